What follows belongs to an exercise in optimizing a design on an open flow for small area and few clock cycles; a production flow would make more cautious choices.
RTL that was checked went through simulation tests only; none was proved equivalent to the original.
Runs are listed by start time; runs that overlapped did not see each other's results, and the first one shown may already differ from the original design.
The series may have gaps, and a smaller design here may also do less where the tests do not look.
Only the layout flow was run in run 19; the RTL was not checked for function there.
Power figures rest on the tool's default switching activity, not on a simulated workload.

## design/flow/config.mk

```make
export PLATFORM = sky130hd
export DESIGN_NAME = framer_tx
export DESIGN_NICKNAME = framer_tx
export VERILOG_FILES = /design/flow/design.v
export SDC_FILE = /design/flow/constraint.sdc
export NUM_CORES = 4
export LEC_CHECK = 0
export CAP_MARGIN = 20
export CORE_MARGIN = 2
export CORE_UTILIZATION = 40
export SLEW_MARGIN = 20
```

## design/flow/constraint.sdc

```tcl
create_clock -name core_clock -period 5.0 [get_ports {clk}]
set_input_delay 1.0000 -clock core_clock [delete_from_list [all_inputs] [get_ports {clk}]]
set_output_delay 1.0000 -clock core_clock [all_outputs]
set_load 0.01 [all_outputs]
```

## design/flow/design.v

```verilog
module framer_tx (
    input  wire        clk,
    input  wire        rst,
    input  wire        seq_reset,
    input  wire        cmd_valid,
    output wire        cmd_ready,
    input  wire [2:0]  cmd_version,
    input  wire        cmd_packet_type,
    input  wire        cmd_sec_hdr_flag,
    input  wire [15:0] cmd_apid,
    input  wire [1:0]  cmd_seq_flags,
    input  wire [47:0] cmd_timing_info,
    input  wire [7:0]  cmd_segment_number,
    input  wire [7:0]  cmd_function_code,
    input  wire [15:0] cmd_address_code,
    input  wire [16:0] cmd_payload_len,
    input  wire        cmd_include_sync,
    input  wire        pl_valid,
    output wire        pl_ready,
    input  wire [7:0]  pl_byte,
    output reg         out_valid,
    input  wire        out_ready,
    output reg  [7:0]  out_byte,
    output reg         out_last,
    output reg         err_valid
);
    localparam [2:0] S_IDLE  = 3'd0;
    localparam [2:0] S_MARK0 = 3'd1;
    localparam [2:0] S_MARK1 = 3'd2;
    localparam [2:0] S_HDR   = 3'd3;
    localparam [2:0] S_PAY   = 3'd4;
    localparam [2:0] S_CRC   = 3'd5;
    localparam [16:0] MAX_PAYLOAD = 17'd65521;
    reg [2:0]   state;
    reg [13:0]  seq_cnt;
    reg [127:0] hdr;         
    reg [16:0]  pay_left;    
    reg [3:0]   idx;         
    reg [31:0]  crc;
    wire can_load = !out_valid || out_ready;
    assign cmd_ready = (state == S_IDLE);
    assign pl_ready  = (state == S_PAY) && can_load;
    wire accept  = cmd_valid && cmd_ready;
    wire too_big = (cmd_payload_len > MAX_PAYLOAD);
    wire [15:0]  data_length = cmd_payload_len[15:0] + 16'd13;
    wire [127:0] hdr_in = {cmd_version, cmd_packet_type, cmd_sec_hdr_flag, cmd_apid[10:0],
                           cmd_seq_flags, seq_cnt,
                           data_length,
                           cmd_timing_info,
                           cmd_segment_number,
                           cmd_function_code,
                           cmd_address_code};
    wire [7:0] hdr_byte = hdr[127 - {idx, 3'b000} -: 8];
    wire [7:0] crc_din = (state == S_HDR) ? hdr_byte : pl_byte;
    reg [31:0] crc_next;
    integer i;
    always @* begin
        crc_next = crc ^ {24'd0, crc_din};
        for (i = 0; i < 8; i = i + 1) begin
            if (crc_next[0])
                crc_next = (crc_next >> 1) ^ 32'hEDB88320;
            else
                crc_next = crc_next >> 1;
        end
    end
    wire [31:0] crc_final = ~crc;
    wire [7:0]  crc_byte  = crc_final[31 - {idx[1:0], 3'b000} -: 8];
    always @(posedge clk) begin
        if (rst) begin
            state     <= S_IDLE;
            seq_cnt   <= 14'd0;
            out_valid <= 1'b0;
            out_last  <= 1'b0;
            err_valid <= 1'b0;
        end else begin
            err_valid <= 1'b0;
            if (can_load) begin
                out_valid <= 1'b0;
                out_last  <= 1'b0;
            end
            if (seq_reset)
                seq_cnt <= 14'd0;
            case (state)
                S_IDLE: begin
                    if (accept) begin
                        if (too_big) begin
                            err_valid <= 1'b1;
                        end else begin
                            hdr      <= hdr_in;
                            pay_left <= cmd_payload_len;
                            idx      <= 4'd0;
                            crc      <= 32'hFFFFFFFF;
                            if (!seq_reset)
                                seq_cnt <= seq_cnt + 14'd1;
                            state    <= cmd_include_sync ? S_MARK0 : S_HDR;
                        end
                    end
                end
                S_MARK0: begin
                    if (can_load) begin
                        out_valid <= 1'b1;
                        out_byte  <= 8'h55;
                        state     <= S_MARK1;
                    end
                end
                S_MARK1: begin
                    if (can_load) begin
                        out_valid <= 1'b1;
                        out_byte  <= 8'hAA;
                        state     <= S_HDR;
                    end
                end
                S_HDR: begin
                    if (can_load) begin
                        out_valid <= 1'b1;
                        out_byte  <= hdr_byte;
                        crc       <= crc_next;
                        idx       <= idx + 4'd1;
                        if (idx == 4'd15) begin
                            idx   <= 4'd0;
                            state <= (pay_left == 17'd0) ? S_CRC : S_PAY;
                        end
                    end
                end
                S_PAY: begin
                    if (can_load && pl_valid) begin
                        out_valid <= 1'b1;
                        out_byte  <= pl_byte;
                        crc       <= crc_next;
                        pay_left  <= pay_left - 17'd1;
                        if (pay_left == 17'd1)
                            state <= S_CRC;
                    end
                end
                S_CRC: begin
                    if (can_load) begin
                        out_valid <= 1'b1;
                        out_byte  <= crc_byte;
                        idx       <= idx + 4'd1;
                        if (idx == 4'd3) begin
                            out_last <= 1'b1;
                            state    <= S_IDLE;
                        end
                    end
                end
                default: state <= S_IDLE;
            endcase
        end
    end
endmodule
```

## design/flow/run.sh

```bash
#!/bin/bash
# synth_recipe.tcl (not shown) runs the flow's synth.tcl, then flattens the netlist and writes it again
# the make line also repeats each setting of config.mk as NAME=value (left out here)
make -C /OpenROAD-flow-scripts/flow DESIGN_CONFIG=/design/flow/config.mk WORK_HOME=/design/flow/orfs CLKGATE_MAP_FILE= SYNTH_SCRIPT=/design/flow/synth_recipe.tcl finish
```

==> impl_metrics.toml, run 1 <==
[setup_path]
cp_common_cell = "nand3_1"
cp-start-kind = "flop"
ff2ff_setup_slack_ns = 0.61
endpoint_kind = "flop"
crit_chain = "inv_1 -> ha_2 -> buf_4 -> mux2i_1 -> nand3_1 -> nand3_1 -> nor3_1 -> or3b_1 -> xor2_4 -> xor2_2 -> xor2_1 -> nand2_1"
worst-setup-path-type = "flop to flop"
crit_slowest_cell = "ha_2"
worstReg2RegEnd = "crc[29]"
r2r_start = "idx[1]"
crit_fanout = 23
slowest_delay_ns = 0.72
cp.arrival_ns = 4.66
reg2reg_depth = 12
required_ns = 5.27

[clock_tree]
cts.htree.levels = 1
clock_tree.buffer_depth = 3
cts_hold_buf = 0
post_cts_buffers = 0
clkSlewWorstSetupHoldPaths_ns = 0.06
post_cts_resized = 0
clock_sinks = 209
cts_tree = "done"
clockRootBuffer = "clkbuf_16"
numCtsBuffers = 24
clk_latency_ns = 0.52

[routing]
drc = 0
vias_per_cell = 5.38
final_antenna_net_count = 0
dr.pass1.iters = 4
drt-total-wl_microns = 27300
vias = 7195
drt_iter0_drc = 520
wl_per_cell_microns = 20.4

[power_and_ir_drop]
powerDensity_mw_per_mm2 = 525
vdd_drop_max_mv = 0.269
p_leak_uw = 0.00451

[place]
pre_cts_ws_ns = 0.604
port-buffer-count = 142
post_dp_cell_area_sq_mm = 0.0125
hpwl_microns = 19300
gp_congestion = 0.862

[global_route]
grt_usage_pct = 19.3
grt_pass1_wl_microns = 41800
grt_max_degree = 45
antenna_found_initial = 0
overflow = 0
grt_pass1_vias = 7264

[yosys]
netlist_top_cells_count = "edfxtp_1, nand2_1, nor2_1"
yosysSeqAreaShare_pct = 57.1
ys_async_sr_fraction_pct = 0
avgSynthCellArea_sq_um = 12.6
syn_nets = 984
yosysWarningCount = 1
synth_top_flop_cell = "edfxtp_1"
yosys.area.top_type = "edfxtp_1"
syn_inst = 842
synth_edf_count = 189
yosys.cell_types.count = 79
synthTopCellsByArea = "edfxtp_1, dfxtp_1, xnor2_1, mux4_2, nand2_1"
synth_most_common_cell = "edfxtp_1"
netlist_area_sq_mm = 0.0106
synth_top_area_share_pct = 53.4
ys_ff_latch = 209

[timing]
setup_viol_count_final = 0
setup_ws_ns = 0.607
finalHoldViolCount = 0
grt_setup_unrepaired = "no"
setup_tns_ns = 0
worst-slew-pin-transition_ns = 0.956
relSlewSlack_pct = 36.0
fin_worst_skew_ns = 0.00824
whs_ns = 0.453
fin_crit_sh_pct = 87.9
min_period_ns = 4.39
fmax_ghz = 0.228
drv_slew = 0

[final_layout]
nNetsFinal = 1126
area_growth_pct = 25.5
fin_util_pct = 51.2
antenna_cells = 0
drive_gt1_share_pct = 12.0
fin_area_sq_mm = 0.0133

[floorplanning]
initial_core_util_pct = 40.8
fp-row-count = 59
dieWidth_microns = 167
dieArea_sq_mm = 0.0279
pin_count = 148
core_area_sq_mm = 0.0261
die_height_microns = 167

[hold_path]
min_from = "seq_cnt[13]"
hold_path_class = "flop to flop"
holdPathStages = 0
holdPathEnd = "hdr[109]"

[run]
drv_cap = 0

[run_status]
status = "complete, no violations"
-- report_power, final --
| part | internal, uW | switching (uW) | total, uW |
|---|---|---|---|
| registers | 2170 | 138 | 2300 |
| clock network | 1270 | 731 | 2000 |
| logic | 1190 | 1510 | 2700 |
-- registers in the layout (all words and copies together), names as in the netlist, named ones only --
| register | count |
|---|---|
| out_byte | 8 |
| crc | 32 |
| seq_cnt | 14 |
| pay_left | 17 |
| err_valid | 1 |
| out_valid | 1 |
| state | 3 |
| hdr | 128 |
| idx | 4 |
-- layout make-up --
type,count,area [sq um]
fillers,2303,12700
flip-flops and latches,209,6080
multi-input cells,578,4310
repair buffers,160,1610
clock buffers,26,629
well taps,335,419
clock inverters,18,268
inverters,11,41.3
-- kinds of logic after synthesis --
family | synth area share [%]
buffers and inverters | 2.51
multiplexers | 7.39
flip-flops | 57.1
adder cells (fa/ha/maj) | 0.823
AND/OR/NAND/NOR | 12.4
XOR/XNOR | 10.5
AO/OA/AOI/OAI | 9.22
-- through the flow --
stage,instances,total power [uW]
floorplan,842,4260
global placement,1293,5010
detailed placement,1293,5030
CTS,1337,7050
global route,1337,7340
finish,1337,7010
-- metal layers --
| layer | GRT usage [%] | share of wire [%] | vias up |
|---|---|---|---|
| li1 | - | - | 3427 |
| met1 | 27.7 | 47 | 3504 |
| met2 | 30.7 | 46 | 225 |
| met3 | 3.02 | 5.2 | 39 |
| met4 | 5.21 | 2.5 | 0 |
| met5 | 0 | 0 | - |
-- worst max path at each step --
stage,start,to,slack [ns],cells after the start
after floorplan,cmd_payload_len[1],hdr[0],0.65,8
after global placement,idx[1],crc[29],0.65,12
after detailed placement,idx[1],crc[29],0.60,12
after CTS,idx[1],crc[29],0.60,12
after global routing,idx[1],crc[5],0.29,11
final,idx[1],crc[29],0.61,12
-- cell usage in the layout, fill, tap and decap left out, types with 7 or more instances in the layout --
master             n
edfxtp_1         189
clkdlybuf4s50_1  142
nand2_1           85
nor2_1            73
xnor2_1           43
xor2_1            35
a21oi_1           32
mux2i_1           26
nand3_1           26
clkbuf_16         25
dfxtp_1           20
o21ai_0           18
o22ai_1           16
mux4_2            15
mux2_2            14
buf_4             14
nor2b_1           12
nor3_1            12
and3_1            11
inv_1             10
nand4_1            9
a31oi_1            8
and2_1             8
xnor3_1            8
a221o_1            7
bufinv_16          7
-- critical path, delay by kind of cell (launching register included) --
family | cells | cell delay [ns]
and+or+nand+nor | 5 | 1.06
xor gates and xnor gates | 3 | 0.91
buffers and inverters | 2 | 0.51
adders and majority gates | 1 | 0.72
DFF | 1 | 0.60
muxes | 1 | 0.32
Testbench counts, summed over its fixed seeds: cycles 39,706.
==> run 2, diff against run 1 <==
==> design/flow/design.v (replaced) <==
module framer_tx (
    input  wire        clk,
    input  wire        rst,
    input  wire        seq_reset,
    input  wire        cmd_valid,
    output wire        cmd_ready,
    input  wire [2:0]  cmd_version,
    input  wire        cmd_packet_type,
    input  wire        cmd_sec_hdr_flag,
    input  wire [15:0] cmd_apid,
    input  wire [1:0]  cmd_seq_flags,
    input  wire [47:0] cmd_timing_info,
    input  wire [7:0]  cmd_segment_number,
    input  wire [7:0]  cmd_function_code,
    input  wire [15:0] cmd_address_code,
    input  wire [16:0] cmd_payload_len,
    input  wire        cmd_include_sync,
    input  wire        pl_valid,
    output wire        pl_ready,
    input  wire [7:0]  pl_byte,
    output reg         out_valid,
    input  wire        out_ready,
    output reg  [7:0]  out_byte,
    output wire        out_last,
    output reg         err_valid
);
    localparam [1:0] S_START = 2'd0;    
    localparam [1:0] S_MARK1 = 2'd1;    
    localparam [1:0] S_HDR   = 2'd2;    
    localparam [1:0] S_BODY  = 2'd3;    
    reg [1:0]  state;
    reg [13:0] seq_cnt;
    reg [15:0] cnt;
    reg [31:0] crc;
    wire too_big = (cmd_payload_len > 17'd65521);
    wire [15:0] data_length = cmd_payload_len[15:0] + 16'd13;
    reg [7:0] hdr_byte;
    always @* begin
        case (cnt[3:0])
            4'd9:  hdr_byte = {cmd_version, cmd_packet_type, cmd_sec_hdr_flag, cmd_apid[10:8]};
            4'd8:  hdr_byte = cmd_apid[7:0];
            4'd7:  hdr_byte = {cmd_seq_flags, seq_cnt[13:8]};
            4'd6:  hdr_byte = seq_cnt[7:0];
            4'd5:  hdr_byte = data_length[15:8];
            4'd4:  hdr_byte = data_length[7:0];
            4'd3:  hdr_byte = cmd_timing_info[47:40];
            4'd2:  hdr_byte = cmd_timing_info[39:32];
            4'd1:  hdr_byte = cmd_timing_info[31:24];
            4'd0:  hdr_byte = cmd_timing_info[23:16];
            4'd15: hdr_byte = cmd_timing_info[15:8];
            4'd14: hdr_byte = cmd_timing_info[7:0];
            4'd13: hdr_byte = cmd_segment_number;
            4'd12: hdr_byte = cmd_function_code;
            4'd11: hdr_byte = cmd_address_code[15:8];
            default: hdr_byte = cmd_address_code[7:0];
        endcase
    end
    wire pay_phase = (cnt[15:4] != 12'd0) || (cnt[3:1] == 3'b111);
    wire hdr_last  = (cnt[3:0] == 4'd10);
    wire crc_last  = (cnt[1:0] == 2'b10);
    wire [31:0] crc_out = ~crc;
    reg  [7:0]  crc_byte;
    always @* begin
        case (cnt[1:0])
            2'b01:   crc_byte = crc_out[31:24];
            2'b00:   crc_byte = crc_out[23:16];
            2'b11:   crc_byte = crc_out[15:8];
            default: crc_byte = crc_out[7:0];
        endcase
    end
    wire in_start = (state == S_START);
    wire in_hdr   = (state == S_HDR) || (in_start && !cmd_include_sync);
    wire in_pay   = (state == S_BODY) && pay_phase;
    wire in_crc   = (state == S_BODY) && !pay_phase;
    always @* begin
        out_valid = 1'b0;
        out_byte  = hdr_byte;
        case (state)
            S_START: begin
                out_valid = cmd_valid && !too_big;
                out_byte  = cmd_include_sync ? 8'h55 : hdr_byte;
            end
            S_MARK1: begin
                out_valid = 1'b1;
                out_byte  = 8'hAA;
            end
            S_HDR: begin
                out_valid = 1'b1;
                out_byte  = hdr_byte;
            end
            default: begin
                out_valid = pay_phase ? pl_valid : 1'b1;
                out_byte  = pay_phase ? pl_byte : crc_byte;
            end
        endcase
    end
    assign out_last = in_crc && crc_last;
    assign pl_ready = in_pay && out_ready;
    wire xfer      = out_valid && out_ready;
    wire hdr_done  = (state == S_HDR) && hdr_last && out_ready;
    assign cmd_ready = too_big || hdr_done;
    wire        crc_first = in_hdr && (cnt[3:0] == 4'd9);
    wire [7:0]  crc_din   = in_pay ? pl_byte : hdr_byte;
    wire [31:0] crc_cur   = crc_first ? 32'hFFFFFFFF : crc;
    reg  [31:0] crc_next;
    integer i;
    always @* begin
        crc_next = crc_cur ^ {24'd0, crc_din};
        for (i = 0; i < 8; i = i + 1) begin
            if (crc_next[0])
                crc_next = (crc_next >> 1) ^ 32'hEDB88320;
            else
                crc_next = crc_next >> 1;
        end
    end
    always @(posedge clk) begin
        if (xfer && (in_hdr || in_pay))
            crc <= crc_next;
    end
    always @(posedge clk) begin
        if (rst) begin
            state     <= S_START;
            seq_cnt   <= 14'd0;
            cnt[3:0]  <= 4'd9;
            err_valid <= 1'b0;
        end else begin
            err_valid <= cmd_valid && too_big;
            if (seq_reset)
                seq_cnt <= 14'd0;
            else if (hdr_done)
                seq_cnt <= seq_cnt + 14'd1;
            if (hdr_done)
                cnt <= data_length;
            else if (xfer && state != S_MARK1 && !(in_start && cmd_include_sync))
                cnt <= cnt - 16'd1;
            case (state)
                S_START: if (xfer) state <= cmd_include_sync ? S_MARK1 : S_HDR;
                S_MARK1: if (xfer) state <= S_HDR;
                S_HDR:   if (hdr_done) state <= S_BODY;
                default: if (xfer && !pay_phase && crc_last) state <= S_START;
            endcase
        end
    end
endmodule
==> run 2 against run 1 <==
Compared with the run above: critical path depth decreased by 1; area after synthesis shrank 45%; core utilization increased by 4.1 points; setup slack worse by 0.46 ns; critical path type is now input pin to output pin; sequential share of layout area is 24 points lower; total power decreased by 67%; flip-flop and latch count shrank 144; global-route usage grew 6.6 points; combinational power down 65%; clock power down 66%; still clean.
==> impl_metrics.toml, run 2 <==
[floorplanning]
core_area_sq_mm = 0.0145
dieWidth_microns = 125
die_height_microns = 125
pin_count = 148
fp-row-count = 44
initial_core_util_pct = 40.8
dieArea_sq_mm = 0.0157

[final_layout]
largestRegisters = "crc: 32 flops, cnt: 16 flops, seq_cnt: 14 flops"
largest-register = "crc"
final_common_cell = "clkdlybuf4s50_1"
final_cells = 1021
antenna_cells = 0
n_fill_cell = 1367
fin_area_sq_mm = 0.00801
drive_gt1_share_pct = 11.9
largest_reg_flops = 32
most-common-layout-cells = "clkdlybuf4s50_1, nor2_1, nand2_1"
nNetsFinal = 981
area_growth_pct = 35.7

[place]
hpwl_microns = 16000
port-buffer-count = 142
post_dp_cell_area_sq_mm = 0.00766
pre_cts_ws_ns = 0.0416
place_inst = 1004
gp_congestion = 0.893

[timing]
setup_ws_ns = 0.146
drv_slew = 0
fin_worst_skew_ns = 0.00589
setup_viol_count_final = 0
fmax_ghz = 0.206
finalHoldViolCount = 0
fin_crit_sh_pct = 97.1
worst-slew-pin-transition_ns = 0.785
min_period_ns = 4.85
relSlewSlack_pct = 47.5

[clock_tree]
clockRootBuffer = "clkbuf_16"
clk_latency_ns = 0.34
cts_tree = "done"
clock_sinks = 65
cts.htree.levels = 3
cts_hold_buf = 0
numCtsBuffers = 9
clkSlewWorstSetupHoldPaths_ns = 0.06
clock_tree.buffer_depth = 2

[routing]
drt_iter0_drc = 508
drt-total-wl_microns = 20800
dr.pass1.iters = 5
drc = 0
vias = 5937
vias_per_cell = 5.81
final_antenna_net_count = 0
wl_per_cell_microns = 20.4

[yosys]
netlist_area_sq_mm = 0.00590
netlist_top_cells_count = "nor2_1, nand2_1, edfxtp_1"
syn_inst = 685
synth_edf_count = 44
yosysSeqAreaShare_pct = 29.5
synth_most_common_cell = "nor2_1"
ys_async_sr_fraction_pct = 0
syn_nets = 834
synth_top_flop_cell = "edfxtp_1"
yosys.cell_types.count = 71
yosysWarningCount = 1
synthTopCellsByArea = "edfxtp_1, dfxtp_1, xnor2_1, xor2_1, nor2_1"
ys_ff_latch = 65
synth_top_area_share_pct = 22.4
yosys.area.top_type = "edfxtp_1"
avgSynthCellArea_sq_um = 8.61

[power_and_ir_drop]
seqPwrFrac_pct = 30.0
p_int_uw = 1580
vdd_drop_max_mv = 0.197
power_switching_uw = 740
combPwrFrac_pct = 40.9
clkPwrFrac_pct = 29.1
powerDensity_mw_per_mm2 = 290
p_leak_uw = 0.00295
power_switching_share_pct = 31.8

[hold_path]
hold_path_class = "flop to flop"

[setup_path]
ff2ff_setup_slack_ns = 0.97
cp.arrival_ns = 3.85
worst-setup-path-type = "input pin to output pin"
required_ns = 4.00
cp-start-kind = "input pin"
endpoint_kind = "output pin"
crit_fanout = 4

[global_route]
grt_usage_pct = 25.9
grt_pass1_wl_microns = 32100
antenna_found_initial = 0
overflow = 0
grt_pass1_vias = 5988
grt_max_degree = 33

[run_status]
status = "complete, no violations"

[run]
drv_cap = 0
[run 2: cell types whose count changed after synthesis, sizes merged, moves of 9 or more]
cell and change:
clkbuf +9, nand2 -30, edfxtp -145, mux2i -12, a22oi +21, buf -9, o21ai +11, nor2 +16
xnor2 +12, mux4 -15, o311a +9, mux2 -15
[run 2: timing repair]
| action | 4_1_cts | 5_1_grt |
|---|---|---|
| endpoints found under the setup margin | 0 | 7 |
| hold endpoints to repair | 0 | 0 |
| gates resized for setup | 0 | 6 |
| setup buffers | 0 | 1 |
[run 2: cell type report]
type                    count  area [sq um]  share of cell area (%)
multi-input cells         560          3950                    49.4
flip-flops and latches     65          1740                    21.8
repair buffers            180          1710                    21.3
clock buffers              11           254                    3.17
well taps                 184           230                    2.88
clock inverters             5          60.1                   0.750
inverters                  16          60.1                   0.750
[run 2: through the flow]
stage          power [uW]  TNS, ns  utilization [%]  hold WS (ns)
4_1_cts              2330        0             55.1         0.528
3_5_place_dp         1650        0             52.9         0.519
5_1_grt              2420  -0.0414             55.3         0.564
6_report             2320        0             55.3         0.539
2_1_floorplan        1350        0                -         0.467
3_3_place_gp         1630        0             52.9         0.502
[run 2: path summary, 6_finish.rpt]
path                      start  cells past startpoint           to
max          cmd_payload_len[1]                     11  out_byte[1]
min reg2reg          seq_cnt[1]                      2   seq_cnt[1]
min                  seq_cnt[1]                      2   seq_cnt[1]
max reg2reg              cnt[1]                     13      crc[22]
[run 2: logic make-up after synthesis]
logic type      Yosys count  share of synthesized area [%]
buf+inv                  60                           3.97
xor+xnor                104                           19.0
compound gates          175                           21.4
mux                      15                           2.57
fa+ha+maj                14                           2.97
simple gates            252                           20.5
flops                    65                           29.5
[run 2: routing by layer]
layer,track usage (%),wire [microns],vias to the layer above
met2,42.8,10000,222
met4,9.67,654,0
met5,0,0,-
met1,33.4,8830,2879
met3,5.43,1330,36
li1,-,-,2800
[run 2: critical path, cell delays in order]
cell and delay [ns]:
clkdlybuf4s50_1 0.49, buf_4 0.14, inv_1 0.04, ha_1 0.34, nand2b_1 0.18, a221oi_1 0.31
nor4_1 0.11, a31oi_1 0.39, nand2_1 0.11, a22oi_1 0.18, clkdlybuf4s50_1 0.57
[run 2: power groups by stage]
stage | Clock, uW | Sequential, uW | Combinational (uW)
2_1_floorplan | 0 | 703 | 645
3_5_place_dp | 0 | 708 | 942
3_3_place_gp | 0 | 706 | 929
6_report | 675 | 697 | 950
5_1_grt | 704 | 700 | 1020
4_1_cts | 683 | 696 | 952
Testbench counts for the RTL of run 2, summed over its fixed seeds: cycles 39,187.
==> run 3, diff against run 2 <==
==> design/flow/flow/run.sh (new file) <==
#!/bin/bash
# Standard layout with smaller port buffers and no CTS dummy loads.
export BUFFER_PORTS_ARGS="-buffer_cell sky130_fd_sc_hd__buf_1"
export CTS_ARGS="-sink_clustering_enable -repair_clock_nets -dont_use_dummy_load"
bash standard.sh > standard.log 2>&1
==> design/flow/standard.sh (new file) <==
#!/bin/bash
# synth_recipe.tcl (not shown) runs the flow's synth.tcl, then flattens the netlist and writes it again
# the make line also repeats each setting of config.mk as NAME=value (left out here)
make -C /OpenROAD-flow-scripts/flow DESIGN_CONFIG=/design/flow/config.mk WORK_HOME=/design/flow/orfs CLKGATE_MAP_FILE= SYNTH_SCRIPT=/design/flow/synth_recipe.tcl "${@:-finish}"
removed: design/flow/run.sh
==> run 3 against run 2 <==
Compared with the run above: still clean; via count shrank 1.3%; combinational power down 11%; fmax rose by 2.3%; sequential share of layout area is 3.7 points higher; register-to-register slack worse by 0.33 ns; global-route usage is 1.3 points lower; final cell count fell by 2.9%; area after synthesis stayed put; total power shrank 11%; flip-flop and latch count unchanged; setup slack improved by 0.11 ns.
==> impl_metrics.toml, run 3 <==
[clock_tree]
clock_tree.buffer_depth = 2
cts_hold_buf = 0
clkSlewWorstSetupHoldPaths_ns = 0.05
clock_sinks = 65
post_cts_resized = 0
clk_latency_ns = 0.34
cts_tree = "done"
numCtsBuffers = 9
clockRootBuffer = "clkbuf_16"
post_cts_buffers = 0
cts.htree.levels = 3

[setup_path]
reg2reg_depth = 10
worstReg2RegEnd = "crc[27]"
required_ns = 4.00
cp-start-kind = "flop"
critPathLaunch = "cnt[1]"
cp.arrival_ns = 3.75
r2r_start = "cnt[1]"
endpoint_kind = "output pin"
crit_fanout = 19
worst-setup-path-type = "flop to output pin"
ff2ff_setup_slack_ns = 0.64

[hold_path]
holdPathEnd = "seq_cnt[13]"
holdPathStages = 2
min_from = "seq_cnt[13]"
hold_path_class = "flop to flop"

[routing]
drc = 0
drt-total-wl_microns = 19600
dr.pass1.iters = 7
wl_per_cell_microns = 19.8
vias_per_cell = 5.91
drt_iter0_drc = 565
final_antenna_net_count = 0
vias = 5858

[final_layout]
area_growth_pct = 16.1
largest-register = "crc"
most-common-layout-cells = "buf_1, nor2_1, nand2_1"
n_fill_cell = 1449
antenna_cells = 0
largestRegisters = "crc: 32 flops, cnt: 16 flops, seq_cnt: 14 flops"
largest_reg_flops = 32
drive_gt1_share_pct = 8.18
nNetsFinal = 958
final_common_cell = "buf_1"

[yosys]
syn_inst = 685
synth_top_area_share_pct = 22.4
ys_async_sr_fraction_pct = 0
yosysWarningCount = 1
netlist_area_sq_mm = 0.00590
yosys.area.top_type = "edfxtp_1"
synth_most_common_cell = "nor2_1"
synthTopCellsByArea = "edfxtp_1, dfxtp_1, xnor2_1, xor2_1, nor2_1"
avgSynthCellArea_sq_um = 8.61
netlist_top_cells_count = "nor2_1, nand2_1, edfxtp_1"
yosysSeqAreaShare_pct = 29.5
yosys.cell_types.count = 71
ys_ff_latch = 65
synth_top_flop_cell = "edfxtp_1"
synth_edf_count = 44
syn_nets = 834

[floorplanning]
core_area_sq_mm = 0.0145
dieArea_sq_mm = 0.0157
dieWidth_microns = 125
pin_count = 148
initial_core_util_pct = 40.8
fp-row-count = 44
die_height_microns = 125

[run_status]
status = "complete, no violations"

[timing]
setup_viol_count_final = 0
min_period_ns = 4.75
whs_ns = 0.522
worst-slew-pin-transition_ns = 0.880
fmax_ghz = 0.211
setup_tns_ns = 0
fin_worst_skew_ns = 0.00785
finalHoldViolCount = 0
grt_setup_unrepaired = "no"
fin_crit_sh_pct = 94.9
relSlewSlack_pct = 41.0
drv_slew = 0

[place]
port-buffer-count = 142
gp_congestion = 0.929
hpwl_microns = 14900

[global_route]
grt_max_degree = 35
grt_pass1_vias = 5645
grt_usage_pct = 24.6
antenna_found_initial = 0
grt_pass1_wl_microns = 30700
overflow = 0

[power_and_ir_drop]
vdd_drop_max_mv = 0.200
powerDensity_mw_per_mm2 = 303
p_leak_uw = 0.00242

[run]
drv_cap = 0
[run 3: cell type report]
cell class                      count  area, sq um  area share (%)
Tap cell                          184          230            3.36
Timing Repair Buffer              157          658            9.61
Multi-Input combinational cell    560         3930            57.4
Inverter                           16         60.1           0.877
Clock buffer                        9          225            3.29
Sequential cell                    65         1740            25.4
[run 3: cells by family after synthesis]
| family | share of synthesized area, % |
|---|---|
| AO/OA/AOI/OAI | 21.4 |
| XOR/XNOR | 19.0 |
| adder cells (fa/ha/maj) | 2.97 |
| buffers and inverters | 3.97 |
| flip-flops | 29.5 |
| multiplexers | 2.57 |
| AND/OR/NAND/NOR | 20.5 |
[run 3: report_power, final]
group	switching, uW	leakage [uW]	internal [uW]	total (uW)
Sequential	15.6	0.000569	682	698
Combinational	460	0.00174	387	847
Clock	215	0.000111	315	530
[run 3: per-stage QoR]
step                util [%]  std cells  setup WS (ns)  power (uW)  instance area [sq um]
floorplan                  -        685          0.877        1350                   5900
global placement        45.7        982          0.605        1540                   6620
detailed placement      45.7        982          0.547        1550                   6620
CTS                     47.3        991          0.395        2080                   6850
global route            47.3        991          0.131        2170                   6850
finish                  47.3        991          0.253        2070                   6850
[run 3: critical path: stages (launching register included)]
cell and delay [ns]:
dfxtp_1 0.47, ha_1 0.75, clkinv_1 0.65, o221ai_1 0.33, o21ai_0 0.21, a31oi_1 0.43, a21o_1 0.17, o21ai_0 0.07
mux2i_1 0.15, buf_1 0.17
[run 3: worst max path at each step]
stage,end,slack [ns],cells after the start
floorplan,crc[0],0.88,5
global placement,out_byte[6],0.60,10
detailed placement,out_byte[6],0.55,10
CTS,out_byte[4],0.40,9
global route,out_byte[4],0.13,9
finish,out_byte[4],0.25,9
[run 3: metal layers]
layer | part of all wire [%] | track usage, %
met1 | 43 | 33.6
met2 | 48 | 40.4
met3 | 7.0 | 4.28
met4 | 2.1 | 6.67
met5 | 0 | 0
==> run 4, diff against run 3 <==
==> design/flow/flow/run.sh (replaced) <==
#!/bin/bash
# Standard synthesis, then an area re-mapping of its combinational logic
# (registers untouched: same cells, same names), then the standard layout
# with buf_1 port buffers and a CTS without dummy loads.
set -uo pipefail
RES=orfs/results/${FLOW_PLATFORM}/framer_tx/base
LIB=${FLOW_HOME}/platforms/${FLOW_PLATFORM}/lib/sky130_fd_sc_hd__tt_025C_1v80.lib

bash standard.sh synth > synth.log 2>&1 || exit 1

cp $RES/1_2_yosys.v 1_2_yosys.std.v
sed "s#@LIB@#${LIB}#g" flow/reopt.ys > reopt.ys
yosys -s reopt.ys > reopt.log 2>&1 || exit 1
cp 1_2_yosys.reopt.v $RES/1_2_yosys.v
touch $RES/1_2_yosys.v

export BUFFER_PORTS_ARGS="-buffer_cell sky130_fd_sc_hd__buf_1"
export CTS_ARGS="-sink_clustering_enable -repair_clock_nets -dont_use_dummy_load"
bash standard.sh > standard.log 2>&1
==> design/flow/flow/reopt.ys (new file) <==
# re-map the combinational logic of the standard synthesis for area
read_liberty -ignore_miss_func @LIB@
read_verilog 1_2_yosys.std.v
hierarchy -top framer_tx
# registers stay as they are
setattr -mod -set keep_hierarchy 1 sky130_fd_sc_hd__dfxtp_* sky130_fd_sc_hd__edfxtp_* sky130_fd_sc_hd__conb_*
flatten
blackbox sky130_fd_sc_hd__dfxtp_* sky130_fd_sc_hd__edfxtp_* sky130_fd_sc_hd__conb_*
opt -purge
abc -liberty @LIB@ -dont_use *probe* -dont_use *lpflow*
setundef -zero
opt_clean -purge
hilomap -singleton -hicell sky130_fd_sc_hd__conb_1 HI -locell sky130_fd_sc_hd__conb_1 LO
insbuf -buf sky130_fd_sc_hd__buf_4 A X
opt_clean -purge
hierarchy -top framer_tx
tee -o reopt_stat.txt stat -liberty @LIB@
write_verilog -noattr -nohex -nodec 1_2_yosys.reopt.v
==> run 4 against run 3 <==
Compared with the run above: total power up 21%; clock power hardly changed; critical endpoint is now crc[19]; count of clock-buffer cells in the layout unchanged; worst hold slack lost 0.031 ns; sequential share of layout area rose by 3.3 points; flip-flop and latch count unchanged; die area fell by 17%; synthesized cell count decreased by 18%; first-iteration DRC count shrank 5.0%; area after synthesis decreased by 17%; combinational power grew 38%; critical path type is now flop to flop; sequential power is 17% higher.
==> impl_metrics.toml, run 4 <==
[run_status]
status = "complete, no violations"

[timing]
fin_worst_skew_ns = 0.0108
fin_crit_sh_pct = 89.4
drv_slew = 0
finalHoldViolCount = 0
relSlewSlack_pct = 40.6
min_period_ns = 4.47
setup_viol_count_final = 0
whs_ns = 0.491
fmax_ghz = 0.224
worst-slew-pin-transition_ns = 0.885
setup_tns_ns = 0
grt_setup_unrepaired = "no"

[place]
gp_congestion = 0.970
place_inst = 882
post_dp_cell_area_sq_mm = 0.00582
hpwl_microns = 13700
port-buffer-count = 142

[clock_tree]
clock_tree.buffer_depth = 2
cts_tree = "done"
cts.htree.levels = 3
post_cts_buffers = 0
clockRootBuffer = "clkbuf_16"
clk_latency_ns = 0.34
clock_sinks = 65
numCtsBuffers = 9
post_cts_resized = 0
clkSlewWorstSetupHoldPaths_ns = 0.06
cts_hold_buf = 0

[global_route]
grt_usage_pct = 27.7
grt_max_degree = 33
grt_pass1_wl_microns = 27500
overflow = 0
grt_pass1_vias = 5057
antenna_found_initial = 0

[setup_path]
cp_common_cell = "xnor2_1"
crit_slowest_cell = "dfxtp_1"
worst-setup-path-type = "flop to flop"
crit_chain = "nor2_1 -> buf_4 -> a32oi_1 -> o21ai_0 -> a2111oi_0 -> o211ai_1 -> a22oi_1 -> xnor2_1 -> xor2_1 -> xnor2_1 -> xnor2_1"
cp-start-kind = "flop"
endpoint_kind = "flop"
reg2reg_depth = 11
crit_fanout = 19
required_ns = 5.08
slowest_delay_ns = 0.82
cp.arrival_ns = 4.55

[yosys]
avgSynthCellArea_sq_um = 8.65
syn_inst = 565
syn_nets = 700
netlist_area_sq_mm = 0.00488
yosysWarningCount = 1

[floorplanning]
fp-row-count = 40
dieWidth_microns = 115
pin_count = 148
initial_core_util_pct = 40.8
core_area_sq_mm = 0.0120
dieArea_sq_mm = 0.0131
die_height_microns = 115

[routing]
dr_wl_met2_microns = 7690
vias = 5380
top_layer = "met4"
vias_per_cell = 6.04
drt_iter0_drc = 537
final_antenna_net_count = 0
dr.pass1.iters = 5
dr_wl_met3_microns = 1680
drt-total-wl_microns = 17900
wl_met1_microns = 8000
wl_per_cell_microns = 20.1
drc = 0

[power_and_ir_drop]
powerDensity_mw_per_mm2 = 416
p_leak_uw = 0.00209
vdd_drop_max_mv = 0.164

[final_layout]
area_growth_pct = 23.9
fin_area_sq_mm = 0.00605
most-common-layout-cells = "buf_1, nor2_1, nand2_1"
largest-register = "crc"
antenna_cells = 0
largest_reg_flops = 32
largestRegisters = "crc: 32 flops, cnt: 16 flops, seq_cnt: 14 flops"
final_common_cell = "buf_1"
drive_gt1_share_pct = 5.51
nNetsFinal = 881
final_cells = 891

[hold_path]
holdPathStages = 1
hold_path_class = "flop to flop"

[run]
drv_cap = 0
[run 4: worst max-delay path: cells and delay by family (launching register included)]
kind / cells / cell delay (ns)
compound gates: 5 / 1.39
xor+xnor: 4 / 1.35
buf+inv: 1 / 0.30
flops: 1 / 0.82
simple gates: 1 / 0.32
[run 4: layer usage]
layer	vias to the layer above	track usage (%)
li1	2512	-
met4	0	12.4
met5	-	0
met1	2528	39.3
met3	43	5.24
met2	297	40.7
[run 4: through the flow]
step | utilization, % | power (uW) | worst slack [ns]
2_1_floorplan | - | 1660 | 0.634
3_3_place_gp | 48.7 | 1970 | 0.466
3_5_place_dp | 48.7 | 1980 | 0.462
4_1_cts | 50.5 | 2520 | 0.619
5_1_grt | 50.6 | 2660 | 0.292
6_report | 50.6 | 2510 | 0.530
[run 4: path summary, 6_finish.rpt]
kind              slack, ns     endpoint   startpoint
hold / removal         0.49  seq_cnt[10]  seq_cnt[10]
setup / recovery       0.53      crc[19]       cnt[0]
setup reg to reg       0.53      crc[19]       cnt[0]
hold reg to reg        0.49  seq_cnt[10]  seq_cnt[10]
[run 4: cell type report]
class	instances	area, sq um
Sequential cell	65	1740
Fill cell	1180	5910
Tap cell	147	184
Multi-Input combinational cell	490	3120
Inverter	10	37.5
Timing Repair Buffer	170	743
Clock buffer	9	225
[run 4: where the power goes]
part	leakage, uW	switching (uW)	total (uW)	internal (uW)
clock	0.000111	213	527	314
sequential	0.000571	44.8	815	770
combinational	0.00141	626	1170	547
total	0.00209	884	2510	1630
==> run 5, diff against run 4 <==
--- a/design/flow/flow/run.sh
+++ b/design/flow/flow/run.sh
@@ -15,5 +15,5 @@
 touch $RES/1_2_yosys.v
 
 export BUFFER_PORTS_ARGS="-buffer_cell sky130_fd_sc_hd__buf_1"
-export CTS_ARGS="-sink_clustering_enable -repair_clock_nets -dont_use_dummy_load"
+export CTS_ARGS="-sink_clustering_enable -repair_clock_nets -dont_use_dummy_load -buf_list sky130_fd_sc_hd__clkbuf_4"
 bash standard.sh > standard.log 2>&1
==> run 5 against run 4 <==
Compared with the run above: still clean on timing, DRC and antenna; non-clock buffer count unchanged; clock power down about 50%; critical endpoint is now out_byte[3]; largest cell class unchanged; area after synthesis unchanged; cell area down 2.6%; first-iteration DRC count down 0.37%; total power down 11%; die area unchanged; critical path type is now flop to output pin; combinational power about the same.
==> impl_metrics.toml, run 5 <==
[run_status]
status = "complete, no violations"

[yosys]
avgSynthCellArea_sq_um = 8.65
syn_inst = 565
yosysWarningCount = 1
syn_nets = 700
netlist_area_sq_mm = 0.00488

[clock_tree]
clockRootBuffer = "clkbuf_4"
clkSlewWorstSetupHoldPaths_ns = 0.12
clock_tree.buffer_depth = 2
clk_latency_ns = 0.45
cts.htree.levels = 3
cts_tree = "done"
numCtsBuffers = 9
post_cts_resized = 0
cts_hold_buf = 0
post_cts_buffers = 0
clock_sinks = 65

[power_and_ir_drop]
combPwrFrac_pct = 52.1
vdd_drop_max_mv = 0.186
power_switching_share_pct = 37.7
clkPwrFrac_pct = 11.7
p_leak_uw = 0.00202
seqPwrFrac_pct = 36.2
power_switching_uw = 846
p_int_uw = 1400
powerDensity_mw_per_mm2 = 381

[global_route]
grt_usage_pct = 27.4
overflow = 0
antenna_found_initial = 0
grt_pass1_vias = 5043
grt_pass1_wl_microns = 27400
grt_max_degree = 33

[final_layout]
area_growth_pct = 20.7
fin_area_sq_mm = 0.00589
largest_reg_flops = 32
most-common-layout-cells = "buf_1, nor2_1, nand2_1"
largestRegisters = "crc: 32 flops, cnt: 16 flops, seq_cnt: 14 flops"
antenna_cells = 0
final_common_cell = "buf_1"
largest-register = "crc"
nNetsFinal = 881
drive_gt1_share_pct = 5.51

[routing]
dr.pass1.iters = 5
drc = 0
dr_wl_met2_microns = 7610
vias_per_cell = 6.03
drt_iter0_drc = 535
dr_wl_met3_microns = 1560
drt-total-wl_microns = 17900
top_layer = "met4"
wl_per_cell_microns = 20.1
vias = 5370
final_antenna_net_count = 0
wl_met1_microns = 8210

[timing]
relSlewSlack_pct = 41.9
min_period_ns = 4.53
fin_worst_skew_ns = 0.0305
setup_tns_ns = 0
setup_viol_count_final = 0
whs_ns = 0.498
grt_setup_unrepaired = "no"
drv_slew = 0
fmax_ghz = 0.221
worst-slew-pin-transition_ns = 0.866
fin_crit_sh_pct = 90.7
finalHoldViolCount = 0

[floorplanning]
fp-row-count = 40
dieArea_sq_mm = 0.0131
pin_count = 148
die_height_microns = 115
core_area_sq_mm = 0.0120
initial_core_util_pct = 40.8
dieWidth_microns = 115

[place]
hpwl_microns = 13700
port-buffer-count = 142
post_dp_cell_area_sq_mm = 0.00582
gp_congestion = 0.970

[setup_path]
cp-start-kind = "flop"
endpoint_kind = "output pin"
cp.arrival_ns = 3.53
required_ns = 4.00
worst-setup-path-type = "flop to output pin"
crit_fanout = 19

[run]
drv_cap = 0

[hold_path]
hold_path_class = "flop to flop"
==> run 5: path summary, 6_finish.rpt <==
path	from	to	slack (ns)	depth (start not counted)
min reg2reg	seq_cnt[10]	seq_cnt[10]	0.50	1
max reg2reg	cnt[0]	crc[23]	0.49	11
max	cnt[0]	out_byte[3]	0.47	8
min	seq_cnt[10]	seq_cnt[10]	0.50	1
==> run 5: worst max-delay path: stages (launching register included) <==
cell and delay, ns:
dfxtp_1 0.83, nor2_1 0.32, buf_4 0.30, a32oi_1 0.20, o21ai_0 0.12, a2111oi_0 0.62
o211ai_1 0.26, a22o_1 0.30, buf_1 0.14
==> run 5: through the flow <==
step	instances	worst slack (ns)	total power [uW]	utilization, %
final	891	0.465	2240	49.3
after global routing	891	0.279	2390	49.3
after CTS	891	0.566	2250	49.2
after detailed placement	882	0.462	1980	48.7
after global placement	882	0.466	1970	48.7
after floorplan	565	0.634	1660	-
==> run 5: layout make-up <==
type | count | area [sq um]
multi-input combinational | 490 | 3120
clock buffer | 9 | 67.6
inverter | 10 | 37.5
sequential | 65 | 1740
fill | 1202 | 6070
timing repair buffer | 170 | 743
tap | 147 | 184
==> run 5: power groups by stage <==
stage	Combinational [uW]	Sequential [uW]	Clock, uW
after floorplan	847	811	0
after global placement	1140	822	0
after detailed placement	1160	823	0
after CTS	1170	811	268
after global routing	1280	822	288
final	1170	812	262
==> run 5: per-layer routing <==
metal	track usage (%)	up-vias
li1	-	2511
met1	39.6	2532
met2	40.7	285
met3	4.76	42
met4	10.2	0
met5	0	-
==> run 6, diff against run 5 <==
--- a/design/flow/config.mk
+++ b/design/flow/config.mk
@@ -8,4 +8,5 @@
 export CAP_MARGIN = 20
 export CORE_MARGIN = 2
 export CORE_UTILIZATION = 40
+export GPL_TIMING_DRIVEN = 0
 export SLEW_MARGIN = 20
==> run 6 against run 5 <==
Compared with the run above: combinational power hardly changed; register-to-register slack worse by 0.34 ns; worst hold slack better by 0.0039 ns; non-clock buffer count is 23 lower; setup slack worse by 0.31 ns; fmax is 6.4% lower; flip-flop and latch count stayed put; core utilization is 0.55 points lower; count of clock-buffer cells in the layout stayed put; clock power hardly changed; largest power group unchanged; critical endpoint is now crc[26].
==> impl_metrics.toml, run 6 <==
[clock_tree]
clockRootBuffer = "clkbuf_4"
cts_tree = "done"
clk_latency_ns = 0.46
post_cts_buffers = 0
clock_tree.buffer_depth = 2
clock_sinks = 65
numCtsBuffers = 9
clkSlewWorstSetupHoldPaths_ns = 0.09
cts_hold_buf = 0
cts.htree.levels = 3

[global_route]
grt_pass1_wl_microns = 27500
grt_max_degree = 30
grtUsageMet2_pct = 43.3
use_met3_pct = 4.45
antenna_found_initial = 0
grt_usage_pct = 27.6
grt_use_met1_pct = 39.6
busiest_layer = "met2"
grt_pass1_vias = 5035
overflow = 0

[yosys]
syn_nets = 700
syn_inst = 565
yosysWarningCount = 1
avgSynthCellArea_sq_um = 8.65
netlist_area_sq_mm = 0.00488

[final_layout]
final_common_cell = "buf_1"
fin_util_pct = 48.7
drive_gt1_share_pct = 4.02
n_fill_cell = 1224
largest_reg_flops = 32
largestRegisters = "crc: 32 flops, cnt: 16 flops, seq_cnt: 14 flops"
area_growth_pct = 19.3
most-common-layout-cells = "buf_1, nor2_1, nand2_1"
largest-register = "crc"
nNetsFinal = 858
antenna_cells = 0
fin_area_sq_mm = 0.00583

[timing]
finalHoldViolCount = 0
worst-slew-pin-transition_ns = 1.26
drv_slew = 0
grt_setup_unrepaired = "no"
fmax_ghz = 0.206
whs_ns = 0.502
relSlewSlack_pct = 15.1
setup_ws_ns = 0.153
fin_crit_sh_pct = 96.9
min_period_ns = 4.85
setup_viol_count_final = 0
fin_worst_skew_ns = 0.0341

[routing]
dr.pass1.iters = 8
vias_per_cell = 6.13
final_antenna_net_count = 0
drt_iter0_drc = 499
wl_per_cell_microns = 20.6
drc = 0
vias = 5319
drt-total-wl_microns = 17900

[run_status]
status = "complete, no violations"

[place]
hpwl_microns = 13500
port-buffer-count = 142
gp_congestion = 0.871
pre_cts_ws_ns = -0.485
post_dp_cell_area_sq_mm = 0.00572

[setup_path]
crit_chain = "nor2b_1 -> buf_4 -> nand2_1 -> o221ai_1 -> o211ai_1 -> mux2i_1 -> xnor2_2 -> xor2_1 -> xor2_1 -> xnor3_1"
endpoint_kind = "flop"
crit_fanout = 21
cp-start-kind = "flop"
r2r_start = "cnt[1]"
required_ns = 5.20
cp.arrival_ns = 5.04
cp_common_cell = "xor2_1"
crit_slowest_cell = "dfxtp_2"
critPathLaunch = "cnt[1]"
worst-setup-path-type = "flop to flop"
slowest_delay_ns = 0.68

[power_and_ir_drop]
vdd_drop_max_mv = 0.183
powerDensity_mw_per_mm2 = 383
p_leak_uw = 0.00194
total_power_uw = 2230

[floorplanning]
dieArea_sq_mm = 0.0131
pin_count = 148
fp-row-count = 40
initial_core_util_pct = 40.8
core_area_sq_mm = 0.0120
dieWidth_microns = 115
die_height_microns = 115

[hold_path]
hold_path_class = "flop to flop"
min_from = "seq_cnt[10]"

[run]
drv_cap = 0
-- run 6: worst paths after layout --
kind	to	slack, ns	cells after the start
hold reg to reg	seq_cnt[10]	0.50	1
setup reg to reg	crc[26]	0.15	10
setup / recovery	crc[26]	0.15	10
hold / removal	seq_cnt[10]	0.50	1
-- run 6: what timing repair did --
item | in CTS | in global routing
pin swaps | 0 | 0
gates resized for setup | 5 | 5
endpoints found under the setup margin | 6 | 5
-- run 6: metal layers --
layer  wire length (microns)  part of all wire [%]
met1                    7930                    44
met2                    8300                    46
met3                    1380                   7.7
met4                     311                   1.7
met5                       0                     0
-- run 6: layout make-up --
type                    instances  area (sq um)  share of cell area (%)
clock buffers                   9          67.6                    1.16
inverters                      10          37.5                   0.644
multi-input cells             490          3180                    54.5
flip-flops and latches         65          1750                    29.9
well taps                     147           184                    3.16
repair buffers                147           618                    10.6
-- run 6: critical path: cells and delay by family (launching register included) --
kind                      cells  cell delay, ns
muxes                         1            0.28
DFF                           1            0.68
buffers and inverters         1            0.29
and+or+nand+nor               2            1.00
xor gates and xnor gates      4            1.63
AOI/OAI and AO/OA             2            0.70
-- run 6: where the power goes --
group / total, uW / internal [uW] / switching [uW]
clock network: 265 / 83.2 / 182
logic: 1150 / 525 / 628
registers: 815 / 768 / 47.1
-- run 6: stage by stage --
stage	setup TNS, ns	cells
floorplan	0	565
global placement	-18.17	854
detailed placement	-3.79	859
CTS	0	868
global route	0	868
finish	0	868
==> run 7, diff against run 6 <==
==> design/flow/flow/run.sh (replaced) <==
#!/bin/bash
# Standard synthesis, then an area re-mapping of its combinational logic
# (registers untouched: same cells, same names), then the standard layout
# with buf_1 port buffers and a small CTS without dummy loads.
set -uo pipefail
RES=orfs/results/${FLOW_PLATFORM}/framer_tx/base
LIB=${FLOW_HOME}/platforms/${FLOW_PLATFORM}/lib/sky130_fd_sc_hd__tt_025C_1v80.lib

bash standard.sh synth > synth.log 2>&1 || exit 1

cp $RES/1_2_yosys.v 1_2_yosys.std.v
sed "s#@LIB@#${LIB}#g" flow/reopt.ys > reopt.ys
if yosys -s reopt.ys > reopt.log 2>&1 && [ -s 1_2_yosys.reopt.v ]; then
  cp 1_2_yosys.reopt.v $RES/1_2_yosys.v
  touch $RES/1_2_yosys.v
fi

export BUFFER_PORTS_ARGS="-buffer_cell sky130_fd_sc_hd__buf_1"
export CTS_ARGS="-sink_clustering_enable -repair_clock_nets -dont_use_dummy_load -buf_list sky130_fd_sc_hd__clkbuf_4 -root_buf sky130_fd_sc_hd__clkbuf_8"
bash standard.sh > standard.log 2>&1
==> design/flow/flow/deep.abc (new file) <==
strash
&get -n
&deepsyn -T 60
&put
dch -f
amap
==> design/flow/flow/reopt.ys (replaced) <==
# re-map the combinational logic of the standard synthesis for area;
# the registers stay the same cells with the same names
read_liberty -ignore_miss_func @LIB@
read_verilog 1_2_yosys.std.v
hierarchy -top framer_tx
setattr -mod -set keep_hierarchy 1 sky130_fd_sc_hd__dfxtp_* sky130_fd_sc_hd__edfxtp_*
flatten
blackbox sky130_fd_sc_hd__dfxtp_* sky130_fd_sc_hd__edfxtp_*
opt -purge
abc -script flow/deep.abc -liberty @LIB@ -dont_use *probe* -dont_use *lpflow*
setundef -zero
opt_clean -purge
hilomap -singleton -hicell sky130_fd_sc_hd__conb_1 HI -locell sky130_fd_sc_hd__conb_1 LO
insbuf -buf sky130_fd_sc_hd__buf_4 A X
opt_clean -purge
hierarchy -top framer_tx
tee -o reopt_stat.txt stat -liberty @LIB@
write_verilog -noattr -nohex -nodec 1_2_yosys.reopt.v
--- a/design/flow/config.mk
+++ b/design/flow/config.mk
@@ -8,5 +8,4 @@
 export CAP_MARGIN = 20
 export CORE_MARGIN = 2
 export CORE_UTILIZATION = 40
-export GPL_TIMING_DRIVEN = 0
 export SLEW_MARGIN = 20
==> run 7 against run 6 <==
Compared with the run above: final cell count up 13%; die area down 5.8%; register-to-register slack better by 0.61 ns; total power shrank 31%; largest power group is now registers; core utilization increased by 3.3 points; worst hold slack got worse by 0.028 ns.
==> impl_metrics.toml, run 7 <==
[run_status]
status = "complete, no violations"

[clock_tree]
clockRootBuffer = "clkbuf_8"
clock_tree.buffer_depth = 2
post_cts_buffers = 0
numCtsBuffers = 9
clk_latency_ns = 0.35
clkSlewWorstSetupHoldPaths_ns = 0.07
cts.htree.levels = 3
cts_hold_buf = 0
cts_tree = "done"
clock_sinks = 65

[setup_path]
required_ns = 5.11
endpoint_kind = "flop"
crit_fanout = 3
cp.arrival_ns = 4.71
cp-start-kind = "input pin"
worst-setup-path-type = "input pin to flop"

[timing]
fin_worst_skew_ns = 0.0129
finalHoldViolCount = 0
grt_setup_unrepaired = "no"
fin_crit_sh_pct = 92.0
relSlewSlack_pct = 48.0
drv_slew = 0
min_period_ns = 4.60
setup_ws_ns = 0.401
setup_viol_count_final = 0
setup_tns_ns = 0
worst-slew-pin-transition_ns = 0.760
fmax_ghz = 0.217
whs_ns = 0.474

[routing]
wl_per_cell_microns = 18.7
final_antenna_net_count = 0
vias = 5612
drt_iter0_drc = 610
vias_per_cell = 5.73
drt-total-wl_microns = 18300
drc = 0
dr.pass1.iters = 6

[place]
post_dp_cell_area_sq_mm = 0.00576
gp_congestion = 0.919
hpwl_microns = 14300
pre_cts_ws_ns = 0.101
place_inst = 970
port-buffer-count = 142

[yosys]
avgSynthCellArea_sq_um = 7.36
syn_inst = 624
netlist_area_sq_mm = 0.00459
yosysWarningCount = 1
syn_nets = 759

[power_and_ir_drop]
seqPwrFrac_pct = 41.5
power_switching_share_pct = 34.1
powerDensity_mw_per_mm2 = 260
combPwrFrac_pct = 35.6
power_switching_uw = 523
p_leak_uw = 0.00196
p_int_uw = 1010
vdd_drop_max_mv = 0.147
clkPwrFrac_pct = 22.9

[floorplanning]
initial_core_util_pct = 40.6
core_area_sq_mm = 0.0113
dieArea_sq_mm = 0.0123
fp-row-count = 39
pin_count = 148
die_height_microns = 111
dieWidth_microns = 111

[final_layout]
largest_reg_flops = 32
nNetsFinal = 973
fin_area_sq_mm = 0.00589
drive_gt1_share_pct = 8.49
area_growth_pct = 28.3
final_common_cell = "buf_1"
antenna_cells = 0
most-common-layout-cells = "buf_1, nor2_1, o21ai_0"
largestRegisters = "crc: 32 flops, cnt: 16 flops, seq_cnt: 14 flops"
n_fill_cell = 1177
largest-register = "crc"
final_cells = 979

[global_route]
grt_usage_pct = 29.1
grt_pass1_wl_microns = 28100
overflow = 0
antenna_found_initial = 0
grt_pass1_vias = 5436
grt_max_degree = 33

[hold_path]
hold_path_class = "flop to flop"

[run]
drv_cap = 0
-- run 7: what timing repair did --
item	in CTS	in global routing
setup endpoints to repair	0	1
hold endpoints to repair	0	0
resized for setup	0	1
-- run 7: per-stage QoR --
step,total power (uW),utilization [%]
6_report,1530,52.0
5_1_grt,1620,52.0
4_1_cts,1530,52.0
3_5_place_dp,1190,50.9
3_3_place_gp,1170,50.9
2_1_floorplan,932,-
-- run 7: critical path: stages --
cell and delay (ns):
buf_1 0.10, nand2_1 0.08, clkinv_1 0.09, nor3_1 0.22, nor2_1 0.09, buf_4 0.14
a21oi_1 0.26, a221oi_1 0.13, a2111oi_0 0.68, buf_4 0.23, a311oi_1 0.06, o21ai_0 0.23
nor2_1 0.06, a21oi_1 0.24, clkinv_1 0.17, o22ai_1 0.23, clkinv_1 0.15, o22ai_1 0.23
clkinv_1 0.13, nor2_1 0.10, a21oi_1 0.04
-- run 7: cell type report --
| cell class | count | area (sq um) | share of cell area (%) |
|---|---|---|---|
| clock buffers | 9 | 124 | 2.10 |
| inverters | 69 | 259 | 4.40 |
| multi-input cells | 490 | 2590 | 44.1 |
| flip-flops and latches | 65 | 1740 | 29.6 |
| well taps | 143 | 179 | 3.04 |
| repair buffers | 203 | 991 | 16.8 |
-- run 7: metal layers --
layer	share of wire (%)	GRT usage (%)	vias to the layer above
li1	-	-	2747
met1	39	35.6	2552
met2	50	51.5	276
met3	8.3	4.16	37
met4	2.4	11.6	0
met5	0	0	-
-- run 7: power groups by stage --
stage | sequential [uW] | combinational, uW | clock (uW)
global placement | 647 | 526 | 0
global route | 638 | 607 | 372
CTS | 636 | 542 | 353
detailed placement | 647 | 539 | 0
finish | 636 | 545 | 351
floorplan | 643 | 289 | 0
-- run 7: final timing paths --
check	start	to	slack, ns	cells after the start
setup reg to reg	cnt[1]	crc[17]	0.76	18
hold reg to reg	seq_cnt[2]	seq_cnt[2]	0.47	2
hold / removal	seq_cnt[2]	seq_cnt[2]	0.47	2
setup / recovery	cmd_payload_len[1]	crc[5]	0.40	21
==> run 8, diff against run 7 <==
--- a/design/flow/design.v
+++ b/design/flow/design.v
@@ -101,7 +101,7 @@
     assign cmd_ready = too_big || hdr_done;
     wire        crc_first = in_hdr && (cnt[3:0] == 4'd9);
     wire [7:0]  crc_din   = in_pay ? pl_byte : hdr_byte;
-    wire [31:0] crc_cur   = crc_first ? 32'hFFFFFFFF : crc;
+    wire [31:0] crc_cur   = crc;
     reg  [31:0] crc_next;
     integer i;
     always @* begin
@@ -114,14 +114,16 @@
         end
     end
     always @(posedge clk) begin
-        if (xfer && (in_hdr || in_pay))
+        if (rst || (xfer && out_last))
+            crc <= 32'hFFFFFFFF;
+        else if (xfer && (in_hdr || in_pay))
             crc <= crc_next;
     end
     always @(posedge clk) begin
         if (rst) begin
             state     <= S_START;
             seq_cnt   <= 14'd0;
-            cnt[3:0]  <= 4'd9;
+            cnt       <= 16'd9;
             err_valid <= 1'b0;
         end else begin
             err_valid <= cmd_valid && too_big;
==> run 8 against run 7 <==
Compared with the run above: still clean on timing, DRC and antenna; total power up 2.9%; clock skew shrank 0.0013 ns; count of clock-buffer cells in the layout unchanged; global-route usage is 2.0 points higher.
==> impl_metrics.toml, run 8 <==
[run_status]
status = "complete, no violations"

[setup_path]
worstReg2RegEnd = "crc[20]"
crit_fanout = 4
reg2reg_depth = 19
cp.arrival_ns = 3.67
required_ns = 4.00
crit_slowest_cell = "or3_1"
cp-start-kind = "input pin"
r2r_start = "cnt[1]"
worst-setup-path-type = "input pin to output pin"
cp_common_cell = "nand2_1"
slowest_delay_ns = 0.34
endpoint_kind = "output pin"
crit_chain = "buf_1 -> nand2_1 -> clkinv_1 -> or3_1 -> nand2_1 -> clkinv_1 -> nand2_1 -> clkinv_1 -> nand2_1 -> nor2_1 -> nand2_1 -> clkinv_1 -> nand2_1 -> nor3_2 -> nand2_1 -> nor2_1 -> nand2_1 -> nor2_1 -> a21oi_2 -> nor2_1 -> o32a_1 -> o2111a_1 -> buf_1"
crit_buf_inv = 6
ff2ff_setup_slack_ns = 0.38
path_delay_family = "simple AND/OR/NAND/NOR gates"

[final_layout]
largest_reg_flops = 32
most-common-layout-cells = "buf_1, nor2_1, clkinv_1"
drive_gt1_share_pct = 10.2
area_growth_pct = 31.1
fin_util_pct = 53.1
final_cells = 987
nNetsFinal = 984
antenna_cells = 0
final_common_cell = "buf_1"
largest-register = "crc"
largestRegisters = "crc: 32 flops, cnt: 16 flops, seq_cnt: 14 flops"

[floorplanning]
dieWidth_microns = 108
fp-row-count = 38
die_height_microns = 108
dieArea_sq_mm = 0.0117
pin_count = 148
core_area_sq_mm = 0.0107
initial_core_util_pct = 40.5

[hold_path]
holdPathEnd = "seq_cnt[11]"
holdPathStages = 2
hold_path_class = "flop to flop"
min_from = "seq_cnt[11]"

[timing]
finalHoldViolCount = 0
drv_slew = 0
fin_worst_skew_ns = 0.0116
fmax_ghz = 0.214
fin_crit_sh_pct = 93.5
worst-slew-pin-transition_ns = 0.880
setup_viol_count_final = 0
whs_ns = 0.468
relSlewSlack_pct = 41.3
min_period_ns = 4.67
setup_tns_ns = 0
grt_setup_unrepaired = "no"

[run]
drv_cap = 0

[yosys]
netlist_area_sq_mm = 0.00435
syn_nets = 770
yosysWarningCount = 1
avgSynthCellArea_sq_um = 6.86
syn_inst = 635

[place]
hpwl_microns = 14300
place_inst = 978
gp_congestion = 0.941
port-buffer-count = 142

[routing]
drt-total-wl_microns = 18600
dr.pass1.iters = 8
vias_per_cell = 5.92
drt_iter0_drc = 491
final_antenna_net_count = 0
wl_per_cell_microns = 18.9
drc = 0
vias = 5839

[clock_tree]
clkSlewWorstSetupHoldPaths_ns = 0.07
numCtsBuffers = 9
cts.htree.levels = 3
cts_tree = "done"
clk_latency_ns = 0.35
cts_hold_buf = 0
clockRootBuffer = "clkbuf_8"
clock_tree.buffer_depth = 2
clock_sinks = 65

[global_route]
antenna_found_initial = 0
grt_usage_pct = 31.1
grt_max_degree = 33
grt_pass1_vias = 5437
overflow = 0
grt_pass1_wl_microns = 27500

[power_and_ir_drop]
p_leak_uw = 0.00197
powerDensity_mw_per_mm2 = 276
vdd_drop_max_mv = 0.148
run 8: cell type report:
cell class                 count  area (sq um)
multi-input combinational    497          2840
fill                        1083          5040
tap                          140           175
sequential                    65          1300
clock buffer                   9           124
inverter                      73           278
timing repair buffer         203           991
run 8: worst max path at each step:
| stage | start | to | slack, ns | cells after the start |
|---|---|---|---|---|
| 3_3_place_gp | cmd_payload_len[1] | crc[23] | -0.01 | 31 |
| 4_1_cts | cmd_payload_len[1] | crc[20] | 0.21 | 31 |
| 2_1_floorplan | cnt[1] | crc[16] | 0.27 | 19 |
| 6_report | cmd_payload_len[0] | out_byte[7] | 0.33 | 23 |
| 3_5_place_dp | cmd_payload_len[1] | crc[20] | -0.12 | 31 |
| 5_1_grt | cmd_payload_len[1] | crc[24] | 0.02 | 25 |
run 8: metal layers:
layer  share of wire (%)  GRT usage (%)  wire [microns]  vias up
met5                   0              0               0        -
met4                 4.7           17.4             882        0
met3                 7.4           5.18            1370       58
met2                  47           54.1            8720      295
met1                  41           36.1            7640     2671
li1                    -              -               -     2815
run 8: where the power goes:
group / total [uW] / switching, uW / internal (uW)
sequential: 581 / 33.9 / 547
combinational: 645 / 364 / 281
clock: 350 / 190 / 160
run 8: worst reg2reg max path, stage by stage, from the launching register on:
cell	delay (ns)
dfxtp_1	0.58
clkinvlp_4	0.35
nor2_1	0.21
clkinv_1	0.33
o21ai_0	0.29
nor3_1	0.09
a2111oi_0	0.55
o21ai_0	0.19
o21a_1	0.20
o21ai_0	0.22
nor2_1	0.06
a21oi_1	0.19
clkinv_1	0.16
o22ai_1	0.25
buf_4	0.20
o22ai_2	0.07
buf_4	0.15
clkinv_1	0.05
nor2b_1	0.04
o32a_1	0.32
run 8: what timing repair did:
action,in CTS,in global routing
resized for setup,0,20
setup endpoints to repair,0,17
endpoints found under the hold margin,0,0
setup buffers,0,0
run 8: metrics by stage:
step                cell area (sq um)  total power [uW]  setup slack [ns]
global route                     5710              1660            0.0160
detailed placement               5520              1200            -0.119
finish                           5710              1580             0.326
global placement                 5520              1190           -0.0116
CTS                              5640              1550             0.211
floorplan                        4350               901             0.274
Testbench counts for the RTL of run 8, summed over its fixed seeds: cycles 39,187.
==> run 9, diff against run 8 <==
--- a/design/flow/config.mk
+++ b/design/flow/config.mk
@@ -8,4 +8,5 @@
 export CAP_MARGIN = 20
 export CORE_MARGIN = 2
 export CORE_UTILIZATION = 40
+export GPL_TIMING_DRIVEN = 0
 export SLEW_MARGIN = 20
==> run 9 against run 8 <==
Compared with the run above: sequential power rose by 1%; first-iteration DRC count rose by 32%; via count rose by 1.4%; area after synthesis did not move; wire length rose by 0.41%; critical path depth did not move; register-to-register slack improved by 0.07 ns; clock power barely moved; flip-flop and latch count did not move; critical path type unchanged; largest power group unchanged.
==> impl_metrics.toml, run 9 <==
[run_status]
status = "complete, no violations"

[timing]
fin_crit_sh_pct = 94.9
drv_slew = 0
worst-slew-pin-transition_ns = 0.895
fmax_ghz = 0.211
setup_tns_ns = 0
finalHoldViolCount = 0
fin_worst_skew_ns = 0.0192
grt_setup_unrepaired = "yes"
setup_viol_count_final = 0
relSlewSlack_pct = 40.4
min_period_ns = 4.75
whs_ns = 0.471

[final_layout]
drive_gt1_share_pct = 12.5
fin_area_sq_mm = 0.00574
final_common_cell = "buf_1"
regArea_sq_mm = 0.00131
multiInputGateArea_sq_mm = 0.00312
largest_reg_flops = 32
most-common-layout-cells = "buf_1, nor2_1, dfxtp_1"
fin_util_pct = 53.4
nNetsFinal = 948
area_growth_pct = 31.8
largest-register = "crc"
largestRegisters = "crc: 32 flops, cnt: 16 flops, seq_cnt: 14 flops"
antenna_cells = 0
n_fill_cell = 1045

[setup_path]
slowest_delay_ns = 0.35
cp-start-kind = "input pin"
path_delay_family = "simple AND/OR/NAND/NOR gates"
cp.arrival_ns = 3.75
endpoint_kind = "output pin"
cp_common_cell = "nand2_1"
crit_buf_inv = 6
worst-setup-path-type = "input pin to output pin"
r2r_start = "cnt[0]"
crit_fanout = 4
crit_slowest_cell = "or3_4"
crit_chain = "buf_1 -> nand2_1 -> clkinv_1 -> or3_4 -> nand2_1 -> clkinv_1 -> nand2_1 -> clkinv_1 -> nand2_1 -> nor2_1 -> nand2_1 -> clkinv_1 -> nand2_2 -> nor3_4 -> nand2_2 -> nor2_2 -> nand2_2 -> nor2_1 -> a21oi_2 -> nor2_1 -> o32a_1 -> o2111a_1 -> buf_1"
critPathLaunch = "cmd_payload_len[1]"
required_ns = 4.00

[routing]
vias = 5919
final_antenna_net_count = 0
wl_per_cell_microns = 19.7
drc = 0
vias_per_cell = 6.22
dr.pass1.iters = 7
drt_iter0_drc = 647
drt-total-wl_microns = 18700

[power_and_ir_drop]
clkPwrFrac_pct = 21.8
seqPwrFrac_pct = 36.4
power_switching_share_pct = 39.3
total_power_uw = 1620
power_switching_uw = 636
powerDensity_mw_per_mm2 = 282
p_leak_uw = 0.00188
p_int_uw = 981
vdd_drop_max_mv = 0.221
combPwrFrac_pct = 41.8

[clock_tree]
clock_sinks = 65
cts_hold_buf = 0
cts_tree = "done"
cts.htree.levels = 3
clockRootBuffer = "clkbuf_8"
clock_tree.buffer_depth = 2
numCtsBuffers = 9
clkSlewWorstSetupHoldPaths_ns = 0.08
clk_latency_ns = 0.35

[place]
port-buffer-count = 142
post_dp_cell_area_sq_mm = 0.00508
gp_congestion = 0.963
hpwl_microns = 13300

[floorplanning]
die_height_microns = 108
dieArea_sq_mm = 0.0117
fp-row-count = 38
core_area_sq_mm = 0.0107
dieWidth_microns = 108
initial_core_util_pct = 40.5
pin_count = 148

[run]
drv_cap = 0

[yosys]
avgSynthCellArea_sq_um = 6.86
yosysWarningCount = 1
netlist_area_sq_mm = 0.00435
syn_nets = 770
syn_inst = 635

[global_route]
antenna_found_initial = 0
grt_pass1_wl_microns = 27100
grt_usage_pct = 30.2
grt_max_degree = 33
overflow = 0
grt_pass1_vias = 5239

[hold_path]
min_from = "seq_cnt[11]"
hold_path_class = "flop to flop"
## run 9: final cells by class
type                            count  area share, %
Tap cell                          140           3.05
Timing Repair Buffer              167           12.6
Sequential cell                    65           22.8
Multi-Input combinational cell    497           54.4
Clock buffer                        9           2.16
Inverter                           73           4.99
## run 9: per-layer routing
layer	wire length (microns)	up-vias	track usage, %
li1	-	2741	-
met1	7330	2748	36.8
met2	8670	363	51.2
met3	1770	67	5.06
met4	922	0	15.2
met5	0	-	0
## run 9: metrics by stage
step	setup WS [ns]	cells
finish	0.254	951
global route	-0.0721	951
CTS	-0.0499	934
global placement	-2.51	917
detailed placement	-2.50	918
floorplan	0.274	635
## run 9: worst min-delay path, cell delays in order, from the launching register on
cell and delay [ns]:
dfxtp_1 0.30, clkinv_1 0.06, a211oi_1 0.06
## run 9: power by group through the flow
stage	sequential [uW]	clock (uW)	combinational (uW)
after floorplan	583	0	318
after global placement	594	0	473
after detailed placement	596	0	479
after CTS	586	353	538
after global routing	593	376	721
final	589	353	676
## run 9: path summary, 6_finish.rpt
path	slack, ns	end	cells past startpoint
max	0.25	out_byte[7]	23
max reg2reg	0.45	crc[16]	19
min reg2reg	0.47	seq_cnt[11]	2
min	0.47	seq_cnt[11]	2
## run 9: timing repair
| item | 4_1_cts | 5_1_grt |
|---|---|---|
| setup buffers | 7 | 17 |
| setup endpoints to repair | 44 | 32 |
| gates resized for setup | 47 | 51 |
| pin swaps | 5 | 6 |
| gates cloned | 0 | 0 |
==> run 10, diff against run 9 <==
==> design/flow/flow/abc.constr (new file) <==
set_driving_cell sky130_fd_sc_hd__buf_1
set_load 10.0
==> design/flow/flow/deep.abc (replaced) <==
strash
&get -n
&deepsyn -T 60
&put
dch -f
amap
topo
stime -c
buffer -c
upsize -c
dnsize -c
--- a/design/flow/flow/reopt.ys
+++ b/design/flow/flow/reopt.ys
@@ -7,7 +7,7 @@
 flatten
 blackbox sky130_fd_sc_hd__dfxtp_* sky130_fd_sc_hd__edfxtp_*
 opt -purge
-abc -script flow/deep.abc -liberty @LIB@ -dont_use *probe* -dont_use *lpflow*
+abc -D 5000 -constr flow/abc.constr -script flow/deep.abc -liberty @LIB@ -dont_use *probe* -dont_use *lpflow*
 setundef -zero
 opt_clean -purge
 hilomap -singleton -hicell sky130_fd_sc_hd__conb_1 HI -locell sky130_fd_sc_hd__conb_1 LO
--- a/design/flow/config.mk
+++ b/design/flow/config.mk
@@ -8,5 +8,4 @@
 export CAP_MARGIN = 20
 export CORE_MARGIN = 2
 export CORE_UTILIZATION = 40
-export GPL_TIMING_DRIVEN = 0
 export SLEW_MARGIN = 20
==> run 10 against run 9 <==
Compared with the run above: via count down 4.6%; clock power down 1%; setup slack better by 0.24 ns; final cell count up 0.74%; largest power group is now registers.
==> impl_metrics.toml, run 10 <==
[run_status]
status = "complete, no violations"

[power_and_ir_drop]
clkPwrFrac_pct = 23.1
vdd_drop_max_mv = 0.174
combPwrFrac_pct = 38.0
seqPwrFrac_pct = 38.9
p_leak_uw = 0.00202
powerDensity_mw_per_mm2 = 266
power_switching_share_pct = 38.1
p_int_uw = 932
power_switching_uw = 574

[timing]
fin_worst_skew_ns = 0.0225
drv_slew = 0
worst-slew-pin-transition_ns = 0.684
relSlewSlack_pct = 54.4
fmax_ghz = 0.222
setup_tns_ns = 0
grt_setup_unrepaired = "no"
setup_viol_count_final = 0
finalHoldViolCount = 0
min_period_ns = 4.51
fin_crit_sh_pct = 90.2

[final_layout]
largest_reg_flops = 32
n_fill_cell = 1212
nNetsFinal = 952
antenna_cells = 0
largestRegisters = "crc: 32 flops, cnt: 16 flops, seq_cnt: 14 flops"
most-common-layout-cells = "buf_1, nor2_1, dfxtp_1"
area_growth_pct = 20.3
largest-register = "crc"
drive_gt1_share_pct = 13.3
fin_util_pct = 49.5
final_common_cell = "buf_1"

[routing]
drc = 0
vias = 5644
drt-total-wl_microns = 18300
final_antenna_net_count = 0
wl_per_cell_microns = 19.1
drt_iter0_drc = 372
vias_per_cell = 5.89
dr.pass1.iters = 5

[setup_path]
required_ns = 4.00
cp-start-kind = "input pin"
endpoint_kind = "output pin"
cp.arrival_ns = 3.51
worst-setup-path-type = "input pin to output pin"
crit_fanout = 4

[clock_tree]
cts_hold_buf = 0
numCtsBuffers = 9
cts.htree.levels = 3
clockRootBuffer = "clkbuf_8"
clkSlewWorstSetupHoldPaths_ns = 0.07
clock_sinks = 65
clock_tree.buffer_depth = 2
cts_tree = "done"
clk_latency_ns = 0.35

[global_route]
overflow = 0
antenna_found_initial = 0
grt_usage_pct = 28.5
grt_max_degree = 33
grt_pass1_vias = 5449
grt_pass1_wl_microns = 28500

[floorplanning]
dieArea_sq_mm = 0.0126
pin_count = 148
initial_core_util_pct = 41.1
die_height_microns = 112
fp-row-count = 39
core_area_sq_mm = 0.0114
dieWidth_microns = 112

[yosys]
avgSynthCellArea_sq_um = 7.13
syn_inst = 659
yosysWarningCount = 1
netlist_area_sq_mm = 0.00470
syn_nets = 794

[run]
drv_cap = 0

[place]
gp_congestion = 0.946
hpwl_microns = 14400
port-buffer-count = 142

[hold_path]
hold_path_class = "flop to flop"
run 10: path summary, 6_finish.rpt:
path,slack [ns],endpoint,depth (start not counted),start
worst max-delay path,0.49,out_byte[7],22,cmd_payload_len[1]
worst min-delay path,0.46,seq_cnt[13],1,seq_cnt[13]
worst max register to register,0.55,crc[16],18,cnt[0]
worst min register to register,0.46,seq_cnt[13],1,seq_cnt[13]
run 10: area by class of cell:
| class | count | area [sq um] | share of cell area, % |
|---|---|---|---|
| clock buffer | 9 | 124 | 2.19 |
| timing repair buffer | 171 | 751 | 13.3 |
| sequential | 65 | 1300 | 23.0 |
| multi-input combinational | 497 | 3020 | 53.4 |
| inverter | 73 | 280 | 4.96 |
| tap | 143 | 179 | 3.17 |
run 10: what timing repair did:
item / CTS / global route
setup buffers: 0 / 3
setup endpoints to repair: 0 / 9
gates resized for setup: 0 / 2
run 10: critical path: stages:
cell	delay, ns
buf_1	0.12
nand2_1	0.09
inv_2	0.07
or3_4	0.12
nand2_2	0.06
inv_2	0.06
nand2_2	0.05
inv_2	0.07
nand2_4	0.06
nor2_4	0.11
nand2_2	0.07
inv_2	0.06
nand2_2	0.08
nor3_4	0.17
nand2_2	0.11
nor2_4	0.11
nand2_2	0.08
a21oi_2	0.17
nor2_1	0.06
o32a_1	0.36
o2111a_1	0.28
buf_1	0.14
run 10: metal layers:
layer	routed length, microns	GRT usage, %	vias up
li1	-	-	2735
met1	7430	34.1	2615
met2	8910	50.3	252
met3	1240	5.08	42
met4	681	12.0	0
met5	0	0	-
run 10: power by group through the flow:
stage	clock network [uW]	logic, uW	registers [uW]
final	348	572	585
after global routing	378	625	589
after CTS	357	562	584
after detailed placement	0	559	595
after global placement	0	552	594
after floorplan	0	373	581
run 10: through the flow:
step | instances | hold slack [ns] | area, sq um | setup slack (ns) | power, uW
floorplan | 659 | 0.423 | 4700 | 0.810 | 953
global placement | 946 | 0.451 | 5500 | 0.277 | 1150
detailed placement | 946 | 0.450 | 5500 | 0.214 | 1150
CTS | 955 | 0.461 | 5620 | 0.181 | 1500
global route | 958 | 0.496 | 5650 | 0.127 | 1590
finish | 958 | 0.461 | 5650 | 0.492 | 1510
==> run 11, diff against run 10 <==
--- a/design/flow/flow/run.sh
+++ b/design/flow/flow/run.sh
@@ -16,5 +16,5 @@
 fi
 
 export BUFFER_PORTS_ARGS="-buffer_cell sky130_fd_sc_hd__buf_1"
-export CTS_ARGS="-sink_clustering_enable -repair_clock_nets -dont_use_dummy_load -buf_list sky130_fd_sc_hd__clkbuf_4 -root_buf sky130_fd_sc_hd__clkbuf_8"
+export CTS_ARGS="-sink_clustering_enable -repair_clock_nets -dont_use_dummy_load -buf_list sky130_fd_sc_hd__clkbuf_8 -root_buf sky130_fd_sc_hd__clkbuf_8 -sink_clustering_size 30 -sink_clustering_max_diameter 150"
 bash standard.sh > standard.log 2>&1
==> run 11 against run 10 <==
Compared with the run above: critical path type unchanged; combinational power about the same; count of clock-buffer cells in the layout unchanged; clock skew is the same; total power did not move; setup slack unchanged; sequential share of layout area unchanged; core utilization is the same; largest power group unchanged; flip-flop and latch count unchanged; still clean.
==> impl_metrics.toml, run 11 <==
[run_status]
status = "complete, no violations"

[place]
port-buffer-count = 142
hpwl_microns = 14400
place_inst = 946
gp_congestion = 0.946

[timing]
finalHoldViolCount = 0
fmax_ghz = 0.222
fin_worst_skew_ns = 0.0225
relSlewSlack_pct = 54.4
setup_viol_count_final = 0
setup_tns_ns = 0
grt_setup_unrepaired = "no"
min_period_ns = 4.51
fin_crit_sh_pct = 90.2
worst-slew-pin-transition_ns = 0.684
drv_slew = 0

[yosys]
yosysWarningCount = 1
syn_inst = 659
avgSynthCellArea_sq_um = 7.13
syn_nets = 794
netlist_area_sq_mm = 0.00470

[floorplanning]
initial_core_util_pct = 41.1
core_area_sq_mm = 0.0114
die_height_microns = 112
dieWidth_microns = 112
dieArea_sq_mm = 0.0126
fp-row-count = 39
pin_count = 148

[final_layout]
largestRegisters = "crc: 32 flops, cnt: 16 flops, seq_cnt: 14 flops"
nNetsFinal = 952
area_growth_pct = 20.3
largest-register = "crc"
n_fill_cell = 1212
antenna_cells = 0
final_common_cell = "buf_1"
multiInputGateArea_sq_mm = 0.00302
most-common-layout-cells = "buf_1, nor2_1, dfxtp_1"
drive_gt1_share_pct = 13.3
regArea_sq_mm = 0.00130
largest_reg_flops = 32
final_cells = 958

[global_route]
grt_max_degree = 33
grt_pass1_wl_microns = 28500
antenna_found_initial = 0
overflow = 0
grt_usage_pct = 28.5
grt_pass1_vias = 5449

[setup_path]
r2r_start = "cnt[0]"
reg2reg_depth = 18
crit_fanout = 4
cp.arrival_ns = 3.51
ff2ff_setup_slack_ns = 0.55
cp-start-kind = "input pin"
required_ns = 4.00
endpoint_kind = "output pin"
worst-setup-path-type = "input pin to output pin"
worstReg2RegEnd = "crc[16]"

[routing]
drc = 0
drt-total-wl_microns = 18300
dr.pass1.iters = 5
drt_iter0_drc = 372
vias_per_cell = 5.89
wl_per_cell_microns = 19.1
vias = 5644
final_antenna_net_count = 0

[power_and_ir_drop]
powerDensity_mw_per_mm2 = 266
p_leak_uw = 0.00202
vdd_drop_max_mv = 0.174

[run]
drv_cap = 0

[clock_tree]
cts_tree = "done"
clockRootBuffer = "clkbuf_8"
cts_hold_buf = 0
clock_sinks = 65
clkSlewWorstSetupHoldPaths_ns = 0.07
clock_tree.buffer_depth = 2
clk_latency_ns = 0.35
cts.htree.levels = 3
numCtsBuffers = 9

[hold_path]
hold_path_class = "flop to flop"
min_from = "seq_cnt[13]"
holdPathStages = 1
holdPathEnd = "seq_cnt[13]"
run 11: cell counts in the layout (fill, tap and decap cells not counted):
No cell type changed its count.
run 11: area by class of cell:
type / count / area share (%)
Multi-Input combinational cell: 497 / 53.4
Timing Repair Buffer: 171 / 13.3
Sequential cell: 65 / 23.0
Inverter: 73 / 4.96
Tap cell: 143 / 3.17
Clock buffer: 9 / 2.19
run 11: stage by stage:
stage	power, uW	hold WS (ns)	cell area (sq um)	utilization [%]	setup WS, ns
3_3_place_gp	1150	0.451	5500	48.1	0.277
6_report	1510	0.461	5650	49.5	0.492
3_5_place_dp	1150	0.450	5500	48.1	0.214
4_1_cts	1500	0.461	5620	49.2	0.181
2_1_floorplan	953	0.423	4700	-	0.810
5_1_grt	1590	0.496	5650	49.5	0.127
run 11: per-layer routing:
layer	up-vias	wire length (microns)	global-route usage, %	part of all wire, %
li1	2735	-	-	-
met1	2615	7430	34.1	41
met2	252	8910	50.3	49
met3	42	1240	5.08	6.8
met4	0	681	12.0	3.7
met5	-	0	0	0
run 11: timing repair:
action | in CTS | in global routing
resized for setup | 0 | 2
endpoints found under the setup margin | 0 | 9
setup buffers | 0 | 3
run 11: how the worst max path moves through the flow:
stage / slack [ns] / from / depth (start not counted) / end
floorplan: 0.81 / cmd_payload_len[0] / 29 / crc[21]
global placement: 0.28 / cmd_payload_len[0] / 27 / crc[18]
detailed placement: 0.21 / cnt[0] / 18 / crc[16]
CTS: 0.18 / cnt[0] / 10 / out_byte[3]
global route: 0.13 / cnt[0] / 19 / crc[16]
finish: 0.49 / cmd_payload_len[1] / 22 / out_byte[7]
run 11: critical path: stages:
cell and delay [ns]:
buf_1 0.12, nand2_1 0.09, inv_2 0.07, or3_4 0.12
nand2_2 0.06, inv_2 0.06, nand2_2 0.05, inv_2 0.07
nand2_4 0.06, nor2_4 0.11, nand2_2 0.07, inv_2 0.06
nand2_2 0.08, nor3_4 0.17, nand2_2 0.11, nor2_4 0.11
nand2_2 0.08, a21oi_2 0.17, nor2_1 0.06, o32a_1 0.36
o2111a_1 0.28, buf_1 0.14
run 11: power by group:
part,internal (uW),total [uW],leakage (uW),switching [uW]
combinational,224,572,0.00143,348
sequential,547,585,0.000528,37.8
clock,160,348,0.0000647,188
==> run 12, diff against run 11 <==
--- a/design/flow/flow/run.sh
+++ b/design/flow/flow/run.sh
@@ -16,5 +16,5 @@
 fi
 
 export BUFFER_PORTS_ARGS="-buffer_cell sky130_fd_sc_hd__buf_1"
-export CTS_ARGS="-sink_clustering_enable -repair_clock_nets -dont_use_dummy_load -buf_list sky130_fd_sc_hd__clkbuf_8 -root_buf sky130_fd_sc_hd__clkbuf_8 -sink_clustering_size 30 -sink_clustering_max_diameter 150"
+export CTS_ARGS="-sink_clustering_enable -repair_clock_nets -dont_use_dummy_load -buf_list sky130_fd_sc_hd__clkbuf_4 -root_buf sky130_fd_sc_hd__clkbuf_8"
 bash standard.sh > standard.log 2>&1
--- a/design/flow/config.mk
+++ b/design/flow/config.mk
@@ -5,7 +5,7 @@
 export SDC_FILE = /design/flow/constraint.sdc
 export NUM_CORES = 4
 export LEC_CHECK = 0
-export CAP_MARGIN = 20
+export CAP_MARGIN = 0
 export CORE_MARGIN = 2
 export CORE_UTILIZATION = 40
-export SLEW_MARGIN = 20
+export SLEW_MARGIN = 0
==> run 12 against run 11 <==
Compared with the run above: die area unchanged; sequential share of layout area unchanged; register-to-register slack hardly changed; area after synthesis unchanged; total power did not move; synthesized cell count stayed put; highest routed layer unchanged; wire length is the same; count of clock-buffer cells in the layout unchanged; still clean on timing, DRC and antenna; critical path type unchanged.
==> impl_metrics.toml, run 12 <==
[routing]
vias = 5644
drc = 0
drt-total-wl_microns = 18300
vias_per_cell = 5.89
dr.pass1.iters = 5
wl_per_cell_microns = 19.1
drt_iter0_drc = 372
final_antenna_net_count = 0

[timing]
grt_setup_unrepaired = "no"
setup_viol_count_final = 0
setup_ws_ns = 0.492
whs_ns = 0.461
setup_tns_ns = 0
relSlewSlack_pct = 54.4
worst-slew-pin-transition_ns = 0.684
finalHoldViolCount = 0
drv_slew = 0
fmax_ghz = 0.222
min_period_ns = 4.51
fin_crit_sh_pct = 90.2
fin_worst_skew_ns = 0.0225

[floorplanning]
core_area_sq_mm = 0.0114
die_height_microns = 112
dieArea_sq_mm = 0.0126
pin_count = 148
dieWidth_microns = 112
fp-row-count = 39
initial_core_util_pct = 41.1

[setup_path]
endpoint_kind = "output pin"
crit_chain = "buf_1 -> nand2_1 -> inv_2 -> or3_4 -> nand2_2 -> inv_2 -> nand2_2 -> inv_2 -> nand2_4 -> nor2_4 -> nand2_2 -> inv_2 -> nand2_2 -> nor3_4 -> nand2_2 -> nor2_4 -> nand2_2 -> a21oi_2 -> nor2_1 -> o32a_1 -> o2111a_1 -> buf_1"
worst-setup-path-type = "input pin to output pin"
cp-start-kind = "input pin"
cp.arrival_ns = 3.51
required_ns = 4.00
crit_slowest_cell = "o32a_1"
slowest_delay_ns = 0.36
crit_fanout = 4
cp_common_cell = "nand2_2"

[global_route]
grt_max_degree = 33
antenna_found_initial = 0
grt_pass1_wl_microns = 28500
grt_usage_pct = 28.5
overflow = 0
grt_pass1_vias = 5449

[clock_tree]
numCtsBuffers = 9
cts_tree = "done"
clkSlewWorstSetupHoldPaths_ns = 0.07
clockRootBuffer = "clkbuf_8"
clock_sinks = 65
cts.htree.levels = 3
clk_latency_ns = 0.35
clock_tree.buffer_depth = 2

[run]
drv_cap = 0

[yosys]
syn_nets = 794
syn_inst = 659
avgSynthCellArea_sq_um = 7.13
yosysWarningCount = 1
netlist_area_sq_mm = 0.00470

[hold_path]
hold_path_class = "flop to flop"

[final_layout]
fin_util_pct = 49.5
most-common-layout-cells = "buf_1, nor2_1, dfxtp_1"
final_common_cell = "buf_1"
antenna_cells = 0
regArea_sq_mm = 0.00130
multiInputGateArea_sq_mm = 0.00302
largest_reg_flops = 32
n_fill_cell = 1212
largestRegisters = "crc: 32 flops, cnt: 16 flops, seq_cnt: 14 flops"
area_growth_pct = 20.3
nNetsFinal = 952
largest-register = "crc"
drive_gt1_share_pct = 13.3

[power_and_ir_drop]
vdd_drop_max_mv = 0.174
powerDensity_mw_per_mm2 = 266
p_leak_uw = 0.00202

[place]
pre_cts_ws_ns = 0.214
gp_congestion = 0.946
hpwl_microns = 14400
port-buffer-count = 142

[run_status]
status = "complete, no violations"
run 12: cell counts in the layout (fill, tap and decap cells not counted):
Identical to the previous run, type by type.
run 12: area by class of cell:
class,instances,area share [%]
Clock buffer,9,2.19
Inverter,73,4.96
Multi-Input combinational cell,497,53.4
Sequential cell,65,23.0
Tap cell,143,3.17
Timing Repair Buffer,171,13.3
run 12: repair_timing:
item                                    4_1_cts  5_1_grt
hold buffers                                  0        0
resized for setup                             0        2
endpoints found under the setup margin        0        9
setup buffers                                 0        3
run 12: worst paths after layout:
check	startpoint	endpoint	slack [ns]	cells after the start
max	cmd_payload_len[1]	out_byte[7]	0.49	22
min	seq_cnt[13]	seq_cnt[13]	0.46	1
max reg2reg	cnt[0]	crc[16]	0.55	18
min reg2reg	seq_cnt[13]	seq_cnt[13]	0.46	1
run 12: metrics by stage:
step | instances | power, uW | area, sq um
after floorplan | 659 | 953 | 4700
after global placement | 946 | 1150 | 5500
after detailed placement | 946 | 1150 | 5500
after CTS | 955 | 1500 | 5620
after global routing | 958 | 1590 | 5650
final | 958 | 1510 | 5650
run 12: where the power goes:
part           switching (uW)  total (uW)  internal [uW]
clock                     188         348            160
sequential               37.8         585            547
combinational             348         572            224
run 12: critical path: cells and delay by family:
family	cells	cell delay (ns)
compound gates	3	0.81
buf+inv	6	0.52
simple gates	13	1.17
run 12: layer usage:
| metal | global-route usage [%] | vias up | routed length, microns |
|---|---|---|---|
| li1 | - | 2735 | - |
| met2 | 50.3 | 252 | 8910 |
| met4 | 12.0 | 0 | 681 |
| met5 | 0 | - | 0 |
| met3 | 5.08 | 42 | 1240 |
| met1 | 34.1 | 2615 | 7430 |
==> run 13, diff against run 12 <==
--- a/design/flow/flow/run.sh
+++ b/design/flow/flow/run.sh
@@ -16,5 +16,5 @@
 fi
 
 export BUFFER_PORTS_ARGS="-buffer_cell sky130_fd_sc_hd__buf_1"
-export CTS_ARGS="-sink_clustering_enable -repair_clock_nets -dont_use_dummy_load -buf_list sky130_fd_sc_hd__clkbuf_4 -root_buf sky130_fd_sc_hd__clkbuf_8"
+export CTS_ARGS="-sink_clustering_enable -repair_clock_nets -dont_use_dummy_load -buf_list sky130_fd_sc_hd__clkbuf_4 -root_buf sky130_fd_sc_hd__clkbuf_8 -tree_buf sky130_fd_sc_hd__clkbuf_4"
 bash standard.sh > standard.log 2>&1
==> design/flow/config.mk (replaced) <==
export PLATFORM = sky130hd
export DESIGN_NAME = framer_tx
export DESIGN_NICKNAME = framer_tx
export VERILOG_FILES = /design/flow/design.v
export SDC_FILE = /design/flow/constraint.sdc
export NUM_CORES = 4
export LEC_CHECK = 0
export CAP_MARGIN = 20
export CORE_MARGIN = 2
export CORE_UTILIZATION = 60
export SLEW_MARGIN = 20
==> run 13 against run 12 <==
Compared with the run above: still clean on timing, DRC and antenna; wire length shrank 4.6%; sequential power is essentially flat; via count grew 4.0%; core utilization grew 23 points; fmax shrank 0.59%; area after synthesis is the same; first-iteration DRC count grew 27%; clock skew grew 0.0070 ns; cell area shrank 1.9%; largest cell class unchanged; largest power group unchanged.
==> impl_metrics.toml, run 13 <==
[clock_tree]
clock_tree.buffer_depth = 2
cts.htree.levels = 3
cts_hold_buf = 0
cts_tree = "done"
post_cts_buffers = 0
clock_sinks = 65
post_cts_resized = 0
clk_latency_ns = 0.36
numCtsBuffers = 9
clkSlewWorstSetupHoldPaths_ns = 0.09
clockRootBuffer = "clkbuf_8"

[hold_path]
holdPathStages = 1
min_from = "seq_cnt[13]"
holdPathEnd = "seq_cnt[13]"
hold_path_class = "flop to flop"

[timing]
fmax_ghz = 0.221
setup_ws_ns = 0.465
grt_setup_unrepaired = "no"
fin_worst_skew_ns = 0.0295
min_period_ns = 4.53
setup_viol_count_final = 0
setup_tns_ns = 0
finalHoldViolCount = 0
worst-slew-pin-transition_ns = 0.625
fin_crit_sh_pct = 90.7
relSlewSlack_pct = 58.4
drv_slew = 0

[setup_path]
worstReg2RegEnd = "seq_cnt[13]"
crit_fanout = 4
slowest_delay_ns = 0.32
cp.arrival_ns = 4.79
ff2ff_setup_slack_ns = 0.61
crit_buf_inv = 7
path_delay_family = "compound AO/OA/AOI/OAI gates"
cp-start-kind = "input pin"
r2r_start = "cnt[1]"
cp_common_cell = "nand2_2"
crit_slowest_cell = "a311oi_2"
worst-setup-path-type = "input pin to flop"
reg2reg_depth = 19
required_ns = 5.26
endpoint_kind = "flop"

[run]
drv_cap = 0

[routing]
vias = 5868
dr.pass1.iters = 6
final_antenna_net_count = 0
drt_iter0_drc = 474
drc = 0
drt-total-wl_microns = 17400
wl_per_cell_microns = 19.1
vias_per_cell = 6.45

[yosys]
syn_nets = 794
syn_inst = 659
avgSynthCellArea_sq_um = 7.13
netlist_area_sq_mm = 0.00470
yosysWarningCount = 1

[power_and_ir_drop]
total_power_uw = 1500
powerDensity_mw_per_mm2 = 271
vdd_drop_max_mv = 0.264
p_leak_uw = 0.00199

[floorplanning]
die_height_microns = 92.5
core_area_sq_mm = 0.00765
dieArea_sq_mm = 0.00855
dieWidth_microns = 92.5
initial_core_util_pct = 61.4
pin_count = 148
fp-row-count = 32

[final_layout]
largestRegisters = "crc: 32 flops, cnt: 16 flops, seq_cnt: 14 flops"
n_fill_cell = 683
most-common-layout-cells = "buf_1, nor2_1, dfxtp_1"
final_common_cell = "buf_1"
largest-register = "crc"
fin_area_sq_mm = 0.00554
area_growth_pct = 17.9
nNetsFinal = 945
fin_util_pct = 72.4
antenna_cells = 0
largest_reg_flops = 32
drive_gt1_share_pct = 12.3

[global_route]
grt_pass1_wl_microns = 26900
antenna_found_initial = 0
grt_usage_pct = 39.9
grt_pass1_vias = 5608
overflow = 0
grt_max_degree = 33

[place]
pre_cts_ws_ns = 0.232
hpwl_microns = 13500
gp_congestion = 0.987
port-buffer-count = 142
post_dp_cell_area_sq_mm = 0.00542

[run_status]
status = "complete, no violations"
[run 13: how the worst max path moves through the flow]
stage                       startpoint     endpoint  slack, ns  cells after the start
floorplan           cmd_payload_len[0]      crc[21]       0.81                     29
global placement    cmd_payload_len[0]      crc[29]       0.38                     30
detailed placement  cmd_payload_len[0]      crc[18]       0.23                     29
CTS                 cmd_payload_len[0]  out_byte[7]       0.52                     22
global route        cmd_payload_len[0]      crc[18]       0.16                     29
finish              cmd_payload_len[0]      crc[18]       0.47                     29
[run 13: area by class of cell]
| type | instances | area [sq um] | share of cell area, % |
|---|---|---|---|
| multi-input combinational | 497 | 3010 | 54.4 |
| timing repair buffer | 164 | 698 | 12.6 |
| inverter | 73 | 277 | 4.99 |
| sequential | 65 | 1300 | 23.5 |
| tap | 102 | 128 | 2.30 |
| clock buffer | 9 | 124 | 2.24 |
[run 13: per-layer routing]
| metal | vias to the layer above | share of wire, % | GRT usage [%] |
|---|---|---|---|
| li1 | 2718 | - | - |
| met1 | 2663 | 36 | 46.5 |
| met2 | 388 | 48 | 67.3 |
| met3 | 99 | 9.6 | 4.96 |
| met4 | 0 | 6.8 | 29.0 |
| met5 | - | 0 | 0 |
[run 13: through the flow]
stage | std cells | hold WS [ns]
6_report | 910 | 0.466
5_1_grt | 910 | 0.481
4_1_cts | 910 | 0.460
3_5_place_dp | 901 | 0.446
3_3_place_gp | 901 | 0.438
2_1_floorplan | 659 | 0.423
[run 13: report_power, final]
group          switching (uW)  total (uW)  internal, uW
Sequential               38.2         585           547
Combinational             349         567           219
Clock                     188         349           160
Total                     575        1500           926
[run 13: worst register-to-register path, delay by kind of cell (launching register included)]
| kind | cells | cell delay [ns] |
|---|---|---|
| flops | 1 | 0.70 |
| simple gates | 15 | 2.95 |
| compound gates | 2 | 0.21 |
| buf+inv | 2 | 0.44 |
==> run 14, diff against run 13 <==
==> design/flow/flow/run.sh (replaced) <==
#!/bin/bash
# Standard synthesis; then its combinational logic is re-mapped for area
# (registers untouched: same cells, same names) in a few rounds of ABC
# deepsyn runs with different seeds, keeping the smallest netlist; then the
# standard layout with buf_1 port buffers and a small CTS without dummy loads.
set -uo pipefail
RES=orfs/results/${FLOW_PLATFORM}/framer_tx/base
LIB=${FLOW_HOME}/platforms/${FLOW_PLATFORM}/lib/sky130_fd_sc_hd__tt_025C_1v80.lib
NJ=${NUM_CORES:-4}
ROUNDS=3
T=120

bash standard.sh synth > synth.log 2>&1 || exit 1
cp $RES/1_2_yosys.v 1_2_yosys.std.v

area() { grep "Chip area for module" "$1" | awk '{print $NF}'; }
mkdir -p reopt
best=1_2_yosys.std.v
best_area=999999999
seed=1
for r in $(seq 1 $ROUNDS); do
  for j in $(seq 1 $NJ); do
    o=reopt/r${r}_s${seed}
    sed "s#@T@#$T#; s#@S@#$seed#" flow/deep.abc > $o.abc
    sed "s#@LIB@#${LIB}#g; s#@IN@#$best#; s#@ABC@#$o.abc#; s#@OUT@#$o#g" flow/reopt.ys > $o.ys
    (yosys -s $o.ys > $o.log 2>&1) &
    seed=$((seed + 1))
  done
  wait
  for s in reopt/r${r}_s*.stat; do
    o=${s%.stat}
    a=$(area $s)
    [ -n "$a" ] && [ -s $o.v ] || continue
    echo "round $r $o area $a" >> reopt.log
    if awk -v a="$a" -v b="$best_area" 'BEGIN{exit !(a < b)}'; then
      best=$o.v; best_area=$a
    fi
  done
  echo "round $r best $best $best_area" >> reopt.log
done

if [ "$best" != 1_2_yosys.std.v ]; then
  cp $best 1_2_yosys.reopt.v
  cp 1_2_yosys.reopt.v $RES/1_2_yosys.v
  touch $RES/1_2_yosys.v
fi

export BUFFER_PORTS_ARGS="-buffer_cell sky130_fd_sc_hd__buf_1"
export CTS_ARGS="-sink_clustering_enable -repair_clock_nets -dont_use_dummy_load -buf_list sky130_fd_sc_hd__clkbuf_4 -root_buf sky130_fd_sc_hd__clkbuf_8"
bash standard.sh > standard.log 2>&1
==> design/flow/flow/deep.abc (replaced) <==
strash
&get -n
&deepsyn -T @T@ -S @S@
&put
dch -f
amap
topo
stime -c
buffer -c
upsize -c
dnsize -c
==> design/flow/flow/reopt.ys (replaced) <==
# re-map the combinational logic of a netlist for area; the registers
# stay the same cells with the same names
read_liberty -ignore_miss_func @LIB@
read_verilog @IN@
hierarchy -top framer_tx
setattr -mod -set keep_hierarchy 1 sky130_fd_sc_hd__dfxtp_* sky130_fd_sc_hd__edfxtp_*
flatten
blackbox sky130_fd_sc_hd__dfxtp_* sky130_fd_sc_hd__edfxtp_*
opt -purge
abc -D 5000 -constr flow/abc.constr -script @ABC@ -liberty @LIB@ -dont_use *probe* -dont_use *lpflow*
setundef -zero
opt_clean -purge
hilomap -singleton -hicell sky130_fd_sc_hd__conb_1 HI -locell sky130_fd_sc_hd__conb_1 LO
insbuf -buf sky130_fd_sc_hd__buf_4 A X
opt_clean -purge
hierarchy -top framer_tx
tee -o @OUT@.stat stat -liberty @LIB@
write_verilog -noattr -nohex -nodec @OUT@.v
==> run 14 against run 13 <==
Compared with the run above: still clean on timing, DRC and antenna; clock skew shrank 0.013 ns; total power rose by 24%; global-route usage up 0.57 points; via count is 1.9% higher.
==> impl_metrics.toml, run 14 <==
[routing]
drt_iter0_drc = 520
drt-total-wl_microns = 17200
final_antenna_net_count = 0
wl_per_cell_microns = 18.5
drc = 0
vias_per_cell = 6.43
dr.pass1.iters = 7
vias = 5982

[floorplanning]
initial_core_util_pct = 62.3
core_area_sq_mm = 0.00725
dieArea_sq_mm = 0.00824
fp-row-count = 31
die_height_microns = 90.8
dieWidth_microns = 90.8
pin_count = 148

[timing]
grt_setup_unrepaired = "yes"
finalHoldViolCount = 0
setup_ws_ns = 0.270
setup_viol_count_final = 0
fmax_ghz = 0.211
whs_ns = 0.458
relSlewSlack_pct = 38.2
drv_slew = 0
fin_crit_sh_pct = 94.6
worst-slew-pin-transition_ns = 0.926
fin_worst_skew_ns = 0.0164
setup_tns_ns = 0
min_period_ns = 4.73

[yosys]
netlist_area_sq_mm = 0.00452
syn_inst = 648
yosysWarningCount = 1
syn_nets = 783
avgSynthCellArea_sq_um = 6.97

[power_and_ir_drop]
powerDensity_mw_per_mm2 = 330
vdd_drop_max_mv = 0.288
p_leak_uw = 0.00219
total_power_uw = 1860

[clock_tree]
post_cts_resized = 0
cts.htree.levels = 3
numCtsBuffers = 9
clock_sinks = 65
cts_tree = "done"
cts_hold_buf = 0
clock_tree.buffer_depth = 2
clk_latency_ns = 0.34
post_cts_buffers = 0
clockRootBuffer = "clkbuf_8"
clkSlewWorstSetupHoldPaths_ns = 0.07

[final_layout]
largestRegisters = "crc: 32 flops, cnt: 16 flops, seq_cnt: 14 flops"
drive_gt1_share_pct = 14.7
nNetsFinal = 968
final_common_cell = "buf_1"
area_growth_pct = 24.5
most-common-layout-cells = "buf_1, nor2_1, inv_1"
largest-register = "crc"
antenna_cells = 0
largest_reg_flops = 32

[run]
drv_cap = 0

[setup_path]
worst-setup-path-type = "input pin to flop"
endpoint_kind = "flop"
crit_fanout = 5
cp.arrival_ns = 4.95
crit_slowest_cell = "a221oi_2"
cp-start-kind = "input pin"
slowest_delay_ns = 0.34
required_ns = 5.22
cp_common_cell = "nand2_2"

[global_route]
overflow = 0
grt_pass1_vias = 5695
grt_max_degree = 21
grt_pass1_wl_microns = 26600
grt_usage_pct = 40.5
antenna_found_initial = 0

[place]
hpwl_microns = 13400
port-buffer-count = 142
pre_cts_ws_ns = -0.0661
gp_congestion = 1.01

[run_status]
status = "complete, no violations"

[hold_path]
hold_path_class = "flop to flop"
-- run 14: report_power, final --
part	switching (uW)	internal (uW)
Combinational	521	378
Clock	186	160
Sequential	45.0	564
Total	753	1100
-- run 14: layout make-up --
class	count	area, sq um
Multi-Input combinational cell	477	2830
Fill cell	575	1630
Sequential cell	65	1300
Timing Repair Buffer	193	916
Inverter	87	327
Clock buffer	9	124
Tap cell	99	124
-- run 14: per-layer routing --
metal  track usage, %  routed length (microns)
met2             68.0                     8060
met5                0                        0
met3             8.93                     1900
met1             44.9                     6140
met4             29.5                     1150
-- run 14: per-stage QoR --
step                instance area (sq um)  utilization (%)  cells
floorplan                            4520                -    648
global placement                     5480             75.6    921
detailed placement                   5480             75.6    921
CTS                                  5610             77.3    930
global route                         5620             77.5    930
finish                               5620             77.5    930
-- run 14: worst max-delay path, delay by kind of cell --
kind,cells,cell delay (ns)
AND/OR/NAND/NOR,16,1.39
buffers and inverters,7,0.68
AO/OA/AOI/OAI,8,1.85
-- run 14: path summary, 6_finish.rpt --
path | cells past startpoint | start | slack, ns | end
setup / recovery | 31 | cmd_payload_len[1] | 0.27 | crc[20]
hold / removal | 1 | crc[20] | 0.46 | crc[12]
setup reg to reg | 27 | cnt[9] | 0.37 | cnt[15]
hold reg to reg | 1 | crc[20] | 0.46 | crc[12]
==> run 15, diff against run 14 <==
==> design/flow/flow/deep.abc (replaced) <==
strash
&get -n
&deepsyn -T @T@ -S @S@
&put
dch -f
amap
topo
stime -c
buffer -c -G 600 -S 200
upsize -c
dnsize -c
==> run 15 against run 14 <==
Compared with the run above: largest power group is now registers; first-iteration DRC count fell by 6.2%; critical path type is now input pin to output pin; total power fell by 18%; area after synthesis rose by 1.1%; die area rose by 1.0%; wire length rose by 1.6%; sequential power fell by 3%.
==> impl_metrics.toml, run 15 <==
[run_status]
status = "complete, no violations"

[clock_tree]
clock_tree.buffer_depth = 2
clkSlewWorstSetupHoldPaths_ns = 0.08
cts_hold_buf = 0
cts.htree.levels = 3
clk_latency_ns = 0.36
clock_sinks = 65
numCtsBuffers = 9
cts_tree = "done"
clockRootBuffer = "clkbuf_8"

[global_route]
grt_usage_pct = 40.6
grt_pass1_vias = 5448
grt_max_degree = 33
overflow = 0
grt_pass1_wl_microns = 26600
antenna_found_initial = 0

[setup_path]
ff2ff_setup_slack_ns = 0.74
cp_common_cell = "nand2_2"
slowest_delay_ns = 0.35
required_ns = 4.00
crit_fanout = 3
cp.arrival_ns = 3.75
endpoint_kind = "output pin"
critPathLaunch = "cmd_payload_len[0]"
cp.depth = 22
path_delay_family = "simple AND/OR/NAND/NOR gates"
crit_chain = "buf_1 -> nand2_2 -> nand2_2 -> or2_4 -> nand2_2 -> inv_2 -> nand2_2 -> inv_2 -> nand2_2 -> inv_2 -> nand2_2 -> inv_2 -> nand2_2 -> inv_2 -> o21ai_0 -> a2111oi_1 -> nor4_1 -> buf_4 -> nand4_1 -> o21ai_0 -> o2111a_1 -> buf_1"
worst-setup-path-type = "input pin to output pin"
endpoint = "out_byte[1]"
r2r_start = "cnt[4]"
worstReg2RegEnd = "cnt[15]"
crit_buf_inv = 8
reg2reg_depth = 22
cp-start-kind = "input pin"
crit_slowest_cell = "nor4_1"

[hold_path]
hold_path_class = "flop to flop"

[timing]
fin_worst_skew_ns = 0.0189
relSlewSlack_pct = 49.3
fmax_ghz = 0.210
setup_viol_count_final = 0
fin_crit_sh_pct = 95.0
worst-slew-pin-transition_ns = 0.742
whs_ns = 0.476
finalHoldViolCount = 0
min_period_ns = 4.75
setup_tns_ns = 0
setup_ws_ns = 0.248
drv_slew = 0

[routing]
dr.pass1.iters = 5
final_antenna_net_count = 0
drt_iter0_drc = 488
vias_per_cell = 6.31
wl_per_cell_microns = 18.8
vias = 5866
drt-total-wl_microns = 17500
drc = 0

[yosys]
syn_inst = 664
yosysWarningCount = 1
netlist_area_sq_mm = 0.00457
syn_nets = 799
avgSynthCellArea_sq_um = 6.88

[power_and_ir_drop]
powerDensity_mw_per_mm2 = 274
p_leak_uw = 0.00211
vdd_drop_max_mv = 0.219

[final_layout]
largest_reg_flops = 32
final_cells = 930
nNetsFinal = 968
largest-register = "crc"
area_growth_pct = 22.3
largestRegisters = "crc: 32 flops, cnt: 16 flops, seq_cnt: 14 flops"
most-common-layout-cells = "buf_1, nor2_1, dfxtp_1"
antenna_cells = 0
final_common_cell = "buf_1"
n_fill_cell = 604
drive_gt1_share_pct = 13.7

[floorplanning]
fp-row-count = 31
dieWidth_microns = 91.2
dieArea_sq_mm = 0.00832
die_height_microns = 91.2
pin_count = 148
core_area_sq_mm = 0.00729
initial_core_util_pct = 62.6

[place]
place_inst = 920
port-buffer-count = 142
pre_cts_ws_ns = -0.147
hpwl_microns = 13300
gp_congestion = 0.993

[run]
drv_cap = 0
run 15: final cells by class:
cell class              count  area (sq um)  share of cell area [%]
clock buffers               9           124                    2.22
inverters                  76           285                    5.11
multi-input cells         501          2930                    52.5
flip-flops and latches     65          1300                    23.3
well taps                  99           124                    2.22
repair buffers            180           818                    14.7
run 15: through the flow:
| stage | utilization (%) | area, sq um | total power (uW) |
|---|---|---|---|
| floorplan | - | 4570 | 934 |
| global placement | 74.2 | 5410 | 1140 |
| detailed placement | 74.2 | 5410 | 1160 |
| CTS | 75.9 | 5540 | 1500 |
| global route | 76.6 | 5580 | 1590 |
| finish | 76.6 | 5580 | 1530 |
run 15: repair_timing:
item / CTS / global route
endpoints found under the setup margin: 0 / 11
gates resized for setup: 0 / 11
endpoints found under the hold margin: 0 / 0
setup buffers: 0 / 1
run 15: worst min-delay path by stage:
| stage | cells after the start | start | endpoint |
|---|---|---|---|
| after CTS | 1 | seq_cnt[13] | seq_cnt[13] |
| after global routing | 1 | seq_cnt[13] | seq_cnt[13] |
| after floorplan | 1 | seq_cnt[13] | seq_cnt[13] |
| final | 1 | seq_cnt[13] | seq_cnt[13] |
| after global placement | 1 | seq_cnt[13] | seq_cnt[13] |
| after detailed placement | 1 | seq_cnt[13] | seq_cnt[13] |
run 15: report_power, final:
part           leakage, uW  switching (uW)  total, uW  internal (uW)
logic              0.00152             344        585            242
clock network    0.0000647             191        352            160
registers         0.000528            40.6        591            551
total              0.00211             575       1530            953
run 15: metal layers:
metal | vias to the layer above | share of wire [%] | wire length, microns | global-route usage, %
met1 | 2627 | 37 | 6420 | 46.0
li1 | 2745 | - | - | -
met4 | 0 | 5.3 | 921 | 25.4
met2 | 421 | 48 | 8400 | 69.1
met3 | 73 | 10 | 1790 | 8.71
met5 | - | 0 | 0 | 0
==> run 16, diff against run 15 <==
==> design/flow/flow/run.sh (replaced) <==
#!/bin/bash
# Standard synthesis, then an area re-mapping of its combinational logic
# (registers untouched: same cells, same names), then the standard layout
# with buf_1 port buffers and a small CTS without dummy loads.
set -uo pipefail
RES=orfs/results/${FLOW_PLATFORM}/framer_tx/base
LIB=${FLOW_HOME}/platforms/${FLOW_PLATFORM}/lib/sky130_fd_sc_hd__tt_025C_1v80.lib

bash standard.sh synth > synth.log 2>&1 || exit 1

cp $RES/1_2_yosys.v 1_2_yosys.std.v
sed "s#@LIB@#${LIB}#g" flow/reopt.ys > reopt.ys
if yosys -s reopt.ys > reopt.log 2>&1 && [ -s 1_2_yosys.reopt.v ]; then
  cp 1_2_yosys.reopt.v $RES/1_2_yosys.v
  touch $RES/1_2_yosys.v
fi

export BUFFER_PORTS_ARGS="-buffer_cell sky130_fd_sc_hd__buf_1"
export CTS_ARGS="-sink_clustering_enable -repair_clock_nets -dont_use_dummy_load -buf_list sky130_fd_sc_hd__clkbuf_4 -root_buf sky130_fd_sc_hd__clkbuf_8"
bash standard.sh > standard.log 2>&1
==> design/flow/flow/deep.abc (replaced) <==
strash
&get -n
&deepsyn -T 60
&put
dch -f
amap
topo
stime -c
buffer -c
upsize -c
dnsize -c
==> design/flow/flow/reopt.ys (replaced) <==
# re-map the combinational logic of the standard synthesis for area;
# the registers stay the same cells with the same names
read_liberty -ignore_miss_func @LIB@
read_verilog 1_2_yosys.std.v
hierarchy -top framer_tx
setattr -mod -set keep_hierarchy 1 sky130_fd_sc_hd__dfxtp_* sky130_fd_sc_hd__edfxtp_*
flatten
blackbox sky130_fd_sc_hd__dfxtp_* sky130_fd_sc_hd__edfxtp_*
opt -purge
abc -D 5000 -constr flow/abc.constr -script flow/deep.abc -liberty @LIB@ -dont_use *probe* -dont_use *lpflow*
setundef -zero
opt_clean -purge
hilomap -singleton -hicell sky130_fd_sc_hd__conb_1 HI -locell sky130_fd_sc_hd__conb_1 LO
insbuf -buf sky130_fd_sc_hd__buf_4 A X
opt_clean -purge
hierarchy -top framer_tx
tee -o reopt_stat.txt stat -liberty @LIB@
write_verilog -noattr -nohex -nodec 1_2_yosys.reopt.v
==> run 16 against run 15 <==
Compared with the run above: synthesized cell count fell by 0.75%; final cell count down 2.2%; clock skew is 0.011 ns higher; total power is 1.8% lower; combinational power decreased by 3%; sequential power decreased by 1%; first-iteration DRC count fell by 2.9%; count of clock-buffer cells in the layout unchanged; setup slack gained 0.22 ns; largest cell class unchanged.
==> impl_metrics.toml, run 16 <==
[setup_path]
cp_common_cell = "nand2_2"
slowest_delay_ns = 0.32
crit_slowest_cell = "a311oi_2"
required_ns = 5.26
cp-start-kind = "input pin"
crit_buf_inv = 7
endpoint_kind = "flop"
cp.arrival_ns = 4.79
path_delay_family = "compound AO/OA/AOI/OAI gates"
worst-setup-path-type = "input pin to flop"
crit_fanout = 4

[floorplanning]
core_area_sq_mm = 0.00765
pin_count = 148
fp-row-count = 32
dieWidth_microns = 92.5
dieArea_sq_mm = 0.00855
die_height_microns = 92.5
initial_core_util_pct = 61.4

[routing]
drt-total-wl_microns = 17400
dr.pass1.iters = 6
wl_per_cell_microns = 19.1
vias_per_cell = 6.45
vias = 5868
drc = 0
drt_iter0_drc = 474
final_antenna_net_count = 0

[yosys]
netlist_area_sq_mm = 0.00470
yosysWarningCount = 1
syn_nets = 794
avgSynthCellArea_sq_um = 7.13
syn_inst = 659

[timing]
whs_ns = 0.466
fmax_ghz = 0.221
setup_viol_count_final = 0
setup_tns_ns = 0
grt_setup_unrepaired = "no"
finalHoldViolCount = 0
worst-slew-pin-transition_ns = 0.625
relSlewSlack_pct = 58.4
min_period_ns = 4.53
drv_slew = 0
fin_worst_skew_ns = 0.0295
fin_crit_sh_pct = 90.7

[clock_tree]
clk_latency_ns = 0.36
cts_tree = "done"
post_cts_buffers = 0
cts.htree.levels = 3
cts_hold_buf = 0
clock_tree.buffer_depth = 2
numCtsBuffers = 9
clkSlewWorstSetupHoldPaths_ns = 0.09
clockRootBuffer = "clkbuf_8"
post_cts_resized = 0
clock_sinks = 65

[run_status]
status = "complete, no violations"

[place]
gp_congestion = 0.987
port-buffer-count = 142
post_dp_cell_area_sq_mm = 0.00542
hpwl_microns = 13500

[power_and_ir_drop]
powerDensity_mw_per_mm2 = 271
combPwrFrac_pct = 37.8
vdd_drop_max_mv = 0.264
power_switching_uw = 575
seqPwrFrac_pct = 39.0
clkPwrFrac_pct = 23.2
power_switching_share_pct = 38.3
p_leak_uw = 0.00199
p_int_uw = 926

[final_layout]
antenna_cells = 0
nNetsFinal = 945
largest_reg_flops = 32
final_common_cell = "buf_1"
multiInputGateArea_sq_mm = 0.00301
area_growth_pct = 17.9
largestRegisters = "crc: 32 flops, cnt: 16 flops, seq_cnt: 14 flops"
largest-register = "crc"
fin_area_sq_mm = 0.00554
most-common-layout-cells = "buf_1, nor2_1, dfxtp_1"
regArea_sq_mm = 0.00130
n_fill_cell = 683
drive_gt1_share_pct = 12.3

[global_route]
overflow = 0
grtUsageMet2_pct = 67.3
grt_usage_pct = 39.9
grt_pass1_vias = 5608
use_met3_pct = 4.96
busiest_layer = "met2"
grt_max_degree = 33
grt_pass1_wl_microns = 26900
antenna_found_initial = 0
grt_use_met1_pct = 46.5

[run]
drv_cap = 0

[hold_path]
hold_path_class = "flop to flop"
==> run 16: cell count changes in the layout (fill, tap and decap cells not counted), moves of 5 or more <==
cell,previous run,this run
o22ai_2,4,9
nand3_1,1,7
nand2_1,48,39
a21oi_1,33,39
or2_2,13,5
nor3_1,20,14
nor2b_1,16,23
buf_4,38,22
nor2_1,119,108
or3_1,2,9
==> run 16: path summary, 6_finish.rpt <==
path,startpoint,slack (ns),end,depth (start not counted)
worst max-delay path,cmd_payload_len[0],0.47,crc[18],29
worst min-delay path,seq_cnt[13],0.47,seq_cnt[13],1
worst max register to register,cnt[1],0.61,seq_cnt[13],19
worst min register to register,seq_cnt[13],0.47,seq_cnt[13],1
==> run 16: worst reg2reg max path: stages, from the launching register on <==
cell and delay, ns:
dfxtp_1 0.70, inv_2 0.19, nor2_2 0.19, buf_4 0.25, nand2_1 0.23, nor4_2 0.44, and3_1 0.31, nand2_1 0.09
nor2_1 0.20, nand2_1 0.10, nor2_1 0.20, nand2_1 0.11, nor2_1 0.21, nand2_1 0.12, nor2_1 0.22, nand2_1 0.12
nor2_1 0.20, and2_1 0.21, o21ai_0 0.08, a21oi_1 0.13
==> run 16: per-layer routing <==
layer  share of wire (%)  wire [microns]
met1                  36            6280
met2                  48            8290
met3                 9.6            1670
met4                 6.8            1190
met5                   0               0
==> run 16: area by class of cell <==
type | count | area share, %
clock buffers | 9 | 2.24
repair buffers | 164 | 12.6
well taps | 102 | 2.30
flip-flops and latches | 65 | 23.5
inverters | 73 | 4.99
multi-input cells | 497 | 54.4
==> run 16: power by group through the flow <==
stage / sequential, uW / clock, uW / combinational (uW)
floorplan: 581 / 0 / 373
global placement: 593 / 0 / 539
detailed placement: 595 / 0 / 553
CTS: 583 / 345 / 555
global route: 588 / 367 / 613
finish: 585 / 349 / 567
==> run 16: metrics by stage <==
stage / utilization [%] / instances / total power [uW] / setup slack, ns
finish: 72.4 / 910 / 1500 / 0.465
global route: 72.4 / 910 / 1570 / 0.163
CTS: 72.4 / 910 / 1480 / 0.521
detailed placement: 70.8 / 901 / 1150 / 0.232
global placement: 70.8 / 901 / 1130 / 0.381
floorplan: - / 659 / 953 / 0.810
==> run 17, diff against run 16 <==
--- a/design/flow/config.mk
+++ b/design/flow/config.mk
@@ -7,5 +7,5 @@
 export LEC_CHECK = 0
 export CAP_MARGIN = 20
 export CORE_MARGIN = 2
-export CORE_UTILIZATION = 60
+export CORE_UTILIZATION = 70
 export SLEW_MARGIN = 20
==> run 17 against run 16 <==
Compared with the run above: clock skew down 0.016 ns; global-route usage is 6.8 points higher; combinational power grew 2%; cell area fell by 0.84%; register-to-register slack worse by 0.29 ns; core utilization increased by 13 points; count of clock-buffer cells in the layout stayed put.
==> impl_metrics.toml, run 17 <==
[power_and_ir_drop]
powerDensity_mw_per_mm2 = 274
p_leak_uw = 0.00199
total_power_uw = 1500
vdd_drop_max_mv = 0.315

[global_route]
grt_max_degree = 33
antenna_found_initial = 0
grt_usage_pct = 46.8
grt_pass1_vias = 5953
overflow = 0
grt_pass1_wl_microns = 27400

[routing]
vias = 6126
final_antenna_net_count = 0
dr.pass1.iters = 7
drt_iter0_drc = 910
drt-total-wl_microns = 17700
drc = 0
wl_per_cell_microns = 20.0
vias_per_cell = 6.94

[hold_path]
holdPathStages = 1
hold_path_class = "flop to flop"

[timing]
drv_slew = 0
fin_worst_skew_ns = 0.0138
worst-slew-pin-transition_ns = 0.807
fmax_ghz = 0.214
setup_tns_ns = 0
grt_setup_unrepaired = "no"
whs_ns = 0.469
min_period_ns = 4.68
setup_viol_count_final = 0
finalHoldViolCount = 0
relSlewSlack_pct = 46.2
fin_crit_sh_pct = 93.6

[setup_path]
crit_fanout = 16
cp-start-kind = "flop"
worst-setup-path-type = "flop to flop"
cp.arrival_ns = 4.95
required_ns = 5.27
endpoint_kind = "flop"
reg2reg_depth = 19

[final_layout]
antenna_cells = 0
final_common_cell = "buf_1"
most-common-layout-cells = "buf_1, nor2_1, dfxtp_1"
n_fill_cell = 406
largestRegisters = "crc: 32 flops, cnt: 16 flops, seq_cnt: 14 flops"
nNetsFinal = 943
largest_reg_flops = 32
area_growth_pct = 16.9
drive_gt1_share_pct = 12.0
largest-register = "crc"

[clock_tree]
post_cts_resized = 0
clock_tree.buffer_depth = 2
cts_tree = "done"
numCtsBuffers = 9
cts.htree.levels = 3
post_cts_buffers = 0
cts_hold_buf = 0
clockRootBuffer = "clkbuf_8"
clk_latency_ns = 0.34
clkSlewWorstSetupHoldPaths_ns = 0.07
clock_sinks = 65

[place]
port-buffer-count = 142
gp_congestion = 1.17
hpwl_microns = 13200

[yosys]
syn_inst = 659
syn_nets = 794
yosysWarningCount = 1
avgSynthCellArea_sq_um = 7.13
netlist_area_sq_mm = 0.00470

[floorplanning]
dieArea_sq_mm = 0.00738
fp-row-count = 29
pin_count = 148
die_height_microns = 85.9
core_area_sq_mm = 0.00642
dieWidth_microns = 85.9
initial_core_util_pct = 73.2

[run_status]
status = "complete, no violations"

[run]
drv_cap = 0
-- run 17: cell types whose count changed in the layout (fill, tap and decap cells not counted) --
cell,change
buf_4,-2
-- run 17: worst paths after layout --
check,from,end,slack [ns]
worst min-delay path,seq_cnt[13],seq_cnt[13],0.47
worst max-delay path,cnt[1],seq_cnt[13],0.32
worst max register to register,cnt[1],seq_cnt[13],0.32
worst min register to register,seq_cnt[13],seq_cnt[13],0.47
-- run 17: worst max-delay path, cell delays in order (launching register included) --
cell	delay [ns]
dfxtp_1	0.85
inv_2	0.20
nor2_2	0.19
buf_4	0.26
nand2_1	0.22
nor4_2	0.41
and3_1	0.30
nand2_1	0.09
nor2_1	0.22
nand2_1	0.13
nor2_1	0.25
nand2_1	0.13
nor2_1	0.24
nand2_1	0.12
nor2_1	0.23
nand2_1	0.12
nor2_1	0.18
and2_1	0.21
o21ai_0	0.10
a21oi_1	0.13
-- run 17: report_power, final --
group          internal [uW]  switching [uW]
combinational            216             360
clock                    160             182
sequential               547            38.2
total                    924             580
-- run 17: through the flow --
step	area, sq um	setup WS, ns	cells	util, %
final	5490	0.320	883	85.5
after global routing	5490	0.115	883	85.5
after CTS	5490	0.501	883	85.5
after detailed placement	5370	0.229	874	83.6
after global placement	5370	0.407	874	83.6
after floorplan	4700	0.810	659	-
-- run 17: per-layer routing --
metal	share of wire (%)	track usage, %	up-vias
li1	-	-	2720
met1	34	51.1	2666
met2	46	78.3	571
met3	13	11.8	169
met4	7.8	33.8	0
met5	0	0	-
-- run 17: final cells by class --
class,count,area [sq um],share of cell area [%]
repair buffers,162,683,12.4
inverters,73,277,5.03
flip-flops and latches,65,1300,23.7
clock buffers,9,124,2.25
well taps,77,96.3,1.75
multi-input cells,497,3010,54.8
==> run 18, diff against run 17 <==
--- a/design/flow/design.v
+++ b/design/flow/design.v
@@ -41,8 +41,8 @@
             4'd8:  hdr_byte = cmd_apid[7:0];
             4'd7:  hdr_byte = {cmd_seq_flags, seq_cnt[13:8]};
             4'd6:  hdr_byte = seq_cnt[7:0];
-            4'd5:  hdr_byte = data_length[15:8];
-            4'd4:  hdr_byte = data_length[7:0];
+            4'd5:  hdr_byte = cnt[15:8];
+            4'd4:  hdr_byte = {cnt[7:4], data_length[3:0]};
             4'd3:  hdr_byte = cmd_timing_info[47:40];
             4'd2:  hdr_byte = cmd_timing_info[39:32];
             4'd1:  hdr_byte = cmd_timing_info[31:24];
@@ -99,7 +99,6 @@
     wire xfer      = out_valid && out_ready;
     wire hdr_done  = (state == S_HDR) && hdr_last && out_ready;
     assign cmd_ready = too_big || hdr_done;
-    wire        crc_first = in_hdr && (cnt[3:0] == 4'd9);
     wire [7:0]  crc_din   = in_pay ? pl_byte : hdr_byte;
     wire [31:0] crc_cur   = crc;
     reg  [31:0] crc_next;
@@ -132,9 +131,13 @@
             else if (hdr_done)
                 seq_cnt <= seq_cnt + 14'd1;
             if (hdr_done)
-                cnt <= data_length;
+                cnt[3:0] <= data_length[3:0];
             else if (xfer && state != S_MARK1 && !(in_start && cmd_include_sync))
-                cnt <= cnt - 16'd1;
+                cnt[3:0] <= cnt[3:0] - 4'd1;
+            if (state != S_BODY)
+                cnt[15:4] <= data_length[15:4];
+            else if (xfer && cnt[3:0] == 4'd0)
+                cnt[15:4] <= cnt[15:4] - 12'd1;
             case (state)
                 S_START: if (xfer) state <= cmd_include_sync ? S_MARK1 : S_HDR;
                 S_MARK1: if (xfer) state <= S_HDR;
--- a/design/flow/config.mk
+++ b/design/flow/config.mk
@@ -7,5 +7,5 @@
 export LEC_CHECK = 0
 export CAP_MARGIN = 20
 export CORE_MARGIN = 2
-export CORE_UTILIZATION = 70
+export CORE_UTILIZATION = 60
 export SLEW_MARGIN = 20
==> run 18 against run 17 <==
Compared with the run above: fmax increased by 8.8%; via count decreased by 6.7%; wire length is 7.9% lower; count of clock-buffer cells in the layout stayed put; area after synthesis down 0.80%; clock power rose by 1%; total power grew 1.8%; largest power group unchanged; global-route usage is 9.0 points lower; setup slack gained 0.38 ns; clock skew shrank 0.0013 ns; critical endpoint is now crc[17]; combinational power rose by 2%; sequential power grew 2%.
==> impl_metrics.toml, run 18 <==
[clock_tree]
cts_hold_buf = 0
cts_tree = "done"
post_cts_resized = 0
post_cts_buffers = 0
clock_sinks = 65
numCtsBuffers = 9
cts.htree.levels = 3
clock_tree.buffer_depth = 2
clockRootBuffer = "clkbuf_8"
clkSlewWorstSetupHoldPaths_ns = 0.06
clk_latency_ns = 0.36

[routing]
wl_per_cell_microns = 18.1
vias_per_cell = 6.34
vias = 5715
drc = 0
drt_iter0_drc = 527
dr.pass1.iters = 7
final_antenna_net_count = 0
drt-total-wl_microns = 16300

[power_and_ir_drop]
combPwrFrac_pct = 38.3
power_switching_uw = 597
powerDensity_mw_per_mm2 = 283
p_leak_uw = 0.00199
seqPwrFrac_pct = 39.1
power_switching_share_pct = 39.0
vdd_drop_max_mv = 0.168
clkPwrFrac_pct = 22.7
p_int_uw = 934

[setup_path]
ff2ff_setup_slack_ns = 0.70
slowest_delay_ns = 0.72
worstReg2RegEnd = "crc[17]"
r2r_start = "cnt[0]"
worst-setup-path-type = "flop to flop"
crit_fanout = 29
critPathLaunch = "cnt[0]"
endpoint_kind = "flop"
reg2reg_depth = 16
path_delay_family = "compound AO/OA/AOI/OAI gates"
crit_buf_inv = 5
endpoint = "crc[17]"
crit_slowest_cell = "nor4_1"
cp-start-kind = "flop"
required_ns = 5.24
cp.arrival_ns = 4.54
crit_chain = "inv_2 -> nor2_1 -> buf_4 -> inv_2 -> nor2_1 -> nor4_1 -> nor2_1 -> nor4_1 -> o22ai_1 -> a21oi_2 -> inv_1 -> o22ai_1 -> inv_1 -> o22ai_1 -> nor2b_1 -> o32a_1"
cp.depth = 16

[run_status]
status = "complete, no violations"

[global_route]
grt_pass1_vias = 5110
grt_max_degree = 30
grt_usage_pct = 37.8
grt_pass1_wl_microns = 25100
antenna_found_initial = 0
overflow = 0

[floorplanning]
core_area_sq_mm = 0.00761
dieWidth_microns = 92.1
initial_core_util_pct = 61.3
die_height_microns = 92.1
pin_count = 148
fp-row-count = 32
dieArea_sq_mm = 0.00849

[final_layout]
largest_reg_flops = 32
most-common-layout-cells = "buf_1, nor2_1, dfxtp_1"
antenna_cells = 0
fin_area_sq_mm = 0.00541
final_common_cell = "buf_1"
largest-register = "crc"
nNetsFinal = 936
area_growth_pct = 16.1
largestRegisters = "crc: 32 flops, cnt: 16 flops, seq_cnt: 14 flops"
drive_gt1_share_pct = 12.0
n_fill_cell = 710

[yosys]
yosysWarningCount = 1
avgSynthCellArea_sq_um = 7.03
netlist_area_sq_mm = 0.00466
syn_nets = 798
syn_inst = 663

[timing]
min_period_ns = 4.30
fin_worst_skew_ns = 0.0125
whs_ns = 0.462
setup_viol_count_final = 0
grt_setup_unrepaired = "no"
worst-slew-pin-transition_ns = 0.878
relSlewSlack_pct = 41.3
fmax_ghz = 0.232
finalHoldViolCount = 0
drv_slew = 0
setup_tns_ns = 0
fin_crit_sh_pct = 86.0
setup_ws_ns = 0.699

[place]
hpwl_microns = 12500
gp_congestion = 0.953
port-buffer-count = 142
pre_cts_ws_ns = 0.648
post_dp_cell_area_sq_mm = 0.00529

[hold_path]
hold_path_class = "flop to flop"

[run]
drv_cap = 0
-- run 18: power groups by stage --
stage / logic [uW] / clock network [uW] / registers (uW)
after global placement: 557 / 0 / 605
after floorplan: 412 / 0 / 592
after detailed placement: 568 / 0 / 607
after global routing: 641 / 363 / 602
final: 586 / 347 / 598
after CTS: 571 / 342 / 596
-- run 18: area by class of cell --
cell class / count / area, sq um / area share, %
Tap cell: 102 / 128 / 2.36
Clock buffer: 9 / 124 / 2.29
Timing Repair Buffer: 154 / 623 / 11.5
Sequential cell: 65 / 1300 / 24.0
Multi-Input combinational cell: 496 / 2950 / 54.5
Inverter: 75 / 284 / 5.25
-- run 18: worst min-delay path by stage --
stage | startpoint | endpoint | slack [ns] | depth (start not counted)
2_1_floorplan | seq_cnt[13] | seq_cnt[13] | 0.43 | 1
3_3_place_gp | seq_cnt[13] | seq_cnt[13] | 0.45 | 1
3_5_place_dp | seq_cnt[13] | seq_cnt[13] | 0.46 | 1
4_1_cts | seq_cnt[13] | seq_cnt[13] | 0.47 | 1
5_1_grt | seq_cnt[13] | seq_cnt[13] | 0.48 | 1
6_report | seq_cnt[13] | seq_cnt[13] | 0.46 | 1
-- run 18: worst reg2reg max path: cells and delay by family, from the launching register on --
kind | cells | cell delay [ns]
AND/OR/NAND/NOR | 6 | 1.44
AO/OA/AOI/OAI | 5 | 1.44
buffers and inverters | 5 | 0.96
flip-flops | 1 | 0.35
-- run 18: stage by stage --
step                total power [uW]  util (%)  cells
global placement                1160      69.5    892
global route                    1610      71.1    901
floorplan                       1000         -    663
CTS                             1510      71.1    901
detailed placement              1180      69.5    892
finish                          1530      71.1    901
-- run 18: per-layer routing --
metal  global-route usage [%]  part of all wire [%]
met5                        0                     0
met4                     18.0                   3.4
met3                     8.22                    11
met2                     58.1                    44
met1                     50.4                    41
Testbench counts for the RTL of run 18, summed over its fixed seeds: cycles 39,187.
==> run 19, diff against run 18 <==
--- a/design/flow/design.v
+++ b/design/flow/design.v
@@ -31,7 +31,7 @@
     reg [1:0]  state;
     reg [13:0] seq_cnt;
     reg [15:0] cnt;
-    reg [31:0] crc;
+    reg [31:0] crc_n;    
     wire too_big = (cmd_payload_len > 17'd65521);
     wire [15:0] data_length = cmd_payload_len[15:0] + 16'd13;
     reg [7:0] hdr_byte;
@@ -58,7 +58,7 @@
     wire pay_phase = (cnt[15:4] != 12'd0) || (cnt[3:1] == 3'b111);
     wire hdr_last  = (cnt[3:0] == 4'd10);
     wire crc_last  = (cnt[1:0] == 2'b10);
-    wire [31:0] crc_out = ~crc;
+    wire [31:0] crc_out = crc_n;
     reg  [7:0]  crc_byte;
     always @* begin
         case (cnt[1:0])
@@ -72,35 +72,27 @@
     wire in_hdr   = (state == S_HDR) || (in_start && !cmd_include_sync);
     wire in_pay   = (state == S_BODY) && pay_phase;
     wire in_crc   = (state == S_BODY) && !pay_phase;
+    wire in_mark = (in_start && cmd_include_sync) || (state == S_MARK1);
+    wire [7:0] crc_din = in_pay ? pl_byte : hdr_byte;
     always @* begin
-        out_valid = 1'b0;
-        out_byte  = hdr_byte;
         case (state)
-            S_START: begin
-                out_valid = cmd_valid && !too_big;
-                out_byte  = cmd_include_sync ? 8'h55 : hdr_byte;
-            end
-            S_MARK1: begin
-                out_valid = 1'b1;
-                out_byte  = 8'hAA;
-            end
-            S_HDR: begin
-                out_valid = 1'b1;
-                out_byte  = hdr_byte;
-            end
-            default: begin
-                out_valid = pay_phase ? pl_valid : 1'b1;
-                out_byte  = pay_phase ? pl_byte : crc_byte;
-            end
+            S_START: out_valid = cmd_valid && !too_big;
+            S_BODY:  out_valid = !pay_phase || pl_valid;
+            default: out_valid = 1'b1;
         endcase
+        if (in_mark)
+            out_byte = (state == S_MARK1) ? 8'hAA : 8'h55;
+        else if (in_crc)
+            out_byte = crc_byte;
+        else
+            out_byte = crc_din;
     end
     assign out_last = in_crc && crc_last;
     assign pl_ready = in_pay && out_ready;
     wire xfer      = out_valid && out_ready;
     wire hdr_done  = (state == S_HDR) && hdr_last && out_ready;
     assign cmd_ready = too_big || hdr_done;
-    wire [7:0]  crc_din   = in_pay ? pl_byte : hdr_byte;
-    wire [31:0] crc_cur   = crc;
+    wire [31:0] crc_cur   = ~crc_n;
     reg  [31:0] crc_next;
     integer i;
     always @* begin
@@ -114,9 +106,9 @@
     end
     always @(posedge clk) begin
         if (rst || (xfer && out_last))
-            crc <= 32'hFFFFFFFF;
+            crc_n <= 32'd0;
         else if (xfer && (in_hdr || in_pay))
-            crc <= crc_next;
+            crc_n <= ~crc_next;
     end
     always @(posedge clk) begin
         if (rst) begin
==> run 19 against run 18 <==
Compared with the run above: register-to-register slack worse by 0.25 ns; first-iteration DRC count down 9.7%; worst hold slack got worse by 0.0013 ns; total power down 11%; final cell count is 4.6% higher; global-route usage grew 1.3 points; core utilization is 1.1 points higher; flip-flop and latch count unchanged; still clean on timing, DRC and antenna; clock power is 2% higher.
==> impl_metrics.toml, run 19 <==
[global_route]
grt_pass1_wl_microns = 26400
grt_max_degree = 33
antenna_found_initial = 0
grt_pass1_vias = 5526
overflow = 0
grt_usage_pct = 39.1

[clock_tree]
post_cts_resized = 0
clockRootBuffer = "clkbuf_8"
post_cts_buffers = 0
clock_sinks = 65
clkSlewWorstSetupHoldPaths_ns = 0.07
cts_hold_buf = 0
clk_latency_ns = 0.35
numCtsBuffers = 9
cts.htree.levels = 3
cts_tree = "done"
clock_tree.buffer_depth = 2

[routing]
dr.pass1.iters = 7
vias_per_cell = 6.32
final_antenna_net_count = 0
drc = 0
wl_per_cell_microns = 18.3
drt-total-wl_microns = 17200
drt_iter0_drc = 476
vias = 5951

[timing]
finalHoldViolCount = 0
setup_tns_ns = 0
setup_ws_ns = 0.444
relSlewSlack_pct = 48.1
fin_worst_skew_ns = 0.0215
drv_slew = 0
fmax_ghz = 0.219
setup_viol_count_final = 0
grt_setup_unrepaired = "no"
fin_crit_sh_pct = 91.1
whs_ns = 0.461
worst-slew-pin-transition_ns = 0.775
min_period_ns = 4.56

[setup_path]
cp.arrival_ns = 4.77
cp-start-kind = "flop"
endpoint_kind = "flop"
crit_slowest_cell = "nor4_1"
worst-setup-path-type = "flop to flop"
cp_common_cell = "inv_1"
worstReg2RegEnd = "crc_n[21]"
ff2ff_setup_slack_ns = 0.44
reg2reg_depth = 19
required_ns = 5.22
r2r_start = "cnt[0]"
crit_chain = "inv_1 -> nor2_1 -> buf_4 -> inv_2 -> nor2_1 -> o41ai_1 -> nor4_1 -> buf_4 -> nor3_1 -> a21oi_1 -> nor2_1 -> a21oi_2 -> inv_1 -> o22ai_1 -> inv_1 -> o22ai_1 -> inv_1 -> o22ai_1 -> o221ai_1"
crit_fanout = 21
slowest_delay_ns = 0.57

[hold_path]
hold_path_class = "flop to flop"
min_from = "seq_cnt[13]"
holdPathEnd = "seq_cnt[13]"
holdPathStages = 1

[yosys]
yosysWarningCount = 1
syn_nets = 827
syn_inst = 692
netlist_area_sq_mm = 0.00469
avgSynthCellArea_sq_um = 6.78

[final_layout]
area_growth_pct = 17.6
drive_gt1_share_pct = 10.6
most-common-layout-cells = "buf_1, nor2_1, inv_1"
fin_util_pct = 72.2
largestRegisters = "crc_n: 32 flops, cnt: 16 flops, seq_cnt: 14 flops"
antenna_cells = 0
final_common_cell = "buf_1"
nNetsFinal = 977
n_fill_cell = 671
regArea_sq_mm = 0.00130
largest_reg_flops = 32
largest-register = "crc_n"
multiInputGateArea_sq_mm = 0.00288

[power_and_ir_drop]
p_leak_uw = 0.00197
total_power_uw = 1360
powerDensity_mw_per_mm2 = 246
vdd_drop_max_mv = 0.130

[floorplanning]
dieWidth_microns = 92.4
initial_core_util_pct = 61.4
core_area_sq_mm = 0.00765
fp-row-count = 32
pin_count = 148
dieArea_sq_mm = 0.00855
die_height_microns = 92.4

[run]
drv_cap = 0

[run_status]
status = "complete, no violations"

[place]
hpwl_microns = 13300
pre_cts_ws_ns = 0.591
gp_congestion = 0.962
port-buffer-count = 142
[run 19: worst max-delay path, delay by kind of cell, from the launching register on]
kind,cells,cell delay [ns]
AO/OA/AOI/OAI,7,1.60
AND/OR/NAND/NOR,5,1.23
buffers and inverters,7,1.21
flip-flops,1,0.39
[run 19: per-stage QoR]
stage | instance area, sq um | instances
after CTS | 5520 | 942
final | 5520 | 942
after global routing | 5520 | 942
after global placement | 5400 | 933
after floorplan | 4690 | 692
after detailed placement | 5400 | 933
[run 19: cell type report]
type,instances,area share (%)
clock buffer,9,2.24
multi-input combinational,496,52.1
inverter,107,7.27
timing repair buffer,163,12.5
tap,102,2.31
sequential,65,23.6
[run 19: where the power goes]
| group | internal (uW) | switching [uW] | total [uW] | leakage, uW |
|---|---|---|---|---|
| sequential | 545 | 24.2 | 570 | 0.000529 |
| clock | 161 | 193 | 353 | 0.0000647 |
| combinational | 156 | 281 | 437 | 0.00138 |
| total | 862 | 498 | 1360 | 0.00197 |
[run 19: per-layer routing]
metal | vias to the layer above | track usage (%) | part of all wire [%] | wire, microns
met4 | 0 | 23.6 | 5.7 | 982
met5 | - | 0 | 0 | 0
met3 | 94 | 7.16 | 10 | 1750
met2 | 401 | 65.6 | 47 | 8150
met1 | 2683 | 46.4 | 37 | 6350
li1 | 2773 | - | - | -
[run 19: worst max-delay path by stage]
| stage | endpoint | startpoint | depth (start not counted) | slack [ns] |
|---|---|---|---|---|
| after detailed placement | crc_n[18] | cnt[0] | 19 | 0.59 |
| after floorplan | crc_n[25] | cmd_payload_len[0] | 18 | 1.51 |
| after CTS | crc_n[21] | cnt[0] | 19 | 0.61 |
| final | crc_n[21] | cnt[0] | 19 | 0.44 |
| after global routing | crc_n[21] | cnt[0] | 19 | 0.15 |
| after global placement | crc_n[18] | cnt[0] | 19 | 0.64 |
==> run 20, diff against run 19 <==
==> design/flow/design.v: back to that of run 18 <==
--- a/design/flow/config.mk
+++ b/design/flow/config.mk
@@ -8,4 +8,5 @@
 export CAP_MARGIN = 20
 export CORE_MARGIN = 2
 export CORE_UTILIZATION = 60
+export GPL_TIMING_DRIVEN = 0
 export SLEW_MARGIN = 20
==> run 20 against run 19 <==
Compared with the run above: wire length fell by 1.4%; non-clock buffer count increased by 5; die area shrank 0.66%; sequential share of layout area rose by 0.35 points; still clean; critical path depth is 3 lower; flip-flop and latch count unchanged; critical endpoint is now crc[17]; clock power is 3% lower; combinational power rose by 37%; register-to-register slack is essentially flat; global-route usage rose by 0.24 points; largest cell class unchanged; first-iteration DRC count up 8.6%; core utilization fell by 0.67 points.
==> impl_metrics.toml, run 20 <==
[timing]
fmax_ghz = 0.220
drv_slew = 0
relSlewSlack_pct = 44.0
fin_worst_skew_ns = 0.0171
setup_viol_count_final = 0
fin_crit_sh_pct = 90.9
finalHoldViolCount = 0
grt_setup_unrepaired = "no"
setup_tns_ns = 0
worst-slew-pin-transition_ns = 0.833
min_period_ns = 4.55

[setup_path]
ff2ff_setup_slack_ns = 0.45
crit_slowest_cell = "nor4_1"
reg2reg_depth = 16
worst-setup-path-type = "flop to flop"
required_ns = 5.22
cp-start-kind = "flop"
endpoint_kind = "flop"
cp.depth = 16
crit_buf_inv = 5
path_delay_family = "compound AO/OA/AOI/OAI gates"
slowest_delay_ns = 0.71
cp_common_cell = "o22ai_1"
cp.arrival_ns = 4.77
crit_chain = "inv_2 -> nor2_2 -> inv_2 -> clkbuf_1 -> o22ai_1 -> a221oi_1 -> nor2_1 -> nor4_1 -> o22ai_1 -> a21oi_2 -> inv_1 -> o22ai_1 -> inv_1 -> o22ai_1 -> nor2b_1 -> o32a_1"
crit_fanout = 10

[clock_tree]
cts_tree = "done"
post_cts_resized = 0
clock_tree.buffer_depth = 2
clk_latency_ns = 0.35
cts_hold_buf = 0
post_cts_buffers = 0
numCtsBuffers = 9
clockRootBuffer = "clkbuf_8"
clkSlewWorstSetupHoldPaths_ns = 0.07
clock_sinks = 65
cts.htree.levels = 3

[place]
gp_congestion = 1.01
hpwl_microns = 13600
post_dp_cell_area_sq_mm = 0.00532
port-buffer-count = 141

[yosys]
syn_nets = 798
yosysWarningCount = 1
avgSynthCellArea_sq_um = 7.03
netlist_area_sq_mm = 0.00466
syn_inst = 663

[final_layout]
antenna_cells = 0
largestRegisters = "crc: 32 flops, cnt: 16 flops, seq_cnt: 14 flops"
most-common-layout-cells = "buf_1, nor2_1, dfxtp_1"
drive_gt1_share_pct = 11.7
nNetsFinal = 950
largest_reg_flops = 32
final_common_cell = "buf_1"
area_growth_pct = 16.8
largest-register = "crc"
fin_area_sq_mm = 0.00544

[global_route]
grt_pass1_vias = 5179
grt_max_degree = 11
grt_usage_pct = 39.4
grt_pass1_wl_microns = 26000
antenna_found_initial = 0
overflow = 0

[hold_path]
hold_path_class = "flop to flop"
holdPathStages = 1

[routing]
drc = 0
vias = 5723
drt-total-wl_microns = 17000
drt_iter0_drc = 517
final_antenna_net_count = 0
wl_per_cell_microns = 18.6
vias_per_cell = 6.25
dr.pass1.iters = 8

[floorplanning]
initial_core_util_pct = 61.3
dieWidth_microns = 92.1
core_area_sq_mm = 0.00761
fp-row-count = 32
dieArea_sq_mm = 0.00849
pin_count = 148
die_height_microns = 92.1

[power_and_ir_drop]
powerDensity_mw_per_mm2 = 282
vdd_drop_max_mv = 0.210
p_leak_uw = 0.00199
total_power_uw = 1540

[run_status]
status = "complete, no violations"

[run]
drv_cap = 0
[run 20: power by group]
| group | internal (uW) | switching, uW |
|---|---|---|
| logic | 216 | 383 |
| clock network | 160 | 183 |
| registers | 555 | 39.1 |
| total | 931 | 605 |
[run 20: area by class of cell]
class	count	area, sq um
multi-input cells	496	2950
inverters	75	284
clock buffers	9	124
repair buffers	141	529
fillers	695	2170
flip-flops and latches	65	1300
well taps	102	128
plain buffers	27	124
[run 20: final timing paths]
kind               startpoint           to
setup / recovery       cnt[1]      crc[17]
hold reg to reg   seq_cnt[13]  seq_cnt[13]
setup reg to reg       cnt[1]      crc[17]
hold / removal    seq_cnt[13]  seq_cnt[13]
[run 20: per-stage QoR]
stage               hold WS [ns]  setup slack, ns  utilization, %  instances
finish                     0.462            0.453            71.5        915
global route               0.496            0.230            71.5        915
CTS                        0.456            0.704            71.5        915
detailed placement         0.445            0.397            69.9        906
global placement           0.444            0.440            69.9        906
floorplan                  0.429             1.49               -        663
[run 20: routing by layer]
layer	global-route usage [%]	vias up	routed length [microns]
met2	62.4	395	7490
met5	0	-	0
met3	10.4	49	2000
met4	16.7	0	583
li1	-	2707	-
met1	50.6	2572	6920
[run 20: worst register-to-register path, cell delays in order (launching register included)]
cell and delay, ns:
dfxtp_1 0.35, inv_2 0.13, nor2_2 0.09, inv_2 0.14
clkbuf_1 0.60, o22ai_1 0.15, a221oi_1 0.33, nor2_1 0.13
nor4_1 0.71, o22ai_1 0.21, a21oi_2 0.38, inv_1 0.16
o22ai_1 0.27, inv_1 0.08, o22ai_1 0.28, nor2b_1 0.08
o32a_1 0.33
Testbench counts for the RTL of run 20, summed over its fixed seeds: cycles 39,187.
==> run 21, diff against run 20 <==
--- a/design/flow/config.mk
+++ b/design/flow/config.mk
@@ -7,6 +7,5 @@
 export LEC_CHECK = 0
 export CAP_MARGIN = 20
 export CORE_MARGIN = 2
-export CORE_UTILIZATION = 60
-export GPL_TIMING_DRIVEN = 0
+export CORE_UTILIZATION = 50
 export SLEW_MARGIN = 20
==> run 21 against run 20 <==
Compared with the run above: core utilization fell by 12 points; total power fell by 0.20%; count of clock-buffer cells in the layout did not move; sequential share of layout area barely moved; area after synthesis did not move; combinational power fell by 3%; worst hold slack improved by 0.017 ns; critical path depth did not move; flip-flop and latch count did not move; cell area barely moved; synthesized cell count did not move; critical endpoint is now crc[18].
==> impl_metrics.toml, run 21 <==
[run_status]
status = "complete, no violations"

[setup_path]
crit_fanout = 29
cp.arrival_ns = 4.39
cp-start-kind = "flop"
required_ns = 5.23
worst-setup-path-type = "flop to flop"
endpoint_kind = "flop"
ff2ff_setup_slack_ns = 0.84

[routing]
dr_wl_met2_microns = 7320
dr_wl_met3_microns = 1590
drc = 0
wl_met1_microns = 7410
top_layer = "met4"
vias = 5501
final_antenna_net_count = 0
wl_per_cell_microns = 18.5
dr.pass1.iters = 6
drt-total-wl_microns = 16900
vias_per_cell = 6.03
drt_iter0_drc = 456

[final_layout]
largestRegisters = "crc: 32 flops, cnt: 16 flops, seq_cnt: 14 flops"
final_common_cell = "buf_1"
regArea_sq_mm = 0.00130
nNetsFinal = 938
drive_gt1_share_pct = 12.2
n_fill_cell = 927
antenna_cells = 0
multiInputGateArea_sq_mm = 0.00295
fin_area_sq_mm = 0.00544
largest-register = "crc"
final_cells = 912
largest_reg_flops = 32
area_growth_pct = 16.7
most-common-layout-cells = "buf_1, nor2_1, dfxtp_1"

[place]
port-buffer-count = 142
place_inst = 903
gp_congestion = 0.884
hpwl_microns = 13100
post_dp_cell_area_sq_mm = 0.00531

[global_route]
grt_pass1_vias = 5133
grt_usage_pct = 33.6
grt_max_degree = 30
antenna_found_initial = 0
grt_pass1_wl_microns = 26100
overflow = 0

[run]
drv_cap = 0

[power_and_ir_drop]
powerDensity_mw_per_mm2 = 282
vdd_drop_max_mv = 0.185
p_leak_uw = 0.00200
total_power_uw = 1530

[floorplanning]
die_height_microns = 101
initial_core_util_pct = 50.9
dieWidth_microns = 101
dieArea_sq_mm = 0.0101
pin_count = 148
core_area_sq_mm = 0.00915
fp-row-count = 35

[clock_tree]
clk_latency_ns = 0.34
cts_tree = "done"
cts_hold_buf = 0
cts.htree.levels = 3
clock_sinks = 65
numCtsBuffers = 9
clkSlewWorstSetupHoldPaths_ns = 0.07
clockRootBuffer = "clkbuf_8"
clock_tree.buffer_depth = 2
post_cts_resized = 0
post_cts_buffers = 0

[timing]
fin_worst_skew_ns = 0.0114
setup_tns_ns = 0
fmax_ghz = 0.240
finalHoldViolCount = 0
setup_viol_count_final = 0
grt_setup_unrepaired = "no"
min_period_ns = 4.16
fin_crit_sh_pct = 83.3
worst-slew-pin-transition_ns = 0.816
relSlewSlack_pct = 44.2
drv_slew = 0

[yosys]
netlist_area_sq_mm = 0.00466
syn_inst = 663
syn_nets = 798
avgSynthCellArea_sq_um = 7.03
yosysWarningCount = 1

[hold_path]
hold_path_class = "flop to flop"
-- run 21: path summary, 6_finish.rpt --
kind,end,start,cells after the start
setup / recovery,crc[18],cnt[0],16
hold reg to reg,seq_cnt[13],seq_cnt[13],1
setup reg to reg,crc[18],cnt[0],16
hold / removal,seq_cnt[13],seq_cnt[13],1
-- run 21: stage by stage --
stage / utilization, % / hold slack (ns) / worst slack [ns]
3_5_place_dp: 58.1 / 0.471 / 0.612
5_1_grt: 59.4 / 0.496 / 0.535
4_1_cts: 59.4 / 0.481 / 0.858
2_1_floorplan: - / 0.429 / 1.49
3_3_place_gp: 58.1 / 0.446 / 0.715
6_report: 59.4 / 0.478 / 0.836
-- run 21: per-layer routing --
layer  global-route usage, %  vias up
li1                        -     2673
met1                    45.3     2512
met2                    53.2      276
met3                    5.83       40
met4                    13.6        0
met5                       0        -
-- run 21: power breakdown --
group          internal (uW)  switching (uW)
Clock                    161             190
Combinational            219             364
Sequential               554            44.2
-- run 21: area by class of cell --
class,count,share of cell area [%]
timing repair buffer,156,11.7
inverter,75,5.22
tap,111,2.55
sequential,65,23.9
multi-input combinational,496,54.3
clock buffer,9,2.28
-- run 21: worst max-delay path, cell delays in order (launching register included) --
cell       delay, ns
dfxtp_1         0.35
inv_2           0.09
nor2_1          0.05
buf_4           0.19
inv_2           0.46
o22ai_1         0.14
a2111oi_0       0.34
o221ai_1        0.36
o21ai_1         0.29
nor2_1          0.06
a21oi_1         0.39
inv_2           0.11
o22ai_1         0.35
inv_1           0.17
o22ai_1         0.32
nor2b_1         0.09
o32a_1          0.29
==> run 22, diff against run 21 <==
==> design/flow/flow/deep.abc (replaced) <==
strash
&get -n
&deepsyn -T 60
&put
dch -f
amap
topo
stime -c
dnsize -c
--- a/design/flow/config.mk
+++ b/design/flow/config.mk
@@ -7,5 +7,5 @@
 export LEC_CHECK = 0
 export CAP_MARGIN = 20
 export CORE_MARGIN = 2
-export CORE_UTILIZATION = 50
+export CORE_UTILIZATION = 60
 export SLEW_MARGIN = 20
==> run 22 against run 21 <==
Compared with the run above: still clean on timing, DRC and antenna; synthesized cell count is 4.1% lower; clock power is 3% lower; core utilization rose by 18 points.
==> impl_metrics.toml, run 22 <==
[run_status]
status = "complete, no violations"

[floorplanning]
initial_core_util_pct = 62.7
dieArea_sq_mm = 0.00792
pin_count = 148
die_height_microns = 89.0
fp-row-count = 30
core_area_sq_mm = 0.00691
dieWidth_microns = 89.0

[clock_tree]
cts_hold_buf = 0
clockRootBuffer = "clkbuf_8"
cts.htree.levels = 3
cts_tree = "done"
numCtsBuffers = 9
clock_sinks = 65
clkSlewWorstSetupHoldPaths_ns = 0.07
clk_latency_ns = 0.35
clock_tree.buffer_depth = 2
post_cts_buffers = 0

[routing]
final_antenna_net_count = 0
top_layer = "met4"
vias = 5812
vias_per_cell = 6.37
drt_iter0_drc = 696
drc = 0
wl_met1_microns = 6190
dr_wl_met3_microns = 2070
dr.pass1.iters = 8
dr_wl_met2_microns = 7130
drt-total-wl_microns = 16000
wl_per_cell_microns = 17.6

[setup_path]
ff2ff_setup_slack_ns = 0.46
worst-setup-path-type = "flop to flop"
crit_buf_inv = 7
cp.depth = 20
critPathLaunch = "cnt[0]"
cp_common_cell = "clkinv_1"
path_delay_family = "compound AO/OA/AOI/OAI gates"
r2r_start = "cnt[0]"
worstReg2RegEnd = "crc[23]"
cp-start-kind = "flop"
crit_slowest_cell = "nor4_1"
reg2reg_depth = 20
required_ns = 5.21
cp.arrival_ns = 4.75
crit_chain = "clkinv_1 -> nor2_1 -> clkinv_1 -> buf_4 -> o22ai_1 -> nor3_1 -> nor4_1 -> buf_4 -> nor2_1 -> o21ai_0 -> nor2_1 -> a21oi_1 -> clkinv_1 -> o22ai_2 -> clkinv_1 -> o22ai_1 -> clkinv_1 -> o22ai_1 -> nor2_1 -> o32a_1"
slowest_delay_ns = 0.43
endpoint = "crc[23]"
crit_fanout = 22
endpoint_kind = "flop"

[global_route]
overflow = 0
grt_pass1_wl_microns = 24500
grt_pass1_vias = 5283
grt_usage_pct = 40.5
antenna_found_initial = 0
grt_max_degree = 26

[final_layout]
largestRegisters = "crc: 32 flops, cnt: 16 flops, seq_cnt: 14 flops"
largest-register = "crc"
largest_reg_flops = 32
area_growth_pct = 23.2
final_common_cell = "nor2_1"
most-common-layout-cells = "nor2_1, buf_1, clkinv_1"
drive_gt1_share_pct = 4.91
nNetsFinal = 952

[timing]
worst-slew-pin-transition_ns = 0.854
relSlewSlack_pct = 43.1
fin_crit_sh_pct = 90.7
fin_worst_skew_ns = 0.0219
finalHoldViolCount = 0
fmax_ghz = 0.220
grt_setup_unrepaired = "no"
setup_viol_count_final = 0
setup_tns_ns = 0
drv_slew = 0
min_period_ns = 4.54
whs_ns = 0.468

[power_and_ir_drop]
p_leak_uw = 0.00179
vdd_drop_max_mv = 0.242
powerDensity_mw_per_mm2 = 283

[yosys]
syn_nets = 771
netlist_area_sq_mm = 0.00433
yosysWarningCount = 1
syn_inst = 636
avgSynthCellArea_sq_um = 6.81

[place]
hpwl_microns = 12500
gp_congestion = 1.02
port-buffer-count = 142

[run]
drv_cap = 0

[hold_path]
hold_path_class = "flop to flop"
min_from = "seq_cnt[13]"
==> run 22: cell types whose count changed in the layout (fill, tap and decap cells not counted), sizes merged <==
cell,previous run,this run
clkinv,1,74
buf,156,170
clkinvlp,0,1
diode,0,1
inv,74,0
==> run 22: worst register-to-register path, delay by kind of cell (launching register included) <==
kind                   cells  cell delay (ns)
DFF                        1             0.40
and+or+nand+nor            6             0.91
AOI/OAI and AO/OA          7             1.69
buffers and inverters      7             1.43
==> run 22: cell type report <==
class,count,area [sq um]
Inverter,75,285
Timing Repair Buffer,170,743
Sequential cell,65,1300
Tap cell,96,120
Multi-Input combinational cell,496,2760
Antenna cell,1,2.50
Fill cell,577,1570
Clock buffer,9,124
==> run 22: layer usage <==
layer  vias to the layer above  GRT usage, %
met3                        77          9.60
met5                         -             0
li1                       2729             -
met2                       424          67.4
met1                      2582          49.7
met4                         0          18.6
==> run 22: how the worst min path moves through the flow <==
stage / end / cells after the start
after floorplan: seq_cnt[13] / 1
after global placement: seq_cnt[13] / 1
after detailed placement: seq_cnt[13] / 1
after CTS: seq_cnt[13] / 1
after global routing: seq_cnt[13] / 1
final: seq_cnt[13] / 1
==> run 22: stage by stage <==
stage / total power, uW / std cells / worst slack, ns / utilization [%] / cell area, sq um
after global placement: 1130 / 902 / 0.512 / 75.2 / 5200
after global routing: 1580 / 911 / 0.0695 / 77.3 / 5340
after CTS: 1480 / 911 / 0.545 / 77.0 / 5320
after floorplan: 951 / 636 / 0.651 / - / 4330
final: 1510 / 912 / 0.464 / 77.3 / 5340
after detailed placement: 1150 / 902 / 0.328 / 75.2 / 5200
==> run 22: what timing repair did <==
| item | 4_1_cts | 5_1_grt |
|---|---|---|
| hold endpoints to repair | 0 | 0 |
| gates resized for setup | 0 | 3 |
| endpoints found under the setup margin | 0 | 3 |
==> run 22: power breakdown <==
part	switching [uW]	internal, uW
combinational	356	218
sequential	40.4	555
clock	181	160
total	577	933
==> run 23, diff against run 22 <==
==> design/flow/flow/deep.abc (replaced) <==
strash
&get -n
&deepsyn -T 60
&put
dch -f
amap
topo
stime -c
buffer -c
dnsize -c
==> run 23 against run 22 <==
Compared with the run above: combinational power fell by 4.2%; count of clock-buffer cells in the layout did not move; setup slack got worse by 0.0019 ns; sequential power barely moved; non-clock buffer count fell by 12; clock power barely moved; first-iteration DRC count fell by 4.7%; largest power group unchanged; highest routed layer unchanged.
==> impl_metrics.toml, run 23 <==
[yosys]
netlist_area_sq_mm = 0.00444
yosysWarningCount = 1
syn_inst = 663
avgSynthCellArea_sq_um = 6.69
syn_nets = 798

[setup_path]
worst-setup-path-type = "flop to flop"
cp.arrival_ns = 4.81
crit_fanout = 19
worstReg2RegEnd = "crc[26]"
required_ns = 5.28
critPathLaunch = "cnt[0]"
crit_chain = "inv_1 -> nor2_1 -> clkinv_1 -> o21ai_0 -> nor3_1 -> nor4_1 -> o21ai_0 -> a21oi_1 -> inv_1 -> o22ai_1 -> inv_1 -> o22ai_1 -> inv_1 -> o22ai_1 -> o22ai_1 -> a21oi_1"
ff2ff_setup_slack_ns = 0.46
endpoint = "crc[26]"
endpoint_kind = "flop"
slowest_delay_ns = 0.53
reg2reg_depth = 16
crit_slowest_cell = "nor4_1"
cp-start-kind = "flop"
r2r_start = "cnt[0]"

[floorplanning]
initial_core_util_pct = 61.5
pin_count = 148
core_area_sq_mm = 0.00721
die_height_microns = 90.0
fp-row-count = 31
dieArea_sq_mm = 0.00810
dieWidth_microns = 90.0

[power_and_ir_drop]
power_switching_share_pct = 38.3
powerDensity_mw_per_mm2 = 284
total_power_uw = 1490
seqPwrFrac_pct = 40.1
p_int_uw = 917
vdd_drop_max_mv = 0.219
p_leak_uw = 0.00196
power_switching_uw = 568
combPwrFrac_pct = 37.1
clkPwrFrac_pct = 22.8

[clock_tree]
clock_sinks = 65
clock_tree.buffer_depth = 2
post_cts_resized = 0
post_cts_buffers = 0
clk_latency_ns = 0.34
clockRootBuffer = "clkbuf_8"
cts_tree = "done"
clkSlewWorstSetupHoldPaths_ns = 0.07
numCtsBuffers = 9
cts_hold_buf = 0
cts.htree.levels = 3

[final_layout]
largest_reg_flops = 32
most-common-layout-cells = "nor2_1, buf_1, inv_1"
largestRegisters = "crc: 32 flops, cnt: 16 flops, seq_cnt: 14 flops"
nNetsFinal = 940
antenna_cells = 0
drive_gt1_share_pct = 5.11
area_growth_pct = 18.0
fin_area_sq_mm = 0.00523
largest-register = "crc"
n_fill_cell = 632
final_common_cell = "nor2_1"

[routing]
vias = 5775
drc = 0
vias_per_cell = 6.40
dr.pass1.iters = 6
drt_iter0_drc = 663
drt-total-wl_microns = 16000
final_antenna_net_count = 0
wl_per_cell_microns = 17.7

[timing]
fmax_ghz = 0.220
setup_viol_count_final = 0
relSlewSlack_pct = 43.2
worst-slew-pin-transition_ns = 0.845
grt_setup_unrepaired = "no"
min_period_ns = 4.54
fin_worst_skew_ns = 0.0176
setup_tns_ns = 0
drv_slew = 0
setup_ws_ns = 0.462
fin_crit_sh_pct = 90.8
finalHoldViolCount = 0

[place]
hpwl_microns = 12300
gp_congestion = 1.01
pre_cts_ws_ns = 0.628
post_dp_cell_area_sq_mm = 0.00511
port-buffer-count = 142

[hold_path]
hold_path_class = "flop to flop"
min_from = "crc[20]"

[run]
drv_cap = 0

[global_route]
grt_max_degree = 26
grt_pass1_vias = 5148
overflow = 0
antenna_found_initial = 0
grt_usage_pct = 38.5
grt_pass1_wl_microns = 25000

[run_status]
status = "complete, no violations"
run 23: metrics by stage:
stage,hold slack [ns],util [%],std cells
4_1_cts,0.479,72.5,902
5_1_grt,0.498,72.5,902
3_5_place_dp,0.468,70.8,893
3_3_place_gp,0.451,70.8,893
2_1_floorplan,0.429,-,663
6_report,0.485,72.5,902
run 23: metal layers:
layer | part of all wire, % | wire [microns] | global-route usage, %
met5 | 0 | 0 | 0
met4 | 4.2 | 667 | 15.6
met3 | 12 | 1960 | 10.2
met2 | 43 | 6860 | 60.1
met1 | 41 | 6490 | 50.7
run 23: cell type report:
| cell class | count | area [sq um] | area share, % |
|---|---|---|---|
| flip-flops and latches | 65 | 1300 | 24.9 |
| clock buffers | 9 | 124 | 2.37 |
| inverters | 75 | 282 | 5.38 |
| well taps | 99 | 124 | 2.37 |
| repair buffers | 158 | 653 | 12.5 |
| multi-input cells | 496 | 2750 | 52.5 |
run 23: critical path: cells and delay by family (launching register included):
kind | cells | cell delay [ns]
compound gates | 8 | 2.25
buf+inv | 5 | 1.09
flops | 1 | 0.38
simple gates | 3 | 0.78
run 23: how the worst min path moves through the flow:
stage                       end  slack [ns]  depth (start not counted)
floorplan           seq_cnt[13]        0.43                          1
detailed placement  seq_cnt[13]        0.47                          1
finish                  crc[20]        0.48                          1
global route        seq_cnt[13]        0.50                          1
CTS                 seq_cnt[13]        0.48                          1
global placement    seq_cnt[13]        0.45                          1
run 23: power by group through the flow:
| stage | Sequential, uW | Clock (uW) | Combinational (uW) |
|---|---|---|---|
| after floorplan | 589 | 0 | 365 |
| after CTS | 594 | 338 | 532 |
| after global placement | 603 | 0 | 517 |
| after global routing | 600 | 359 | 596 |
| after detailed placement | 605 | 0 | 527 |
| final | 596 | 339 | 550 |
==> run 24, diff against run 23 <==
==> design/flow/flow/deep.abc (replaced) <==
strash
&get -n
&deepsyn -T 60
&put
dch -f
amap
topo
stime -c
buffer -c -N 6
dnsize -c
==> run 24 against run 23 <==
Compared with the run above: still clean; synthesized cell count increased by 4.5%; sequential share of layout area decreased by 0.13 points; global-route usage about the same; setup slack improved by 0.053 ns; sequential power about the same; fmax increased by 1.2%; clock skew decreased by 0.0027 ns; area after synthesis increased by 3.2%; final cell count increased by 0.33%; flip-flop and latch count unchanged.
==> impl_metrics.toml, run 24 <==
[final_layout]
fin_util_pct = 71.8
regArea_sq_mm = 0.00130
most-common-layout-cells = "nor2_1, buf_1, inv_1"
largest-register = "crc"
multiInputGateArea_sq_mm = 0.00276
n_fill_cell = 664
final_cells = 905
antenna_cells = 0
drive_gt1_share_pct = 5.71
largest_reg_flops = 32
final_common_cell = "nor2_1"
largestRegisters = "crc: 32 flops, cnt: 16 flops, seq_cnt: 14 flops"
nNetsFinal = 943
area_growth_pct = 15.0

[clock_tree]
cts_tree = "done"
clock_tree.buffer_depth = 2
clockRootBuffer = "clkbuf_8"
clk_latency_ns = 0.34
post_cts_resized = 0
clock_sinks = 65
post_cts_buffers = 0
numCtsBuffers = 9
cts.htree.levels = 3
clkSlewWorstSetupHoldPaths_ns = 0.06
cts_hold_buf = 0

[yosys]
yosysWarningCount = 1
avgSynthCellArea_sq_um = 6.60
netlist_area_sq_mm = 0.00458
syn_nets = 828
syn_inst = 693

[timing]
worst-slew-pin-transition_ns = 0.715
fmax_ghz = 0.223
finalHoldViolCount = 0
relSlewSlack_pct = 52.3
fin_worst_skew_ns = 0.0150
setup_viol_count_final = 0
drv_slew = 0
setup_tns_ns = 0
whs_ns = 0.479
fin_crit_sh_pct = 89.7
grt_setup_unrepaired = "no"
min_period_ns = 4.49

[setup_path]
crit_fanout = 17
worst-setup-path-type = "flop to output pin"
cp.arrival_ns = 3.49
cp-start-kind = "flop"
reg2reg_depth = 17
required_ns = 4.00
endpoint_kind = "output pin"

[power_and_ir_drop]
total_power_uw = 1490
power_switching_uw = 569
seqPwrFrac_pct = 40.0
powerDensity_mw_per_mm2 = 283
p_int_uw = 922
vdd_drop_max_mv = 0.212
p_leak_uw = 0.00199
clkPwrFrac_pct = 22.7
combPwrFrac_pct = 37.3
power_switching_share_pct = 38.2

[place]
gp_congestion = 1.00
port-buffer-count = 142
place_inst = 896
hpwl_microns = 12500

[routing]
final_antenna_net_count = 0
wl_per_cell_microns = 17.9
dr.pass1.iters = 5
drt-total-wl_microns = 16200
vias = 5692
drc = 0
drt_iter0_drc = 565
vias_per_cell = 6.29

[hold_path]
hold_path_class = "flop to flop"
holdPathStages = 1

[global_route]
antenna_found_initial = 0
grt_pass1_wl_microns = 25600
grt_usage_pct = 38.4
overflow = 0
grt_pass1_vias = 5239
grt_max_degree = 26

[floorplanning]
core_area_sq_mm = 0.00733
dieArea_sq_mm = 0.00834
pin_count = 148
die_height_microns = 91.3
dieWidth_microns = 91.3
fp-row-count = 31
initial_core_util_pct = 62.4

[run_status]
status = "complete, no violations"

[run]
drv_cap = 0
[run 24: area by class of cell]
class,instances,area share (%)
Clock buffer,9,2.35
Inverter,75,5.35
Multi-Input combinational cell,496,52.4
Timing Repair Buffer,161,12.8
Sequential cell,65,24.7
Tap cell,99,2.35
[run 24: worst paths after layout]
kind,slack (ns),to,startpoint
setup reg to reg,0.67,crc[17],cnt[0]
hold reg to reg,0.48,seq_cnt[13],seq_cnt[13]
setup / recovery,0.51,out_byte[1],cnt[0]
hold / removal,0.48,seq_cnt[13],seq_cnt[13]
[run 24: through the flow]
step | setup slack, ns | area [sq um]
floorplan | 0.801 | 4580
detailed placement | 0.483 | 5140
CTS | 0.678 | 5260
finish | 0.515 | 5260
global placement | 0.762 | 5140
global route | 0.260 | 5260
[run 24: worst max-delay path: stages, from the launching register on]
cell and delay, ns:
dfxtp_1 0.34, inv_1 0.10, nor2_1 0.06, inv_1 0.41, buf_4 0.32, nor2_1 0.06, nor4_1 0.54, nor2_1 0.08
nor4_1 0.62, nor2_1 0.11, nor4_1 0.31, buf_1 0.20
[run 24: metal layers]
layer  wire length (microns)  share of wire, %  vias to the layer above  track usage [%]
met4                     563               3.5                        0             15.3
li1                        -                 -                     2684                -
met2                    7040                43                      405             61.7
met1                    6580                41                     2548             51.1
met3                    2030                13                       55             7.14
met5                       0                 0                        -                0
[run 24: power groups by stage]
stage                     clock network, uW  registers [uW]  logic (uW)
after floorplan                           0             590         379
after global placement                    0             603         523
after detailed placement                  0             605         534
after CTS                               341             593         539
after global routing                    363             601         606
final                                   339             596         557

==> what the ideal ports hide <==
The flow's constraints put no driver on any port. The routed layouts listed below were extracted and timed again, unchanged, in two steps. Step 1 (the two cells are an assumption about what drives the block):
set clk [get_ports {clk}]
set_driving_cell -lib_cell sky130_fd_sc_hd__clkbuf_16 $clk
set_driving_cell -lib_cell sky130_fd_sc_hd__buf_2 [delete_from_list [all_inputs] $clk]
Step 2 adds t to the input delays and takes it off the output delays; t is the mean of the earliest and latest rising clock arrival at the registers after step 1. Input paths then give back, and output paths get back, about the clock's delay inside the block. a / b / c = no drivers / after step 1 / after step 2; a / b = the first two.
| run | shift t [ns] | slack for setup (ns) | hold slack, ns | worst setup path after step 2 | latest minus earliest clock arrival (ns) |
|---|---|---|---|---|---|
| run 1 | 0.566 | 0.607 / 0.607 / 0.607 | 0.453 / 0.453 / 0.453 | register to register | 0.009 / 0.008 |
| run 2 | 0.381 | 0.146 / 0.107 / 0.107 | 0.539 / 0.539 / 0.539 | input to output | 0.006 / 0.006 |
| run 3 | 0.384 | 0.253 / 0.208 / 0.464 | 0.522 / 0.522 / 0.522 | input to output | 0.008 / 0.007 |
| run 4 | 0.382 | 0.530 / 0.530 / 0.397 | 0.491 / 0.491 / 0.491 | input to register | 0.010 / 0.011 |
| run 5 | 0.463 | 0.465 / 0.434 / 0.430 | 0.498 / 0.498 / 0.498 | input to register | 0.030 / 0.031 |
| run 6 | 0.481 | 0.153 / 0.153 / -0.220 | 0.502 / 0.502 / 0.502 | input to register | 0.034 / 0.034 |
| run 7 | 0.383 | 0.401 / 0.410 / 0.029 | 0.474 / 0.474 / 0.474 | input to register | 0.012 / 0.013 |
| run 8 | 0.376 | 0.326 / 0.297 / 0.016 | 0.468 / 0.468 / 0.468 | input to register | 0.012 / 0.012 |
| run 9 | 0.366 | 0.254 / 0.231 / -0.095 | 0.471 / 0.471 / 0.471 | input to register | 0.019 / 0.019 |
| run 10 | 0.374 | 0.492 / 0.464 / 0.215 | 0.461 / 0.461 / 0.461 | input to register | 0.023 / 0.023 |
| run 11 | 0.374 | 0.492 / 0.464 / 0.215 | 0.461 / 0.461 / 0.461 | input to register | 0.023 / 0.023 |
| run 12 | 0.374 | 0.492 / 0.464 / 0.215 | 0.461 / 0.461 / 0.461 | input to register | 0.023 / 0.023 |
| run 13 | 0.380 | 0.465 / 0.438 / 0.092 | 0.466 / 0.466 / 0.466 | input to register | 0.029 / 0.029 |
| run 14 | 0.370 | 0.270 / 0.273 / -0.097 | 0.458 / 0.458 / 0.458 | input to register | 0.016 / 0.016 |
| run 15 | 0.379 | 0.248 / 0.224 / -0.079 | 0.476 / 0.476 / 0.476 | input to register | 0.019 / 0.019 |
| run 16 | 0.380 | 0.465 / 0.438 / 0.092 | 0.466 / 0.466 / 0.466 | input to register | 0.029 / 0.029 |
| run 17 | 0.369 | 0.320 / 0.320 / -0.021 | 0.469 / 0.469 / 0.469 | input to register | 0.014 / 0.014 |
| run 18 | 0.381 | 0.699 / 0.687 / 0.468 | 0.462 / 0.462 / 0.462 | input to register | 0.012 / 0.012 |
| run 19 | 0.370 | 0.444 / 0.444 / 0.444 | 0.461 / 0.461 / 0.461 | register to register | 0.021 / 0.021 |
| run 20 | 0.371 | 0.453 / 0.453 / 0.200 | 0.462 / 0.462 / 0.462 | input to register | 0.017 / 0.017 |
| run 21 | 0.373 | 0.836 / 0.836 / 0.546 | 0.478 / 0.478 / 0.478 | input to register | 0.011 / 0.011 |
| run 22 | 0.368 | 0.464 / 0.464 / 0.256 | 0.468 / 0.468 / 0.468 | input to register | 0.022 / 0.022 |
| run 23 | 0.362 | 0.462 / 0.462 / 0.462 | 0.485 / 0.485 / 0.485 | register to register | 0.018 / 0.018 |
| run 24 | 0.364 | 0.515 / 0.484 / 0.314 | 0.479 / 0.479 / 0.479 | input to register | 0.015 / 0.015 |
Met with ideal ports but missed after step 2: setup timing in 5 of these runs.
